What follows belongs to an exercise in optimizing a design on an open flow for small area, a short achievable clock period and few clock cycles; a production flow would make more cautious choices. At most, simulation tests tie the RTL to the original design; equivalence was not proved. Runs are listed by start time; runs that overlapped did not see each other's results, and the first one shown may already differ from the original design. Some runs may be left out. An edit can pass the tests and still lose a function that they never use. No functional check of the RTL was part of run 7. Power is estimated from default activity; no workload was simulated.

## flow/design.v

```verilog
module rvf_pal_map (
    input  wire [1:0]   width,    
    input  wire [47:0]  pbits,
    input  wire [63:0]  pal,
    output reg  [127:0] blk
);
    integer k;
    reg [2:0] idx;
    always @(*) begin
        blk = 128'd0;
        for (k = 0; k < 16; k = k + 1) begin
            case (width)
                2'd1:    idx = {2'b00, pbits[47 - k]};
                2'd2:    idx = {1'b0, pbits[47 - 2*k -: 2]};
                default: idx = pbits[47 - 3*k -: 3];
            endcase
            blk[8*k +: 8] = pal[8*idx +: 8];
        end
    end
endmodule
module rvf_palette_cache #(
    parameter BYTES = 2,
    parameter SLOTS = 16
) (
    input  wire               clk,
    input  wire               clear,      
    input  wire               add,        
    input  wire [8*BYTES-1:0] wdata,
    input  wire [3:0]         rslot,
    output wire [8*BYTES-1:0] rdata,
    output reg  [4:0]         count
);
    reg [8*BYTES-1:0] slot [0:SLOTS-1];
    reg [3:0]         head;     
    always @(posedge clk) begin
        if (clear) begin
            head  <= 4'd0;
            count <= 5'd0;
        end else if (add) begin
            slot[head] <= wdata;
            head       <= head + 4'd1;
            if (count != SLOTS)
                count <= count + 5'd1;
        end
    end
    assign rdata = slot[rslot];
endmodule
module rvf_block_decoder (
    input  wire         clk,
    input  wire         rst,
    input  wire         start,
    input  wire [15:0]  frame_len,     
    input  wire [12:0]  num_blocks,    
    output wire         idle,
    input  wire         in_valid,
    input  wire [7:0]   in_data,
    output wire         in_ready,
    output wire         out_valid,
    input  wire         out_ready,
    output wire [11:0]  out_pos,
    output wire         out_copy,      
    output wire [127:0] out_data,      
    output reg          done,
    output reg  [2:0]   st_kind,
    output reg  [3:0]   st_cause,
    output reg  [15:0]  st_rpos,
    output reg  [12:0]  st_bpos
);
    localparam K_NONE = 3'd0, K_TRUNC = 3'd1, K_BACKREF = 3'd2;
    localparam C_NONE = 4'd0, C_TRUNC_EXT = 4'd1, C_TRUNC_SEL = 4'd2,
               C_TRUNC_PAL = 4'd3, C_TRUNC_COLOR = 4'd4, C_TRUNC_DATA = 4'd5,
               C_REPEAT_ZERO = 4'd6, C_CACHE_INDEX = 4'd7, C_OVERRUN = 4'd8;
    localparam S_IDLE   = 4'd0,
               S_HDR    = 4'd1,    
               S_EXT    = 4'd2,    
               S_CHECK1 = 4'd3,    
               S_FIX    = 4'd4,    
               S_SEL    = 4'd5,    
               S_CHECK2 = 4'd6,    
               S_DATA   = 4'd7,    
               S_OUT    = 4'd8,    
               S_COMMIT = 4'd9,
               S_DONE   = 4'd10;
    reg [3:0]  state;
    reg [15:0] len;         
    reg [12:0] nb;          
    reg [15:0] rpos;        
    reg [15:0] p;           
    reg [12:0] bpos;        
    reg [3:0]  tag;
    reg [3:0]  lf;
    reg [12:0] count;       
    reg [12:0] j;           
    reg [3:0]  fcnt;        
    reg [4:0]  dcnt;        
    reg [63:0] pal;         
    reg [7:0]  sel;         
    reg [127:0] dbuf;       
    wire hdr_long  = (in_data[7:4] == 4'h1) || (in_data[7:4] == 4'h3) ||
                     (in_data[7:4] == 4'h5) || (in_data[7:4] == 4'h7) ||
                     (in_data[7:4] == 4'hF);
    wire is_skip   = (tag[3:1] == 3'b000);
    wire is_repeat = (tag[3:1] == 3'b001);
    wire is_solid  = (tag[3:2] == 2'b01);
    wire is_pal    = (tag[3] == 1'b1) && (tag[3:1] != 3'b111);
    wire is_cache  = is_pal && tag[0];
    wire is_raw    = (tag[3:1] == 3'b111);
    wire [1:0] pw = is_pal ? (tag[2:1] + 2'd1) : 2'd0;
    reg  [3:0] pal_c;
    reg  [4:0] blk_k;
    always @(*) begin
        case (pw)
            2'd1:    begin pal_c = 4'd2; blk_k = 5'd2; end
            2'd2:    begin pal_c = 4'd4; blk_k = 5'd4; end
            2'd3:    begin pal_c = 4'd8; blk_k = 5'd6; end
            default: begin pal_c = 4'd0; blk_k = is_raw ? 5'd16 : 5'd0; end
        endcase
    end
    reg [3:0] fix_n;
    reg [3:0] fix_cause;
    always @(*) begin
        if (is_solid) begin
            fix_n = 4'd1; fix_cause = C_TRUNC_COLOR;
        end else if (is_cache) begin
            fix_n = 4'd1; fix_cause = C_TRUNC_SEL;
        end else if (is_pal) begin
            fix_n = pal_c; fix_cause = C_TRUNC_PAL;
        end else begin
            fix_n = 4'd0; fix_cause = C_NONE;
        end
    end
    wire [15:0] remain   = len - p;
    wire [13:0] room     = {1'b0, nb} - {1'b0, bpos};
    wire [17:0] need_all = count * blk_k;
    wire [17:0] need_rm  = room * blk_k;
    wire room_fail  = {1'b0, count} > room;
    wire trunc_fail = (blk_k != 5'd0) && (need_all > {2'b00, remain});
    wire overrun_first = room_fail && (!trunc_fail || need_rm <= {2'b00, remain});
    wire [4:0]  cnt2, cnt4, cnt8;
    wire [15:0] rd2;
    wire [31:0] rd4;
    wire [63:0] rd8;
    wire clear_caches = rst || (state == S_IDLE && start);
    wire commit_add   = (state == S_COMMIT) && is_pal && !is_cache;
    rvf_palette_cache #(.BYTES(2)) u_cache2 (
        .clk(clk), .clear(clear_caches), .add(commit_add && pw == 2'd1),
        .wdata(pal[15:0]), .rslot(sel[3:0]), .rdata(rd2), .count(cnt2));
    rvf_palette_cache #(.BYTES(4)) u_cache4 (
        .clk(clk), .clear(clear_caches), .add(commit_add && pw == 2'd2),
        .wdata(pal[31:0]), .rslot(sel[3:0]), .rdata(rd4), .count(cnt4));
    rvf_palette_cache #(.BYTES(8)) u_cache8 (
        .clk(clk), .clear(clear_caches), .add(commit_add && pw == 2'd3),
        .wdata(pal[63:0]), .rslot(sel[3:0]), .rdata(rd8), .count(cnt8));
    reg [4:0] cnt_sel;
    always @(*) begin
        case (pw)
            2'd1:    cnt_sel = cnt2;
            2'd2:    cnt_sel = cnt4;
            default: cnt_sel = cnt8;
        endcase
    end
    wire [127:0] pal_blk;
    rvf_pal_map u_map (
        .width(pw),
        .pbits({dbuf[7:0], dbuf[15:8], dbuf[23:16], dbuf[31:24], dbuf[39:32], dbuf[47:40]}),
        .pal(pal), .blk(pal_blk));
    assign idle      = (state == S_IDLE);
    assign in_ready  = (state == S_HDR) || (state == S_EXT) ||
                       (state == S_FIX) || (state == S_DATA);
    assign out_valid = (state == S_OUT);
    assign out_pos   = bpos[11:0] + j[11:0];
    assign out_copy  = is_repeat;
    assign out_data  = is_raw   ? dbuf :
                       is_solid ? {16{pal[7:0]}} :
                       is_pal   ? pal_blk : 128'd0;
    wire in_fire  = in_valid && in_ready;
    wire out_fire = out_valid && out_ready;
    task fail(input [2:0] kind, input [3:0] cause);
        begin
            st_kind  <= kind;
            st_cause <= cause;
            st_rpos  <= rpos;
            st_bpos  <= bpos;
            state    <= S_DONE;
        end
    endtask
    always @(posedge clk) begin
        if (rst) begin
            state    <= S_IDLE;
            done     <= 1'b0;
            st_kind  <= K_NONE;
            st_cause <= C_NONE;
            st_rpos  <= 16'd0;
            st_bpos  <= 13'd0;
        end else begin
            done <= 1'b0;
            case (state)
                S_IDLE: if (start) begin
                    len  <= frame_len;
                    nb   <= num_blocks;
                    rpos <= 16'd0;
                    p    <= 16'd0;
                    bpos <= 13'd0;
                    if (frame_len == 16'd0) begin
                        st_kind  <= K_NONE;
                        st_cause <= C_NONE;
                        st_rpos  <= 16'd0;
                        st_bpos  <= 13'd0;
                        state    <= S_DONE;
                    end else begin
                        state <= S_HDR;
                    end
                end
                S_HDR: if (in_fire) begin
                    tag   <= in_data[7:4];
                    lf    <= in_data[3:0];
                    count <= {9'd0, in_data[3:0]} + 13'd1;
                    p     <= p + 16'd1;
                    state <= S_EXT;
                    if (!hdr_long)
                        state <= S_CHECK1;
                    else if ({1'b0, p} + 17'd2 > {1'b0, len})
                        fail(K_TRUNC, C_TRUNC_EXT);
                end
                S_EXT: if (in_fire) begin
                    count <= {1'b0, lf, in_data} + 13'd1;
                    p     <= p + 16'd1;
                    state <= S_CHECK1;
                end
                S_CHECK1: begin
                    fcnt <= 4'd0;
                    if (is_repeat && bpos == 13'd0)
                        fail(K_BACKREF, C_REPEAT_ZERO);
                    else if (fix_n != 4'd0 && {12'd0, fix_n} > remain)
                        fail(K_TRUNC, fix_cause);
                    else if (fix_n != 4'd0)
                        state <= S_FIX;
                    else
                        state <= S_CHECK2;
                end
                S_FIX: if (in_fire) begin
                    p <= p + 16'd1;
                    if (is_cache) begin
                        sel   <= in_data;
                        state <= S_SEL;
                    end else begin
                        pal[8*fcnt[2:0] +: 8] <= in_data;
                        fcnt <= fcnt + 4'd1;
                        if (fcnt + 4'd1 == fix_n)
                            state <= S_CHECK2;
                    end
                end
                S_SEL: begin
                    if (sel >= {3'd0, cnt_sel})
                        fail(K_BACKREF, C_CACHE_INDEX);
                    else begin
                        case (pw)
                            2'd1:    pal <= {48'd0, rd2};
                            2'd2:    pal <= {32'd0, rd4};
                            default: pal <= rd8;
                        endcase
                        state <= S_CHECK2;
                    end
                end
                S_CHECK2: begin
                    j    <= 13'd0;
                    dcnt <= 5'd0;
                    if (overrun_first)
                        fail(K_BACKREF, C_OVERRUN);
                    else if (trunc_fail)
                        fail(K_TRUNC, C_TRUNC_DATA);
                    else if (is_skip)
                        state <= S_COMMIT;
                    else if (blk_k != 5'd0)
                        state <= S_DATA;
                    else
                        state <= S_OUT;
                end
                S_DATA: if (in_fire) begin
                    dbuf[8*dcnt[3:0] +: 8] <= in_data;
                    p    <= p + 16'd1;
                    dcnt <= dcnt + 5'd1;
                    if (dcnt + 5'd1 == blk_k)
                        state <= S_OUT;
                end
                S_OUT: if (out_fire) begin
                    j    <= j + 13'd1;
                    dcnt <= 5'd0;
                    if (j + 13'd1 == count)
                        state <= S_COMMIT;
                    else if (blk_k != 5'd0)
                        state <= S_DATA;
                end
                S_COMMIT: begin
                    bpos <= bpos + count;
                    rpos <= p;
                    if (p == len) begin
                        st_kind  <= K_NONE;
                        st_cause <= C_NONE;
                        st_rpos  <= len;
                        st_bpos  <= bpos + count;
                        state    <= S_DONE;
                    end else begin
                        state <= S_HDR;
                    end
                end
                S_DONE: begin
                    done  <= 1'b1;
                    state <= S_IDLE;
                end
                default: state <= S_IDLE;
            endcase
        end
    end
endmodule
```

## flow/run.sh

```bash
#!/bin/bash
# synth_recipe.tcl (not shown) runs the flow's synth.tcl, then flattens the netlist and writes it again
# the make line also repeats each setting of config.mk as NAME=value (left out here)
make -C /OpenROAD-flow-scripts/flow DESIGN_CONFIG=/design/flow/config.mk WORK_HOME=/design/flow/orfs CLKGATE_MAP_FILE= SYNTH_SCRIPT=/design/flow/synth_recipe.tcl finish
```

## flow/config.mk

```make
export PLATFORM = sky130hd
export DESIGN_NAME = rvf_block_decoder
export DESIGN_NICKNAME = rvf_block_decoder
export VERILOG_FILES = /design/flow/design.v
export SDC_FILE = /design/flow/constraint.sdc
export NUM_CORES = 4
export LEC_CHECK = 0
export CAP_MARGIN = 20
export CORE_MARGIN = 2
export CORE_UTILIZATION = 40
export PLACE_DENSITY = 0.6
export SLEW_MARGIN = 20
```

## flow/constraint.sdc

```tcl
create_clock -name core_clock -period 10.0 [get_ports {clk}]
set_input_delay 2.0000 -clock core_clock [delete_from_list [all_inputs] [get_ports {clk}]]
set_output_delay 2.0000 -clock core_clock [all_outputs]
set_load 0.01 [all_outputs]
```

==> impl_results.md, run 1 <==
- Grt ovf: 0
- Worst Path Buf+Inv: 2
- Relative slew margins: ~16%
- GP Congestion: 0.907
- Overall Global Routing Usage: 23.4%
- Final hold violations: 0
- Die X: between 500 and 600 um
- CP max stage delay: 0.71 ns
- Num CTS Buffers: 219
- Starting Density: 40.1%
- Longest Clk Path Bufs: 3
- Postcts setup bufs: 0
- Critical path's most frequent cell: ha_1
- Worst Tran Pin Value: 1.26 ns
- Vias: roughly 62000
- Fillers: 22100
- Antenna viol nets, final: 0
- CTS tree: done
- Post-synth EDFFs: approximately 2100
- Share of layout cells above drive strength 1: 23.3%
- CP endpoint kind: register
- Die H: 513 um
- Max Freq: 116 MHz
- Synthesis-stage register bit count: about 2200
- Mapped Nets: 6548
- Syn Inst Count: around 6200
- H-tree depth: 4
- Slew Viols, Final: 0
- Setup crit start kind: register
- Ys async rst share: 0%
- Largest net degree at the start of global routing: roughly 100
- Final core utilization: 45.6%
- Hold Path Class: reg -> reg
- Worst Path Arrival: 9.28 ns
- Initial drt markers: roughly 8300
- Vias in the first global route: 61800
- DR vias/cell: 6.20
- First-pass GRT wire length: 448 mm
- Power Density: about 180 mW/mm^2
- Clk slew on worst S/H paths: 0.06 ns
- Slowest cell on crit path: nor2b_1
- Worst Clk Skew: around 0.089 ns
- Synthesized cell area: 0.104 sq mm
- Initial antenna violation count: 20
- Clock period minus worst slack: ~8.6 ns
- Max cap viols: 0
- Die area: 0.264 sq mm
- Yosys warnings: 5
- Final period utilization: 86.1%
- Core Box Area: approximately 0.26 sq mm
- DR DRC count: 0
- Register area share after synthesis: 62.4%
- Most common cell after layout, fill and taps aside: edfxtp_1
- Status: finished clean
- Post-synth cell types: 96
- Critical path class: reg -> reg
- Post-DR wirelength/cell: 31.1 um
- Top cells by area, synth: edfxtp_1 61%, mux4_2 16%, ha_1 3.0%
- Largest delay share family, worst path: simple AND/OR/NAND/NOR gates
- Final Power: 21.8 mW
- Final nets: between 6000 and 7000
- Crit path required time: 10.67 ns
- Final setup violation count: 0
- Clk root buf: clkbuf_16
- Worst-path maximum fanout: 32
- First-pass detailed-route iteration total: 9
- Top FF cell, synth: edfxtp_1
- Hold_buf cts: 0
- Clk sink count: 2180
- Lkg Pwr: 39.2 nW
- Most frequent cells in the layout: 2109 x edfxtp_1, 752 x mux4_2, 279 x nor2_1
- Rows: roughly 190
- Io pins: 223
- Worst-Skew Late Latency: 0.91 ns
- Peak supply drop: 0.182 mV
- Post-cts sizing count: 0
- Synth-to-layout area growth: 13.8%
- Routed wire length: 314 mm
- Post-synth top area cell: edfxtp_1
- Synth top area share: about three fifths
- # port buffers: 221
- Syn Area/Cell: 16.6 sq um
- Detail Placement HPWL: about 190 mm
- RSZ-0062 raised after global routing: false
- Total negative slack: 0 ns
==> stage by stage <==
step / cell area [sq um] / cells / worst slack [ns] / hold slack (ns)
2_1_floorplan: 104000 / 6236 / 1.90 / 0.476
3_3_place_gp: 110000 / 9634 / 1.67 / 0.465
3_5_place_dp: 111000 / 9640 / 1.50 / 0.467
4_1_cts: 118000 / 10100 / 1.47 / 0.480
5_1_grt: 118000 / 10100 / 0.733 / 0.498
6_report: 118000 / 10100 / 1.39 / 0.477
==> cells in the mapped netlist (36+ instances only) <==
| master | instances |
|---|---|
| nand2_1 | 199 |
| nand3_1 | 55 |
| xnor2_1 | 95 |
| a211oi_1 | 70 |
| nor3_1 | 47 |
| a21oi_1 | 238 |
| clkbuf_1 | 305 |
| nor2b_1 | 69 |
| a221oi_1 | 36 |
| o21a_1 | 145 |
| a21o_1 | 36 |
| xor2_1 | 43 |
| and3_1 | 44 |
| edfxtp_1 | 2109 |
| nand2b_1 | 45 |
| o22ai_1 | 36 |
| inv_1 | 149 |
| a22oi_1 | 89 |
| o21ai_0 | 222 |
| mux4_2 | 752 |
| nor2_1 | 316 |
| a22o_1 | 43 |
| buf_2 | 67 |
| mux2i_1 | 201 |
| mux2_2 | 104 |
| dfxtp_1 | 71 |
| buf_1 | 50 |
| ha_1 | 245 |
==> flip-flops by register name, indices dropped and copies added (netlist names), 13 cells and up, named ones only <==
register       flops
u_cache8.slot   1024
u_cache4.slot    512
u_cache2.slot    256
dbuf             128
pal               64
len               16
p                 16
rpos              16
st_rpos           16
bpos              13
count             13
j                 13
nb                13
st_bpos           13
==> worst register-to-register path: cells and delay by family, from the launching register on <==
kind | cells | cell delay (ns)
and+or+nand+nor | 8 | 2.82
AOI/OAI and AO/OA | 12 | 2.40
adders and majority gates | 7 | 2.18
buffers and inverters | 2 | 0.44
DFF | 1 | 0.42
xor gates and xnor gates | 1 | 0.17
==> cells by family (layout without fill, tap and decap cells) <==
| group | Yosys count | count (layout) | share of synthesized area, % |
|---|---|---|---|
| AO/OA/AOI/OAI | 1081 | 1081 | 7.00 |
| multiplexers | 1057 | 1057 | 19.4 |
| flip-flops | 2180 | 2180 | 62.4 |
| AND/OR/NAND/NOR | 923 | 923 | 4.29 |
| buffers and inverters | 582 | 1007 | 2.25 |
| XOR/XNOR | 142 | 142 | 1.25 |
| adder cells (fa/ha/maj) | 270 | 270 | 3.44 |
| other | 1 | 9 | 0.00361 |
==> layout make-up <==
class / instances / area (sq um) / share of cell area, %
flip-flops and latches: 2180 / 64800 / 54.8
multi-input cells: 3474 / 37200 / 31.5
clock buffers: 276 / 5750 / 4.87
well taps: 3402 / 4260 / 3.60
repair buffers: 445 / 4030 / 3.41
clock inverters: 137 / 1490 / 1.26
inverters: 149 / 559 / 0.474
diodes: 8 / 20.0 / 0.0170
==> path summary, 6_finish.rpt <==
path,start,endpoint,slack (ns),depth (start not counted)
worst max-delay path,tag[1],st_bpos[8],1.39,30
worst min-delay path,st_cause[2],st_cause[2],0.48,2
worst max register to register,tag[1],st_bpos[8],1.39,30
worst min register to register,st_cause[2],st_cause[2],0.48,2
==> power breakdown <==
group / switching (mW) / internal, mW / total, mW
combinational: 1.96 / 1.37 / 3.33
clock: 3.66 / 4.61 / 8.27
sequential: 0.161 / 10.1 / 10.2
total: 5.79 / 16.1 / 21.8
==> routing by layer <==
metal | GRT usage, % | vias up | routed length (um)
li1 | - | 25800 | -
met1 | 32.9 | 32800 | 129000
met2 | 36.2 | 3281 | 143000
met3 | 5.39 | 608 | 30800
met4 | 7.02 | 2 | 10300
met5 | 0.128 | - | 46
Testbench counts, summed over its fixed seeds: cycles 122,657.
==> run 2: changes to the inputs <==
==> flow/design.v (replaced) <==
module rvf_pal_map (
    input  wire [1:0]   width,
    input  wire [7:0]   b,
    input  wire [1:0]   sv,
    input  wire [63:0]  pal,
    output reg  [63:0]  lane
);
    integer l;
    reg [2:0] idx;
    reg [2:0] i3;
    always @(*) begin
        for (l = 0; l < 8; l = l + 1) begin
            case (l)
                0: i3 = b[7:5];
                1: i3 = b[4:2];
                2: i3 = {sv[1:0], b[7]};
                3: i3 = b[6:4];
                4: i3 = b[3:1];
                5: i3 = {sv[0], b[7:6]};
                6: i3 = b[5:3];
                default: i3 = b[2:0];
            endcase
            case (width)
                2'd1:    idx = {2'b00, b[7 - l]};
                2'd2:    idx = {1'b0, b[7 - 2*(l % 4) -: 2]};
                default: idx = i3;
            endcase
            lane[8*l +: 8] = (width == 2'd0) ? b : pal[8*idx +: 8];
        end
    end
endmodule
module rvf_palette_cache #(
    parameter BYTES = 2,
    parameter SLOTS = 16
) (
    input  wire               clk,
    input  wire               we,         
    input  wire [8*BYTES-1:0] wdata,
    output wire [8*BYTES-1:0] rdata       
);
    reg [8*BYTES-1:0] stage [0:SLOTS-1];
    integer i;
    always @(posedge clk) begin
        for (i = 0; i < SLOTS - 1; i = i + 1)
            stage[i] <= stage[i + 1];
        stage[SLOTS - 1] <= we ? wdata : stage[0];
    end
    assign rdata = stage[0];
endmodule
module rvf_block_decoder (
    input  wire         clk,
    input  wire         rst,
    input  wire         start,
    input  wire [15:0]  frame_len,     
    input  wire [12:0]  num_blocks,    
    output wire         idle,
    input  wire         in_valid,
    input  wire [7:0]   in_data,
    output wire         in_ready,
    output wire         out_valid,
    input  wire         out_ready,
    output wire [11:0]  out_pos,
    output wire         out_copy,      
    output wire [127:0] out_data,      
    output wire         done,
    output wire [2:0]   st_kind,
    output wire [3:0]   st_cause,
    output wire [15:0]  st_rpos,
    output wire [12:0]  st_bpos
);
    localparam S_IDLE = 3'd0,
               S_HDR  = 3'd1,    
               S_EXT  = 3'd2,    
               S_CHK  = 3'd3,    
               S_PALB = 3'd4,    
               S_SEL  = 3'd5,    
               S_DATA = 3'd6,    
               S_FIN  = 3'd7;    
    reg        f0v, f1v;
    reg [7:0]  f0d, f1d;
    reg        in_ready_r;
    wire       hv = f0v;
    wire [7:0] hb = f0d;
    wire       push = in_valid && in_ready_r;
    reg        pop;
    reg [2:0]  state;
    reg        idle_r, done_r;
    reg [2:0]  kind_r;
    reg [3:0]  cause_r;
    reg [15:0] rpos_r;      
    reg [15:0] rem;         
    reg [15:0] pcnt;        
    reg [12:0] cbp;         
    reg [12:0] room;        
    reg [3:0]  tag;
    reg [3:0]  lf;
    reg [12:0] cnt;         
    reg [16:0] rf;          
    reg [2:0]  fi;          
    reg [3:0]  bi;          
    reg [1:0]  sv;          
    reg [7:0]  sel;
    reg [63:0] pal;
    reg        c5f;         
    reg        c5o;         
    reg [3:0]  head2, head4, head8;
    reg        full2, full4, full8;
    reg        pw_v;        
    reg [1:0]  pw_c;        
    reg [3:0]  pw_slot;
    reg [3:0]  ph;          
    reg         ov_r;
    reg [11:0]  opos_r;
    reg         ocopy_r;
    reg [127:0] odata_r;
    reg [11:0]  run_left;
    reg         run_act;
    assign idle      = idle_r;
    assign in_ready  = in_ready_r;
    assign out_valid = ov_r;
    assign out_pos   = opos_r;
    assign out_copy  = ocopy_r;
    assign out_data  = odata_r;
    assign done      = done_r;
    assign st_kind   = kind_r;
    assign st_cause  = cause_r;
    assign st_rpos   = rpos_r;
    assign st_bpos   = cbp;
    wire is_skip  = (tag[3:1] == 3'b000);
    wire is_rep   = (tag[3:1] == 3'b001);
    wire is_solid = (tag[3:2] == 2'b01);
    wire is_raw   = (tag[3:1] == 3'b111);
    wire is_pal   = tag[3] && !is_raw;
    wire is_cache = is_pal && tag[0];
    wire [1:0] pw = is_pal ? (tag[2:1] + 2'd1) : 2'd0;    
    wire [3:0] ht      = hb[7:4];
    wire       h_long  = (!ht[3] && ht[0]) || (ht == 4'hF);
    reg  [3:0] h_fix;   
    always @(*) begin
        case (ht)
            4'h4, 4'h5, 4'h6, 4'h7, 4'h9, 4'hB, 4'hD: h_fix = 4'd1;
            4'h8: h_fix = 4'd2;
            4'hA: h_fix = 4'd4;
            4'hC: h_fix = 4'd8;
            default: h_fix = 4'd0;
        endcase
    end
    wire ovr = cnt > room;                  
    wire rf_neg = rf[16];                   
    reg [16:0] nk, rk;
    always @(*) begin
        case (pw)
            2'd1:    begin nk = {11'd0, cnt[4:0], 1'b0};  rk = {11'd0, room[4:0], 1'b0}; end
            2'd2:    begin nk = {10'd0, cnt[4:0], 2'b0};  rk = {10'd0, room[4:0], 2'b0}; end
            2'd3:    begin nk = {10'd0, cnt[4:0], 2'b0} + {11'd0, cnt[4:0], 1'b0};
                           rk = {10'd0, room[4:0], 2'b0} + {11'd0, room[4:0], 1'b0}; end
            default: begin nk = {cnt, 4'b0}; rk = {room, 4'b0}; end
        endcase
    end
    wire trunc = nk > rf;
    wire ovr_first = ovr && (rk <= rf);
    wire [4:0] ccount = (pw == 2'd1) ? {full2, head2 & {4{!full2}}} :
                        (pw == 2'd2) ? {full4, head4 & {4{!full4}}} :
                                       {full8, head8 & {4{!full8}}};
    wire [3:0] chead = (pw == 2'd1) ? head2 : (pw == 2'd2) ? head4 : head8;
    wire [15:0] tap2;
    wire [31:0] tap4;
    wire [63:0] tap8;
    wire pw_hit = pw_v && (ph == pw_slot);
    rvf_palette_cache #(.BYTES(2)) u_cache2 (
        .clk(clk), .we(pw_hit && pw_c == 2'd1), .wdata(pal[15:0]), .rdata(tap2));
    rvf_palette_cache #(.BYTES(4)) u_cache4 (
        .clk(clk), .we(pw_hit && pw_c == 2'd2), .wdata(pal[31:0]), .rdata(tap4));
    rvf_palette_cache #(.BYTES(8)) u_cache8 (
        .clk(clk), .we(pw_hit && pw_c == 2'd3), .wdata(pal[63:0]), .rdata(tap8));
    wire [63:0] tap = (pw == 2'd1) ? {48'd0, tap2} :
                      (pw == 2'd2) ? {32'd0, tap4} : tap8;
    wire [63:0] lane;
    rvf_pal_map u_map (.width(state == S_DATA ? pw : 2'd0), .b(hb), .sv(sv),
                       .pal(pal), .lane(lane));
    wire wmove = !ov_r || out_ready;        
    wire wfree = wmove && !run_act;
    reg  run_go, blk_done;
    reg  [15:0] ben;                        
    reg [15:0] dben;
    reg        last_b;
    integer i;
    always @(*) begin
        for (i = 0; i < 16; i = i + 1) begin
            case (pw)
                2'd1: dben[i] = (bi[0] == i[3]);
                2'd2: dben[i] = (bi[1:0] == i[3:2]);
                2'd3: dben[i] = ((bi >= 4'd3) == i[3]) &&
                                ((bi - ((bi >= 4'd3) ? 4'd3 : 4'd0)) ==
                                 ((i[2:0] < 3'd2) ? 4'd0 : (i[2:0] < 3'd5) ? 4'd1 : 4'd2));
                default: dben[i] = (bi == i[3:0]);
            endcase
        end
        case (pw)
            2'd1:    last_b = (bi == 4'd1);
            2'd2:    last_b = (bi == 4'd3);
            2'd3:    last_b = (bi == 4'd5);
            default: last_b = (bi == 4'd15);
        endcase
    end
    reg       fail;
    reg [2:0] fkind;
    reg [3:0] fcause;
    always @(*) begin
        pop = 1'b0; run_go = 1'b0; blk_done = 1'b0; ben = 16'd0;
        fail = 1'b0; fkind = 3'd0; fcause = 4'd0;
        case (state)
            S_HDR: pop = hv && (rem != 16'd0);
            S_EXT: begin
                if (rem == 16'd0) begin fail = 1'b1; fkind = 3'd1; fcause = 4'd1; end
                else pop = hv;
            end
            S_CHK: begin
                if (is_rep && cbp == 13'd0) begin
                    fail = 1'b1; fkind = 3'd2; fcause = 4'd6;
                end else if (rf_neg && (is_solid || is_pal)) begin
                    fail = 1'b1; fkind = 3'd1;
                    fcause = is_solid ? 4'd4 : is_cache ? 4'd2 : 4'd3;
                end else if ((is_skip || is_rep || is_solid) && ovr) begin
                    fail = 1'b1; fkind = 3'd2; fcause = 4'd8;
                end else if (is_rep) begin
                    run_go = wfree;
                end else if (is_solid) begin
                    run_go = wfree && hv;
                    pop = run_go;
                    ben = {16{run_go}};
                end else if (is_cache) begin
                    pop = hv;
                end else if (is_pal) begin
                    pop = hv && !pw_v;
                end
            end
            S_PALB: pop = hv;
            S_SEL: begin
                if (sel >= {3'd0, ccount}) begin fail = 1'b1; fkind = 3'd2; fcause = 4'd7; end
            end
            S_DATA: begin
                if (c5f) begin
                    fail = 1'b1; fkind = c5o ? 3'd2 : 3'd1; fcause = c5o ? 4'd8 : 4'd5;
                end else begin
                    pop = hv && wfree;
                    ben = pop ? dben : 16'd0;
                    blk_done = pop && last_b;
                end
            end
            default: ;
        endcase
    end
    wire f1v_next = pop ? (f1v && push) : (f1v || (f0v && push));
    always @(posedge clk) begin
        if (rst) begin
            f0v <= 1'b0; f1v <= 1'b0; in_ready_r <= 1'b0;
        end else if (state == S_IDLE) begin
            f0v <= 1'b0; f1v <= 1'b0; in_ready_r <= start;
        end else begin
            if (pop) begin
                if (f1v) begin
                    f0d <= f1d; f0v <= 1'b1;
                    f1v <= push; f1d <= in_data;
                end else begin
                    f0v <= push; f0d <= in_data;
                end
            end else if (!f0v) begin
                f0v <= push; f0d <= in_data;
            end else if (!f1v) begin
                f1v <= push; f1d <= in_data;
            end
            in_ready_r <= !f1v_next && !(state == S_FIN && !run_act && wmove);
        end
    end
    always @(posedge clk) begin
        if (rst) begin
            ov_r <= 1'b0; run_act <= 1'b0;
        end else if (wmove) begin
            if (run_act) begin
                ov_r <= 1'b1;
                opos_r <= opos_r + 12'd1;
                run_left <= run_left - 12'd1;
                run_act <= (run_left != 12'd1);
            end else if (run_go || blk_done) begin
                ov_r <= 1'b1;
                opos_r <= cbp[11:0];
                ocopy_r <= run_go && is_rep;
                run_left <= cnt[11:0] - 12'd1;
                run_act <= run_go && (cnt != 13'd1);
            end else begin
                ov_r <= 1'b0;
            end
        end
    end
    always @(posedge clk) begin
        for (i = 0; i < 16; i = i + 1)
            if (ben[i]) odata_r[8*i +: 8] <= lane[8*(i % 8) +: 8];
    end
    always @(posedge clk) begin
        ph <= ph + 4'd1;
        if (pop) begin
            rem  <= rem - 16'd1;
            pcnt <= pcnt + 16'd1;
        end
        if (rst) begin
            state <= S_IDLE;
            idle_r <= 1'b1;
            done_r <= 1'b0;
            kind_r <= 3'd0;
            cause_r <= 4'd0;
            rpos_r <= 16'd0;
            cbp <= 13'd0;
            ph <= 4'd0;
            pw_v <= 1'b0;
            head2 <= 4'd0; head4 <= 4'd0; head8 <= 4'd0;
            full2 <= 1'b0; full4 <= 1'b0; full8 <= 1'b0;
        end else begin
            done_r <= 1'b0;
            if (pw_hit) pw_v <= 1'b0;
            if (fail) begin
                kind_r  <= fkind;
                cause_r <= fcause;
                state   <= S_FIN;
            end else begin
                case (state)
                    S_IDLE: if (start) begin
                        rem   <= frame_len;
                        pcnt  <= 16'd0;
                        room  <= num_blocks;
                        cbp   <= 13'd0;
                        idle_r <= 1'b0;
                        pw_v  <= 1'b0;
                        head2 <= 4'd0; head4 <= 4'd0; head8 <= 4'd0;
                        full2 <= 1'b0; full4 <= 1'b0; full8 <= 1'b0;
                        state <= S_HDR;
                    end
                    S_HDR: begin
                        if (rem == 16'd0) begin
                            kind_r  <= 3'd0;
                            cause_r <= 4'd0;
                            rpos_r  <= pcnt;
                            state   <= S_FIN;
                        end else if (hv) begin
                            tag    <= hb[7:4];
                            lf     <= hb[3:0];
                            cnt    <= {9'd0, hb[3:0]} + 13'd1;
                            rpos_r <= pcnt;
                            rf     <= {1'b0, rem} - {16'd0, 1'b1} - {16'd0, h_long} - {13'd0, h_fix};
                            state  <= h_long ? S_EXT : S_CHK;
                        end
                    end
                    S_EXT: if (pop) begin
                        cnt   <= {1'b0, lf, hb} + 13'd1;
                        state <= S_CHK;
                    end
                    S_CHK: begin
                        c5f <= ovr || trunc;
                        c5o <= ovr_first;
                        bi  <= 4'd0;
                        fi  <= 3'd1;
                        if (run_go || (is_skip)) begin
                            cbp   <= cbp + cnt;
                            room  <= room - cnt;
                            state <= S_HDR;
                        end else if (is_raw) begin
                            state <= S_DATA;
                        end else if (is_cache) begin
                            if (pop) begin
                                sel   <= hb;
                                state <= S_SEL;
                            end
                        end else if (is_pal) begin
                            if (pop) begin
                                pal[7:0] <= hb;
                                state <= S_PALB;
                            end
                        end
                    end
                    S_PALB: if (pop) begin
                        pal[8*fi +: 8] <= hb;
                        fi <= fi + 3'd1;
                        if (fi == ((pw == 2'd1) ? 3'd1 : (pw == 2'd2) ? 3'd3 : 3'd7)) begin
                            state <= S_DATA;
                            if (!c5f) begin
                                pw_v    <= 1'b1;
                                pw_c    <= pw;
                                pw_slot <= chead;
                                case (pw)
                                    2'd1: begin head2 <= head2 + 4'd1; if (head2 == 4'd15) full2 <= 1'b1; end
                                    2'd2: begin head4 <= head4 + 4'd1; if (head4 == 4'd15) full4 <= 1'b1; end
                                    default: begin head8 <= head8 + 4'd1; if (head8 == 4'd15) full8 <= 1'b1; end
                                endcase
                            end
                        end
                    end
                    S_SEL: if (!pw_v && ph == sel[3:0]) begin
                        pal   <= tap;
                        state <= S_DATA;
                    end
                    S_DATA: if (pop) begin
                        sv <= hb[1:0];
                        bi <= last_b ? 4'd0 : bi + 4'd1;
                        if (blk_done) begin
                            cbp  <= cbp + 13'd1;
                            room <= room - 13'd1;
                            cnt  <= cnt - 13'd1;
                            if (cnt == 13'd1)
                                state <= S_HDR;
                        end
                    end
                    S_FIN: if (!run_act && wmove) begin
                        done_r <= 1'b1;
                        idle_r <= 1'b1;
                        state  <= S_IDLE;
                    end
                    default: state <= S_IDLE;
                endcase
            end
        end
    end
endmodule
==> run 2 against run 1 <==
  * Register-to-register slack improved by 2.1 ns
  * Via count shrank 44%
  * Still clean on timing, DRC and antenna
  * Worst hold slack lost 0.24 ns
  * Synthesized area shrank 38%
  * Non-clock buffer count decreased by 169
  * Total power is 11% lower
  * Worst setup slack better by 2.1 ns
  * Sequential share of layout area is 7.4 points higher
  * Routed wire length decreased by 54%
  * Highest routed layer is now met4
  * Final area decreased by 36%
  * Sequential power down 7%
==> impl_results.md, run 2 <==
- Status: finished clean
- Syn Inst Count: 4549
- Relative slew margins: 19.6%
- Initial drt markers: 3085
- Vias: 35000
- Io pins: 223
- Worst-path maximum fanout: between 50 and 60
- Register area share after synthesis: around three quarters
- Largest register FFs: 1024
- Final core utilization: between 40 and 50%
- Post-route insts no fill: 7054
- Mapped Nets: 4722
- Worst Tran Pin Value: 1.19 ns
- Final nets: 4988
- N_diodes: 0
- Power Density: 257 mW/mm^2
- Worst Path Buf+Inv: 3
- Post-synth top area cell: dfxtp_1
- Max cap viols: 0
- Critical path class: reg -> reg
- Synth top area share: about three fifths
- Num CTS Buffers: 197
- Post-synth cell types: 87
- Largest Register: u_cache8.stage
- Cell Chain, Critical Path: ha_1, nor2b_1, nand2_1, inv_1, ha_2, buf_4, nand2_1, o31ai_1, a21oi_1, ha_1, a21oi_1, o21ai_0, a21oi_2, o311a_1, a21o_1, a31o_2, nand2b_1, nor4_4, buf_4
- Synthesized cell area: 0.0640 sq mm
- Die area: 0.163 sq mm
- CP max stage delay: about 0.67 ns
- Total negative slack: 0 ns
- Grt ovf: 0
- Starting Density: around two fifths
- Syn Area/Cell: about 14 sq um
- Yosys warnings: 8
- Largest delay share family, worst path: compound AO/OA/AOI/OAI gates
- Largest net degree at the start of global routing: 90
- Setup crit start kind: register
- Most common cell after layout, fill and taps aside: dfxtp_1
- Top FF cell, synth: dfxtp_1
- DR DRC count: 0
- Final hold violations: 0
- Synth-to-layout area growth: 18.3%
- Post-DR wirelength/cell: just over 20 um
- Detail Placement HPWL: around 100 mm
- Die H: approximately 400 um
- Antenna viol nets, final: 0
- Routed wire length: 145 mm
- Pre-CTS setup slack: 3.69 ns
- Worst Path Arrival: 6.88 ns
- Overall Global Routing Usage: approximately 18%
- Peak supply drop: around 0.19 mV
- Crit path required time: 10.39 ns
- Hold_ws: approximately 0.24 ns
- DR vias/cell: 4.96
- DP Cell Count: 6688
- RSZ-0062 raised after global routing: false
- Final instance area: roughly 0.076 sq mm
- CTS tree: done
- Lkg Pwr: 29.2 nW
- Synthesis-stage register bit count: approximately 2200
- First-pass detailed-route iteration total: 8
- Hold Path Class: reg -> reg
- H-tree depth: 4
- CP endpoint kind: register
- Clk sink count: 2202
- Top cells by area, synth: dfxtp_1 59%, edfxtp_1 14%, mux4_2 3.8%
- Worst-Skew Late Latency: 0.86 ns
- Final period utilization: about two thirds
- Most frequent cells in the layout: 1893 x dfxtp_1, 309 x edfxtp_1, 291 x nand2_1
- Worst Clk Skew: 0.0937 ns
- Final Power: 19.5 mW
- Max Freq: 154 MHz
- Slowest cell on crit path: buf_4
- Count leader, synth: dfxtp_1
- Final setup violation count: 0
- # port buffers: around 220
- Clk slew on worst S/H paths: 0.06 ns
- Ys async rst share: 0%
- Vias in the first global route: 34200
- Postcts setup bufs: 0
- Worst setup margin: roughly 3.5 ns
- Hold_buf cts: 0
- GP Congestion: 0.961
- Post-cts sizing count: 0
- Top flop regs: u_cache8.stage x1024, u_cache4.stage x512, u_cache2.stage x256
- Slew Viols, Final: 0
- Initial antenna violation count: 4
- Clock period minus worst slack: between 6 and 7 ns
- Placed cell areas: 0.0685 sq mm
- Core Box Area: 0.159 sq mm
- Share of layout cells above drive strength 1: 13.9%
- Longest Clk Path Bufs: 3
- Post-synth EDFFs: 309
- Die X: 404 um
- Top post-synthesis cells by count: 1893 x dfxtp_1, 309 x edfxtp_1, 291 x nand2_1
- Rows: 146
- Clk root buf: clkbuf_16
- First-pass GRT wire length: 216 mm
[run 2: cell type report]
type / instances / area [sq um]
fill: 13600 / 83000
sequential: 2202 / 47200
multi-input combinational: 2046 / 15800
clock buffer: 274 / 5900
timing repair buffer: 276 / 2620
tap: 2072 / 2590
clock inverter: 92 / 1300
inverter: 92 / 345
[run 2: worst paths after layout]
path                          startpoint                endpoint  slack (ns)  depth (start not counted)
hold / removal    u_cache4.stage[11][12]  u_cache4.stage[10][12]        0.24                          0
setup / recovery                  tag[2]                 pal[15]        3.52                         19
hold reg to reg   u_cache4.stage[11][12]  u_cache4.stage[10][12]        0.24                          0
setup reg to reg                  tag[2]                 pal[15]        3.52                         19
[run 2: power by group]
| group | switching, mW | internal (mW) | leakage (nW) | total (mW) |
|---|---|---|---|---|
| clock network | 3.30 | 4.65 | 3.52 | 7.95 |
| registers | 0.312 | 9.20 | 18.0 | 9.52 |
| logic | 1.18 | 0.830 | 7.66 | 2.01 |
[run 2: logic make-up after synthesis]
| logic type | synth area share (%) |
|---|---|
| other cells | 0.00586 |
| simple gates | 5.82 |
| compound gates | 6.20 |
| buf+inv | 1.82 |
| fa+ha+maj | 2.63 |
| mux | 7.96 |
| flops | 73.7 |
| xor+xnor | 1.90 |
[run 2: metal layers]
layer	vias up	GRT usage [%]	wire (um)
li1	16400	-	-
met1	17100	23.3	63800
met2	1218	27.4	65500
met3	317	3.93	9180
met4	0	8.85	7000
met5	-	0	0
[run 2: worst register-to-register path, stage by stage (launching register included)]
cell	delay [ns]
edfxtp_1	0.48
ha_1	0.27
nor2b_1	0.29
nand2_1	0.16
inv_1	0.15
ha_2	0.64
buf_4	0.50
nand2_1	0.12
o31ai_1	0.23
a21oi_1	0.07
ha_1	0.30
a21oi_1	0.12
o21ai_0	0.15
a21oi_2	0.25
o311a_1	0.28
a21o_1	0.20
a31o_2	0.26
nand2b_1	0.45
nor4_4	0.38
buf_4	0.67
Testbench counts for the RTL of run 2, summed over its fixed seeds: cycles 102,032.
==> run 3: changes to the inputs <==
--- a/flow/design.v
+++ b/flow/design.v
@@ -92,9 +92,12 @@
     reg [15:0] pcnt;        
     reg [12:0] cbp;         
+    reg        cbp_z;       
     reg [12:0] room;        
-    reg [3:0]  tag;
+    reg        m_skip, m_rep, m_solid, m_raw, m_pal, m_cache;
+    reg [1:0]  pw;          
     reg [3:0]  lf;
     reg [12:0] cnt;         
-    reg [16:0] rf;          
+    reg        f3_r;        
+    reg        ovr_r;       
     reg [2:0]  fi;          
     reg [3:0]  bi;          
@@ -127,11 +130,4 @@
     assign st_rpos   = rpos_r;
     assign st_bpos   = cbp;
-    wire is_skip  = (tag[3:1] == 3'b000);
-    wire is_rep   = (tag[3:1] == 3'b001);
-    wire is_solid = (tag[3:2] == 2'b01);
-    wire is_raw   = (tag[3:1] == 3'b111);
-    wire is_pal   = tag[3] && !is_raw;
-    wire is_cache = is_pal && tag[0];
-    wire [1:0] pw = is_pal ? (tag[2:1] + 2'd1) : 2'd0;    
     wire [3:0] ht      = hb[7:4];
     wire       h_long  = (!ht[3] && ht[0]) || (ht == 4'hF);
@@ -146,7 +142,8 @@
         endcase
     end
-    wire ovr = cnt > room;                  
-    wire rf_neg = rf[16];                   
-    reg [16:0] nk, rk;
+    wire [3:0] c_fix = (m_solid || m_cache) ? 4'd1 :
+                       !m_pal ? 4'd0 :
+                       (pw == 2'd1) ? 4'd2 : (pw == 2'd2) ? 4'd4 : 4'd8;
+    reg [16:0] nk, rk;      
     always @(*) begin
         case (pw)
@@ -157,7 +154,9 @@
             default: begin nk = {cnt, 4'b0}; rk = {room, 4'b0}; end
         endcase
+        nk = nk + {13'd0, c_fix};
+        rk = rk + {13'd0, c_fix};
     end
-    wire trunc = nk > rf;
-    wire ovr_first = ovr && (rk <= rf);
+    wire trunc     = nk > {1'b0, rem};
+    wire ovr_first = ovr_r && (rk <= {1'b0, rem});
     wire [4:0] ccount = (pw == 2'd1) ? {full2, head2 & {4{!full2}}} :
                         (pw == 2'd2) ? {full4, head4 & {4{!full4}}} :
@@ -179,8 +178,4 @@
     rvf_pal_map u_map (.width(state == S_DATA ? pw : 2'd0), .b(hb), .sv(sv),
                        .pal(pal), .lane(lane));
-    wire wmove = !ov_r || out_ready;        
-    wire wfree = wmove && !run_act;
-    reg  run_go, blk_done;
-    reg  [15:0] ben;                        
     reg [15:0] dben;
     reg        last_b;
@@ -204,4 +199,8 @@
         endcase
     end
+    wire wmove = !ov_r || out_ready;        
+    wire wfree = wmove && !run_act;
+    reg  run_go, blk_done;
+    reg  [15:0] ben;                        
     reg       fail;
     reg [2:0] fkind;
@@ -217,20 +216,20 @@
             end
             S_CHK: begin
-                if (is_rep && cbp == 13'd0) begin
+                if (m_rep && cbp_z) begin
                     fail = 1'b1; fkind = 3'd2; fcause = 4'd6;
-                end else if (rf_neg && (is_solid || is_pal)) begin
+                end else if (f3_r && (m_solid || m_pal)) begin
                     fail = 1'b1; fkind = 3'd1;
-                    fcause = is_solid ? 4'd4 : is_cache ? 4'd2 : 4'd3;
-                end else if ((is_skip || is_rep || is_solid) && ovr) begin
+                    fcause = m_solid ? 4'd4 : m_cache ? 4'd2 : 4'd3;
+                end else if ((m_skip || m_rep || m_solid) && ovr_r) begin
                     fail = 1'b1; fkind = 3'd2; fcause = 4'd8;
-                end else if (is_rep) begin
+                end else if (m_rep) begin
                     run_go = wfree;
-                end else if (is_solid) begin
+                end else if (m_solid) begin
                     run_go = wfree && hv;
                     pop = run_go;
                     ben = {16{run_go}};
-                end else if (is_cache) begin
+                end else if (m_cache) begin
                     pop = hv;
-                end else if (is_pal) begin
+                end else if (m_pal) begin
                     pop = hv && !pw_v;
                 end
@@ -286,5 +285,5 @@
                 ov_r <= 1'b1;
                 opos_r <= cbp[11:0];
-                ocopy_r <= run_go && is_rep;
+                ocopy_r <= run_go && m_rep;
                 run_left <= cnt[11:0] - 12'd1;
                 run_act <= run_go && (cnt != 13'd1);
@@ -330,4 +329,5 @@
                         room  <= num_blocks;
                         cbp   <= 13'd0;
+                        cbp_z <= 1'b1;
                         idle_r <= 1'b0;
                         pw_v  <= 1'b0;
@@ -343,33 +343,45 @@
                             state   <= S_FIN;
                         end else if (hv) begin
-                            tag    <= hb[7:4];
-                            lf     <= hb[3:0];
-                            cnt    <= {9'd0, hb[3:0]} + 13'd1;
-                            rpos_r <= pcnt;
-                            rf     <= {1'b0, rem} - {16'd0, 1'b1} - {16'd0, h_long} - {13'd0, h_fix};
-                            state  <= h_long ? S_EXT : S_CHK;
+                            m_skip  <= (ht[3:1] == 3'b000);
+                            m_rep   <= (ht[3:1] == 3'b001);
+                            m_solid <= (ht[3:2] == 2'b01);
+                            m_raw   <= (ht[3:1] == 3'b111);
+                            m_pal   <= ht[3] && (ht[3:1] != 3'b111);
+                            m_cache <= ht[3] && (ht[3:1] != 3'b111) && ht[0];
+                            pw      <= (ht[3:1] == 3'b100) ? 2'd1 :
+                                       (ht[3:1] == 3'b101) ? 2'd2 :
+                                       (ht[3:1] == 3'b110) ? 2'd3 : 2'd0;
+                            lf      <= hb[3:0];
+                            cnt     <= {9'd0, hb[3:0]} + 13'd1;
+                            f3_r    <= (rem <= {12'd0, h_fix});
+                            ovr_r   <= (room <= {9'd0, hb[3:0]});
+                            rpos_r  <= pcnt;
+                            state   <= h_long ? S_EXT : S_CHK;
                         end
                     end
                     S_EXT: if (pop) begin
                         cnt   <= {1'b0, lf, hb} + 13'd1;
+                        f3_r  <= (rem <= {15'd0, m_solid});
+                        ovr_r <= (room <= {1'b0, lf, hb});
                         state <= S_CHK;
                     end
                     S_CHK: begin
-                        c5f <= ovr || trunc;
+                        c5f <= ovr_r || trunc;
                         c5o <= ovr_first;
                         bi  <= 4'd0;
                         fi  <= 3'd1;
-                        if (run_go || (is_skip)) begin
+                        if (run_go || m_skip) begin
                             cbp   <= cbp + cnt;
+                            cbp_z <= 1'b0;
                             room  <= room - cnt;
                             state <= S_HDR;
-                        end else if (is_raw) begin
+                        end else if (m_raw) begin
                             state <= S_DATA;
-                        end else if (is_cache) begin
+                        end else if (m_cache) begin
                             if (pop) begin
                                 sel   <= hb;
                                 state <= S_SEL;
                             end
-                        end else if (is_pal) begin
+                        end else if (m_pal) begin
                             if (pop) begin
                                 pal[7:0] <= hb;
@@ -403,7 +415,8 @@
                         bi <= last_b ? 4'd0 : bi + 4'd1;
                         if (blk_done) begin
-                            cbp  <= cbp + 13'd1;
-                            room <= room - 13'd1;
-                            cnt  <= cnt - 13'd1;
+                            cbp   <= cbp + 13'd1;
+                            cbp_z <= 1'b0;
+                            room  <= room - 13'd1;
+                            cnt   <= cnt - 13'd1;
                             if (cnt == 13'd1)
                                 state <= S_HDR;
==> run 3 against run 2 <==
  * Fmax up 16%
  * Critical path depth down 3
  * Still clean
  * Die area about the same
==> impl_results.md, run 3 <==
- H-tree depth: 4
- DR DRC count: 0
- DR vias/cell: 5.01
- Initial antenna violation count: 13
- Die H: between 400 and 500 um
- Hold Path Class: reg -> reg
- Top flop regs: u_cache8.stage x1024, u_cache4.stage x512, u_cache2.stage x256
- Share of layout cells above drive strength 1: 13.3%
- Reg2Reg Launch Point: pw[1]
- Critical path depth: 16
- Post-synth cell types: 88
- Syn Inst Count: 4629
- Synthesized cell area: 0.0640 sq mm
- Worst Path Arrival: about 6.3 ns
- RSZ-0062 raised after global routing: false
- Final period utilization: 55.7%
- Met3 WL: roughly 12 mm
- Vias: 35800
- Worst-Skew Late Latency: around 0.85 ns
- DP Cell Count: around 6800
- Largest net degree at the start of global routing: 75
- Synthesis-stage register bit count: around 2200
- Max Freq: ~180 MHz
- GP Congestion: 0.982
- Setup crit start kind: register
- R2r setup slk: 4.43 ns
- Post-DR wirelength/cell: 21.2 um
- Number of cells on the worst reg-to-reg path: 16
- CP max stage delay: 0.83 ns
- Core Box Area: 0.159 sq mm
- Status: finished clean
- Io pins: 223
- Worst-path maximum fanout: 43
- # port buffers: 221
- Setup crit end: c5o
- Grt ovf: 0
- Cell Chain, Critical Path: inv_1, ha_2, buf_4, a221oi_1, o21ai_0, nor4b_1, nand2_1, or2_2, mux2i_1, ha_1, and4_1, nand4_1, or4_1, o221ai_1, nand2_1, a21oi_1
- First-pass detailed-route iteration total: 9
- Yosys warnings: 8
- Register area: around 0.047 sq mm
- First-pass GRT wire length: ~220 mm
- Post-synth EDFFs: between 200 and 300
- Critical path's most frequent cell: nand2_1
- Top cells by area, synth: dfxtp_1 59%, edfxtp_1 14%, mux4_2 3.8%
- Worst setup path startpoint: pw[1]
- Fillers: around 14000
- Final nets: between 5000 and 6000
- Starting Density: 40.3%
- Final instance area: 0.0756 sq mm
- Lkg Pwr: 29.2 nW
- Die area: between 0.15 and 0.2 sq mm
- Vias in the first global route: 33800
- Worst Path Buf+Inv: 2
- Wire length on met1: 66.8 mm
- Largest Register: u_cache8.stage
- Largest delay share family, worst path: simple AND/OR/NAND/NOR gates
- CTS tree: done
- Hold_buf cts: 0
- Power Density: 255 mW/mm^2
- Post-route insts no fill: about 7100
- CP endpoint kind: register
- Clk root buf: clkbuf_16
- Post-cts sizing count: 0
- DR WL met2: 66.5 mm
- Overall Global Routing Usage: between 10% and 20%
- Num CTS Buffers: 196
- Antenna viol nets, final: 0
- Mapped Nets: 4811
- Critical path class: reg -> reg
- Synth top area share: 59.2%
- Worst setup margin: 4.43 ns
- Register area share after synthesis: 73.2%
- Syn Area/Cell: approximately 14 sq um
- Placed cell areas: 0.0685 sq mm
- Largest register FFs: 1024
- Post-synth top area cell: dfxtp_1
- Ys async rst share: 0%
- Peak supply drop: 0.156 mV
- Most common cell after layout, fill and taps aside: dfxtp_1
- Most frequent cells in the layout: 1893 x dfxtp_1, 354 x nand2_1, 299 x edfxtp_1
- Relative slew margins: between 20% and 30%
- Final hold violations: 0
- Synth-to-layout area growth: 18.1%
- Max Used Layer: met5
- Die X: 404 um
- Count leader, synth: dfxtp_1
- Multi-input logic area: about 0.016 sq mm
- Rows: about 150
- Total negative slack: 0 ns
- Max cap viols: 0
- Worst Tran Pin Value: 1.06 ns
- Clk slew on worst S/H paths: ~0.07 ns
- Clk sink count: 2192
- Longest Clk Path Bufs: 3
- Routed wire length: 152 mm
- Detail Placement HPWL: ~100 mm
- Top FF cell, synth: dfxtp_1
- Slowest cell on crit path: nor4b_1
- Slew Viols, Final: 0
- Clock period minus worst slack: 5.57 ns
- Top post-synthesis cells by count: 1893 x dfxtp_1, 354 x nand2_1, 299 x edfxtp_1
- Initial drt markers: 3445
- Reg2reg end: c5o
- Final setup violation count: 0
- Postcts setup bufs: 0
- Worst Clk Skew: 0.0610 ns
- Pre-CTS setup slack: 4.45 ns
- Crit path required time: 10.70 ns
run 3: cell count changes after synthesis, moves of 10 or more:
| cell | change |
|---|---|
| a211oi_1 | -22 |
| o21ai_1 | -17 |
| nor2_1 | +52 |
| mux2i_1 | +12 |
| a21o_1 | -13 |
| and2_1 | -23 |
| and3_1 | +19 |
| o211ai_1 | +18 |
| nand2_1 | +63 |
| or3_1 | +13 |
| edfxtp_1 | -10 |
| a31oi_1 | +10 |
run 3: final cells by class:
type                    instances  area share, %
flip-flops and latches       2192           62.0
multi-input cells            2143           21.3
clock buffers                 272           7.51
well taps                    2072           3.43
repair buffers                268           3.39
clock inverters                97           1.89
inverters                      93          0.462
diodes                          2        0.00662
run 3: how the worst min path moves through the flow:
| stage | startpoint | end | slack [ns] | cells past startpoint |
|---|---|---|---|---|
| CTS | u_cache4.stage[6][2] | u_cache4.stage[5][2] | 0.27 | 0 |
| floorplan | u_cache2.stage[1][0] | u_cache2.stage[0][0] | 0.31 | 0 |
| detailed placement | u_cache4.stage[1][8] | u_cache4.stage[0][8] | 0.31 | 0 |
| global placement | u_cache8.stage[7][40] | u_cache8.stage[6][40] | 0.31 | 0 |
| finish | u_cache4.stage[6][2] | u_cache4.stage[5][2] | 0.28 | 0 |
| global route | u_cache4.stage[6][2] | u_cache4.stage[5][2] | 0.28 | 0 |
run 3: logic make-up (layout without fill, tap and decap cells):
group / after synthesis / after routing / share of synthesized area (%)
AND/OR/NAND/NOR: 921 / 921 / 6.62
XOR/XNOR: 138 / 138 / 1.89
flip-flops: 2192 / 2192 / 73.2
adder cells (fa/ha/maj): 140 / 140 / 2.82
buffers and inverters: 294 / 730 / 1.77
AO/OA/AOI/OAI: 590 / 590 / 5.78
multiplexers: 353 / 353 / 7.91
other: 1 / 3 / 0.00586
run 3: per-layer routing:
metal | track usage, % | vias to the layer above
met3 | 4.29 | 383
li1 | - | 16600
met2 | 28.1 | 1484
met1 | 24.9 | 17300
met5 | 0 | -
met4 | 7.34 | 4
run 3: power breakdown:
part	switching [mW]	internal [mW]	total (mW)
Clock	3.31	4.61	7.92
Sequential	0.283	9.12	9.40
Combinational	1.17	0.750	1.92
Total	4.77	14.5	19.2
run 3: stage by stage:
| stage | power, mW | hold WS (ns) | util (%) |
|---|---|---|---|
| 4_1_cts | 19.4 | 0.274 | 47.6 |
| 3_5_place_dp | 11.5 | 0.312 | 43.1 |
| 3_3_place_gp | 11.4 | 0.310 | 43.1 |
| 6_report | 19.2 | 0.279 | 47.6 |
| 5_1_grt | 19.9 | 0.284 | 47.6 |
| 2_1_floorplan | 10.8 | 0.310 | - |
Testbench counts for the RTL of run 3, summed over its fixed seeds: cycles 102,032.
==> run 4: changes to the inputs <==
--- a/flow/design.v
+++ b/flow/design.v
@@ -6,7 +6,8 @@
     output reg  [63:0]  lane
 );
-    integer l;
+    integer l, e;
     reg [2:0] idx;
     reg [2:0] i3;
+    reg [7:0] oh;
     always @(*) begin
         for (l = 0; l < 8; l = l + 1) begin
@@ -26,5 +27,8 @@
                 default: idx = i3;
             endcase
-            lane[8*l +: 8] = (width == 2'd0) ? b : pal[8*idx +: 8];
+            for (e = 0; e < 8; e = e + 1) oh[e] = (idx == e) && (width != 2'd0);
+            lane[8*l +: 8] = (width == 2'd0) ? b : 8'd0;
+            for (e = 0; e < 8; e = e + 1)
+                lane[8*l +: 8] = lane[8*l +: 8] | ({8{oh[e]}} & pal[8*e +: 8]);
         end
     end
@@ -100,4 +104,6 @@
     reg        f3_r;        
     reg        ovr_r;       
+    reg [16:0] ck_x;        
+    reg        rem_z;       
     reg [2:0]  fi;          
     reg [3:0]  bi;          
@@ -142,21 +148,27 @@
         endcase
     end
-    wire [3:0] c_fix = (m_solid || m_cache) ? 4'd1 :
-                       !m_pal ? 4'd0 :
-                       (pw == 2'd1) ? 4'd2 : (pw == 2'd2) ? 4'd4 : 4'd8;
-    reg [16:0] nk, rk;      
+    wire       h_skip  = (ht[3:1] == 3'b000);
+    wire       h_rep   = (ht[3:1] == 3'b001);
+    wire       h_solid = (ht[3:2] == 2'b01);
+    wire       h_raw   = (ht[3:1] == 3'b111);
+    wire       h_pal   = ht[3] && !h_raw;
+    wire [1:0] h_pw    = (ht[3:1] == 3'b100) ? 2'd1 :
+                         (ht[3:1] == 3'b101) ? 2'd2 :
+                         (ht[3:1] == 3'b110) ? 2'd3 : 2'd0;
+    wire       h_ovr = (room <= {9'd0, hb[3:0]});
+    wire [4:0] h_c1  = {1'b0, hb[3:0]} + 5'd1;
+    wire [4:0] h_m   = h_ovr ? room[4:0] : h_c1;      
+    reg  [16:0] h_x;
     always @(*) begin
-        case (pw)
-            2'd1:    begin nk = {11'd0, cnt[4:0], 1'b0};  rk = {11'd0, room[4:0], 1'b0}; end
-            2'd2:    begin nk = {10'd0, cnt[4:0], 2'b0};  rk = {10'd0, room[4:0], 2'b0}; end
-            2'd3:    begin nk = {10'd0, cnt[4:0], 2'b0} + {11'd0, cnt[4:0], 1'b0};
-                           rk = {10'd0, room[4:0], 2'b0} + {11'd0, room[4:0], 1'b0}; end
-            default: begin nk = {cnt, 4'b0}; rk = {room, 4'b0}; end
+        case (h_pw)
+            2'd1:    h_x = {11'd0, h_m, 1'b0} + {13'd0, h_fix};
+            2'd2:    h_x = {10'd0, h_m, 2'b0} + {13'd0, h_fix};
+            2'd3:    h_x = {10'd0, h_m, 2'b0} + {11'd0, h_m, 1'b0} + {13'd0, h_fix};
+            default: h_x = h_ovr ? {room, 4'b0} : {8'd0, h_c1, 4'b0};    
         endcase
-        nk = nk + {13'd0, c_fix};
-        rk = rk + {13'd0, c_fix};
     end
-    wire trunc     = nk > {1'b0, rem};
-    wire ovr_first = ovr_r && (rk <= {1'b0, rem});
+    wire [12:0] e_c1  = {1'b0, lf, hb} + 13'd1;
+    wire        e_ovr = (room <= {1'b0, lf, hb});
+    wire [16:0] e_x   = e_ovr ? {room, 4'b0} : {e_c1, 4'b0};
     wire [4:0] ccount = (pw == 2'd1) ? {full2, head2 & {4{!full2}}} :
                         (pw == 2'd2) ? {full4, head4 & {4{!full4}}} :
@@ -210,7 +222,7 @@
         fail = 1'b0; fkind = 3'd0; fcause = 4'd0;
         case (state)
-            S_HDR: pop = hv && (rem != 16'd0);
+            S_HDR: pop = hv && !rem_z;
             S_EXT: begin
-                if (rem == 16'd0) begin fail = 1'b1; fkind = 3'd1; fcause = 4'd1; end
+                if (rem_z) begin fail = 1'b1; fkind = 3'd1; fcause = 4'd1; end
                 else pop = hv;
             end
@@ -300,6 +312,7 @@
         ph <= ph + 4'd1;
         if (pop) begin
-            rem  <= rem - 16'd1;
-            pcnt <= pcnt + 16'd1;
+            rem   <= rem - 16'd1;
+            rem_z <= (rem == 16'd1);
+            pcnt  <= pcnt + 16'd1;
         end
         if (rst) begin
@@ -326,4 +339,5 @@
                     S_IDLE: if (start) begin
                         rem   <= frame_len;
+                        rem_z <= (frame_len == 16'd0);
                         pcnt  <= 16'd0;
                         room  <= num_blocks;
@@ -337,5 +351,5 @@
                     end
                     S_HDR: begin
-                        if (rem == 16'd0) begin
+                        if (rem_z) begin
                             kind_r  <= 3'd0;
                             cause_r <= 4'd0;
@@ -343,17 +357,16 @@
                             state   <= S_FIN;
                         end else if (hv) begin
-                            m_skip  <= (ht[3:1] == 3'b000);
-                            m_rep   <= (ht[3:1] == 3'b001);
-                            m_solid <= (ht[3:2] == 2'b01);
-                            m_raw   <= (ht[3:1] == 3'b111);
-                            m_pal   <= ht[3] && (ht[3:1] != 3'b111);
-                            m_cache <= ht[3] && (ht[3:1] != 3'b111) && ht[0];
-                            pw      <= (ht[3:1] == 3'b100) ? 2'd1 :
-                                       (ht[3:1] == 3'b101) ? 2'd2 :
-                                       (ht[3:1] == 3'b110) ? 2'd3 : 2'd0;
+                            m_skip  <= h_skip;
+                            m_rep   <= h_rep;
+                            m_solid <= h_solid;
+                            m_raw   <= h_raw;
+                            m_pal   <= h_pal;
+                            m_cache <= h_pal && ht[0];
+                            pw      <= h_pw;
                             lf      <= hb[3:0];
                             cnt     <= {9'd0, hb[3:0]} + 13'd1;
                             f3_r    <= (rem <= {12'd0, h_fix});
-                            ovr_r   <= (room <= {9'd0, hb[3:0]});
+                            ovr_r   <= h_ovr;
+                            ck_x    <= h_x;
                             rpos_r  <= pcnt;
                             state   <= h_long ? S_EXT : S_CHK;
@@ -361,12 +374,13 @@
                     end
                     S_EXT: if (pop) begin
-                        cnt   <= {1'b0, lf, hb} + 13'd1;
+                        cnt   <= e_c1;
                         f3_r  <= (rem <= {15'd0, m_solid});
-                        ovr_r <= (room <= {1'b0, lf, hb});
+                        ovr_r <= e_ovr;
+                        ck_x  <= e_x;
                         state <= S_CHK;
                     end
                     S_CHK: begin
-                        c5f <= ovr_r || trunc;
-                        c5o <= ovr_first;
+                        c5f <= ovr_r || (ck_x > {1'b0, rem});
+                        c5o <= ovr_r && !(ck_x > {1'b0, rem});
                         bi  <= 4'd0;
                         fi  <= 3'd1;
==> run 4 against run 3 <==
  * Via count rose by 3.4%
  * Cell count rose by 2.1%
  * Global-route usage rose by 0.93 points
  * Routed wire length rose by 5.0%
  * First-iteration DRC count rose by 3.0%
  * Synthesized cell count rose by 3.5%
  * Combinational power rose by 8%
  * Non-clock buffer count rose by 20
  * Fmax fell by 2.0%
  * Utilization fell by 0.054 points
  * Clock power fell by 0.6%
  * Final area fell by 0.34%
  * Highest routed layer is now met4
==> impl_results.md, run 4 <==
- Status: finished clean
- Max cap viols: 0
- Relative slew margins: 19.9%
- Top FF cell, synth: dfxtp_1
- Die H: ~400 um
- Rows: 146
- Top post-synthesis cells by count: 1894 x dfxtp_1, 360 x nand2_1, 316 x edfxtp_1
- Clk sink count: 2210
- Share of layout cells above drive strength 1: 11.7%
- Initial drt markers: 3547
- Starting Density: 40.2%
- Routed wire length: 159 mm
- Grt ovf: 0
- Vias in the first global route: 35100
- CP endpoint kind: register
- Worst-path maximum fanout: 21
- Worst Tran Pin Value: about 1.2 ns
- DR DRC count: 0
- Overall Global Routing Usage: 19.2%
- Largest net degree at the start of global routing: 69
- Num CTS Buffers: 198
- Peak supply drop: approximately 0.17 mV
- # port buffers: 221
- Die area: 0.163 sq mm
- Clock period minus worst slack: 5.68 ns
- Final instance area: 0.0753 sq mm
- Post-synth top area cell: dfxtp_1
- Post-cts sizing count: 0
- Synth-to-layout area growth: 18.2%
- Slew Viols, Final: 0
- First-pass GRT wire length: 231 mm
- Setup crit start kind: register
- H-tree depth: 4
- Worst Clk Skew: 0.0661 ns
- Synth top area share: 59.5%
- Io pins: 223
- Detail Placement HPWL: between 100 and 150 mm
- Most common cell after layout, fill and taps aside: dfxtp_1
- Syn Inst Count: about 4800
- Ys async rst share: 0%
- Crit path required time: approximately 11 ns
- Final Power: between 15 and 20 mW
- Fillers: 13700
- First-pass detailed-route iteration total: 6
- GP Congestion: about 0.96
- Critical path class: reg -> reg
- Total negative slack: 0 ns
- Largest register FFs: 1024
- Top cells by area, synth: dfxtp_1 59%, edfxtp_1 15%, mux2_2 2.7%
- Worst-Skew Late Latency: 0.83 ns
- CP max stage delay: 0.93 ns
- Antenna viol nets, final: 0
- Yosys warnings: 8
- Power Density: 260 mW/mm^2
- Count leader, synth: dfxtp_1
- Final nets: 5198
- Longest Clk Path Bufs: 3
- Hold_buf cts: 0
- Slowest cell on crit path: a21oi_2
- Clk root buf: clkbuf_16
- Hold Path Class: reg -> reg
- Cell Chain, Critical Path: nand2b_1, nor2_1, nand2_1, ha_1, clkinv_1, a21oi_2, mux2_2, a222oi_1, nand3_1
- Post-synth EDFFs: 316
- Syn Area/Cell: 13.3 sq um
- Initial antenna violation count: 9
- Lkg Pwr: slightly below 30 nW
- Register area share after synthesis: 74.4%
- Mapped Nets: 4953
- Die X: 403 um
- Vias: 37000
- Clk slew on worst S/H paths: 0.07 ns
- RSZ-0062 raised after global routing: false
- Worst Path Arrival: 6.19 ns
- Postcts setup bufs: 0
- Final hold violations: 0
- Post-synth cell types: between 80 and 90
- Synthesis-stage register bit count: 2210
- DR vias/cell: 5.07
- Placed cell areas: 0.0682 sq mm
- CTS tree: done
- Most frequent cells in the layout: 1894 x dfxtp_1, 360 x nand2_1, 316 x edfxtp_1
- Final core utilization: a little under half
- Core Box Area: 0.158 sq mm
- Post-DR wirelength/cell: roughly 22 um
- Final period utilization: 56.8%
- Max Freq: 176 MHz
- Top flop regs: u_cache8.stage x1024, u_cache4.stage x512, u_cache2.stage x256
- Largest Register: u_cache8.stage
- Final setup violation count: 0
- Synthesized cell area: ~0.064 sq mm
run 4: power by group:
group | leakage [nW] | switching (mW) | internal [mW]
Clock | 3.48 | 3.28 | 4.59
Combinational | 7.21 | 1.38 | 0.694
Sequential | 18.1 | 0.350 | 9.27
Total | 28.8 | 5.01 | 14.5
run 4: metrics by stage:
stage / worst slack (ns) / hold slack, ns / std cells
detailed placement: 3.83 / 0.312 / 6909
global route: 3.84 / 0.286 / 7281
CTS: 4.38 / 0.285 / 7281
finish: 4.32 / 0.281 / 7287
floorplan: 1.81 / 0.310 / 4792
global placement: 3.87 / 0.309 / 6907
run 4: kinds of logic (layout without fill, tap and decap cells):
family	Yosys count	after routing	synth area share [%]
flip-flops	2210	2210	74.4
AND/OR/NAND/NOR	983	983	7.18
AO/OA/AOI/OAI	793	793	8.32
buffers and inverters	334	751	2.00
multiplexers	239	239	4.13
adder cells (fa/ha/maj)	119	119	2.43
XOR/XNOR	113	113	1.55
other	1	7	0.00588
run 4: path summary, 6_finish.rpt:
| path | from | end | slack, ns | depth (start not counted) |
|---|---|---|---|---|
| worst max-delay path | state[1] | odata_r[34] | 4.32 | 9 |
| worst min register to register | u_cache8.stage[1][50] | u_cache8.stage[0][50] | 0.28 | 0 |
| worst min-delay path | u_cache8.stage[1][50] | u_cache8.stage[0][50] | 0.28 | 0 |
| worst max register to register | state[1] | odata_r[34] | 4.32 | 9 |
run 4: critical path, delay by kind of cell (launching register included):
| family | cells | cell delay [ns] |
|---|---|---|
| flops | 1 | 0.79 |
| compound gates | 2 | 1.26 |
| mux | 1 | 0.41 |
| fa+ha+maj | 1 | 0.86 |
| simple gates | 4 | 1.28 |
| buf+inv | 1 | 0.75 |
run 4: area by class of cell:
class / count / area, sq um / share of cell area [%]
Clock inverter: 92 / 1140 / 1.51
Multi-Input combinational cell: 2248 / 15200 / 20.2
Tap cell: 2072 / 2590 / 3.44
Sequential cell: 2210 / 47400 / 62.9
Inverter: 91 / 342 / 0.453
Antenna cell: 6 / 15.0 / 0.0199
Clock buffer: 280 / 5940 / 7.89
Timing Repair Buffer: 288 / 2710 / 3.59
run 4: layer usage:
metal / wire length, um / part of all wire [%] / GRT usage, % / vias up
li1: - / - / - / 17200
met1: 68600 / 43 / 25.4 / 17900
met2: 71200 / 45 / 30.1 / 1491
met3: 11200 / 7.0 / 3.71 / 385
met4: 8360 / 5.2 / 10.0 / 0
met5: 0 / 0 / 0 / -
Testbench counts for the RTL of run 4, summed over its fixed seeds: cycles 102,032.
==> run 5: changes to the inputs <==
--- a/flow/config.mk
+++ b/flow/config.mk
@@ -6,7 +6,9 @@
 export NUM_CORES = 4
 export LEC_CHECK = 0
+export ABC_CLOCK_PERIOD_IN_PS = 3500
 export CAP_MARGIN = 20
 export CORE_MARGIN = 2
 export CORE_UTILIZATION = 40
 export PLACE_DENSITY = 0.6
+export SETUP_SLACK_MARGIN = 5
 export SLEW_MARGIN = 20
==> run 5 against run 4 <==
  * Still clean
  * Worst setup slack gained 0.90 ns
  * Register-to-register slack gained 0.90 ns
  * Routed wire length grew 0.66%
  * Synthesized cell count is the same
  * Flip-flop and latch count is the same
  * Final area grew 0.34%
  * Clock power grew 0.5%
  * Critical endpoint is now pal[57]
  * Largest power group unchanged
==> impl_results.md, run 5 <==
- Die X: slightly above 400 um
- Reg2reg end: pal[57]
- Post-synth EDFFs: 316
- Hold_ws: 0.280 ns
- DR DRC count: 0
- Post-DR wirelength/cell: about 22 um
- # port buffers: roughly 220
- Final setup violation count: 0
- Combinational Power Share: 10.8%
- Clock power share: 40.3%
- Rows: 146
- Cell Chain, Critical Path: inv_1, ha_4, buf_6, nor2b_1, a22o_1, a21oi_1, ha_1, a21oi_1, o21ai_0, a21oi_2, nand2_4, nor2_1, o21ai_4, nor3b_4, clkbuf_8
- Max cap viols: 0
- Top FF cell, synth: dfxtp_1
- Relative slew margins: ~17%
- R2r setup slk: 5.22 ns
- Final period utilization: 47.8%
- Vias: 37000
- Syn Area/Cell: between 10 and 15 sq um
- Synthesized cell area: 0.0637 sq mm
- Sequential Power Share: 48.9%
- Most common cell after layout, fill and taps aside: dfxtp_1
- Critical path's most frequent cell: a21oi_1
- CP endpoint kind: register
- Longest Clk Path Bufs: 3
- Worst Path Buf+Inv: 3
- Clk sink count: 2210
- Initial drt markers: 3858
- Post-synth cell types: 87
- Largest register FFs: 1024
- Die area: 0.163 sq mm
- Internal: 14.6 mW
- Power Density: 260 mW/mm^2
- Largest net degree at the start of global routing: 66
- Worst Tran Pin Value: 1.23 ns
- Setup crit end: pal[57]
- Net Sw Frac: 25.8%
- Slowest cell on crit path: edfxtp_1
- Register area share after synthesis: 74.4%
- Worst setup margin: about 5.2 ns
- Critical path class: reg -> reg
- Top post-synthesis cells by count: 1894 x dfxtp_1, 360 x nand2_1, 316 x edfxtp_1
- Largest Register: u_cache8.stage
- Critical path depth: 15
- H-tree depth: 4
- First-pass detailed-route iteration total: 7
- RSZ-0062 raised after global routing: false
- GP Congestion: 0.959
- Overall Global Routing Usage: about 20%
- Detail Placement HPWL: 109 mm
- Reg2Reg Launch Point: pw[1]
- First-pass GRT wire length: 234 mm
- Num CTS Buffers: 201
- Pre-CTS setup slack: 3.93 ns
- DR vias/cell: 5.07
- Ys async rst share: 0%
- Worst Clk Skew: between 0.06 and 0.07 ns
- Final nets: 5201
- Worst setup path startpoint: pw[1]
- Post-route insts no fill: between 7000 and 8000
- Mapped Nets: 4953
- Setup crit start kind: register
- Clk root buf: clkbuf_16
- Worst-path maximum fanout: 56
- Die H: 403 um
- Final hold violations: 0
- CP max stage delay: 0.49 ns
- Top cells by area, synth: dfxtp_1 59%, edfxtp_1 15%, mux2_2 2.7%
- Psw: 5.07 mW
- Share of layout cells above drive strength 1: 12.3%
- Grt ovf: 0
- CTS tree: done
- Final core utilization: roughly 48%
- Routed wire length: 160 mm
- Peak supply drop: ~0.17 mV
- Synthesis-stage register bit count: 2210
- Synth top area share: between 50% and 60%
- Vias in the first global route: 35400
- Starting Density: 40.2%
- Core Box Area: 0.158 sq mm
- Most frequent cells in the layout: 1893 x dfxtp_1, 360 x nand2_1, 316 x edfxtp_1
- DP Cell Count: 6903
- Lkg Pwr: 28.8 nW
- Antenna viol nets, final: 0
- Clk slew on worst S/H paths: approximately 0.060 ns
- Top flop regs: u_cache8.stage x1024, u_cache4.stage x512, u_cache2.stage x256
- Initial antenna violation count: 4
- Worst-Skew Late Latency: between 0.8 and 0.9 ns
- Worst Path Arrival: 5.20 ns
- Count leader, synth: dfxtp_1
- Total negative slack: 0 ns
- Status: finished clean
- Number of cells on the worst reg-to-reg path: 15
- Max Freq: 209 MHz
- Hold Path Class: reg -> reg
- Io pins: roughly 220
- Post-synth top area cell: dfxtp_1
- Largest delay share family, worst path: simple AND/OR/NAND/NOR gates
- Slew Viols, Final: 0
- Synth-to-layout area growth: 18.6%
- Syn Inst Count: ~4800
- Yosys warnings: 8
- Clock period minus worst slack: roughly 4.8 ns
- Crit path required time: between 10 and 15 ns
[run 5: cell counts after synthesis]
Identical to the previous run, type by type.
[run 5: cell families after synthesis]
| logic type | Yosys count | synth area share, % |
|---|---|---|
| adder cells (fa/ha/maj) | 119 | 2.43 |
| other | 1 | 0.00588 |
| buffers and inverters | 334 | 2.00 |
| multiplexers | 239 | 4.13 |
| flip-flops | 2210 | 74.4 |
| AO/OA/AOI/OAI | 793 | 8.32 |
| XOR/XNOR | 113 | 1.55 |
| AND/OR/NAND/NOR | 983 | 7.18 |
[run 5: metal layers]
layer	global-route usage, %	wire [um]	vias up
li1	-	-	17300
met5	0	0	-
met1	25.7	69000	17900
met4	8.23	6670	0
met3	4.41	12300	325
met2	30.8	72400	1542
[run 5: worst min path at each step]
stage,depth (start not counted),from,slack [ns],end
after floorplan,0,u_cache2.stage[1][0],0.31,u_cache2.stage[0][0]
after global placement,0,u_cache8.stage[5][41],0.31,u_cache8.stage[4][41]
after detailed placement,0,u_cache8.stage[15][44],0.31,u_cache8.stage[14][44]
after CTS,0,u_cache8.stage[10][34],0.28,u_cache8.stage[9][34]
after global routing,0,u_cache8.stage[10][34],0.29,u_cache8.stage[9][34]
final,0,u_cache8.stage[10][34],0.28,u_cache8.stage[9][34]
[run 5: power by group through the flow]
stage | logic, mW | registers (mW) | clock network [mW]
after global placement | 2.02 | 9.77 | 0
final | 2.12 | 9.59 | 7.91
after CTS | 2.08 | 9.57 | 8.09
after global routing | 2.30 | 9.59 | 8.46
after detailed placement | 2.04 | 9.77 | 0
after floorplan | 1.43 | 9.54 | 0
[run 5: worst reg2reg max path, cell delays in order, from the launching register on]
cell      delay, ns
edfxtp_1       0.49
inv_1          0.16
ha_4           0.34
buf_6          0.37
nor2b_1        0.31
a22o_1         0.18
a21oi_1        0.05
ha_1           0.30
a21oi_1        0.12
o21ai_0        0.12
a21oi_2        0.42
nand2_4        0.14
nor2_1         0.42
o21ai_4        0.15
nor3b_4        0.23
clkbuf_8       0.49
[run 5: area by class of cell]
type | instances | area [sq um]
fillers | 13700 | 82800
flip-flops and latches | 2210 | 47400
multi-input cells | 2250 | 15400
clock buffers | 288 | 6110
repair buffers | 286 | 2730
well taps | 2072 | 2590
clock inverters | 89 | 1030
inverters | 91 | 350
diodes | 8 | 20.0
[run 5: through the flow]
step           total power [mW]  instance area [sq um]
2_1_floorplan              11.0                  63800
3_3_place_gp               11.8                  68200
3_5_place_dp               11.8                  68200
4_1_cts                    19.7                  75500
5_1_grt                    20.3                  75600
6_report                   19.6                  75600
[run 5: timing repair]
action / 4_1_cts / 5_1_grt
gates resized for setup: 17 / 19
setup endpoints to repair: 254 / 216
setup buffers: 1 / 2
hold buffers: 0 / 0
cloned: 2 / 0
pin swaps: 2 / 0
==> run 6: changes to the inputs <==
==> flow/flow/run.sh (new file) <==
#!/bin/bash
# Standard layout (standard.sh: ORFS with the standard synthesis) with
# stronger setup repair and plain buffers on the ports. make's output goes to
# flow_make.log; ORFS keeps each step's log under orfs/logs.
set -euo pipefail
bash standard.sh \
  SETUP_SLACK_MARGIN=6.5 \
  "BUFFER_PORTS_ARGS=-buffer_cell sky130_fd_sc_hd__buf_2" \
  finish > flow_make.log 2>&1
==> flow/standard.sh (new file) <==
#!/bin/bash
# synth_recipe.tcl (not shown) runs the flow's synth.tcl, then flattens the netlist and writes it again
# the make line also repeats each setting of config.mk as NAME=value (left out here)
make -C /OpenROAD-flow-scripts/flow DESIGN_CONFIG=/design/flow/config.mk WORK_HOME=/design/flow/orfs CLKGATE_MAP_FILE= SYNTH_SCRIPT=/design/flow/synth_recipe.tcl "${@:-finish}"
--- a/flow/config.mk
+++ b/flow/config.mk
@@ -6,9 +6,7 @@
 export NUM_CORES = 4
 export LEC_CHECK = 0
-export ABC_CLOCK_PERIOD_IN_PS = 3500
 export CAP_MARGIN = 20
 export CORE_MARGIN = 2
 export CORE_UTILIZATION = 40
 export PLACE_DENSITY = 0.6
-export SETUP_SLACK_MARGIN = 5
 export SLEW_MARGIN = 20
removed: flow/run.sh
==> run 6 against run 5 <==
  * Register-to-register slack improved by 0.58 ns
  * Critical path type unchanged
  * Clock skew grew 0.0020 ns
  * Highest routed layer unchanged
  * Utilization rose by 0.77 points
  * Synthesized cell count stayed put
  * Still clean
==> impl_results.md, run 6 <==
- # port buffers: 221
- Top FF cell, synth: dfxtp_1
- Worst Tran Pin Value: about 1.1 ns
- Lkg Pwr: between 20 and 30 nW
- First-pass detailed-route iteration total: 10
- Num CTS Buffers: 199
- Setup crit end: ck_x[6]
- Ys async rst share: 0%
- DR vias/cell: 5.13
- Die H: 403 um
- Post-DR wirelength/cell: 22.8 um
- Hold Path Class: reg -> reg
- Relative slew margins: 25.7%
- Synth-to-layout area growth: 20.5%
- Longest Clk Path Bufs: 3
- Largest register FFs: 1024
- Peak supply drop: 0.171 mV
- Post-synth cell types: 87
- Synthesized cell area: 0.0637 sq mm
- Final Power: 20.0 mW
- Top post-synthesis cells by count: 1894 x dfxtp_1, 360 x nand2_1, 316 x edfxtp_1
- Grt ovf: 0
- Clock period minus worst slack: 4.20 ns
- Top cells by area, synth: dfxtp_1 59%, edfxtp_1 15%, mux2_2 2.7%
- R2r setup slk: 5.80 ns
- CTS tree: done
- Routed wire length: 169 mm
- Final setup violation count: 0
- Worst Path Arrival: around 4.7 ns
- Initial antenna violation count: 15
- Clk root buf: clkbuf_16
- Rows: 146
- Slowest cell on crit path: fa_2
- Vias: 38100
- CP max stage delay: between 0.4 and 0.5 ns
- RSZ-0062 raised after global routing: true
- Starting Density: 40.2%
- Clk sink count: 2210
- Largest Register: u_cache8.stage
- Slew Viols, Final: 0
- CP endpoint kind: register
- Worst-path maximum fanout: 11
- Number of cells on the worst reg-to-reg path: 21
- Die X: roughly 400 um
- Most frequent cells in the layout: 1882 x dfxtp_1, 352 x nand2_1, 316 x edfxtp_1
- Io pins: 223
- Max cap viols: 0
- Reg2Reg Launch Point: f0d[2]
- Vias in the first global route: 36500
- Power Density: 260 mW/mm^2
- Setup crit start kind: register
- Max Freq: 238 MHz
- Crit path required time: 10.53 ns
- Antenna viol nets, final: 0
- Critical path's most frequent cell: inv_2
- H-tree depth: 4
- Final nets: 5338
- DP Cell Count: 6912
- Cell Chain, Critical Path: buf_12, clkinvlp_4, ha_1, nand4_1, a21boi_4, or2_4, a21o_4, inv_2, fa_2, inv_2, ha_4, inv_2, fa_2, inv_2, a21o_1, a21oi_2, xnor2_1, a21oi_1, nand2b_1, o2111a_1, a21oi_1
- Overall Global Routing Usage: 20.3%
- Critical path class: reg -> reg
- Mapped Nets: 4953
- Worst-Skew Late Latency: between 0.8 and 0.9 ns
- Clk slew on worst S/H paths: roughly 0.070 ns
- Fillers: 13700
- Synthesis-stage register bit count: 2210
- DR DRC count: 0
- Register area share after synthesis: 74.4%
- Yosys warnings: 8
- Post-synth EDFFs: 316
- Hold_buf cts: 0
- Reg2reg end: ck_x[6]
- GP Congestion: slightly below 1
- Final period utilization: 42.0%
- Worst Clk Skew: 0.0712 ns
- Count leader, synth: dfxtp_1
- Die area: 0.163 sq mm
- Final instance area: slightly below 0.08 sq mm
- First-pass GRT wire length: 243 mm
- Placed cell areas: 0.0675 sq mm
- Post-route insts no fill: 7425
- Top flop regs: u_cache8.stage x1024, u_cache4.stage x512, u_cache2.stage x256
- Share of layout cells above drive strength 1: 21.2%
- Most common cell after layout, fill and taps aside: dfxtp_1
- Synth top area share: 59.5%
- Largest net degree at the start of global routing: 66
- Post-synth top area cell: dfxtp_1
- Final hold violations: 0
- Final core utilization: 48.5%
- Initial drt markers: 3650
- Core Box Area: 0.158 sq mm
- Total negative slack: 0 ns
- Syn Inst Count: 4792
- Worst setup path startpoint: f0d[2]
- Syn Area/Cell: ~13 sq um
- Status: finished clean
- Detail Placement HPWL: 111 mm
-- run 6: cell families (layout without fill, tap and decap cells) --
logic type                 after synthesis  in the layout  synth area share [%]
DFF                                   2210           2210                  74.4
and+or+nand+nor                        983            986                  7.18
xor gates and xnor gates               113            113                  1.55
other                                    1              7               0.00588
muxes                                  239            239                  4.13
AOI/OAI and AO/OA                      793            794                  8.32
adders and majority gates              119            119                  2.43
buffers and inverters                  334            885                  2.00
-- run 6: worst min-delay path by stage --
stage	endpoint	slack, ns	start	cells after the start
2_1_floorplan	u_cache2.stage[0][0]	0.31	u_cache2.stage[1][0]	0
3_3_place_gp	u_cache8.stage[4][56]	0.31	u_cache8.stage[5][56]	0
3_5_place_dp	u_cache2.stage[0][4]	0.31	u_cache2.stage[1][4]	0
4_1_cts	u_cache4.stage[12][27]	0.29	u_cache4.stage[13][27]	0
5_1_grt	u_cache8.stage[8][60]	0.29	u_cache8.stage[9][60]	0
6_report	u_cache8.stage[0][44]	0.29	u_cache8.stage[1][44]	0
-- run 6: worst max-delay path: cells and delay by family (launching register included) --
family                     cells  cell delay (ns)
AOI/OAI and AO/OA              7             0.97
xor gates and xnor gates       1             0.12
adders and majority gates      4             1.28
buffers and inverters          6             0.56
DFF                            1             0.40
and+or+nand+nor                3             0.56
-- run 6: area by class of cell --
type | count | area, sq um | area share, %
tap | 2072 | 2590 | 3.37
clock inverter | 80 | 1130 | 1.47
antenna | 6 | 15.0 | 0.0195
multi-input combinational | 2252 | 16200 | 21.1
inverter | 91 | 374 | 0.487
timing repair buffer | 423 | 3200 | 4.16
clock buffer | 291 | 5870 | 7.65
sequential | 2210 | 47400 | 61.7
-- run 6: power breakdown --
group          internal [mW]  switching, mW  leakage (nW)  total [mW]
clock                   4.54           3.27          3.42        7.82
combinational          0.955           1.62          8.32        2.58
sequential              9.27          0.337          18.1        9.60
-- run 6: repair_timing --
| action | in CTS | in global routing |
|---|---|---|
| resized for setup | 153 | 89 |
| pin swaps | 39 | 30 |
| endpoints found under the setup margin | 531 | 383 |
| cloned | 12 | 6 |
| setup buffers | 76 | 42 |
-- run 6: routing by layer --
metal / track usage [%] / routed length (um)
met1: 26.5 / 71200
met2: 30.9 / 73300
met3: 6.00 / 15800
met4: 9.78 / 8890
met5: 0 / 0
-- run 6: through the flow --
step	worst slack, ns	hold WS, ns
after global placement	4.59	0.309
after floorplan	4.79	0.310
after CTS	5.83	0.288
after global routing	5.63	0.291
after detailed placement	4.39	0.312
final	5.80	0.295
==> run 7: changes to the inputs <==
--- a/flow/design.v
+++ b/flow/design.v
@@ -41,5 +41,6 @@
     input  wire               we,         
     input  wire [8*BYTES-1:0] wdata,
-    output wire [8*BYTES-1:0] rdata       
+    output wire [8*BYTES-1:0] rdata,      
+    output wire [8*BYTES-1:0] rdata8      
 );
     reg [8*BYTES-1:0] stage [0:SLOTS-1];
@@ -50,5 +51,6 @@
         stage[SLOTS - 1] <= we ? wdata : stage[0];
     end
-    assign rdata = stage[0];
+    assign rdata  = stage[0];
+    assign rdata8 = stage[SLOTS / 2];
 endmodule
 module rvf_block_decoder (
@@ -175,18 +177,20 @@
                                        {full8, head8 & {4{!full8}}};
     wire [3:0] chead = (pw == 2'd1) ? head2 : (pw == 2'd2) ? head4 : head8;
-    wire [15:0] tap2;
-    wire [31:0] tap4;
-    wire [63:0] tap8;
+    wire [15:0] tap2, tap2h;
+    wire [31:0] tap4, tap4h;
+    wire [63:0] tap8, tap8h;
     wire pw_hit = pw_v && (ph == pw_slot);
     rvf_palette_cache #(.BYTES(2)) u_cache2 (
-        .clk(clk), .we(pw_hit && pw_c == 2'd1), .wdata(pal[15:0]), .rdata(tap2));
+        .clk(clk), .we(pw_hit && pw_c == 2'd1), .wdata(pal[15:0]), .rdata(tap2), .rdata8(tap2h));
     rvf_palette_cache #(.BYTES(4)) u_cache4 (
-        .clk(clk), .we(pw_hit && pw_c == 2'd2), .wdata(pal[31:0]), .rdata(tap4));
+        .clk(clk), .we(pw_hit && pw_c == 2'd2), .wdata(pal[31:0]), .rdata(tap4), .rdata8(tap4h));
     rvf_palette_cache #(.BYTES(8)) u_cache8 (
-        .clk(clk), .we(pw_hit && pw_c == 2'd3), .wdata(pal[63:0]), .rdata(tap8));
-    wire [63:0] tap = (pw == 2'd1) ? {48'd0, tap2} :
-                      (pw == 2'd2) ? {32'd0, tap4} : tap8;
+        .clk(clk), .we(pw_hit && pw_c == 2'd3), .wdata(pal[63:0]), .rdata(tap8), .rdata8(tap8h));
+    wire        tsel = ph[3] ^ sel[3];    
+    wire [63:0] tap = (pw == 2'd1) ? {48'd0, tsel ? tap2h : tap2} :
+                      (pw == 2'd2) ? {32'd0, tsel ? tap4h : tap4} :
+                                     (tsel ? tap8h : tap8);
     wire [63:0] lane;
-    rvf_pal_map u_map (.width(state == S_DATA ? pw : 2'd0), .b(hb), .sv(sv),
+    rvf_pal_map u_map (.width(pw), .b(hb), .sv(sv),
                        .pal(pal), .lane(lane));
     reg [15:0] dben;
@@ -421,5 +425,5 @@
                         end
                     end
-                    S_SEL: if (!pw_v && ph == sel[3:0]) begin
+                    S_SEL: if (!pw_v && ph[2:0] == sel[2:0]) begin
                         pal   <= tap;
                         state <= S_DATA;
==> flow/run.sh (new file) <==
#!/bin/bash
# synth_recipe.tcl (not shown) runs the flow's synth.tcl, then flattens the netlist and writes it again
# the make line also repeats each setting of config.mk as NAME=value (left out here)
make -C /OpenROAD-flow-scripts/flow DESIGN_CONFIG=/design/flow/config.mk WORK_HOME=/design/flow/orfs CLKGATE_MAP_FILE= SYNTH_SCRIPT=/design/flow/synth_recipe.tcl finish
--- a/flow/config.mk
+++ b/flow/config.mk
@@ -9,4 +9,7 @@
 export CORE_MARGIN = 2
 export CORE_UTILIZATION = 40
+export CTS_CLUSTER_DIAMETER = 60
+export CTS_CLUSTER_SIZE = 28
 export PLACE_DENSITY = 0.6
+export SETUP_SLACK_MARGIN = 5
 export SLEW_MARGIN = 20
removed: flow/flow/run.sh
removed: flow/standard.sh
==> run 7 against run 6 <==
  * Still clean
  * First-iteration DRC count grew 7.0%
  * Combinational power shrank 41%
  * Largest power group unchanged
  * Highest routed layer is now met5
  * Flip-flop and latch count is the same
  * Critical path type is now in -> reg
  * Die area grew 1.4%
==> impl_results.md, run 7 <==
- CP max stage delay: roughly 0.6 ns
- Post-DR wirelength/cell: 21.8 um
- Antenna viol nets, final: 0
- Clk slew on worst S/H paths: 0.10 ns
- Clock period minus worst slack: 4.83 ns
- Longest Clk Path Bufs: 3
- R2r setup slk: ~5.3 ns
- Io pins: 223
- Total negative slack: 0 ns
- Die area: 0.165 sq mm
- Max cap viols: 0
- Reg2Reg Launch Point: f0d[1]
- Largest net degree at the start of global routing: 69
- Overall Global Routing Usage: 18.7%
- Synth-to-layout area growth: 13.4%
- H-tree depth: 3
- Final setup violation count: 0
- Largest delay share family, worst path: simple AND/OR/NAND/NOR gates
- Count leader, synth: dfxtp_1
- Placed cell areas: 0.0691 sq mm
- First-pass detailed-route iteration total: 12
- Final period utilization: about half
- Die X: 406 um
- Final core utilization: 45.6%
- Ys async rst share: 0%
- Worst-Skew Late Latency: 0.78 ns
- Core Box Area: roughly 0.16 sq mm
- First-pass GRT wire length: about 230 mm
- Hold Path Sink: u_cache8.stage[3][0]
- Slowest cell on crit path: buf_4
- Top flop regs: u_cache8.stage x1024, u_cache4.stage x512, u_cache2.stage x256
- Mapped Nets: 4957
- Clk sink count: 2210
- Syn Inst Count: 4798
- # port buffers: 221
- CP endpoint kind: register
- Largest Register: u_cache8.stage
- Most frequent cells in the layout: 1894 x dfxtp_1, 358 x nand2_1, 316 x edfxtp_1
- Routed wire length: approximately 160 mm
- RSZ-0062 raised after global routing: true
- Starting Density: 40.3%
- Rows: 147
- Synth top area share: between 50% and 60%
- Final instance area: roughly 0.073 sq mm
- Hold_ws: between 0.2 and 0.3 ns
- Initial drt markers: 3904
- Setup crit start kind: input port
- Vias in the first global route: 35100
- WHS Path Cells: 0
- Share of layout cells above drive strength 1: 9.72%
- Lkg Pwr: approximately 28 nW
- Post-synth cell types: 99
- Synthesized cell area: 0.0646 sq mm
- Post-synth EDFFs: 316
- Max Freq: 207 MHz
- Slew Viols, Final: 0
- Initial antenna violation count: 17
- Register area share after synthesis: 73.3%
- Worst Hold Launch: u_cache8.stage[4][0]
- Number of cells on the worst reg-to-reg path: 22
- Crit path required time: 10.37 ns
- GP Congestion: about 0.96
- CTS tree: done
- Cell Chain, Critical Path: clkdlybuf4s50_1, nor2b_1, or4_1, o211ai_2, or2_4, o211ai_1, nor2_1, and2_2, buf_4
- DR DRC count: 0
- Status: finished clean
- Worst Clk Skew: between 0.05 and 0.06 ns
- Relative slew margins: 15.0%
- Yosys warnings: 8
- Worst Path Buf+Inv: 2
- Worst Tran Pin Value: 1.27 ns
- Top post-synthesis cells by count: 1894 x dfxtp_1, 358 x nand2_1, 316 x edfxtp_1
- DR vias/cell: 5.15
- Top cells by area, synth: dfxtp_1 59%, edfxtp_1 15%, mux2_2 2.4%
- Detail Placement HPWL: 104 mm
- Critical path class: in -> reg
- Grt ovf: 0
- Hold Path Class: reg -> reg
- Post-synth top area cell: dfxtp_1
- Worst Path Arrival: 5.20 ns
- Top FF cell, synth: dfxtp_1
- Final hold violations: 0
- Peak supply drop: 0.178 mV
- Reg2reg end: ck_x[6]
- Vias: between 30000 and 40000
- Most common cell after layout, fill and taps aside: dfxtp_1
- Worst-path maximum fanout: 56
- Largest register FFs: 1024
- Synthesis-stage register bit count: between 2000 and 2500
- Die H: a little over 400 um
- Clk root buf: clkbuf_16
- Final nets: 5120
- Syn Area/Cell: 13.5 sq um
- Power Density: ~220 mW/mm^2
- Num CTS Buffers: roughly 110
- Final Power: 16.3 mW
[run 7: changes by cell type after synthesis, moves of 18 or more]
| cell | delta |
|---|---|
| o22ai_1 | +36 |
| a22o_1 | -23 |
| nor3_1 | -18 |
| a22oi_1 | -27 |
| nor2_1 | -20 |
| mux4_2 | +38 |
| o21ai_0 | -113 |
| o21ai_1 | +94 |
| a221o_1 | -22 |
| mux2i_1 | +47 |
[run 7: per-stage QoR]
step,instances,worst slack [ns]
floorplan,4798,5.10
global placement,7003,4.37
detailed placement,7003,4.24
CTS,7199,5.05
global route,7201,4.97
finish,7204,5.17
[run 7: worst max path at each step]
stage	start	end	slack (ns)	cells past startpoint
2_1_floorplan	pw[0]	cbp_z	5.10	18
3_3_place_gp	out_ready	room[4]	4.37	8
3_5_place_dp	out_ready	room[1]	4.24	8
4_1_cts	out_ready	room[0]	5.05	8
5_1_grt	pw[0]	rem[14]	4.97	17
6_report	out_ready	pal[47]	5.17	9
[run 7: cells by family (layout without fill, tap and decap cells)]
| group | after synthesis | after routing | synth area share [%] |
|---|---|---|---|
| compound gates | 763 | 763 | 7.76 |
| xor+xnor | 112 | 112 | 1.52 |
| fa+ha+maj | 117 | 117 | 2.36 |
| buf+inv | 334 | 577 | 2.12 |
| flops | 2210 | 2210 | 73.3 |
| mux | 323 | 323 | 6.11 |
| other cells | 1 | 4 | 0.00580 |
| simple gates | 938 | 938 | 6.79 |
[run 7: what timing repair did]
action | 4_1_cts | 5_1_grt
setup buffers | 0 | 2
setup endpoints to repair | 30 | 51
pin swaps | 0 | 1
hold buffers | 0 | 0
gates resized for setup | 2 | 10
[run 7: final cells by class]
| class | count | area [sq um] |
|---|---|---|
| Fill cell | 14200 | 87300 |
| Timing Repair Buffer | 290 | 2740 |
| Inverter | 91 | 342 |
| Clock buffer | 131 | 3040 |
| Antenna cell | 3 | 7.51 |
| Tap cell | 2160 | 2700 |
| Multi-Input combinational cell | 2254 | 16000 |
| Sequential cell | 2210 | 47400 |
| Clock inverter | 65 | 998 |
[run 7: where the power goes]
| group | internal, mW | leakage [nW] | switching [mW] |
|---|---|---|---|
| clock network | 2.45 | 1.95 | 3.00 |
| logic | 0.534 | 7.76 | 0.977 |
| registers | 9.14 | 18.1 | 0.184 |
| total | 12.1 | 27.8 | 4.16 |
[run 7: per-layer routing]
metal  up-vias  track usage, %  wire, um
met5         -               0       115
met4        12            7.49      6750
met3       411            4.74     14500
met2      1587            27.3     64900
met1     17900            26.6     71100
li1      17100               -         -
==> run 8: changes to the inputs <==
--- a/flow/design.v
+++ b/flow/design.v
@@ -115,4 +115,6 @@
     reg        c5f;         
     reg        c5o;         
+    reg        c5p;         
+    reg        addp;        
     reg [3:0]  head2, head4, head8;
     reg        full2, full4, full8;
@@ -158,19 +160,19 @@
                          (ht[3:1] == 3'b101) ? 2'd2 :
                          (ht[3:1] == 3'b110) ? 2'd3 : 2'd0;
-    wire       h_ovr = (room <= {9'd0, hb[3:0]});
-    wire [4:0] h_c1  = {1'b0, hb[3:0]} + 5'd1;
-    wire [4:0] h_m   = h_ovr ? room[4:0] : h_c1;      
-    reg  [16:0] h_x;
+    wire        h_ovr = (room <= {9'd0, hb[3:0]});
+    wire [12:0] e_c1  = {1'b0, lf, hb} + 13'd1;
+    wire        e_ovr = (room <= {1'b0, lf, hb});
+    wire [12:0] ck_m  = ovr_r ? room : cnt;
+    reg  [16:0] ck_xn;
     always @(*) begin
-        case (h_pw)
-            2'd1:    h_x = {11'd0, h_m, 1'b0} + {13'd0, h_fix};
-            2'd2:    h_x = {10'd0, h_m, 2'b0} + {13'd0, h_fix};
-            2'd3:    h_x = {10'd0, h_m, 2'b0} + {11'd0, h_m, 1'b0} + {13'd0, h_fix};
-            default: h_x = h_ovr ? {room, 4'b0} : {8'd0, h_c1, 4'b0};    
+        case (pw)
+            2'd1:    ck_xn = {11'd0, ck_m[4:0], 1'b0} + (m_cache ? 17'd0 : 17'd1);
+            2'd2:    ck_xn = {10'd0, ck_m[4:0], 2'b0} + (m_cache ? 17'd0 : 17'd3);
+            2'd3:    ck_xn = {10'd0, ck_m[4:0], 2'b0} + {11'd0, ck_m[4:0], 1'b0} +
+                             (m_cache ? 17'd0 : 17'd7);
+            default: ck_xn = {ck_m, 4'b0};        
         endcase
     end
-    wire [12:0] e_c1  = {1'b0, lf, hb} + 13'd1;
-    wire        e_ovr = (room <= {1'b0, lf, hb});
-    wire [16:0] e_x   = e_ovr ? {room, 4'b0} : {e_c1, 4'b0};
+    wire ck_gt = ck_x > {1'b0, rem};
     wire [4:0] ccount = (pw == 2'd1) ? {full2, head2 & {4{!full2}}} :
                         (pw == 2'd2) ? {full4, head4 & {4{!full4}}} :
@@ -256,8 +258,8 @@
             end
             S_DATA: begin
-                if (c5f) begin
+                if (c5f && !c5p) begin
                     fail = 1'b1; fkind = c5o ? 3'd2 : 3'd1; fcause = c5o ? 4'd8 : 4'd5;
                 end else begin
-                    pop = hv && wfree;
+                    pop = hv && (wfree || (ocopy_r && !last_b));
                     ben = pop ? dben : 16'd0;
                     blk_done = pop && last_b;
@@ -330,4 +332,6 @@
             ph <= 4'd0;
             pw_v <= 1'b0;
+            c5p <= 1'b0;
+            addp <= 1'b0;
             head2 <= 4'd0; head4 <= 4'd0; head8 <= 4'd0;
             full2 <= 1'b0; full4 <= 1'b0; full8 <= 1'b0;
@@ -335,4 +339,9 @@
             done_r <= 1'b0;
             if (pw_hit) pw_v <= 1'b0;
+            if (c5p) begin
+                c5p <= 1'b0;
+                c5f <= ovr_r || ck_gt;
+                c5o <= ovr_r && !ck_gt;
+            end
             if (fail) begin
                 kind_r  <= fkind;
@@ -350,4 +359,5 @@
                         idle_r <= 1'b0;
                         pw_v  <= 1'b0;
+                        addp  <= 1'b0;
                         head2 <= 4'd0; head4 <= 4'd0; head8 <= 4'd0;
                         full2 <= 1'b0; full4 <= 1'b0; full8 <= 1'b0;
@@ -372,5 +382,4 @@
                             f3_r    <= (rem <= {12'd0, h_fix});
                             ovr_r   <= h_ovr;
-                            ck_x    <= h_x;
                             rpos_r  <= pcnt;
                             state   <= h_long ? S_EXT : S_CHK;
@@ -381,10 +390,9 @@
                         f3_r  <= (rem <= {15'd0, m_solid});
                         ovr_r <= e_ovr;
-                        ck_x  <= e_x;
                         state <= S_CHK;
                     end
                     S_CHK: begin
-                        c5f <= ovr_r || (ck_x > {1'b0, rem});
-                        c5o <= ovr_r && !(ck_x > {1'b0, rem});
+                        ck_x <= ck_xn;
+                        c5p  <= 1'b1;
                         bi  <= 4'd0;
                         fi  <= 3'd1;
@@ -413,14 +421,5 @@
                         if (fi == ((pw == 2'd1) ? 3'd1 : (pw == 2'd2) ? 3'd3 : 3'd7)) begin
                             state <= S_DATA;
-                            if (!c5f) begin
-                                pw_v    <= 1'b1;
-                                pw_c    <= pw;
-                                pw_slot <= chead;
-                                case (pw)
-                                    2'd1: begin head2 <= head2 + 4'd1; if (head2 == 4'd15) full2 <= 1'b1; end
-                                    2'd2: begin head4 <= head4 + 4'd1; if (head4 == 4'd15) full4 <= 1'b1; end
-                                    default: begin head8 <= head8 + 4'd1; if (head8 == 4'd15) full8 <= 1'b1; end
-                                endcase
-                            end
+                            addp  <= 1'b1;
                         end
                     end
@@ -429,5 +428,17 @@
                         state <= S_DATA;
                     end
-                    S_DATA: if (pop) begin
+                    S_DATA: begin
+                        if (addp && !c5p) begin
+                            addp    <= 1'b0;
+                            pw_v    <= 1'b1;
+                            pw_c    <= pw;
+                            pw_slot <= chead;
+                            case (pw)
+                                2'd1: begin head2 <= head2 + 4'd1; if (head2 == 4'd15) full2 <= 1'b1; end
+                                2'd2: begin head4 <= head4 + 4'd1; if (head4 == 4'd15) full4 <= 1'b1; end
+                                default: begin head8 <= head8 + 4'd1; if (head8 == 4'd15) full8 <= 1'b1; end
+                            endcase
+                        end
+                        if (pop) begin
                         sv <= hb[1:0];
                         bi <= last_b ? 4'd0 : bi + 4'd1;
@@ -440,4 +451,5 @@
                                 state <= S_HDR;
                         end
+                        end
                     end
                     S_FIN: if (!run_act && wmove) begin
==> flow/flow/run.sh (new file) <==
#!/bin/bash
# The standard layout (standard.sh: ORFS with the standard synthesis),
# with these changes to how the layout is made:
#  - setup repair aims for 6.5 ns of slack on the 10 ns clock;
#  - the port buffers are buf_2 cells;
#  - CTS clusters up to 28 sinks within 60 um and adds no dummy loads.
# make's full output goes to flow_make.log; ORFS keeps each step's log
# under orfs/logs.
set -euo pipefail
bash standard.sh \
  SETUP_SLACK_MARGIN=6.5 \
  "BUFFER_PORTS_ARGS=-buffer_cell sky130_fd_sc_hd__buf_2" \
  "CTS_ARGS=-sink_clustering_enable -repair_clock_nets -sink_clustering_size 28 -sink_clustering_max_diameter 60 -dont_use_dummy_load" \
  finish > flow_make.log 2>&1
==> flow/standard.sh (new file) <==
#!/bin/bash
# synth_recipe.tcl (not shown) runs the flow's synth.tcl, then flattens the netlist and writes it again
# the make line also repeats each setting of config.mk as NAME=value (left out here)
make -C /OpenROAD-flow-scripts/flow DESIGN_CONFIG=/design/flow/config.mk WORK_HOME=/design/flow/orfs CLKGATE_MAP_FILE= SYNTH_SCRIPT=/design/flow/synth_recipe.tcl "${@:-finish}"
--- a/flow/config.mk
+++ b/flow/config.mk
@@ -9,7 +9,4 @@
 export CORE_MARGIN = 2
 export CORE_UTILIZATION = 40
-export CTS_CLUSTER_DIAMETER = 60
-export CTS_CLUSTER_SIZE = 28
 export PLACE_DENSITY = 0.6
-export SETUP_SLACK_MARGIN = 5
 export SLEW_MARGIN = 20
removed: flow/run.sh
==> run 8 against run 7 <==
  * Routed wire length up 5.5%
  * Worst hold slack worse by 0.053 ns
  * Non-clock buffer count increased by 81
  * Count of clock-buffer cells in the layout is 13 lower
  * Highest routed layer unchanged
  * Synthesized area decreased by 0.28%
  * Sequential share of layout area rose by 0.50 points
  * Final area fell by 0.66%
  * Sequential power up 0.6%
  * Total power shrank 3.2%
  * Combinational power is 16% higher
  * Cell count unchanged
  * Synthesized cell count shrank 0.25%
==> impl_results.md, run 8 <==
- Top cells by area, synth: dfxtp_1 59%, edfxtp_1 15%, mux2_2 2.7%
- DP Cell Count: 6977
- Relative slew margins: 24.0%
- Routed wire length: between 150 and 200 mm
- Status: finished clean
- Yosys warnings: 8
- Share of layout cells above drive strength 1: 16.6%
- Post-synth EDFFs: 316
- Adder-Cell Fraction of Synth Area: between 2 and 2.5%
- Post-synth cell types: between 90 and 100
- H-tree depth: 3
- Io pins: roughly 220
- Cell Chain, Critical Path: buf_4, ha_4, buf_6, buf_4, nand2_1, nor3_1, a311oi_1, ha_1, nand4_1, nand3b_1, or2_4, o21bai_4, nor3b_4, buf_12, buf_6, buf_16
- Post-DR wirelength/cell: 23.0 um
- Net Sw Frac: 24.6%
- Post-route insts no fill: 7204
- Vias in the first global route: 35300
- Largest delay share family, worst path: simple AND/OR/NAND/NOR gates
- Overall Global Routing Usage: ~20%
- Post-synth top area cell: dfxtp_1
- Synthesis-stage register bit count: 2212
- Rows: 147
- DR vias/cell: 5.23
- Syn Inst Count: 4786
- Most frequent cells in the layout: 1893 x dfxtp_1, 370 x nand2_1, 316 x edfxtp_1
- First-pass GRT wire length: about 240 mm
- Max cap viols: 0
- Post-synthesis xor/xnor area fraction: approximately 1.5%
- Critical path class: reg -> reg
- Vias: approximately 38000
- Crit path required time: 10.43 ns
- Setup crit start kind: register
- Power Density: 217 mW/mm^2
- Final period utilization: 36.1%
- Internal: 11.9 mW
- Largest Register: u_cache8.stage
- Top flop regs: u_cache8.stage x1024, u_cache4.stage x512, u_cache2.stage x256
- Largest net degree at the start of global routing: 82
- Hold_buf cts: 0
- Die area: 0.164 sq mm
- # port buffers: 221
- Final hold violations: 0
- Grt ovf: 0
- Clk slew on worst S/H paths: 0.10 ns
- First-pass detailed-route iteration total: 10
- Clk root buf: clkbuf_16
- Fillers: 14400
- Slowest cell on crit path: edfxtp_1
- Slew Viols, Final: 0
- Initial antenna violation count: 12
- Final nets: roughly 5200
- Worst Clk Skew: 0.133 ns
- Worst Path Arrival: 4.04 ns
- Mapped Nets: 4935
- Syn Area/Cell: 13.5 sq um
- Post-synthesis compound-gate area fraction: 7.74%
- RSZ-0062 raised after global routing: true
- Hold Path Class: reg -> reg
- Clock period minus worst slack: approximately 3.6 ns
- Antenna viol nets, final: 0
- Sequential Power Share: 59.5%
- Max Freq: 277 MHz
- CP endpoint kind: register
- Clock power share: 29.4%
- GP Congestion: approximately 0.97
- DR DRC count: 0
- CTS tree: done
- Num CTS Buffers: 118
- Synth-to-layout area growth: 12.9%
- Lkg Pwr: 28.0 nW
- Pre-CTS setup slack: 5.27 ns
- Worst-Skew Late Latency: 0.80 ns
- Peak supply drop: 0.166 mV
- Starting Density: 40.2%
- Ys async rst share: 0%
- Worst Tran Pin Value: 1.14 ns
- Final setup violation count: 0
- Top post-synthesis cells by count: 1896 x dfxtp_1, 379 x nand2_1, 316 x edfxtp_1
- Count leader, synth: dfxtp_1
- Post-synthesis mux area share: under 10%
- Post-synthesis simple-gate area fraction: 6.94%
- Clk sink count: 2212
- Total negative slack: 0 ns
- Detail Placement HPWL: 106 mm
- Core Box Area: 0.160 sq mm
- Die X: 405 um
- Synth top area share: between 50% and 60%
- Worst setup margin: 6.39 ns
- Die H: slightly above 400 um
- Top FF cell, synth: dfxtp_1
- Synthesized cell area: 0.0645 sq mm
- Initial drt markers: roughly 4400
- Longest Clk Path Bufs: 3
- Largest register FFs: 1024
- Worst-path maximum fanout: 7
- Most common cell after layout, fill and taps aside: dfxtp_1
- Register area share after synthesis: between 70 and 80%
- Psw: 3.87 mW
- Worst Path Buf+Inv: 6
- Largest family of logic cells by synthesized area: compound AO/OA/AOI/OAI gates
- CP max stage delay: 0.41 ns
- Combinational Power Share: 11.1%
run 8: cell count changes in the layout (fill, tap and decap cells not counted), sizes merged, moves of 14 or more:
cell	change
buf	+293
clkdlybuf4s50	-220
inv	-50
a221oi	+25
nand2	+23
clkinv	-22
nand3	-14
run 8: cell type report:
| cell class | instances | area [sq um] | share of cell area, % |
|---|---|---|---|
| Clock buffer | 118 | 2950 | 4.06 |
| Antenna cell | 7 | 17.5 | 0.0241 |
| Timing Repair Buffer | 371 | 2800 | 3.85 |
| Multi-Input combinational cell | 2256 | 16500 | 22.7 |
| Inverter | 80 | 312 | 0.428 |
| Sequential cell | 2212 | 47500 | 65.2 |
| Tap cell | 2160 | 2700 | 3.71 |
run 8: kinds of logic (layout without fill, tap and decap cells):
| family | count (synthesis) | count (layout) |
|---|---|---|
| and+or+nand+nor | 959 | 963 |
| muxes | 320 | 320 |
| xor gates and xnor gates | 108 | 108 |
| AOI/OAI and AO/OA | 756 | 757 |
| other | 1 | 8 |
| buffers and inverters | 323 | 569 |
| adders and majority gates | 107 | 107 |
| DFF | 2212 | 2212 |
run 8: repair_timing:
item / in CTS / in global routing
pin swaps: 22 / 34
setup buffers: 34 / 51
gates cloned: 7 / 10
gates resized for setup: 95 / 70
endpoints found under the hold margin: 0 / 0
setup endpoints to repair: 562 / 382
run 8: worst register-to-register path, stage by stage, from the launching register on:
cell and delay (ns):
edfxtp_1 0.41, buf_4 0.17, ha_4 0.19, buf_6 0.14
buf_4 0.13, nand2_1 0.09, nor3_1 0.05, a311oi_1 0.28
ha_1 0.28, nand4_1 0.11, nand3b_1 0.21, or2_4 0.34
o21bai_4 0.22, nor3b_4 0.26, buf_12 0.19, buf_6 0.13
buf_16 0.13
run 8: routing by layer:
layer  vias up  wire length, um  track usage, %
li1      17200                -               -
met1     18300            72900            27.1
met2      1735            70700            29.3
met3       467            14700            4.78
met4        10             7580            7.51
met5         -               81               0
run 8: power by group through the flow:
stage | Clock [mW] | Combinational, mW | Sequential, mW
final | 4.64 | 1.75 | 9.38
after global routing | 5.09 | 1.87 | 9.38
after CTS | 4.78 | 1.57 | 9.38
after detailed placement | 0 | 1.50 | 9.58
after global placement | 0 | 1.47 | 9.58
after floorplan | 0 | 1.07 | 9.45
run 8: path summary, 6_finish.rpt:
| kind | from | endpoint | slack (ns) | depth (start not counted) |
|---|---|---|---|---|
| setup reg to reg | pw[1] | pal[55] | 6.39 | 16 |
| hold / removal | u_cache8.stage[15][45] | u_cache8.stage[14][45] | 0.24 | 0 |
| hold reg to reg | u_cache8.stage[15][45] | u_cache8.stage[14][45] | 0.24 | 0 |
| setup / recovery | pw[1] | pal[55] | 6.39 | 16 |
run 8: stage by stage:
stage	util (%)	power, mW	hold slack [ns]	cell area, sq um
after detailed placement	42.4	11.1	0.312	68000
after floorplan	-	10.5	0.310	64800
after global placement	42.4	11.1	0.310	67900
after global routing	45.4	16.3	0.240	72800
final	45.4	15.8	0.240	72800
after CTS	44.8	15.7	0.238	71800
Testbench counts for the RTL of run 8, summed over its fixed seeds: cycles 99,416.
==> run 9: changes to the inputs <==
==> flow/flow/run.sh (replaced) <==
#!/bin/bash
# Standard layout (standard.sh: ORFS with the standard synthesis) with
# stronger setup repair and plain buffers on the ports. make's output goes to
# flow_make.log; ORFS keeps each step's log under orfs/logs.
set -euo pipefail
bash standard.sh \
  SETUP_SLACK_MARGIN=6.5 \
  "BUFFER_PORTS_ARGS=-buffer_cell sky130_fd_sc_hd__buf_2" \
  finish > flow_make.log 2>&1
==> run 9 against run 8 <==
  * Still clean on timing, DRC and antenna
  * Combinational power decreased by 2%
  * Register-to-register slack improved by 0.02 ns
  * Synthesized cell count is the same
  * Largest cell class unchanged
==> impl_results.md, run 9 <==
- Status: finished clean
- Final nets: roughly 5300
- Antenna viol nets, final: 0
- Peak supply drop: around 0.17 mV
- Num CTS Buffers: 201
- Rows: 147
- Synthesized cell area: 0.0645 sq mm
- Io pins: between 200 and 250
- Synthesis-stage register bit count: 2212
- Most frequent cells in the layout: 1892 x dfxtp_1, 369 x nand2_1, 316 x edfxtp_1
- Hold_buf cts: 0
- CTS tree: done
- Post-synth cell types: 98
- Detail Placement HPWL: 106 mm
- Largest register FFs: a little over 1000
- Worst Tran Pin Value: 1.09 ns
- First-pass detailed-route iteration total: 7
- Top FF cell, synth: dfxtp_1
- Clock period minus worst slack: 3.59 ns
- Longest Clk Path Bufs: 3
- Starting Density: between 40% and 50%
- Syn Inst Count: 4786
- Worst-Skew Late Latency: ~0.86 ns
- Max Freq: 279 MHz
- Vias in the first global route: 36500
- Final hold violations: 0
- Wire length on met1: 73.2 mm
- Clk slew on worst S/H paths: 0.06 ns
- DR DRC count: 0
- Routed wire length: between 150 and 200 mm
- Final Power: 18.9 mW
- Die X: about 410 um
- Syn Area/Cell: 13.5 sq um
- Largest net degree at the start of global routing: 82
- CP max stage delay: 0.48 ns
- Top post-synthesis cells by count: 1896 x dfxtp_1, 379 x nand2_1, 316 x edfxtp_1
- Lkg Pwr: a little under 30 nW
- Count leader, synth: dfxtp_1
- Synth top area share: roughly three fifths
- Register area share after synthesis: 73.6%
- Placed cell areas: 0.0680 sq mm
- Max cap viols: 0
- Most common cell after layout, fill and taps aside: dfxtp_1
- First-pass GRT wire length: 243 mm
- Core Box Area: about 0.16 sq mm
- Total negative slack: 0 ns
- Share of layout cells above drive strength 1: 19.5%
- Setup crit start kind: register
- Final setup violation count: 0
- Post-synth top area cell: dfxtp_1
- Grt ovf: 0
- Slowest cell on crit path: edfxtp_1
- Met3 WL: 15.4 mm
- Worst-path maximum fanout: 7
- Cell Chain, Critical Path: ha_4, buf_2, a31oi_1, nor2_1, a31oi_1, ha_1, a21oi_2, o21ai_2, nand4_1, nand3b_1, or2_4, o21bai_4, nor3b_4, buf_12, buf_12, buf_16
- Worst Clk Skew: between 0.09 and 0.1 ns
- Final instance area: approximately 0.077 sq mm
- Top flop regs: u_cache8.stage x1024, u_cache4.stage x512, u_cache2.stage x256
- Worst Path Arrival: 4.12 ns
- Post-DR wirelength/cell: 22.6 um
- Overall Global Routing Usage: ~20%
- RSZ-0062 raised after global routing: true
- Critical path class: reg -> reg
- Clk sink count: 2212
- Die H: ~410 um
- CP endpoint kind: register
- Clk root buf: clkbuf_16
- Initial drt markers: 4291
- DR vias/cell: 5.14
- Hold Path Class: reg -> reg
- Largest Register: u_cache8.stage
- Synth-to-layout area growth: 18.8%
- Ys async rst share: 0%
- Final period utilization: 35.9%
- Die area: 0.164 sq mm
- Yosys warnings: 8
- DR WL met2: 71.9 mm
- GP Congestion: 0.971
- Fillers: 14100
- Relative slew margins: 26.7%
- H-tree depth: 4
- Top cells by area, synth: dfxtp_1 59%, edfxtp_1 15%, mux2_2 2.7%
- Initial antenna violation count: 9
- # port buffers: 221
- Slew Viols, Final: 0
- Post-synth EDFFs: 316
- Crit path required time: 10.53 ns
- Vias: 38300
- Power Density: 246 mW/mm^2
- Max Used Layer: met5
- Mapped Nets: 4935
==> run 9: cell counts after synthesis <==
Identical to the previous run, type by type.
==> run 9: cells by family (layout without fill, tap and decap cells) <==
| family | count (synthesis) | after routing | synth area share, % |
|---|---|---|---|
| DFF | 2212 | 2212 | 73.6 |
| xor gates and xnor gates | 108 | 108 | 1.48 |
| other | 1 | 5 | 0.00582 |
| AOI/OAI and AO/OA | 756 | 756 | 7.74 |
| muxes | 320 | 320 | 6.02 |
| buffers and inverters | 323 | 815 | 2.07 |
| adders and majority gates | 107 | 107 | 2.14 |
| and+or+nand+nor | 959 | 963 | 6.94 |
==> run 9: worst paths after layout <==
check | slack [ns] | cells after the start | end | from
setup / recovery | 6.41 | 16 | pal[21] | pw[1]
hold / removal | 0.29 | 0 | u_cache8.stage[2][41] | u_cache8.stage[3][41]
setup reg to reg | 6.41 | 16 | pal[21] | pw[1]
hold reg to reg | 0.29 | 0 | u_cache8.stage[2][41] | u_cache8.stage[3][41]
==> run 9: metal layers <==
metal | track usage [%] | up-vias
met4 | 8.45 | 6
met5 | 0 | -
met1 | 27.4 | 18600
met3 | 5.17 | 470
met2 | 30.0 | 1718
li1 | - | 17500
==> run 9: critical path, delay by kind of cell (launching register included) <==
family	cells	cell delay, ns
AOI/OAI and AO/OA	5	0.75
adders and majority gates	2	0.49
buffers and inverters	4	0.62
DFF	1	0.48
and+or+nand+nor	5	0.97
==> run 9: timing repair <==
action | in CTS | in global routing
resized for setup | 91 | 67
setup endpoints to repair | 566 | 421
cloned | 10 | 5
pin swaps | 16 | 23
setup buffers | 36 | 33
endpoints found under the hold margin | 0 | 0
==> run 9: layout make-up <==
type | instances | area (sq um) | share of cell area (%)
Antenna cell | 4 | 10.0 | 0.0131
Clock buffer | 290 | 5960 | 7.79
Clock inverter | 90 | 997 | 1.30
Inverter | 80 | 315 | 0.412
Multi-Input combinational cell | 2255 | 16500 | 21.6
Sequential cell | 2212 | 47500 | 62.0
Tap cell | 2160 | 2700 | 3.53
Timing Repair Buffer | 355 | 2630 | 3.44
==> run 9: metrics by stage <==
step           utilization [%]  setup slack (ns)  cells  hold slack [ns]
6_report                  47.8              6.41   7446            0.285
5_1_grt                   47.7              6.28   7442            0.293
4_1_cts                   47.3              6.38   7403            0.280
3_5_place_dp              42.4              5.27   6977            0.312
3_3_place_gp              42.4              5.29   6974            0.310
2_1_floorplan                -              5.22   4786            0.310
==> run 9: power by group <==
group	internal [mW]	total, mW	leakage [nW]	switching [mW]
clock network	4.41	7.75	3.43	3.34
logic	0.621	1.71	8.29	1.09
registers	9.18	9.40	18.1	0.217
total	14.2	18.9	29.8	4.64
==> run 10: changes to the inputs <==
--- a/flow/design.v
+++ b/flow/design.v
@@ -1,4 +1,4 @@
 module rvf_pal_map (
-    input  wire [1:0]   width,
+    input  wire [2:0]   wsel,     
     input  wire [7:0]   b,
     input  wire [1:0]   sv,
@@ -22,11 +22,9 @@
                 default: i3 = b[2:0];
             endcase
-            case (width)
-                2'd1:    idx = {2'b00, b[7 - l]};
-                2'd2:    idx = {1'b0, b[7 - 2*(l % 4) -: 2]};
-                default: idx = i3;
-            endcase
-            for (e = 0; e < 8; e = e + 1) oh[e] = (idx == e) && (width != 2'd0);
-            lane[8*l +: 8] = (width == 2'd0) ? b : 8'd0;
+            idx = ({3{wsel[0]}} & {2'b00, b[7 - l]}) |
+                  ({3{wsel[1]}} & {1'b0, b[7 - 2*(l % 4) -: 2]}) |
+                  ({3{wsel[2]}} & i3);
+            for (e = 0; e < 8; e = e + 1) oh[e] = (idx == e) && (wsel != 3'd0);
+            lane[8*l +: 8] = (wsel == 3'd0) ? b : 8'd0;
             for (e = 0; e < 8; e = e + 1)
                 lane[8*l +: 8] = lane[8*l +: 8] | ({8{oh[e]}} & pal[8*e +: 8]);
@@ -102,4 +100,6 @@
     reg        m_skip, m_rep, m_solid, m_raw, m_pal, m_cache;
     reg [1:0]  pw;          
+    reg        w1, w2, w3;  
+    reg        sel_bad;     
     reg [3:0]  lf;
     reg [12:0] cnt;         
@@ -175,8 +175,8 @@
     end
     wire ck_gt = ck_x > {1'b0, rem};
-    wire [4:0] ccount = (pw == 2'd1) ? {full2, head2 & {4{!full2}}} :
-                        (pw == 2'd2) ? {full4, head4 & {4{!full4}}} :
+    wire [4:0] ccount = w1 ? {full2, head2 & {4{!full2}}} :
+                        w2 ? {full4, head4 & {4{!full4}}} :
                                        {full8, head8 & {4{!full8}}};
-    wire [3:0] chead = (pw == 2'd1) ? head2 : (pw == 2'd2) ? head4 : head8;
+    wire [3:0] chead = w1 ? head2 : w2 ? head4 : head8;
     wire [15:0] tap2, tap2h;
     wire [31:0] tap4, tap4h;
@@ -190,9 +190,9 @@
         .clk(clk), .we(pw_hit && pw_c == 2'd3), .wdata(pal[63:0]), .rdata(tap8), .rdata8(tap8h));
     wire        tsel = ph[3] ^ sel[3];    
-    wire [63:0] tap = (pw == 2'd1) ? {48'd0, tsel ? tap2h : tap2} :
-                      (pw == 2'd2) ? {32'd0, tsel ? tap4h : tap4} :
+    wire [63:0] tap = w1 ? {48'd0, tsel ? tap2h : tap2} :
+                      w2 ? {32'd0, tsel ? tap4h : tap4} :
                                      (tsel ? tap8h : tap8);
     wire [63:0] lane;
-    rvf_pal_map u_map (.width(pw), .b(hb), .sv(sv),
+    rvf_pal_map u_map (.wsel({w3, w2, w1}), .b(hb), .sv(sv),
                        .pal(pal), .lane(lane));
     reg [15:0] dben;
@@ -255,5 +255,5 @@
             S_PALB: pop = hv;
             S_SEL: begin
-                if (sel >= {3'd0, ccount}) begin fail = 1'b1; fkind = 3'd2; fcause = 4'd7; end
+                if (sel_bad) begin fail = 1'b1; fkind = 3'd2; fcause = 4'd7; end
             end
             S_DATA: begin
@@ -378,4 +378,7 @@
                             m_cache <= h_pal && ht[0];
                             pw      <= h_pw;
+                            w1      <= (h_pw == 2'd1);
+                            w2      <= (h_pw == 2'd2);
+                            w3      <= (h_pw == 2'd3);
                             lf      <= hb[3:0];
                             cnt     <= {9'd0, hb[3:0]} + 13'd1;
@@ -406,6 +409,7 @@
                         end else if (m_cache) begin
                             if (pop) begin
-                                sel   <= hb;
-                                state <= S_SEL;
+                                sel     <= hb;
+                                sel_bad <= (hb >= {3'd0, ccount});
+                                state   <= S_SEL;
                             end
                         end else if (m_pal) begin
@@ -419,5 +423,5 @@
                         pal[8*fi +: 8] <= hb;
                         fi <= fi + 3'd1;
-                        if (fi == ((pw == 2'd1) ? 3'd1 : (pw == 2'd2) ? 3'd3 : 3'd7)) begin
+                        if (fi == (w1 ? 3'd1 : w2 ? 3'd3 : 3'd7)) begin
                             state <= S_DATA;
                             addp  <= 1'b1;
--- a/flow/config.mk
+++ b/flow/config.mk
@@ -8,5 +8,5 @@
 export CAP_MARGIN = 20
 export CORE_MARGIN = 2
-export CORE_UTILIZATION = 40
-export PLACE_DENSITY = 0.6
+export CORE_UTILIZATION = 65
+export PLACE_DENSITY = 0.75
 export SLEW_MARGIN = 20
==> run 10 against run 9 <==
  * Still clean
  * Synthesized area barely moved
  * Utilization rose by 28 points
  * Combinational power barely moved
  * Non-clock buffer count fell by 27
  * Count of clock-buffer cells in the layout fell by 15
  * Die area fell by 38%
  * Clock power fell by 3.9%
  * First-iteration DRC count rose by 15%
  * Register-to-register slack improved by 0.099 ns
  * Worst setup slack improved by 0.085 ns
  * Critical path type is now in -> reg
  * Highest routed layer unchanged
==> impl_results.md, run 10 <==
- Status: finished clean
- Die X: 319 um
- Hold Path Class: reg -> reg
- Reg2Reg Launch Point: bi[0]
- Worst setup path startpoint: out_ready
- Clk slew on worst S/H paths: about 0.060 ns
- RSZ-0062 raised after global routing: true
- Worst setup margin: 6.50 ns
- Top cells by area, synth: dfxtp_1 59%, edfxtp_1 15%, mux2_2 2.4%
- Overall Global Routing Usage: 32.8%
- Largest register FFs: 1024
- Worst Hold Launch: u_cache8.stage[7][36]
- Crit path required time: 10.54 ns
- First-pass detailed-route iteration total: 9
- Worst Tran Pin Value: between 1 and 1.5 ns
- Count leader, synth: dfxtp_1
- Detail Placement HPWL: 99.9 mm
- Critical path class: in -> reg
- Post-synth top area cell: dfxtp_1
- Post-route insts no fill: 6533
- Rows: 115
- Grt ovf: 0
- Worst-Skew Late Latency: 0.81 ns
- DR DRC count: 0
- Yosys warnings: 8
- DP Cell Count: just over 6000
- Power Density: 250 mW/mm^2
- CTS tree: done
- CP endpoint kind: register
- Die H: between 300 and 400 um
- WHS Path Cells: 0
- Worst Clk Skew: 0.0479 ns
- Die area: 0.102 sq mm
- Final nets: between 5000 and 6000
- Relative slew margins: about a fifth
- Initial drt markers: about 4900
- Slew Viols, Final: 0
- Post-synth cell types: 94
- Top flop regs: u_cache8.stage x1024, u_cache4.stage x512, u_cache2.stage x256
- Top FF cell, synth: dfxtp_1
- # port buffers: 221
- Io pins: 223
- Ys async rst share: 0%
- Register area share after synthesis: 73.7%
- Final hold violations: 0
- R2r setup slk: 6.51 ns
- Longest Clk Path Bufs: 3
- First-pass GRT wire length: 248 mm
- Largest net degree at the start of global routing: 67
- Pre-CTS setup slack: ~5 ns
- Num CTS Buffers: 188
- Largest Register: u_cache8.stage
- Initial antenna violation count: 5
- Synthesized cell area: around 0.064 sq mm
- H-tree depth: 4
- Post-synth EDFFs: approximately 320
- Placed cell areas: 0.0669 sq mm
- Syn Area/Cell: 13.4 sq um
- Most frequent cells in the layout: 1893 x dfxtp_1, 392 x nand2_1, 316 x edfxtp_1
- Number of cells on the worst reg-to-reg path: 13
- GP Congestion: 0.975
- Reg2reg end: odata_r[90]
- Mapped Nets: 4966
- Post-DR wirelength/cell: 25.8 um
- Total negative slack: 0 ns
- Peak supply drop: 0.223 mV
- Final instance area: 0.0744 sq mm
- Clock period minus worst slack: 3.50 ns
- Max cap viols: 0
- Starting Density: between 60% and 70%
- Syn Inst Count: slightly below 5000
- Final period utilization: 35.0%
- Most common cell after layout, fill and taps aside: dfxtp_1
- Routed wire length: 168 mm
- Vias in the first global route: 39100
- DR vias/cell: 6.02
- Hold_ws: 0.297 ns
- Worst Path Arrival: ~4.0 ns
- Synth-to-layout area growth: 15.5%
- Clk sink count: 2212
- Clk root buf: clkbuf_16
- Share of layout cells above drive strength 1: 17.9%
- Final core utilization: between 70% and 80%
- Hold Path Sink: u_cache8.stage[6][36]
- Setup crit start kind: input port
- Fillers: just under 6000
- Worst-path maximum fanout: 6
- Vias: 39300
- Core Box Area: 0.0983 sq mm
- Final setup violation count: 0
- Lkg Pwr: 29.5 nW
- Final Power: 18.6 mW
- Synthesis-stage register bit count: approximately 2200
- Antenna viol nets, final: 0
- Synth top area share: 58.9%
- Max Freq: 285 MHz
- Top post-synthesis cells by count: 1896 x dfxtp_1, 400 x nand2_1, 316 x edfxtp_1
run 10: worst max path at each step:
stage	slack (ns)	cells past startpoint	to
4_1_cts	6.49	12	pcnt[13]
3_3_place_gp	4.99	8	pal[40]
5_1_grt	6.42	13	odata_r[90]
6_report	6.50	11	f0d[2]
3_5_place_dp	4.96	8	pal[56]
2_1_floorplan	4.87	7	pal[10]
run 10: timing repair:
| action | 4_1_cts | 5_1_grt |
|---|---|---|
| setup endpoints to repair | 373 | 306 |
| gates cloned | 2 | 1 |
| pin swaps | 16 | 15 |
| hold buffers | 0 | 0 |
| setup buffers | 26 | 26 |
| endpoints found under the hold margin | 0 | 0 |
| resized for setup | 58 | 43 |
run 10: power breakdown:
part	internal (mW)	leakage (nW)	switching [mW]
combinational	0.605	8.19	1.12
clock	4.17	3.18	3.28
sequential	9.19	18.1	0.215
total	14.0	29.5	4.61
run 10: layout make-up:
| class | count | area, sq um | share of cell area (%) |
|---|---|---|---|
| Tap cell | 1287 | 1610 | 2.16 |
| Sequential cell | 2212 | 47500 | 63.8 |
| Clock buffer | 275 | 5600 | 7.53 |
| Antenna cell | 1 | 2.50 | 0.00336 |
| Multi-Input combinational cell | 2275 | 16400 | 22.0 |
| Clock inverter | 74 | 832 | 1.12 |
| Timing Repair Buffer | 328 | 2200 | 2.96 |
| Inverter | 81 | 307 | 0.412 |
run 10: logic make-up after synthesis:
kind of cell | after synthesis | synth area share [%]
xor gates and xnor gates | 108 | 1.48
muxes | 281 | 5.43
adders and majority gates | 110 | 2.20
AOI/OAI and AO/OA | 801 | 8.28
other | 1 | 0.00582
buffers and inverters | 327 | 2.00
and+or+nand+nor | 974 | 6.95
DFF | 2212 | 73.7
run 10: critical path, stage by stage:
cell and delay [ns]:
buf_6 0.10, nor2b_4 0.14, nor2_2 0.09, o211ai_1 0.46, buf_4 0.23, o211ai_4 0.10, buf_12 0.19, buf_4 0.13
buf_4 0.13, nand2_4 0.12, mux2_2 0.35
run 10: layer usage:
| metal | global-route usage, % | wire [um] | up-vias |
|---|---|---|---|
| met5 | 0 | 27 | - |
| met4 | 15.4 | 8870 | 4 |
| met3 | 9.81 | 17900 | 662 |
| met2 | 51.1 | 76000 | 2209 |
| met1 | 42.4 | 65800 | 19000 |
| li1 | - | - | 17400 |
Testbench counts for the RTL of run 10, summed over its fixed seeds: cycles 99,416.
==> run 11: changes to the inputs <==
==> flow/flow/run.sh (replaced) <==
#!/bin/bash
# The standard layout (standard.sh: ORFS with the standard synthesis),
# with these changes to how the layout is made:
#  - setup repair aims for 6.5 ns of slack on the 10 ns clock;
#  - the port buffers are buf_2 cells;
#  - CTS clusters up to 28 sinks within 60 um and adds no dummy loads.
# make's full output goes to flow_make.log; ORFS keeps each step's log
# under orfs/logs.
set -euo pipefail
bash standard.sh \
  SETUP_SLACK_MARGIN=6.5 \
  "BUFFER_PORTS_ARGS=-buffer_cell sky130_fd_sc_hd__buf_2" \
  "CTS_ARGS=-sink_clustering_enable -repair_clock_nets -sink_clustering_size 28 -sink_clustering_max_diameter 60 -dont_use_dummy_load" \
  finish > flow_make.log 2>&1
--- a/flow/config.mk
+++ b/flow/config.mk
@@ -8,5 +8,5 @@
 export CAP_MARGIN = 20
 export CORE_MARGIN = 2
-export CORE_UTILIZATION = 65
-export PLACE_DENSITY = 0.75
+export CORE_UTILIZATION = 40
+export PLACE_DENSITY = 0.6
 export SLEW_MARGIN = 20
==> run 11 against run 10 <==
  * Total power shrank 15%
  * Count of clock-buffer cells in the layout fell by 162
  * Clock skew rose by 0.050 ns
  * Largest power group unchanged
  * Largest cell class unchanged
  * Clock power is 39% lower
  * Global-route usage fell by 13 points
  * Critical endpoint is now cbp[12]
  * Utilization is 31 points lower
  * Critical path type is now reg -> reg
  * Still clean on timing, DRC and antenna
==> impl_results.md, run 11 <==
- Core Box Area: 0.160 sq mm
- Vias in the first global route: 35400
- Slew Viols, Final: 0
- Synth-to-layout area growth: 12.0%
- Largest Register: u_cache8.stage
- Synth top area share: 58.9%
- Die area: approximately 0.16 sq mm
- GP Congestion: 0.949
- Final nets: 5177
- Number of cells on the worst reg-to-reg path: 15
- Max Freq: 284 MHz
- Worst Hold Launch: u_cache8.stage[13][12]
- Critical path's most frequent cell: buf_12
- Antenna viol nets, final: 0
- CTS tree: done
- Internal: ~12 mW
- Top cells by area, synth: dfxtp_1 59%, edfxtp_1 15%, mux2_2 2.4%
- Syn Area/Cell: around 13 sq um
- Top post-synthesis cells by count: 1896 x dfxtp_1, 400 x nand2_1, 316 x edfxtp_1
- First-pass detailed-route iteration total: 10
- Psw: 3.89 mW
- Detail Placement HPWL: between 100 and 150 mm
- WHS Path Cells: 0
- Ys async rst share: 0%
- Die H: between 400 and 500 um
- Hold_buf cts: 0
- Net Sw Frac: between 20% and 30%
- Io pins: between 200 and 250
- Sequential Power Share: 59.9%
- Combinational Power Share: 11.1%
- Syn Inst Count: 4814
- Hold Path Class: reg -> reg
- Worst Path Arrival: about 4.1 ns
- Hold Path Sink: u_cache8.stage[12][12]
- Synthesis-stage register bit count: ~2200
- Clk slew on worst S/H paths: around 0.080 ns
- Vias: 37400
- DR vias/cell: 5.20
- Worst-Skew Late Latency: a little under 0.8 ns
- Relative slew margins: 21.5%
- Register area share after synthesis: between 70% and 80%
- Final period utilization: 35.2%
- Reg2reg end: cbp[12]
- Worst-path maximum fanout: 17
- Starting Density: 40.2%
- Final core utilization: a little under half
- Largest register FFs: 1024
- RSZ-0062 raised after global routing: true
- Post-synth top area cell: dfxtp_1
- Final instance area: 0.0721 sq mm
- CP endpoint kind: register
- Status: finished clean
- Most common cell after layout, fill and taps aside: dfxtp_1
- Initial drt markers: 3911
- H-tree depth: 3
- Final setup violation count: 0
- Initial antenna violation count: 7
- Synthesized cell area: around 0.064 sq mm
- Fillers: 14300
- Grt ovf: 0
- Top flop regs: u_cache8.stage x1024, u_cache4.stage x512, u_cache2.stage x256
- Longest Clk Path Bufs: 3
- Share of layout cells above drive strength 1: between 10% and 20%
- Post-DR wirelength/cell: 22.7 um
- Total negative slack: 0 ns
- Rows: about 150
- Power Density: 218 mW/mm^2
- Critical path depth: 15
- Max cap viols: 0
- # port buffers: 221
- Slowest cell on crit path: dfxtp_2
- Clock period minus worst slack: 3.52 ns
- Placed cell areas: 0.0681 sq mm
- Worst Tran Pin Value: 1.16 ns
- Num CTS Buffers: 113
- Critical path class: reg -> reg
- Largest delay share family, worst path: compound AO/OA/AOI/OAI gates
- Top FF cell, synth: dfxtp_1
- Count leader, synth: dfxtp_1
- Die X: 405 um
- Largest net degree at the start of global routing: 68
- DR DRC count: 0
- Clk sink count: 2212
- Post-synth EDFFs: between 300 and 400
- Crit path required time: 10.56 ns
- Mapped Nets: slightly below 5000
- Post-synth cell types: between 90 and 100
- R2r setup slk: roughly 6.5 ns
- Final hold violations: 0
- Clk root buf: clkbuf_16
- Peak supply drop: 0.139 mV
- Worst Path Buf+Inv: 4
- Lkg Pwr: approximately 28 nW
- Overall Global Routing Usage: ~19%
- Yosys warnings: 8
- Cell Chain, Critical Path: buf_12, nand2_8, buf_12, nand2_1, inv_1, fa_2, a211oi_2, nor2_1, o41a_1, a41o_1, o41ai_4, buf_4, nor4_1, o41ai_1, a21oi_1
- Worst Clk Skew: 0.0981 ns
- First-pass GRT wire length: 236 mm
- CP max stage delay: about 0.45 ns
- Setup crit start kind: register
- Routed wire length: 163 mm
- Most frequent cells in the layout: 1892 x dfxtp_1, 390 x nand2_1, 316 x edfxtp_1
- Clock power share: 29.0%
- Reg2Reg Launch Point: state[2]
[run 11: how the worst max path moves through the flow]
stage	slack, ns	end	start
final	6.48	cbp[12]	state[2]
after global routing	6.31	cbp[12]	state[0]
after CTS	6.43	cbp[12]	state[2]
after detailed placement	5.02	pal[3]	out_ready
after global placement	5.09	pal[38]	out_ready
after floorplan	4.87	pal[10]	out_ready
[run 11: logic make-up (layout without fill, tap and decap cells)]
kind of cell | count (synthesis) | after routing | synth area share (%)
other | 1 | 2 | 0.00582
muxes | 281 | 281 | 5.43
buffers and inverters | 327 | 536 | 2.00
adders and majority gates | 110 | 110 | 2.20
xor gates and xnor gates | 108 | 108 | 1.48
AOI/OAI and AO/OA | 801 | 801 | 8.28
and+or+nand+nor | 974 | 974 | 6.95
DFF | 2212 | 2212 | 73.7
[run 11: layout make-up]
class	count	area (sq um)	area share [%]
Sequential cell	2212	47500	65.8
Timing Repair Buffer	342	2410	3.34
Inverter	81	307	0.425
Multi-Input combinational cell	2275	16400	22.8
Antenna cell	1	2.50	0.00347
Clock buffer	113	2830	3.92
Tap cell	2160	2700	3.75
[run 11: timing repair]
item | in CTS | in global routing
endpoints found under the setup margin | 364 | 271
pin swaps | 18 | 15
endpoints found under the hold margin | 0 | 0
setup buffers | 35 | 17
gates cloned | 5 | 0
gates resized for setup | 74 | 45
[run 11: metrics by stage]
| stage | hold WS, ns | power, mW | instances | setup slack, ns |
|---|---|---|---|---|
| 4_1_cts | 0.231 | 15.8 | 7165 | 6.43 |
| 5_1_grt | 0.223 | 16.3 | 7183 | 6.31 |
| 2_1_floorplan | 0.310 | 10.6 | 4814 | 4.87 |
| 3_3_place_gp | 0.310 | 11.2 | 7012 | 5.09 |
| 3_5_place_dp | 0.312 | 11.2 | 7012 | 5.02 |
| 6_report | 0.233 | 15.7 | 7184 | 6.48 |
[run 11: power groups by stage]
stage	logic [mW]	registers [mW]	clock network [mW]
2_1_floorplan	1.17	9.46	0
3_3_place_gp	1.60	9.59	0
3_5_place_dp	1.62	9.59	0
4_1_cts	1.68	9.38	4.69
5_1_grt	1.89	9.41	5.00
6_report	1.74	9.40	4.56
[run 11: metal layers]
layer	up-vias	global-route usage, %	share of wire, %
li1	17200	-	-
met1	18200	27.2	45
met2	1617	28.1	41
met3	430	5.59	9.8
met4	8	7.62	4.6
met5	-	0	0.026
==> run 12: changes to the inputs <==
--- a/flow/config.mk
+++ b/flow/config.mk
@@ -6,7 +6,8 @@
 export NUM_CORES = 4
 export LEC_CHECK = 0
+export ABC_AREA = 1
 export CAP_MARGIN = 20
 export CORE_MARGIN = 2
-export CORE_UTILIZATION = 40
-export PLACE_DENSITY = 0.6
+export CORE_UTILIZATION = 65
+export PLACE_DENSITY = 0.75
 export SLEW_MARGIN = 20
==> run 12 against run 11 <==
  * Clock skew grew 0.0090 ns
  * Sequential share of layout area grew 2.3 points
  * Non-clock buffer count shrank 56
  * Clock power is essentially flat
  * Largest power group unchanged
  * Via count grew 12%
  * Synthesized cell count grew 13%
  * Total power grew 3.5%
  * Largest cell class unchanged
  * Utilization grew 26 points
  * Worst hold slack gained 0.025 ns
  * Synthesized area shrank 0.65%
  * Still clean on timing, DRC and antenna
  * Fmax shrank 1.5%
==> impl_results.md, run 12 <==
- DR DRC count: 0
- Post-synth EDFFs: 316
- Share of layout cells above drive strength 1: 8.86%
- Worst-path maximum fanout: 24
- Largest Register: u_cache8.stage
- First-pass GRT wire length: 271 mm
- Count leader, synth: dfxtp_1
- Synthesized cell area: 0.0640 sq mm
- Vias in the first global route: 40800
- Worst Clk Skew: 0.107 ns
- DP Cell Count: 6824
- Slowest cell on crit path: nor2_2
- Clk sink count: 2212
- Die X: around 320 um
- GRT met2 Usage: between 50% and 60%
- Global-route met1 utilization: 46.7%
- Worst Path Arrival: 4.04 ns
- Top cells by area, synth: dfxtp_1 59%, edfxtp_1 15%, nand2_1 3.5%
- Clk root buf: clkbuf_16
- Top flop regs: u_cache8.stage x1024, u_cache4.stage x512, u_cache2.stage x256
- Routed wire length: 187 mm
- Overall Global Routing Usage: 36.5%
- Die H: 318 um
- Placed cell areas: 0.0664 sq mm
- Relative slew margins: 23.0%
- Die area: 0.101 sq mm
- Mapped Nets: 5596
- H-tree depth: 3
- Longest Clk Path Bufs: 3
- Combinational Power Share: between 10% and 20%
- Post-synth cell types: 62
- Top post-synthesis cells by count: 1896 x dfxtp_1, 590 x nand2_1, 529 x nor2_1
- Clock period minus worst slack: between 3 and 4 ns
- Largest delay share family, worst path: buffers and inverters
- Power Density: 233 mW/mm^2
- DR vias/cell: 6.00
- Vias: 41800
- Synthesis-stage register bit count: 2212
- Synth-to-layout area growth: 8.89%
- Io pins: 223
- Worst Path Buf+Inv: 4
- Rows: 115
- Post-DR wirelength/cell: 26.8 um
- Synth top area share: around three fifths
- Clk slew on worst S/H paths: 0.10 ns
- Max Freq: 280 MHz
- Grt ovf: 0
- Num CTS Buffers: 110
- Detail Placement HPWL: ~120 mm
- Hold_buf cts: 0
- Core Box Area: 0.0980 sq mm
- Worst-Skew Late Latency: 0.75 ns
- Post-route insts no fill: 6966
- Psw: 4.40 mW
- Status: finished clean
- Total negative slack: 0 ns
- Antenna viol nets, final: 0
- Busiest layer in global routing: met2
- Clock power share: 28.1%
- Register area share after synthesis: 74.1%
- Syn Area/Cell: ~12 sq um
- Post-synth top area cell: dfxtp_1
- Sequential Power Share: 58.3%
- Lkg Pwr: 28.1 nW
- Final nets: ~5800
- Hold Path Class: reg -> reg
- Initial antenna violation count: 9
- CP endpoint kind: register
- Slew Viols, Final: 0
- RSZ-0062 raised after global routing: true
- Initial drt markers: approximately 5400
- Grt met3 use: 9.29%
- Crit path required time: 10.47 ns
- CP max stage delay: 0.49 ns
- Ys async rst share: 0%
- Final core utilization: 71.1%
- Yosys warnings: 8
- Peak supply drop: roughly 0.23 mV
- Most frequent cells in the layout: 1894 x dfxtp_1, 574 x nand2_1, 512 x nor2_1
- Final hold violations: 0
- Top FF cell, synth: dfxtp_1
- CTS tree: done
- Final instance area: ~0.070 sq mm
- Critical path's most frequent cell: inv_1
- # port buffers: between 200 and 250
- GP Congestion: 1.05
- Worst Tran Pin Value: between 1 and 1.5 ns
- Cell Chain, Critical Path: buf_4, inv_1, ha_1, ha_4, clkinvlp_4, nor2_1, inv_1, nor2_2, o22ai_1, nand2_1, o211ai_1
- First-pass detailed-route iteration total: 9
- Net Sw Frac: 27.1%
- Final setup violation count: 0
- Internal: 11.8 mW
- Most common cell after layout, fill and taps aside: dfxtp_1
- Largest net degree at the start of global routing: 69
- R2r setup slk: 6.43 ns
- Final period utilization: 35.7%
- Syn Inst Count: 5444
- Largest register FFs: 1024
- Starting Density: 65.3%
- Setup crit start kind: register
- Max cap viols: 0
- Hold_ws: 0.257 ns
- Critical path class: reg -> reg
-- run 12: kinds of logic after synthesis --
kind of cell | synth area share (%)
xor+xnor | 0.862
fa+ha+maj | 2.21
simple gates | 9.15
mux | 0.0469
compound gates | 9.96
other cells | 0.00586
buf+inv | 3.62
flops | 74.1
-- run 12: metrics by stage --
step / worst slack [ns] / total power [mW]
2_1_floorplan: 5.43 / 10.9
3_3_place_gp: 5.04 / 11.7
3_5_place_dp: 4.91 / 11.7
4_1_cts: 6.51 / 16.1
5_1_grt: 6.47 / 16.7
6_report: 6.43 / 16.2
-- run 12: path summary, 6_finish.rpt --
| path | from | end | depth (start not counted) |
|---|---|---|---|
| worst max-delay path | fi[0] | pal[12] | 11 |
| worst min-delay path | u_cache8.stage[1][33] | u_cache8.stage[0][33] | 0 |
| worst max register to register | fi[0] | pal[12] | 11 |
| worst min register to register | u_cache8.stage[1][33] | u_cache8.stage[0][33] | 0 |
-- run 12: metal layers --
layer / vias up / wire (um)
met4: 4 / 12000
met2: 2313 / 84400
li1: 18700 / -
met5: - / 29
met1: 20100 / 72900
met3: 673 / 17500
-- run 12: power by group through the flow --
| stage | clock network (mW) | logic, mW | registers, mW |
|---|---|---|---|
| 3_5_place_dp | 0 | 2.06 | 9.66 |
| 5_1_grt | 4.87 | 2.37 | 9.47 |
| 3_3_place_gp | 0 | 2.02 | 9.66 |
| 2_1_floorplan | 0 | 1.33 | 9.56 |
| 4_1_cts | 4.59 | 2.10 | 9.45 |
| 6_report | 4.56 | 2.22 | 9.47 |
-- run 12: worst register-to-register path, stage by stage (launching register included) --
cell	delay, ns
edfxtp_1	0.33
buf_4	0.30
inv_1	0.15
ha_1	0.26
ha_4	0.45
clkinvlp_4	0.30
nor2_1	0.22
inv_1	0.27
nor2_2	0.50
o22ai_1	0.21
nand2_1	0.19
o211ai_1	0.17
-- run 12: layout make-up --
class	count	area [sq um]
inverters	425	1620
multi-input cells	2641	14500
fillers	6413	28300
clock buffers	110	2750
well taps	1287	1610
diodes	4	10.0
repair inverters	1	5.00
repair buffers	286	1710
flip-flops and latches	2212	47400
-- run 12: timing repair --
item / in CTS / in global routing
setup endpoints to repair: 560 / 225
setup buffers: 8 / 18
pin swaps: 4 / 5
gates cloned: 2 / 0
resized for setup: 38 / 23
==> run 13: changes to the inputs <==
--- a/flow/config.mk
+++ b/flow/config.mk
@@ -9,5 +9,5 @@
 export CAP_MARGIN = 20
 export CORE_MARGIN = 2
-export CORE_UTILIZATION = 65
-export PLACE_DENSITY = 0.75
+export CORE_UTILIZATION = 40
+export PLACE_DENSITY = 0.6
 export SLEW_MARGIN = 20
==> run 13 against run 12 <==
  * Critical path depth decreased by 2
  * Largest cell class unchanged
  * Flip-flop and latch count stayed put
  * Final area up 1.7%
==> impl_results.md, run 13 <==
- Status: finished clean
- Post-synth cell types: 62
- Yosys warnings: 8
- Num CTS Buffers: 114
- Antenna viol nets, final: 0
- Crit path required time: 10.27 ns
- GP Congestion: 1.00
- Io pins: 223
- Count leader, synth: dfxtp_1
- DR DRC count: 0
- DR vias/cell: between 5 and 6
- Hold Path Class: reg -> reg
- R2r setup slk: 6.51 ns
- Lkg Pwr: 28.2 nW
- Final instance area: a little over 0.07 sq mm
- Worst-path maximum fanout: 23
- Power Density: 230 mW/mm^2
- Reg2Reg Launch Point: w2
- Number of cells on the worst reg-to-reg path: 9
- Most frequent cells in the layout: 1896 x dfxtp_1, 575 x nand2_1, 513 x nor2_1
- Worst Path Arrival: around 3.8 ns
- # port buffers: 221
- Slew Viols, Final: 0
- Max Freq: 287 MHz
- Reg2reg end: odata_r[88]
- Initial drt markers: 3922
- Register area share after synthesis: 74.1%
- Total negative slack: 0 ns
- Worst Hold Launch: u_cache8.stage[13][23]
- H-tree depth: 3
- Worst Tran Pin Value: about 1.2 ns
- Share of layout cells above drive strength 1: 9.14%
- Synthesized cell area: 0.0640 sq mm
- Ys async rst share: 0%
- First-pass GRT wire length: 264 mm
- Longest Clk Path Bufs: 3
- Largest Register: u_cache8.stage
- Final setup violation count: 0
- Die H: 404 um
- Placed cell areas: 0.0675 sq mm
- Worst-Skew Late Latency: 0.79 ns
- Largest delay share family, worst path: compound AO/OA/AOI/OAI gates
- Synthesis-stage register bit count: 2212
- Initial antenna violation count: 8
- Worst Clk Skew: 0.118 ns
- Final hold violations: 0
- WHS Path Cells: 0
- Worst Path Buf+Inv: 3
- Core Box Area: 0.159 sq mm
- Final nets: 5833
- Relative slew margins: 20.1%
- Clock period minus worst slack: between 3 and 4 ns
- Starting Density: about two fifths
- Most common cell after layout, fill and taps aside: dfxtp_1
- Vias: 40300
- CP max stage delay: 0.55 ns
- CP endpoint kind: register
- Die area: 0.163 sq mm
- Hold_buf cts: 0
- Overall Global Routing Usage: ~22%
- Hold Path Sink: u_cache8.stage[12][23]
- Critical path's most frequent cell: buf_4
- Top cells by area, synth: dfxtp_1 59%, edfxtp_1 15%, nand2_1 3.5%
- Largest net degree at the start of global routing: 129
- Cell Chain, Critical Path: buf_4, clkinvlp_4, buf_4, o21ai_1, nor2_1, nand2_1, o22ai_1, a221oi_1, o2111ai_1
- Routed wire length: 183 mm
- Slowest cell on crit path: o2111ai_1
- Final period utilization: 34.9%
- RSZ-0062 raised after global routing: true
- Top post-synthesis cells by count: 1896 x dfxtp_1, 590 x nand2_1, 529 x nor2_1
- Syn Inst Count: between 5000 and 6000
- Peak supply drop: 0.155 mV
- First-pass detailed-route iteration total: 7
- Clk sink count: 2212
- Clk slew on worst S/H paths: 0.10 ns
- Die X: 404 um
- Post-synth EDFFs: around 320
- Synth top area share: 59.3%
- Post-synth top area cell: dfxtp_1
- Vias in the first global route: 38300
- Clk root buf: clkbuf_16
- Detail Placement HPWL: 128 mm
- Top flop regs: u_cache8.stage x1024, u_cache4.stage x512, u_cache2.stage x256
- Synth-to-layout area growth: 10.8%
- Critical path class: reg -> reg
- Post-DR wirelength/cell: 23.7 um
- Mapped Nets: ~5600
- Max cap viols: 0
- Setup crit start kind: register
- CTS tree: done
- Grt ovf: 0
- Largest register FFs: 1024
- Rows: 146
- Syn Area/Cell: 11.8 sq um
- Top FF cell, synth: dfxtp_1
-- run 13: cell counts after synthesis --
Identical to the previous run, type by type.
-- run 13: worst register-to-register path: cells and delay by family (launching register included) --
family	cells	cell delay, ns
and+or+nand+nor	2	0.39
DFF	1	0.33
buffers and inverters	3	0.85
AOI/OAI and AO/OA	4	1.40
-- run 13: cell families (layout without fill, tap and decap cells) --
family	count (synthesis)	count (layout)	synth area share, %
compound gates	1054	1054	9.96
xor+xnor	63	63	0.862
fa+ha+maj	110	110	2.21
buf+inv	591	826	3.62
flops	2212	2212	74.1
mux	3	3	0.0469
other cells	1	5	0.00586
simple gates	1410	1410	9.15
-- run 13: layout make-up --
class / instances / area [sq um]
fill: 14700 / 87700
sequential: 2212 / 47400
multi-input combinational: 2641 / 14600
clock buffer: 114 / 2850
tap: 2072 / 2590
timing repair buffer: 286 / 1730
inverter: 425 / 1640
antenna: 4 / 10.0
timing repair inverter: 1 / 5.00
-- run 13: how the worst max path moves through the flow --
stage,startpoint,to,slack (ns),cells after the start
final,w2,odata_r[88],6.51,9
after global routing,fi[0],pal[9],6.37,11
after CTS,bi[3],odata_r[127],6.50,14
after detailed placement,out_ready,pal[33],4.97,12
after global placement,out_ready,pal[33],4.99,12
after floorplan,out_ready,pal[10],5.43,10
-- run 13: per-stage QoR --
stage | cells | total power [mW] | setup slack, ns | hold WS [ns] | utilization [%]
5_1_grt | 7752 | 16.9 | 6.37 | 0.265 | 44.7
6_report | 7755 | 16.3 | 6.51 | 0.277 | 44.7
2_1_floorplan | 5444 | 10.9 | 5.43 | 0.310 | -
4_1_cts | 7741 | 16.3 | 6.50 | 0.273 | 44.5
3_5_place_dp | 7615 | 11.8 | 4.97 | 0.312 | 42.5
3_3_place_gp | 7615 | 11.8 | 4.99 | 0.310 | 42.5
-- run 13: what timing repair did --
action	CTS	global route
gates resized for setup	41	36
setup endpoints to repair	492	314
gates cloned	2	0
setup buffers	10	10
pin swaps	4	2
hold endpoints to repair	0	0
-- run 13: per-layer routing --
metal	wire length [um]	global-route usage, %	vias up
met5	50	0	-
met4	8930	9.40	8
met3	13500	5.05	466
met2	80400	34.3	1558
met1	80700	29.5	19500
li1	-	-	18700
-- run 13: where the power goes --
group | leakage, nW | switching, mW | internal [mW]
registers | 18.2 | 0.207 | 9.26
clock network | 1.40 | 2.57 | 2.02
logic | 8.62 | 1.60 | 0.637
==> run 14: changes to the inputs <==
--- a/flow/config.mk
+++ b/flow/config.mk
@@ -7,7 +7,7 @@
 export LEC_CHECK = 0
 export ABC_AREA = 1
-export CAP_MARGIN = 20
+export CAP_MARGIN = 5
 export CORE_MARGIN = 2
 export CORE_UTILIZATION = 40
 export PLACE_DENSITY = 0.6
-export SLEW_MARGIN = 20
+export SLEW_MARGIN = 5
==> run 14 against run 13 <==
  * Still clean on timing, DRC and antenna
  * Register-to-register slack barely moved
  * Clock power barely moved
  * Routed wire length did not move
  * Final area did not move
  * Fmax did not move
  * Non-clock buffer count did not move
  * Cell count did not move
  * Synthesized cell count did not move
  * Synthesized area did not move
  * Worst hold slack did not move
  * Critical path type unchanged
  * Critical endpoint unchanged
  * Highest routed layer unchanged
==> impl_results.md, run 14 <==
- DR DRC count: 0
- Critical path depth: 9
- Synthesized cell area: 0.0640 sq mm
- Largest net degree at the start of global routing: roughly 130
- Final hold violations: 0
- Overall Global Routing Usage: approximately 22%
- Synth-to-layout area growth: 10.8%
- Die H: 404 um
- Final nets: 5833
- Final period utilization: 34.9%
- Worst Path Buf+Inv: 3
- Slowest cell on crit path: o2111ai_1
- Setup crit start kind: register
- Rows: roughly 150
- Clk sink count: 2212
- Post-synthesis compound-gate area fraction: about a tenth
- Critical path class: reg -> reg
- First-pass GRT wire length: 264 mm
- Post-synthesis xor/xnor area fraction: 0.862%
- Number of cells on the worst reg-to-reg path: 9
- H-tree depth: 3
- Critical path's most frequent cell: buf_4
- Top flop regs: u_cache8.stage x1024, u_cache4.stage x512, u_cache2.stage x256
- Largest Register: u_cache8.stage
- Syn Area/Cell: 11.8 sq um
- Max Freq: 287 MHz
- Worst-Skew Late Latency: ~0.79 ns
- CP endpoint kind: register
- Clock period minus worst slack: 3.49 ns
- Yosys warnings: 8
- Top FF cell, synth: dfxtp_1
- Post-synth EDFFs: 316
- Routed wire length: 183 mm
- Syn Inst Count: 5444
- Hold_buf cts: 0
- Grt ovf: 0
- Clk root buf: clkbuf_16
- Final Power: around 16 mW
- Placed cell areas: 0.0675 sq mm
- Most frequent cells in the layout: 1896 x dfxtp_1, 575 x nand2_1, 513 x nor2_1
- Post-DR wirelength/cell: 23.7 um
- Num CTS Buffers: roughly 110
- Antenna viol nets, final: 0
- Top post-synthesis cells by count: 1896 x dfxtp_1, 590 x nand2_1, 529 x nor2_1
- Adder-Cell Fraction of Synth Area: 2.21%
- DR vias/cell: 5.19
- Count leader, synth: dfxtp_1
- DP Cell Count: roughly 7600
- Top cells by area, synth: dfxtp_1 59%, edfxtp_1 15%, nand2_1 3.5%
- Worst-path maximum fanout: 23
- Lkg Pwr: 28.2 nW
- Crit path required time: 10.27 ns
- Clk slew on worst S/H paths: 0.10 ns
- Vias in the first global route: about 38000
- Max cap viols: 0
- Synth top area share: 59.3%
- Post-route insts no fill: slightly below 8000
- Core Box Area: 0.159 sq mm
- Die X: 404 um
- # port buffers: 221
- WHS Path Cells: 0
- Post-synth top area cell: dfxtp_1
- Hold Path Class: reg -> reg
- CTS tree: done
- Die area: 0.163 sq mm
- Slew Viols, Final: 0
- Post-synth cell types: 62
- Post-synthesis mux area share: less than 1%
- Io pins: 223
- Share of layout cells above drive strength 1: 9.14%
- Ys async rst share: 0%
- CP max stage delay: 0.55 ns
- Initial drt markers: 3922
- Peak supply drop: ~0.16 mV
- GP Congestion: 1.00
- Relative slew margins: 20.1%
- Register area share after synthesis: about three quarters
- Initial antenna violation count: 8
- Largest family of logic cells by synthesized area: compound AO/OA/AOI/OAI gates
- Final core utilization: around 45%
- Post-synthesis simple-gate area fraction: 9.15%
- Vias: roughly 40000
- Largest delay share family, worst path: compound AO/OA/AOI/OAI gates
- Worst Tran Pin Value: 1.20 ns
- Longest Clk Path Bufs: 3
- RSZ-0062 raised after global routing: true
- Mapped Nets: 5596
- Worst Path Arrival: 3.75 ns
- First-pass detailed-route iteration total: 7
- Cell Chain, Critical Path: buf_4, clkinvlp_4, buf_4, o21ai_1, nor2_1, nand2_1, o22ai_1, a221oi_1, o2111ai_1
- Status: finished clean
- Power Density: ~230 mW/mm^2
- Most common cell after layout, fill and taps aside: dfxtp_1
- Total negative slack: 0 ns
- Final setup violation count: 0
- Starting Density: 40.4%
- Largest register FFs: around 1000
- Final instance area: roughly 0.071 sq mm
- Detail Placement HPWL: 128 mm
- Worst Clk Skew: 0.118 ns
- Fillers: 14700
- Synthesis-stage register bit count: 2212
[run 14: stage by stage]
step	worst slack (ns)	hold WS (ns)
6_report	6.51	0.277
5_1_grt	6.37	0.265
4_1_cts	6.50	0.273
3_5_place_dp	4.97	0.312
3_3_place_gp	4.99	0.310
2_1_floorplan	5.43	0.310
[run 14: timing repair]
action,4_1_cts,5_1_grt
setup endpoints to repair,492,314
gates cloned,2,0
setup buffers,10,10
resized for setup,41,36
pin swaps,4,2
[run 14: logic make-up (layout without fill, tap and decap cells)]
group | Yosys count | count (layout)
AOI/OAI and AO/OA | 1054 | 1054
xor gates and xnor gates | 63 | 63
adders and majority gates | 110 | 110
buffers and inverters | 591 | 826
DFF | 2212 | 2212
muxes | 3 | 3
other | 1 | 5
and+or+nand+nor | 1410 | 1410
[run 14: where the power goes]
group          internal [mW]  total, mW  switching [mW]
clock                   2.02       4.59            2.57
combinational          0.637       2.24            1.60
sequential              9.26       9.46           0.207
total                   11.9       16.3            4.38
[run 14: cell type report]
type / instances / area [sq um] / area share (%)
sequential: 2212 / 47400 / 66.9
multi-input combinational: 2641 / 14600 / 20.6
clock buffer: 114 / 2850 / 4.03
tap: 2072 / 2590 / 3.66
timing repair buffer: 286 / 1730 / 2.44
inverter: 425 / 1640 / 2.31
antenna: 4 / 10.0 / 0.0141
timing repair inverter: 1 / 5.00 / 0.00706
[run 14: metal layers]
metal	share of wire (%)	GRT usage (%)	up-vias
met1	44	29.5	19500
li1	-	-	18700
met3	7.3	5.05	466
met5	0.027	0	-
met2	44	34.3	1558
met4	4.9	9.40	8
[run 14: final timing paths]
kind                            endpoint  slack [ns]              startpoint
setup reg to reg             odata_r[88]        6.51                      w2
setup / recovery             odata_r[88]        6.51                      w2
hold / removal    u_cache8.stage[12][23]        0.28  u_cache8.stage[13][23]
hold reg to reg   u_cache8.stage[12][23]        0.28  u_cache8.stage[13][23]
[run 14: worst register-to-register path, delay by kind of cell, from the launching register on]
kind | cells | cell delay [ns]
AND/OR/NAND/NOR | 2 | 0.39
flip-flops | 1 | 0.33
AO/OA/AOI/OAI | 4 | 1.40
buffers and inverters | 3 | 0.85
==> run 15: changes to the inputs <==
--- a/flow/design.v
+++ b/flow/design.v
@@ -189,5 +189,7 @@
     rvf_palette_cache #(.BYTES(8)) u_cache8 (
         .clk(clk), .we(pw_hit && pw_c == 2'd3), .wdata(pal[63:0]), .rdata(tap8), .rdata8(tap8h));
-    wire        tsel = ph[3] ^ sel[3];    
+    wire [3:0]  selv = (state == S_CHK) ? hb[3:0] : sel[3:0];
+    wire        tsel = ph[3] ^ selv[3];   
+    wire        tmatch = !pw_v && (ph[2:0] == selv[2:0]);    
     wire [63:0] tap = w1 ? {48'd0, tsel ? tap2h : tap2} :
                       w2 ? {32'd0, tsel ? tap4h : tap4} :
@@ -411,5 +413,10 @@
                                 sel     <= hb;
                                 sel_bad <= (hb >= {3'd0, ccount});
-                                state   <= S_SEL;
+                                if (tmatch && !(hb >= {3'd0, ccount})) begin
+                                    pal   <= tap;
+                                    state <= S_DATA;
+                                end else begin
+                                    state <= S_SEL;
+                                end
                             end
                         end else if (m_pal) begin
@@ -428,5 +435,5 @@
                         end
                     end
-                    S_SEL: if (!pw_v && ph[2:0] == sel[2:0]) begin
+                    S_SEL: if (tmatch) begin
                         pal   <= tap;
                         state <= S_DATA;
--- a/flow/config.mk
+++ b/flow/config.mk
@@ -7,7 +7,7 @@
 export LEC_CHECK = 0
 export ABC_AREA = 1
-export CAP_MARGIN = 5
+export CAP_MARGIN = 20
 export CORE_MARGIN = 2
 export CORE_UTILIZATION = 40
 export PLACE_DENSITY = 0.6
-export SLEW_MARGIN = 5
+export SLEW_MARGIN = 20
==> run 15 against run 14 <==
  * Still clean on timing, DRC and antenna
  * Synthesized area fell by 0.11%
  * Routed wire length decreased by 0.52%
  * Worst hold slack got worse by 0.040 ns
  * Critical endpoint is now odata_r[104]
  * Largest cell class unchanged
  * Critical path depth rose by 1
==> impl_results.md, run 15 <==
- Longest Clk Path Bufs: 3
- Relative slew margins: 35.7%
- Reg2reg end: odata_r[104]
- Status: finished clean
- Vias in the first global route: 37700
- First-pass GRT wire length: about 260 mm
- Setup crit end: odata_r[104]
- Top cells by area, synth: dfxtp_1 59%, edfxtp_1 15%, nand2_1 3.8%
- Critical path's most frequent cell: inv_1
- Syn Inst Count: 5447
- CP endpoint kind: register
- Largest register FFs: about 1000
- Max cap viols: 0
- Vias: 40800
- Reg2Reg Launch Point: f0d[5]
- Initial antenna violation count: 11
- H-tree depth: 3
- Final hold violations: 0
- Syn Area/Cell: about 12 sq um
- Final instance area: 0.0710 sq mm
- Die area: between 0.15 and 0.2 sq mm
- Number of cells on the worst reg-to-reg path: 10
- Post-synth top area cell: dfxtp_1
- DR vias/cell: 5.24
- Yosys warnings: 8
- Lkg Pwr: 27.9 nW
- Top post-synthesis cells by count: 1896 x dfxtp_1, 651 x nand2_1, 474 x nor2_1
- Worst setup path startpoint: f0d[5]
- Clk sink count: 2212
- CTS tree: done
- Grt ovf: 0
- Top FF cell, synth: dfxtp_1
- Core Box Area: 0.159 sq mm
- Clk root buf: clkbuf_16
- Cell Chain, Critical Path: buf_4, clkinvlp_4, o21ai_0, inv_1, nand2_1, nor2_1, inv_1, o22ai_1, nor3_1, o2111ai_1
- Worst-path maximum fanout: 12
- Synth-to-layout area growth: 11.1%
- Critical path class: reg -> reg
- Routed wire length: 183 mm
- Crit path required time: 10.30 ns
- Post-synth EDFFs: roughly 320
- Num CTS Buffers: 113
- Most frequent cells in the layout: 1893 x dfxtp_1, 629 x nand2_1, 455 x nor2_1
- Hold_buf cts: 0
- Rows: 146
- Total negative slack: 0 ns
- Count leader, synth: dfxtp_1
- Slowest cell on crit path: o21ai_0
- Initial drt markers: ~4700
- R2r setup slk: 6.43 ns
- Post-synth cell types: 61
- Worst Tran Pin Value: 0.958 ns
- Setup crit start kind: register
- DR DRC count: 0
- CP max stage delay: 0.55 ns
- Worst-Skew Late Latency: 0.81 ns
- Synth top area share: 59.4%
- Placed cell areas: 0.0673 sq mm
- Overall Global Routing Usage: a little over a fifth
- Top flop regs: u_cache8.stage x1024, u_cache4.stage x512, u_cache2.stage x256
- RSZ-0062 raised after global routing: true
- Synthesized cell area: 0.0639 sq mm
- Die X: 404 um
- Io pins: around 220
- Detail Placement HPWL: 126 mm
- Final setup violation count: 0
- Peak supply drop: 0.175 mV
- Ys async rst share: 0%
- Largest Register: u_cache8.stage
- Hold Path Class: reg -> reg
- Register area share after synthesis: 74.2%
- Worst Path Arrival: 3.87 ns
- GP Congestion: 1.05
- First-pass detailed-route iteration total: 8
- Largest net degree at the start of global routing: 66
- Share of layout cells above drive strength 1: approximately a tenth
- Die H: 404 um
- Most common cell after layout, fill and taps aside: dfxtp_1
- Post-DR wirelength/cell: between 20 and 25 um
- # port buffers: ~220
- Power Density: 239 mW/mm^2
- Final period utilization: ~36%
- Mapped Nets: 5593
- Final nets: 5850
- Clock period minus worst slack: 3.57 ns
- Max Freq: 280 MHz
- Antenna viol nets, final: 0
- Slew Viols, Final: 0
- Worst Clk Skew: 0.137 ns
- Starting Density: 40.3%
- Clk slew on worst S/H paths: 0.10 ns
- Synthesis-stage register bit count: 2212
run 15: cells by family after synthesis:
family	count (synthesis)	share of synthesized area, %
AOI/OAI and AO/OA	1048	9.77
xor gates and xnor gates	59	0.808
adders and majority gates	104	2.09
buffers and inverters	548	3.41
DFF	2212	74.2
muxes	3	0.0470
other	1	0.00587
and+or+nand+nor	1472	9.64
run 15: timing repair:
| action | in CTS | in global routing |
|---|---|---|
| setup buffers | 12 | 15 |
| pin swaps | 6 | 4 |
| gates cloned | 4 | 4 |
| endpoints found under the setup margin | 409 | 360 |
| gates resized for setup | 60 | 41 |
run 15: layer usage:
layer,track usage (%),part of all wire (%),vias to the layer above,wire length (um)
met3,4.54,8.7,492,15800
met5,0,0.0066,-,12
met1,31.0,45,19600,81700
li1,-,-,18900,-
met4,9.45,5.1,2,9280
met2,31.9,42,1827,75800
run 15: area by class of cell:
cell class | count | area (sq um)
Timing Repair inverter | 1 | 5.00
Timing Repair Buffer | 286 | 1830
Inverter | 401 | 1560
Fill cell | 14600 | 87600
Multi-Input combinational cell | 2689 | 14700
Tap cell | 2072 | 2590
Clock buffer | 113 | 2830
Antenna cell | 8 | 20.0
Sequential cell | 2212 | 47400
run 15: how the worst min path moves through the flow:
stage                                 from                endpoint  slack (ns)  cells after the start
detailed placement  u_cache2.stage[13][12]  u_cache2.stage[12][12]        0.31                      0
global placement     u_cache8.stage[5][59]   u_cache8.stage[4][59]        0.31                      0
global route         u_cache8.stage[3][46]   u_cache8.stage[2][46]        0.25                      0
CTS                  u_cache8.stage[13][6]   u_cache8.stage[12][6]        0.23                      0
finish               u_cache8.stage[13][6]   u_cache8.stage[12][6]        0.24                      0
floorplan             u_cache2.stage[1][0]    u_cache2.stage[0][0]        0.31                      0
run 15: stage by stage:
stage,hold WS [ns],util (%),total power [mW],cells,worst slack (ns)
floorplan,0.310,-,11.3,5447,5.66
global placement,0.310,42.5,12.4,7624,4.81
detailed placement,0.312,42.5,12.4,7624,4.75
CTS,0.230,44.5,17.0,7753,6.38
global route,0.253,44.8,17.6,7774,6.41
finish,0.237,44.8,17.0,7782,6.43
run 15: worst max-delay path: cells and delay by family, from the launching register on:
| family | cells | cell delay [ns] |
|---|---|---|
| AOI/OAI and AO/OA | 3 | 1.18 |
| buffers and inverters | 4 | 1.18 |
| DFF | 1 | 0.33 |
| and+or+nand+nor | 3 | 0.44 |
run 15: where the power goes:
group | leakage, nW | internal (mW) | switching (mW)
registers | 18.2 | 9.31 | 0.284
logic | 8.32 | 0.773 | 2.07
clock network | 1.39 | 2.00 | 2.56
Testbench counts for the RTL of run 15, summed over its fixed seeds: cycles 99,042.
==> run 16: changes to the inputs <==
--- a/flow/design.v
+++ b/flow/design.v
@@ -108,5 +108,5 @@
     reg [16:0] ck_x;        
     reg        rem_z;       
-    reg [2:0]  fi;          
+    reg [7:0]  fi;          
     reg [3:0]  bi;          
     reg [1:0]  sv;          
@@ -317,4 +317,16 @@
             if (ben[i]) odata_r[8*i +: 8] <= lane[8*(i % 8) +: 8];
     end
+    wire pal_ld0 = (state == S_CHK) && m_pal && !m_cache && hv && !pw_v;
+    wire pal_ldb = (state == S_PALB) && hv;
+    wire pal_ldt = tmatch && ((state == S_SEL) || ((state == S_CHK) && m_cache && hv));
+    always @(posedge clk) begin
+        if (pal_ldt)
+            pal <= tap;
+        else begin
+            if (pal_ld0) pal[7:0] <= hb;
+            for (i = 1; i < 8; i = i + 1)
+                if (pal_ldb && fi[i]) pal[8*i +: 8] <= hb;
+        end
+    end
     always @(posedge clk) begin
         ph <= ph + 4'd1;
@@ -401,5 +413,5 @@
                         c5p  <= 1'b1;
                         bi  <= 4'd0;
-                        fi  <= 3'd1;
+                        fi  <= 8'd2;
                         if (run_go || m_skip) begin
                             cbp   <= cbp + cnt;
@@ -414,5 +426,4 @@
                                 sel_bad <= (hb >= {3'd0, ccount});
                                 if (tmatch && !(hb >= {3'd0, ccount})) begin
-                                    pal   <= tap;
                                     state <= S_DATA;
                                 end else begin
@@ -422,5 +433,4 @@
                         end else if (m_pal) begin
                             if (pop) begin
-                                pal[7:0] <= hb;
                                 state <= S_PALB;
                             end
@@ -428,7 +438,6 @@
                     end
                     S_PALB: if (pop) begin
-                        pal[8*fi +: 8] <= hb;
-                        fi <= fi + 3'd1;
-                        if (fi == (w1 ? 3'd1 : w2 ? 3'd3 : 3'd7)) begin
+                        fi <= {fi[6:0], 1'b0};
+                        if (w1 ? fi[1] : w2 ? fi[3] : fi[7]) begin
                             state <= S_DATA;
                             addp  <= 1'b1;
@@ -436,5 +445,4 @@
                     end
                     S_SEL: if (tmatch) begin
-                        pal   <= tap;
                         state <= S_DATA;
                     end
==> run 16 against run 15 <==
  * Still clean on timing, DRC and antenna
  * Synthesized area decreased by 1.4%
  * Critical path depth decreased by 9
  * Sequential share of layout area increased by 1.0 points
  * Fmax increased by 1.6%
  * Via count decreased by 4.5%
  * Register-to-register slack improved by 0.17 ns
  * Die area decreased by 1.4%
  * Cell count decreased by 2.5%
  * Critical path type is now reg -> out
  * Highest routed layer unchanged
==> impl_results.md, run 16 <==
- Status: finished clean
- Core Box Area: around 0.16 sq mm
- Final nets: between 5000 and 6000
- Max Freq: 284 MHz
- Synth top area share: around three fifths
- Worst Hold Launch: u_cache4.stage[11][6]
- Reg2reg end: odata_r[46]
- WHS Path Cells: 0
- Die H: approximately 400 um
- Overall Global Routing Usage: about 20%
- Mapped Nets: 5402
- Top FF cell, synth: dfxtp_1
- Largest net degree at the start of global routing: 78
- Max cap viols: 0
- DR vias/cell: 5.13
- Crit path required time: roughly 8 ns
- Worst Tran Pin Value: 1.17 ns
- Rows: about 150
- Setup crit end: out_data[17]
- Io pins: ~220
- # port buffers: approximately 220
- Share of layout cells above drive strength 1: 9.58%
- Worst-path maximum fanout: 2
- Peak supply drop: 0.152 mV
- CTS tree: done
- Synthesis-stage register bit count: 2216
- Post-synth top area cell: dfxtp_1
- Initial antenna violation count: 14
- First-pass detailed-route iteration total: 8
- Detail Placement HPWL: ~120 mm
- Hold Path Class: reg -> reg
- Reg2Reg Launch Point: bi[1]
- DP Cell Count: 7431
- Synthesized cell area: 0.0630 sq mm
- Post-synth cell types: 67
- Worst-Skew Late Latency: between 0.7 and 0.8 ns
- Die area: approximately 0.16 sq mm
- Clock period minus worst slack: 3.52 ns
- Grt ovf: 0
- Largest delay share family, worst path: flip-flops
- Cell Chain, Critical Path: buf_2
- Number of cells on the worst reg-to-reg path: 13
- Fillers: between 10000 and 15000
- Synth-to-layout area growth: 11.2%
- DR DRC count: 0
- Post-synth EDFFs: 320
- Worst Clk Skew: between 0.1 and 0.15 ns
- Longest Clk Path Bufs: 3
- Relative slew margins: 21.5%
- Lkg Pwr: 27.6 nW
- Final period utilization: between 30% and 40%
- GP Congestion: 1.04
- Power Density: 234 mW/mm^2
- Syn Area/Cell: 12.0 sq um
- Clk slew on worst S/H paths: 0.09 ns
- Routed wire length: between 150 and 200 mm
- Most frequent cells in the layout: 1895 x dfxtp_1, 608 x nand2_1, 374 x inv_1
- Total negative slack: 0 ns
- Starting Density: 40.3%
- Largest register FFs: 1024
- Yosys warnings: 8
- Count leader, synth: dfxtp_1
- First-pass GRT wire length: 243 mm
- Antenna viol nets, final: 0
- Vias: 38900
- Worst Path Buf+Inv: 1
- Most common cell after layout, fill and taps aside: dfxtp_1
- Largest Register: u_cache8.stage
- Critical path depth: 1
- Vias in the first global route: ~37000
- Final instance area: 0.0701 sq mm
- RSZ-0062 raised after global routing: true
- Top flop regs: u_cache8.stage x1024, u_cache4.stage x512, u_cache2.stage x256
- Hold_buf cts: 0
- H-tree depth: 3
- Clk root buf: clkbuf_16
- Critical path class: reg -> out
- R2r setup slk: 6.60 ns
- Worst Path Arrival: 1.52 ns
- Post-DR wirelength/cell: 22.1 um
- Final hold violations: 0
- Register area share after synthesis: 75.5%
- Top post-synthesis cells by count: 1896 x dfxtp_1, 626 x nand2_1, 382 x nor2_1
- Slew Viols, Final: 0
- CP endpoint kind: output pin
- Die X: ~400 um
- Ys async rst share: 0%
- Final core utilization: between 40% and 50%
- Setup crit start kind: register
- Post-route insts no fill: roughly 7600
- Slowest cell on crit path: edfxtp_1
- Final setup violation count: 0
- Initial drt markers: 3814
- Placed cell areas: about 0.066 sq mm
- Clk sink count: approximately 2200
- Syn Inst Count: 5261
- Top cells by area, synth: dfxtp_1 60%, edfxtp_1 15%, nand2_1 3.7%
- Num CTS Buffers: 120
- Worst setup path startpoint: odata_r[17]
- CP max stage delay: 0.54 ns
==> run 16: timing repair <==
action                                  4_1_cts  5_1_grt
endpoints found under the setup margin      378      271
cloned                                        0        1
pin swaps                                     4        5
gates resized for setup                      51       34
setup buffers                                 8       18
==> run 16: metrics by stage <==
stage | power (mW) | hold WS (ns) | worst slack [ns]
6_report | 16.4 | 0.239 | 6.48
5_1_grt | 17.1 | 0.230 | 6.44
4_1_cts | 16.5 | 0.238 | 6.42
3_5_place_dp | 11.8 | 0.312 | 5.08
3_3_place_gp | 11.8 | 0.309 | 5.18
2_1_floorplan | 11.0 | 0.310 | 6.31
==> run 16: worst reg2reg max path, delay by kind of cell (launching register included) <==
kind | cells | cell delay [ns]
AND/OR/NAND/NOR | 4 | 0.72
AO/OA/AOI/OAI | 4 | 0.76
adder cells (fa/ha/maj) | 3 | 0.87
flip-flops | 1 | 0.46
buffers and inverters | 1 | 0.11
XOR/XNOR | 1 | 0.14
==> run 16: where the power goes <==
group          total (mW)  switching (mW)  internal, mW
clock network        4.69            2.58          2.11
registers            9.49           0.202          9.29
logic                2.20            1.55         0.644
total                16.4            4.33          12.0
==> run 16: routing by layer <==
| metal | share of wire (%) | vias up | track usage [%] |
|---|---|---|---|
| met5 | 0.11 | - | 0.595 |
| met4 | 4.8 | 6 | 8.77 |
| met3 | 8.4 | 450 | 5.00 |
| met2 | 41 | 1663 | 29.3 |
| met1 | 46 | 18700 | 29.0 |
| li1 | - | 18100 | - |
==> run 16: final cells by class <==
type                            instances  area (sq um)  share of cell area (%)
Tap cell                             2058          2570                    3.67
Inverter                              409          1590                    2.27
Antenna cell                            7          17.5                  0.0250
Timing Repair Buffer                  286          1690                    2.41
Multi-Input combinational cell       2488         13600                    19.5
Sequential cell                      2216         47600                    67.9
Timing Repair inverter                  1          7.51                  0.0107
Clock buffer                          120          3000                    4.28
==> run 16: logic make-up (layout without fill, tap and decap cells) <==
logic type,after synthesis,count (layout),share of synthesized area [%]
other,1,8,0.00595
DFF,2216,2216,75.5
muxes,2,2,0.0318
xor gates and xnor gates,54,54,0.762
buffers and inverters,557,816,3.48
and+or+nand+nor,1288,1288,8.49
adders and majority gates,99,99,2.03
AOI/OAI and AO/OA,1044,1044,9.74
==> run 16: how the worst min path moves through the flow <==
stage / to / slack (ns)
after CTS: u_cache4.stage[4][6] / 0.24
after global routing: u_cache4.stage[10][6] / 0.23
final: u_cache4.stage[10][6] / 0.24
after global placement: u_cache4.stage[10][12] / 0.31
after floorplan: u_cache2.stage[0][0] / 0.31
after detailed placement: u_cache2.stage[13][6] / 0.31
Testbench counts for the RTL of run 16, summed over its fixed seeds: cycles 99,042.
==> run 17: changes to the inputs <==
==> flow/flow/run.sh (replaced) <==
#!/bin/bash
# The standard layout (standard.sh: ORFS with the standard synthesis),
# with these changes to how the layout is made:
#  - setup repair aims for 6.5 ns of slack on the 10 ns clock;
#  - the port buffers are buf_2 cells;
#  - CTS clusters up to 32 sinks within 60 um and adds no dummy loads.
# make's full output goes to flow_make.log; ORFS keeps each step's log
# under orfs/logs.
set -euo pipefail
bash standard.sh \
  SETUP_SLACK_MARGIN=6.5 \
  "BUFFER_PORTS_ARGS=-buffer_cell sky130_fd_sc_hd__buf_2" \
  "CTS_ARGS=-sink_clustering_enable -repair_clock_nets -sink_clustering_size 32 -sink_clustering_max_diameter 60 -dont_use_dummy_load" \
  finish > flow_make.log 2>&1
==> run 17 against run 16 <==
  * Largest cell class unchanged
  * Sequential power about the same
  * Register-to-register slack worse by 0.06 ns
  * Global-route usage hardly changed
  * Total power decreased by 0.40%
  * First-iteration DRC count rose by 3.2%
  * Largest power group unchanged
  * Via count down 0.67%
  * Fmax up 0.42%
  * Critical endpoint is now out_data[7]
  * Sequential share of layout area up 0.12 points
  * Cell count decreased by 0.12%
==> impl_results.md, run 17 <==
- Num CTS Buffers: ~120
- Share of layout cells above drive strength 1: a little under a tenth
- Fillers: approximately 14000
- Die H: 401 um
- Rows: 145
- Final core utilization: ~45%
- Core Box Area: 0.156 sq mm
- Status: finished clean
- Post-DR wirelength/cell: about 22 um
- Largest net degree at the start of global routing: 78
- Lkg Pwr: 27.5 nW
- Final Power: 16.3 mW
- Final nets: 5657
- Worst-Skew Late Latency: about 0.79 ns
- Synthesis-stage register bit count: 2216
- Routed wire length: 168 mm
- Worst-path maximum fanout: 1
- Synthesized cell area: 0.0630 sq mm
- DP Cell Count: 7431
- Peak supply drop: around 0.15 mV
- Top FF cell, synth: dfxtp_1
- Final period utilization: 35.0%
- Total negative slack: 0 ns
- Vias: 38700
- Clock period minus worst slack: 3.50 ns
- Post-synth cell types: 67
- CTS tree: done
- Clk root buf: clkbuf_16
- Top post-synthesis cells by count: 1896 x dfxtp_1, 626 x nand2_1, 382 x nor2_1
- Post-synth top area cell: dfxtp_1
- DR DRC count: 0
- Hold_buf cts: 0
- Vias in the first global route: 36500
- Clk sink count: 2216
- Setup crit start kind: register
- Post-synth EDFFs: 320
- Longest Clk Path Bufs: 3
- Largest register FFs: 1024
- Synth-to-layout area growth: 11.0%
- Antenna viol nets, final: 0
- Critical path class: reg -> out
- RSZ-0062 raised after global routing: true
- Count leader, synth: dfxtp_1
- Largest Register: u_cache8.stage
- Max Used Layer: met5
- Slowest cell on crit path: edfxtp_1
- Die X: 401 um
- Syn Area/Cell: about 12 sq um
- DR vias/cell: 5.10
- Largest delay share family, worst path: flip-flops
- H-tree depth: 3
- Yosys warnings: 8
- Initial antenna violation count: 13
- Wire length on met1: slightly below 80 mm
- Met3 WL: 14.3 mm
- Starting Density: 40.3%
- Overall Global Routing Usage: 20.3%
- GP Congestion: 1.04
- Final setup violation count: 0
- Most frequent cells in the layout: 1895 x dfxtp_1, 609 x nand2_1, 374 x inv_1
- Die area: 0.161 sq mm
- Worst Path Arrival: 1.50 ns
- Max Freq: 286 MHz
- Initial drt markers: a little under 4000
- Register area share after synthesis: 75.5%
- Worst Tran Pin Value: 1.13 ns
- Worst Path Buf+Inv: 1
- Detail Placement HPWL: 115 mm
- Top flop regs: u_cache8.stage x1024, u_cache4.stage x512, u_cache2.stage x256
- Crit path required time: 8.00 ns
- Grt ovf: 0
- Most common cell after layout, fill and taps aside: dfxtp_1
- Cell Chain, Critical Path: buf_2
- First-pass detailed-route iteration total: 12
- Relative slew margins: a little under a quarter
- First-pass GRT wire length: 243 mm
- Synth top area share: between 60% and 70%
- Top cells by area, synth: dfxtp_1 60%, edfxtp_1 15%, nand2_1 3.7%
- CP max stage delay: 0.53 ns
- Post-route insts no fill: between 7000 and 8000
- CP endpoint kind: output pin
- Clk slew on worst S/H paths: about 0.10 ns
- Mapped Nets: 5402
- Syn Inst Count: 5261
- Worst Clk Skew: 0.0935 ns
- Max cap viols: 0
- Final hold violations: 0
- Hold Path Class: reg -> reg
- DR WL met2: 68.8 mm
- Ys async rst share: 0%
- Io pins: ~220
- Slew Viols, Final: 0
- Power Density: approximately 230 mW/mm^2
- # port buffers: 221
## run 17: cell types whose count changed in the layout (fill, tap and decap cells not counted), sizes merged
cell      delta
clkbuf       -4
diode        -3
buf          -2
clkinv       -1
clkinvlp     +1
## run 17: cell type report
class / instances / area, sq um / area share [%]
inverter: 409 / 1590 / 2.27
multi-input combinational: 2488 / 13600 / 19.5
tap: 2058 / 2570 / 3.68
antenna: 4 / 10.0 / 0.0143
clock buffer: 116 / 2900 / 4.15
timing repair inverter: 1 / 7.51 / 0.0107
timing repair buffer: 284 / 1670 / 2.39
sequential: 2216 / 47600 / 68.0
## run 17: cell families (layout without fill, tap and decap cells)
| group | after synthesis | in the layout | synth area share [%] |
|---|---|---|---|
| XOR/XNOR | 54 | 54 | 0.762 |
| AND/OR/NAND/NOR | 1288 | 1288 | 8.49 |
| AO/OA/AOI/OAI | 1044 | 1044 | 9.74 |
| adder cells (fa/ha/maj) | 99 | 99 | 2.03 |
| buffers and inverters | 557 | 810 | 3.48 |
| flip-flops | 2216 | 2216 | 75.5 |
| multiplexers | 2 | 2 | 0.0318 |
| other | 1 | 5 | 0.00595 |
## run 17: per-stage QoR
step	area [sq um]	hold slack (ns)	worst slack [ns]
4_1_cts	69700	0.236	6.42
5_1_grt	70000	0.230	6.44
2_1_floorplan	63100	0.310	6.31
3_3_place_gp	66500	0.309	5.18
3_5_place_dp	66500	0.312	5.08
6_report	70000	0.238	6.50
## run 17: worst paths after layout
kind | startpoint | endpoint | slack, ns | cells after the start
min | u_cache4.stage[2][31] | u_cache4.stage[1][31] | 0.24 | 0
max reg2reg | w2 | odata_r[105] | 6.54 | 10
min reg2reg | u_cache4.stage[2][31] | u_cache4.stage[1][31] | 0.24 | 0
max | odata_r[7] | out_data[7] | 6.50 | 1
## run 17: metal layers
layer,global-route usage (%),vias to the layer above
met4,8.82,4
met1,29.0,18500
met5,0.595,-
li1,-,18100
met3,4.95,412
met2,29.2,1616
## run 17: power by group
part           total [mW]  internal [mW]  switching, mW
sequential           9.50           9.29          0.203
combinational        2.20          0.644           1.55
clock                4.63           2.05           2.58
total                16.3           12.0           4.33
## run 17: repair_timing
action                     in CTS  in global routing
setup endpoints to repair     371                206
pin swaps                       4                  4
resized for setup              55                 28
cloned                          0                  2
setup buffers                  10                 13
## run 17: worst reg2reg max path, stage by stage, from the launching register on
cell       delay [ns]
edfxtp_1         0.46
buf_6            0.28
clkinv_1         0.17
clkbuf_8         0.28
o21ai_0          0.36
inv_1            0.10
nor2_1           0.11
inv_1            0.06
nor2_1           0.32
inv_1            0.25
o2111ai_1        0.78
==> run 18: changes to the inputs <==
--- a/flow/design.v
+++ b/flow/design.v
@@ -97,4 +97,5 @@
     reg [12:0] cbp;         
     reg        cbp_z;       
+    reg        fresh;       
     reg [12:0] room;        
     reg        m_skip, m_rep, m_solid, m_raw, m_pal, m_cache;
@@ -344,4 +345,5 @@
             rpos_r <= 16'd0;
             cbp <= 13'd0;
+            fresh <= 1'b0;
             ph <= 4'd0;
             pw_v <= 1'b0;
@@ -369,6 +371,5 @@
                         pcnt  <= 16'd0;
                         room  <= num_blocks;
-                        cbp   <= 13'd0;
-                        cbp_z <= 1'b1;
+                        fresh <= 1'b1;
                         idle_r <= 1'b0;
                         pw_v  <= 1'b0;
@@ -379,4 +380,9 @@
                     end
                     S_HDR: begin
+                        if (fresh) begin
+                            fresh <= 1'b0;
+                            cbp   <= 13'd0;
+                            cbp_z <= 1'b1;
+                        end
                         if (rem_z) begin
                             kind_r  <= 3'd0;
==> flow/flow/run.sh (replaced) <==
#!/bin/bash
# The standard layout (standard.sh: ORFS with the standard synthesis),
# with these changes to how the layout is made:
#  - setup repair aims for 6.5 ns of slack on the 10 ns clock;
#  - the port buffers are buf_2 cells;
#  - CTS clusters up to 28 sinks within 60 um and adds no dummy loads.
# make's full output goes to flow_make.log; ORFS keeps each step's log
# under orfs/logs.
set -euo pipefail
bash standard.sh \
  SETUP_SLACK_MARGIN=6.5 \
  "BUFFER_PORTS_ARGS=-buffer_cell sky130_fd_sc_hd__buf_2" \
  "CTS_ARGS=-sink_clustering_enable -repair_clock_nets -sink_clustering_size 28 -sink_clustering_max_diameter 60 -dont_use_dummy_load" \
  finish > flow_make.log 2>&1
==> run 18 against run 17 <==
  * Die area up 0.69%
  * Combinational power down 5%
  * Register-to-register slack about the same
  * Non-clock buffer count up 10
  * Clock skew up 0.024 ns
  * Sequential share of layout area down 0.53 points
==> impl_results.md, run 18 <==
- Status: finished clean
- Post-synth cell types: 67
- Post-synth EDFFs: 320
- Slew Viols, Final: 0
- Lkg Pwr: 27.8 nW
- Clk slew on worst S/H paths: 0.10 ns
- Worst Tran Pin Value: 1.11 ns
- Sequential Power Share: 58.4%
- Reg2reg end: odata_r[64]
- Internal: roughly 12 mW
- Overall Global Routing Usage: between 20 and 25%
- Clock period minus worst slack: 3.47 ns
- Vias: just under 40000
- Largest family of logic cells by synthesized area: compound AO/OA/AOI/OAI gates
- Synth top area share: between 50 and 60%
- # port buffers: approximately 220
- DP Cell Count: roughly 7500
- Worst Path Arrival: between 3 and 4 ns
- Hold Path Sink: u_cache8.stage[6][11]
- Final hold violations: 0
- Syn Area/Cell: 12.0 sq um
- Yosys warnings: 8
- Largest Register: u_cache8.stage
- Share of layout cells above drive strength 1: around 10%
- Net Sw Frac: 26.1%
- Clk root buf: clkbuf_16
- DR vias/cell: roughly 5.1
- Largest register FFs: 1024
- Psw: roughly 4.2 mW
- Setup crit start kind: register
- Clock power share: 28.8%
- Post-DR wirelength/cell: 22.3 um
- Post-synthesis compound-gate area fraction: 9.66%
- Synthesized cell area: 0.0635 sq mm
- Crit path required time: between 10 and 15 ns
- CTS tree: done
- Longest Clk Path Bufs: 3
- Num CTS Buffers: about 120
- Ys async rst share: 0%
- RSZ-0062 raised after global routing: true
- Number of cells on the worst reg-to-reg path: 9
- Hold Path Class: reg -> reg
- Most common cell after layout, fill and taps aside: dfxtp_1
- Clk sink count: 2217
- Top FF cell, synth: dfxtp_1
- Die area: 0.162 sq mm
- Count leader, synth: dfxtp_1
- First-pass GRT wire length: 243 mm
- H-tree depth: 3
- Die X: 402 um
- Io pins: 223
- Relative slew margins: 25.5%
- Core Box Area: 0.158 sq mm
- Grt ovf: 0
- Synthesis-stage register bit count: 2217
- Post-synthesis simple-gate area fraction: 8.80%
- Antenna viol nets, final: 0
- Worst-path maximum fanout: 23
- Final instance area: around 0.071 sq mm
- Rows: 146
- GP Congestion: 1.03
- DR DRC count: 0
- Mapped Nets: 5443
- Vias in the first global route: 36500
- Critical path class: reg -> reg
- Worst-Skew Late Latency: 0.78 ns
- Total negative slack: 0 ns
- Synth-to-layout area growth: 11.2%
- Routed wire length: 170 mm
- Fillers: 14500
- Post-synth top area cell: dfxtp_1
- Final nets: 5707
- Reg2Reg Launch Point: w2
- Placed cell areas: between 0.06 and 0.07 sq mm
- Adder-Cell Fraction of Synth Area: 2.01%
- Post-synthesis xor/xnor area fraction: 0.895%
- Starting Density: 40.2%
- Die H: 402 um
- Peak supply drop: 0.144 mV
- R2r setup slk: between 6 and 7 ns
- Combinational Power Share: 12.8%
- Register area share after synthesis: 75.0%
- Worst Hold Launch: u_cache8.stage[7][11]
- Register area: approximately 0.048 sq mm
- Multi-input logic area: 0.0140 sq mm
- Detail Placement HPWL: 114 mm
- Initial drt markers: approximately 3800
- Worst Clk Skew: 0.117 ns
- Final setup violation count: 0
- Syn Inst Count: 5302
- Top cells by area, synth: dfxtp_1 60%, edfxtp_1 15%, nand2_1 3.2%
- CP endpoint kind: register
- WHS Path Cells: 0
- Max Freq: roughly 290 MHz
- Final period utilization: 34.7%
- Post-synthesis mux area share: 0.0473%
- Top flop regs: u_cache8.stage x1024, u_cache4.stage x512, u_cache2.stage x256
- Post-route insts no fill: around 7600
- Largest net degree at the start of global routing: 67
- Initial antenna violation count: 8
- Power Density: 229 mW/mm^2
- Most frequent cells in the layout: 1897 x dfxtp_1, 528 x nand2_1, 432 x nor2_1
- Max cap viols: 0
- Top post-synthesis cells by count: 1897 x dfxtp_1, 546 x nand2_1, 442 x nor2_1
- First-pass detailed-route iteration total: 9
[run 18: critical path, cell delays in order (launching register included)]
cell and delay [ns]:
edfxtp_1 0.44, clkbuf_16 0.24, nor2_2 0.17, inv_1 0.09, nor2_1 0.43, clkinvlp_4 0.29, nand3_1 0.34, o22ai_1 0.12
a2111oi_1 0.47, nand4_1 0.48
[run 18: cell type report]
| type | count | share of cell area, % |
|---|---|---|
| Multi-Input combinational cell | 2532 | 19.9 |
| Clock buffer | 118 | 4.19 |
| Timing Repair inverter | 1 | 0.0106 |
| Inverter | 402 | 2.18 |
| Antenna cell | 3 | 0.0106 |
| Sequential cell | 2217 | 67.5 |
| Tap cell | 2072 | 3.67 |
| Timing Repair Buffer | 294 | 2.58 |
[run 18: repair_timing]
item,4_1_cts,5_1_grt
hold buffers,0,0
setup endpoints to repair,479,264
setup buffers,17,15
resized for setup,38,47
cloned,4,2
pin swaps,8,6
[run 18: worst max path at each step]
stage               startpoint     endpoint  slack [ns]  cells after the start
CTS                      bi[3]  odata_r[95]        6.26                     13
detailed placement   out_ready  odata_r[95]        5.09                      7
global route             pw[0]   opos_r[11]        6.44                     12
global placement     out_ready  odata_r[69]        5.08                      7
finish                      w2  odata_r[64]        6.53                      9
floorplan            out_ready      room[0]        6.42                      9
[run 18: metal layers]
layer  up-vias  wire length [um]  global-route usage (%)  part of all wire (%)
li1      18300                 -                       -                     -
met1     18800             76100                    28.4                    45
met2      1621             73300                    30.5                    43
met3       424             12500                    3.67                   7.4
met4         2              8460                    9.59                   5.0
met5         -                16                       0                0.0094
[run 18: power by group through the flow]
| stage | logic [mW] | clock network [mW] | registers [mW] |
|---|---|---|---|
| 6_report | 2.08 | 4.65 | 9.44 |
| 5_1_grt | 2.26 | 5.10 | 9.46 |
| 4_1_cts | 2.01 | 4.79 | 9.44 |
| 3_5_place_dp | 1.98 | 0 | 9.64 |
| 3_3_place_gp | 1.95 | 0 | 9.64 |
| 2_1_floorplan | 1.30 | 0 | 9.57 |
[run 18: through the flow]
step / utilization, % / hold WS [ns] / setup slack, ns / power [mW]
3_5_place_dp: 42.3 / 0.312 / 5.09 / 11.6
2_1_floorplan: - / 0.310 / 6.42 / 10.9
4_1_cts: 44.4 / 0.276 / 6.26 / 16.2
5_1_grt: 44.6 / 0.279 / 6.44 / 16.8
6_report: 44.6 / 0.280 / 6.53 / 16.2
3_3_place_gp: 42.3 / 0.310 / 5.08 / 11.6
[run 18: logic make-up after synthesis]
kind of cell    count (synthesis)
mux                             3
simple gates                 1315
flops                        2217
buf+inv                       556
compound gates               1047
xor+xnor                       64
fa+ha+maj                      99
other cells                     1
Testbench counts for the RTL of run 18, summed over its fixed seeds: cycles 99,042.

re-timing with driven ports:
Ports are ideal in the flow. The routed layouts listed here were re-timed in OpenROAD. Step 1 assumes that a clkbuf_16 drives the clock port and a buf_2 every other input. Step 2 times the ports against the registers' clock, not the clock port: input delays grow and output delays shrink by t, the midpoint of the rising clock arrivals with the driver on. Slacks: ideal ports / drivers / drivers and shift; pairs: ideal ports / drivers.
run | shift t [ns] | setup slack, ns | worst setup path after step 2 | worst slew at a driven data input, ns | cell pins on the clock port's net
run 1 | 0.962 | 1.389 / 1.370 / 1.389 | register to register | 0.05 | 1
run 2 | 0.896 | 3.516 / 3.516 / 3.516 | register to register | 0.07 | 1
run 3 | 0.891 | 4.430 / 4.430 / 4.358 | input to register | 0.13 | 1
run 4 | 0.883 | 4.315 / 4.315 / 4.120 | input to register | 0.08 | 1
run 5 | 0.893 | 5.219 / 5.219 / 4.543 | input to register | 0.13 | 1
run 6 | 0.875 | 5.799 / 5.799 / 5.552 | input to register | 0.14 | 1
run 7 | 0.839 | 5.173 / 5.225 / 4.386 | input to register | 0.08 | 1
run 8 | 0.811 | 6.387 / 6.387 / 5.669 | input to register | 0.11 | 1
run 9 | 0.891 | 6.411 / 6.350 / 5.756 | input to register | 0.11 | 1
run 10 | 0.861 | 6.496 / 6.433 / 5.651 | input to register | 0.08 | 1
run 11 | 0.804 | 6.482 / 6.439 / 5.696 | input to register | 0.09 | 1
run 12 | 0.778 | 6.427 / 6.427 / 5.823 | input to register | 0.05 | 1
run 13 | 0.797 | 6.515 / 6.515 / 5.847 | input to register | 0.06 | 1
run 14 | 0.797 | 6.515 / 6.515 / 5.847 | input to register | 0.06 | 1
run 15 | 0.825 | 6.429 / 6.384 / 5.864 | input to register | 0.07 | 1
run 16 | 0.820 | 6.484 / 6.407 / 5.841 | input to register | 0.05 | 1
run 17 | 0.818 | 6.499 / 6.421 / 5.849 | input to register | 0.05 | 1
run 18 | 0.802 | 6.532 / 6.513 / 5.836 | input to register | 0.05 | 1
After both steps setup and hold are still met in every run listed. For run 10, which loses most, drivers alone change the setup slack by -0.063 ns; drivers and shift together by -0.845 ns.
